This design comes from an exercise in tuning for small area, a short achievable clock period and few clock cycles per item on the open sky130 flow, not from production work. Where RTL was checked, it was by simulation tests only, not by an equivalence proof against the original. Runs are listed by start time; runs that overlapped did not see each other's results, and the first one shown may already differ from the original design. Not every run is shown, and edits may drop behaviour that the tests do not exercise. Function not checked in runs 4 to 8, 11 and 17 to 19: the RTL went through the layout flow alone. Power is estimated from default activity; no workload was simulated.

==> flow/design.v <==
module chi_md5 (
    input  wire         clk,
    input  wire         rst,           
    input  wire         in_valid,
    output wire         in_ready,
    input  wire         in_first,
    input  wire [511:0] in_block,      
    output reg          out_valid,
    output wire [127:0] out_digest     
);
    localparam [31:0] IV_A = 32'h67452301;
    localparam [31:0] IV_B = 32'hefcdab89;
    localparam [31:0] IV_C = 32'h98badcfe;
    localparam [31:0] IV_D = 32'h10325476;
    localparam [2047:0] K_TAB = {
        32'heb86d391, 32'h2ad7d2bb, 32'hbd3af235, 32'hf7537e82,
        32'h4e0811a1, 32'ha3014314, 32'hfe2ce6e0, 32'h6fa87e4f,
        32'h85845dd1, 32'hffeff47d, 32'h8f0ccc92, 32'h655b59c3,
        32'hfc93a039, 32'hab9423a7, 32'h432aff97, 32'hf4292244,
        32'hc4ac5665, 32'h1fa27cf8, 32'he6db99e5, 32'hd9d4d039,
        32'h04881d05, 32'hd4ef3085, 32'heaa127fa, 32'h289b7ec6,
        32'hbebfbc70, 32'hf6bb4b60, 32'h4bdecfa9, 32'ha4beea44,
        32'hfde5380c, 32'h6d9d6122, 32'h8771f681, 32'hfffa3942,
        32'h8d2a4c8a, 32'h676f02d9, 32'hfcefa3f8, 32'ha9e3e905,
        32'h455a14ed, 32'hf4d50d87, 32'hc33707d6, 32'h21e1cde6,
        32'he7d3fbc8, 32'hd8a1e681, 32'h02441453, 32'hd62f105d,
        32'he9b6c7aa, 32'h265e5a51, 32'hc040b340, 32'hf61e2562,
        32'h49b40821, 32'ha679438e, 32'hfd987193, 32'h6b901122,
        32'h895cd7be, 32'hffff5bb1, 32'h8b44f7af, 32'h698098d8,
        32'hfd469501, 32'ha8304613, 32'h4787c62a, 32'hf57c0faf,
        32'hc1bdceee, 32'h242070db, 32'he8c7b756, 32'hd76aa478
    };
    localparam [79:0] R_TAB = {
        5'd21, 5'd15, 5'd10, 5'd6, 5'd23, 5'd16, 5'd11, 5'd4, 5'd20, 5'd14, 5'd9, 5'd5, 5'd22, 5'd17, 5'd12, 5'd7
    };
    reg  [31:0]  a, b, c, d;         
    reg  [31:0]  h0, h1, h2, h3;     
    reg  [511:0] m;                  
    reg  [5:0]   step;
    reg          busy;
    assign in_ready   = !busy;
    assign out_digest = {h3, h2, h1, h0};
    wire accept = in_valid && in_ready;
    wire [3:0] ridx = {step[5:4], step[1:0]};
    wire [4:0] rval = R_TAB[7'd5 * ridx +: 5];
    reg  [3:0] gval;
    always @(*) begin
        case (step[5:4])
            2'd0: gval = step[3:0];
            2'd1: gval = 4'd1 + {step[3:0], 2'b00} + step[3:0];   
            2'd2: gval = 4'd5 + {step[3:0], 1'b0} + step[3:0];    
            default: gval = {step[3:0], 3'b000} - step[3:0];      
        endcase
    end
    wire [31:0] kval = K_TAB[{step, 5'b00000} +: 32];
    reg  [31:0] f;
    always @(*) begin
        case (step[5:4])
            2'd0:    f = (b & c) | (~b & d);
            2'd1:    f = (d & b) | (~d & c);
            2'd2:    f = b ^ c ^ d;
            default: f = c ^ (b | ~d);
        endcase
    end
    wire [3:0]  g     = gval;
    wire [31:0] mw    = m[{g, 5'b00000} +: 32];
    wire [31:0] sum   = a + f + kval + mw;
    wire [4:0]  r     = rval;
    wire [63:0] sum2  = {sum, sum} << r;
    wire [31:0] b_new = b + sum2[63:32];
    always @(posedge clk) begin
        if (rst) begin
            busy      <= 1'b0;
            out_valid <= 1'b0;
            step      <= 6'd0;
            h0        <= IV_A;
            h1        <= IV_B;
            h2        <= IV_C;
            h3        <= IV_D;
        end else begin
            out_valid <= 1'b0;
            if (accept) begin
                busy <= 1'b1;
                step <= 6'd0;
                m    <= in_block;
                if (in_first) begin
                    a  <= IV_A;  b  <= IV_B;  c  <= IV_C;  d  <= IV_D;
                    h0 <= IV_A;  h1 <= IV_B;  h2 <= IV_C;  h3 <= IV_D;
                end else begin
                    a <= h0;  b <= h1;  c <= h2;  d <= h3;
                end
            end else if (busy) begin
                a    <= d;
                b    <= b_new;
                c    <= b;
                d    <= c;
                step <= step + 6'd1;
                if (step == 6'd63) begin
                    busy      <= 1'b0;
                    out_valid <= 1'b1;
                    h0 <= h0 + d;
                    h1 <= h1 + b_new;
                    h2 <= h2 + b;
                    h3 <= h3 + c;
                end
            end
        end
    end
endmodule
==> flow/config.mk <==
export PLATFORM = sky130hd
export DESIGN_NAME = chi_md5
export DESIGN_NICKNAME = chi_md5
export VERILOG_FILES = /design/flow/design.v
export SDC_FILE = /design/flow/constraint.sdc
export NUM_CORES = 4
export LEC_CHECK = 0
export CAP_MARGIN = 20
export CORE_MARGIN = 2
export CORE_UTILIZATION = 40
export SLEW_MARGIN = 20
==> flow/run.sh <==
#!/bin/bash
# synth_recipe.tcl (not shown) runs the flow's synth.tcl, then flattens the netlist and writes it again
# the make line also repeats each setting of config.mk as NAME=value (left out here)
make -C /OpenROAD-flow-scripts/flow DESIGN_CONFIG=/design/flow/config.mk WORK_HOME=/design/flow/orfs CLKGATE_MAP_FILE= SYNTH_SCRIPT=/design/flow/synth_recipe.tcl finish
==> flow/constraint.sdc <==
create_clock -name core_clock -period 13.0 [get_ports {clk}]
set_input_delay 2.6000 -clock core_clock [delete_from_list [all_inputs] [get_ports {clk}]]
set_output_delay 2.6000 -clock core_clock [all_outputs]
set_load 0.01 [all_outputs]
==> impl_metrics.env, run 1 <==
export IMPL_fin_cells=7022
export IMPL_hold_path_class="reg2reg"
export IMPL_core_area_um2=120000
export IMPL_synth_top_area_share_pct=39.6
export IMPL_start_util_pct=40.4
export IMPL_root_buffer="clkbuf_16"
export IMPL_dr_pass1_iters=6
export IMPL_worst_setup_path_type="reg2reg"
export IMPL_vias_per_cell=5.85
export IMPL_cp_end_kind="register"
export IMPL_place_hpwl_mm=150
export IMPL_dpl_cell_count=6829
export IMPL_p_per_area_nw_per_um2=275
export IMPL_io_pins=646
export IMPL_cts_clk_slew_worst_paths_ns=0.06
export IMPL_drt_met1_wl_mm=82.4
export IMPL_start_kind="register"
export IMPL_grt_usage_pct=30.8
export IMPL_io_buffers=645
export IMPL_tightest_slew_ns=1.12
export IMPL_cp_slowest_cell="o311ai_1"
export IMPL_cp_data_required_time_ns=13.56
export IMPL_yosysWarnings=1
export IMPL_slowest_delay_ns=0.59
export IMPL_ir_drop_v=0.000426
export IMPL_cts_buffers=90
export IMPL_clk_latency_ns=0.73
export IMPL_synth_distinct_cells=91
export IMPL_yosys_area_top_type="edfxtp_1"
export IMPL_setup_tns_ns=0
export IMPL_final_common_cell="clkdlybuf4s50_1"
export IMPL_timing_final_crit_share_pct=94.7
export IMPL_whs_ns=0.484
export IMPL_cts_sinks=776
export IMPL_ys_seq_elements=776
export IMPL_ys_seq_area_share_pct=45.2
export IMPL_finalSetupViolCount=0
export IMPL_wl_mm=197
export IMPL_cp_data_arrival_time_ns=12.87
export IMPL_drt_iter0_drc=5040
export IMPL_synth_edf_count=640
export IMPL_leakage_nw=22.6
export IMPL_rsz0062_at_grt="false"
export IMPL_avgSynthCellArea_um2=10.3
export IMPL_die_h_um=352
export IMPL_ant_nets=0
export IMPL_synthArstFlopShare_pct=0
export IMPL_max_freq_mhz=81.2
export IMPL_drc=0
export IMPL_drive_above_1_share_pct=9.05
export IMPL_min_period_ns=12.31
export IMPL_wl_per_cell_um=28.0
export IMPL_cts_tree="done"
export IMPL_synth_area_top_cells="edfxtp_1 40%, mux4_2 6.2%, ha_1 5.7%"
export IMPL_syn_area_um2=48500
export IMPL_synthFlopType="edfxtp_1"
export IMPL_die_w_um=352
export IMPL_grt_max_degree=162
export IMPL_place_gp_congestion=0.988
export IMPL_cts_max_path_buffers=3
export IMPL_ctsHtreeMaxLevel=3
export IMPL_nets=6116
export IMPL_setup_ws_ns=0.687
export IMPL_grt_overflow_total=0
export IMPL_synth_nets=5532
export IMPL_wl_met2_mm=90.5
export IMPL_place_ws_ns=0.645
export IMPL_totalPowerFinal_mw=16.5
export IMPL_finClkSkew_ns=0.0383
export IMPL_cp_max_fo=32
export IMPL_rows=127
export IMPL_die_area_um2=124000
export IMPL_wl_met3_mm=15.8
export IMPL_grt_pass1_vias=39100
export IMPL_antenna_found_initial=41
export IMPL_max_cap_violations=0
export IMPL_dr_total_vias=41100
export IMPL_syn2layout_area_growth_pct=23.9
export IMPL_synthCells=4727
export IMPL_grt_pass1_wl_mm=279
export IMPL_status="timing/DRC/antenna clean"
export IMPL_relSlewSlack_pct=25.1
export IMPL_top_layer="met5"
export IMPL_slew_viol_final=0
export IMPL_final_cell_mix="643 x clkdlybuf4s50_1, 640 x edfxtp_1, 532 x nand2_1"
export IMPL_finalHoldViolCount=0
## sequential cells by signal (all words and copies together), names as in the netlist
| signal | flops |
|---|---|
| a | 32 |
| b | 32 |
| busy | 1 |
| c | 32 |
| d | 32 |
| h0 | 32 |
| h1 | 32 |
| h2 | 32 |
| h3 | 32 |
| m | 512 |
| out_valid | 1 |
| step | 6 |
## report_power, final
part           internal [mW]  switching [mW]  leakage, nW
sequential              2.97           0.323         7.05
combinational           4.44            6.28         14.1
clock                   1.41            1.13         1.41
total                   8.82            7.73         22.6
## metrics by stage
step	util [%]	instance area [um2]
2_1_floorplan	-	48500
3_3_place_gp	47.5	57100
3_5_place_dp	47.5	57100
4_1_cts	49.9	60000
5_1_grt	50.0	60100
6_report	50.1	60100
## critical path: cells and delay by family (launching register included)
kind,cells,cell delay (ns)
AO/OA/AOI/OAI,23,5.83
XOR/XNOR,5,0.77
adder cells (fa/ha/maj),6,2.19
buffers and inverters,4,0.78
flip-flops,1,0.55
multiplexers,3,0.75
AND/OR/NAND/NOR,7,1.24
## timing repair
item | in CTS | in global routing
setup buffers | 0 | 0
setup endpoints to repair | 0 | 3
hold buffers | 0 | 0
resized for setup | 0 | 8
## cell type report
type                       count  area, um2
clock buffer                 113       2370
fill                       11000      60000
multi-input combinational   3485      25000
inverter                     193        724
clock inverter                50        524
antenna                       28       70.1
timing repair buffer         765       7500
sequential                   776      22000
tap                         1612       2020
## cell families (layout without fill, tap and decap cells)
kind of cell | count (synthesis) | in the layout | synth area share (%)
adder cells (fa/ha/maj) | 289 | 289 | 8.50
AO/OA/AOI/OAI | 1213 | 1213 | 15.5
XOR/XNOR | 179 | 179 | 3.26
multiplexers | 287 | 287 | 9.50
buffers and inverters | 466 | 1121 | 3.63
flip-flops | 776 | 776 | 45.2
AND/OR/NAND/NOR | 1517 | 1517 | 14.4
other | 0 | 28 | 0
## cells in the mapped netlist, drive strengths merged (30+ instances only)
master,number
edfxtp,640
buf,75
nand2,535
xor2,54
mux2,50
ha,221
nor3,173
nor2b,34
o21ai,300
nor3b,41
fa,68
dfxtp,136
o21a,38
a211oi,51
a21oi,414
o211ai,30
a21o,79
mux2i,103
a31oi,71
mux4,134
inv,191
xnor2,124
clkbuf,198
nand3,109
nand3b,66
nor2,400
nand2b,47
## worst paths after layout
| kind | from | endpoint | slack [ns] | depth (start not counted) |
|---|---|---|---|---|
| setup reg to reg | step[2]$_SDFFE_PP0P_ | h1[29]$_SDFFE_PP1P_ | 0.69 | 48 |
| hold / removal | h2[31]$_SDFFE_PP1P_ | h2[31]$_SDFFE_PP1P_ | 0.48 | 2 |
| hold reg to reg | h2[31]$_SDFFE_PP1P_ | h2[31]$_SDFFE_PP1P_ | 0.48 | 2 |
| setup / recovery | step[2]$_SDFFE_PP0P_ | h1[29]$_SDFFE_PP1P_ | 0.69 | 48 |
## routing by layer
metal | up-vias | track usage, %
met3 | 300 | 5.67
met1 | 20200 | 42.0
met5 | - | 0
met2 | 1839 | 48.3
li1 | 18800 | -
met4 | 8 | 12.2
Testbench counts, summed over its fixed seeds: cycles 219,050, blocks 3,370.
==> run 2: changes to the inputs <==
==> flow/design.v (replaced) <==
module chi_md5 (
    input  wire         clk,
    input  wire         rst,           
    input  wire         in_valid,
    output wire         in_ready,
    input  wire         in_first,
    input  wire [511:0] in_block,      
    output reg          out_valid,
    output wire [127:0] out_digest     
);
    localparam [31:0] IV_A = 32'h67452301;
    localparam [31:0] IV_B = 32'hefcdab89;
    localparam [31:0] IV_C = 32'h98badcfe;
    localparam [31:0] IV_D = 32'h10325476;
    localparam [2047:0] K_TAB = {
        32'heb86d391, 32'h2ad7d2bb, 32'hbd3af235, 32'hf7537e82,
        32'h4e0811a1, 32'ha3014314, 32'hfe2ce6e0, 32'h6fa87e4f,
        32'h85845dd1, 32'hffeff47d, 32'h8f0ccc92, 32'h655b59c3,
        32'hfc93a039, 32'hab9423a7, 32'h432aff97, 32'hf4292244,
        32'hc4ac5665, 32'h1fa27cf8, 32'he6db99e5, 32'hd9d4d039,
        32'h04881d05, 32'hd4ef3085, 32'heaa127fa, 32'h289b7ec6,
        32'hbebfbc70, 32'hf6bb4b60, 32'h4bdecfa9, 32'ha4beea44,
        32'hfde5380c, 32'h6d9d6122, 32'h8771f681, 32'hfffa3942,
        32'h8d2a4c8a, 32'h676f02d9, 32'hfcefa3f8, 32'ha9e3e905,
        32'h455a14ed, 32'hf4d50d87, 32'hc33707d6, 32'h21e1cde6,
        32'he7d3fbc8, 32'hd8a1e681, 32'h02441453, 32'hd62f105d,
        32'he9b6c7aa, 32'h265e5a51, 32'hc040b340, 32'hf61e2562,
        32'h49b40821, 32'ha679438e, 32'hfd987193, 32'h6b901122,
        32'h895cd7be, 32'hffff5bb1, 32'h8b44f7af, 32'h698098d8,
        32'hfd469501, 32'ha8304613, 32'h4787c62a, 32'hf57c0faf,
        32'hc1bdceee, 32'h242070db, 32'he8c7b756, 32'hd76aa478
    };
    localparam [79:0] R_TAB = {
        5'd21, 5'd15, 5'd10, 5'd6, 5'd23, 5'd16, 5'd11, 5'd4, 5'd20, 5'd14, 5'd9, 5'd5, 5'd22, 5'd17, 5'd12, 5'd7
    };
    reg  [31:0] a, b, c, d;        
    reg  [31:0] q0, q1, q2, q3;    
    reg  [31:0] t;                 
    reg  [5:0]  cnt;               
    reg  [4:0]  srot;              
    reg  [1:0]  sfun;              
    reg         run;               
    reg         fin;               
    reg         fst;               
    reg         ivc;               
    assign out_digest = {q1, q2, q3, q0};
    wire start  = in_valid && !run;            
    wire ivld   = start && (in_first || ivc);  
    assign in_ready = run && (cnt == 6'd63);   
    reg  [3:0] g;
    always @(*) begin
        case (cnt[5:4])
            2'd0: g = cnt[3:0];
            2'd1: g = 4'd1 + {cnt[3:0], 2'b00} + cnt[3:0];
            2'd2: g = 4'd5 + {cnt[3:0], 1'b0} + cnt[3:0];
            default: g = {cnt[3:0], 3'b000} - cnt[3:0];
        endcase
    end
    wire [31:0] kval = K_TAB[{cnt, 5'b00000} +: 32];
    wire [31:0] mw   = in_block[{g, 5'b00000} +: 32];
    wire [31:0] asrc = run ? d : (ivld ? IV_A : (fin ? q1 : q0));
    wire [31:0] ak   = asrc + kval;
    wire [31:0] t_nx = ak + mw;
    reg  [31:0] f;
    always @(*) begin
        case (sfun)
            2'd0:    f = (b & c) | (~b & d);
            2'd1:    f = (d & b) | (~d & c);
            2'd2:    f = b ^ c ^ d;
            default: f = c ^ (b | ~d);
        endcase
    end
    wire [31:0] sum  = f + t;
    wire [63:0] sum2 = {sum, sum} << srot;
    wire [31:0] x    = b + sum2[63:32];
    wire        tail = fin || (run && (cnt == 6'd62 || cnt == 6'd63 || cnt == 6'd0));
    reg  [31:0] ivw;
    always @(*) begin
        casez ({fin, cnt[1:0]})
            3'b010:  ivw = IV_A;    
            3'b011:  ivw = IV_D;    
            3'b0??:  ivw = IV_C;    
            default: ivw = IV_B;    
        endcase
    end
    wire [31:0] hop  = fst ? ivw : q0;
    wire [31:0] hsum = hop + b;
    always @(posedge clk) begin
        srot <= R_TAB[7'd5 * {cnt[5:4], cnt[1:0]} +: 5];
        sfun <= cnt[5:4];
        t    <= t_nx;
        if (tail) begin
            q0 <= q1;  q1 <= q2;  q2 <= q3;  q3 <= hsum;
        end
        if (run) begin
            a <= d;  b <= x;  c <= b;  d <= c;
        end else if (ivld) begin
            a <= IV_A;  b <= IV_B;  c <= IV_C;  d <= IV_D;
        end else if (fin) begin
            a <= q1;  b <= hsum;  c <= q3;  d <= q2;
        end
        if (rst) begin
            run       <= 1'b0;
            fin       <= 1'b0;
            out_valid <= 1'b0;
            ivc       <= 1'b1;
            cnt       <= 6'd0;
        end else begin
            out_valid <= fin;
            fin       <= run && (cnt == 6'd0);
            if (run) begin
                cnt <= cnt + 6'd1;
                if (cnt == 6'd0) run <= 1'b0;
                if (cnt == 6'd0) cnt <= 6'd0;
            end else if (start) begin
                run <= 1'b1;
                cnt <= 6'd1;
                fst <= in_first || ivc;
                ivc <= 1'b0;
            end
        end
    end
endmodule
==> run 2 against run 1 <==
Clock power shrank 63%. Highest routed layer unchanged. Critical path depth shrank 19. Synthesized cell count shrank 29%. Total power shrank 43%. Via count shrank 26%. Still clean on timing, DRC and antenna. Final cell count shrank 31%. Critical path type unchanged. Die area shrank 39%. Routed wire length shrank 25%. Hold slack lost 0.035 ns. Clock skew shrank 0.0070 ns. Count of clock-buffer cells in the layout shrank 81.
==> impl_metrics.env, run 2 <==
export IMPL_status="timing/DRC/antenna clean"
export IMPL_start_kind="register"
export IMPL_antenna_found_initial=29
export IMPL_grt_pass1_wl_mm=203
export IMPL_yosysWarnings=1
export IMPL_reg2reg_to="b[27]$_DFFE_PP_"
export IMPL_clockPowerShare_pct=10.0
export IMPL_synth_xor_area_share_pct=3.27
export IMPL_crit_top_cell="a21oi_1"
export IMPL_io_buffers=645
export IMPL_finClkSkew_ns=0.0312
export IMPL_dr_total_vias=30400
export IMPL_min_period_ns=9.52
export IMPL_synth_nets=4060
export IMPL_holdPathStages=1
export IMPL_finalSetupViolCount=0
export IMPL_ir_drop_v=0.000198
export IMPL_die_h_um=274
export IMPL_path_buf_inv=1
export IMPL_nets=4557
export IMPL_cp_data_required_time_ns=13.33
export IMPL_place_gp_congestion=1.03
export IMPL_cts_max_path_buffers=3
export IMPL_timing_final_crit_share_pct=73.2
export IMPL_cp_data_arrival_time_ns=9.84
export IMPL_cts_tree="done"
export IMPL_slowest_delay_ns=0.81
export IMPL_wl_per_cell_um=30.6
export IMPL_relSlewSlack_pct=19.5
export IMPL_ys_seq_area_share_pct=26.5
export IMPL_combPwrFrac_pct=71.9
export IMPL_cts_clk_slew_worst_paths_ns=0.07
export IMPL_switching_share_pct=51.2
export IMPL_rows=99
export IMPL_start_util_pct=40.3
export IMPL_grt_pass1_vias=27700
export IMPL_grt_usage_pct=37.7
export IMPL_rsz0062_at_grt="false"
export IMPL_tightest_slew_ns=1.20
export IMPL_cts_buffers=31
export IMPL_grt_overflow_total=0
export IMPL_synth_compound_area_share_pct=23.3
export IMPL_leakage_nw=14.3
export IMPL_die_w_um=274
export IMPL_dr_pass1_iters=6
export IMPL_cp_end_kind="register"
export IMPL_die_area_um2=75200
export IMPL_drt_iter0_drc=3671
export IMPL_synth_top_area_share_pct=23.1
export IMPL_syn_area_um2=29200
export IMPL_synthSimpleGateAreaFrac_pct=15.3
export IMPL_root_buffer="clkbuf_16"
export IMPL_totalPowerFinal_mw=9.46
export IMPL_yosys_area_top_type="edfxtp_1"
export IMPL_fin_cells=4843
export IMPL_final_cell_mix="645 x clkdlybuf4s50_1, 433 x nand2_1, 396 x a21oi_1"
export IMPL_synth_comb_area_leader="compound AO/OA/AOI/OAI gates"
export IMPL_synth_fa_ha_area_share_pct=9.72
export IMPL_yosysMostFrequentCell="nand2_1"
export IMPL_cts_sinks=274
export IMPL_min_delay_start="ivc$_SDFFE_PP1P_"
export IMPL_internal_power_mw=4.62
export IMPL_max_freq_mhz=105
export IMPL_synthArstFlopShare_pct=0
export IMPL_syn2layout_area_growth_pct=28.6
export IMPL_synthFlopType="edfxtp_1"
export IMPL_wl_mm=148
export IMPL_reg2reg_depth=29
export IMPL_fin_util_pct=51.8
export IMPL_cts_resized=0
export IMPL_seqPwrFrac_pct=18.2
export IMPL_cp_max_fo=49
export IMPL_final_common_cell="clkdlybuf4s50_1"
export IMPL_worst_setup_path_type="reg2reg"
export IMPL_startpoint="sfun[0]$_DFF_P_"
export IMPL_drive_above_1_share_pct=9.14
export IMPL_crit_family="compound AO/OA/AOI/OAI gates"
export IMPL_cp_slowest_cell="a2111oi_4"
export IMPL_yosys_top_cells_count="435 x nand2_1, 396 x a21oi_1, 246 x o21ai_0, 237 x nor2_1, 225 x edfxtp_1"
export IMPL_finalHoldViolCount=0
export IMPL_vias_per_cell=6.27
export IMPL_max_cap_violations=0
export IMPL_p_per_area_nw_per_um2=252
export IMPL_synthCells=3341
export IMPL_dpl_cell_count=4764
export IMPL_hold_buffers=0
export IMPL_clk_latency_ns=0.62
export IMPL_setup_tns_ns=0
export IMPL_r2r_slack_ns=3.48
export IMPL_synth_mux_area_share_pct=17.3
export IMPL_ctsHtreeMaxLevel=1
export IMPL_place_hpwl_mm=119
export IMPL_io_pins=646
export IMPL_slew_viol_final=0
export IMPL_core_area_um2=72600
export IMPL_avgSynthCellArea_um2=8.75
export IMPL_ys_seq_elements=274
export IMPL_ant_nets=0
export IMPL_drc=0
export IMPL_synth_edf_count=225
export IMPL_rr_startpoint="sfun[0]$_DFF_P_"
export IMPL_p_switching_mw=4.84
export IMPL_grt_max_degree=142
export IMPL_cts_setup_buffers=0
export IMPL_synth_distinct_cells=94
export IMPL_synth_area_top_cells="edfxtp_1 23%, mux4_2 12%, ha_1 7.0%"
export IMPL_hold_end="ivc$_SDFFE_PP1P_"
export IMPL_hold_path_class="reg2reg"
run 2: changes by cell type after synthesis, sizes merged, moves of 28 or more:
cell / before / now
nand3: 109 / 51
fa: 68 / 40
nand2: 535 / 435
nor3: 173 / 99
clkbuf: 198 / 157
xnor2: 124 / 77
inv: 191 / 117
nand3b: 66 / 3
ha: 221 / 163
o21ai: 300 / 266
edfxtp: 640 / 225
dfxtp: 136 / 49
nor2: 400 / 237
run 2: cell families after synthesis:
logic type,after synthesis
flops,274
simple gates,1001
xor+xnor,109
buf+inv,351
fa+ha+maj,203
compound gates,1101
mux,302
run 2: cell type report:
cell class,instances,area (um2)
sequential,274,7760
timing repair buffer,694,6860
antenna,21,52.6
multi-input combinational,2716,20200
inverter,121,454
fill,6918,35000
clock buffer,32,779
clock inverter,26,282
tap,959,1200
run 2: how the worst max path moves through the flow:
stage	slack, ns	to	cells after the start
6_report	3.48	b[27]$_DFFE_PP_	29
3_3_place_gp	3.99	b[27]$_DFFE_PP_	29
4_1_cts	3.82	b[27]$_DFFE_PP_	29
3_5_place_dp	3.83	b[27]$_DFFE_PP_	29
5_1_grt	3.00	b[27]$_DFFE_PP_	29
2_1_floorplan	5.51	b[20]$_DFFE_PP_	31
run 2: routing by layer:
layer  routed length [um]  up-vias  GRT usage [%]
met5                   97        -              0
met4                 7310       16           16.5
met3                18100      235           12.5
met2                63200     1748           54.8
met1                59300    14800           50.9
li1                     -    13600              -
run 2: through the flow:
step	cell area (um2)	worst slack [ns]	hold slack, ns
floorplan	29200	5.51	0.342
global placement	36500	3.99	0.428
detailed placement	36500	3.83	0.436
CTS	37500	3.82	0.450
global route	37600	3.00	0.466
finish	37600	3.48	0.449
run 2: power by group through the flow:
| stage | combinational (mW) | sequential, mW | clock, mW |
|---|---|---|---|
| after floorplan | 4.57 | 1.58 | 0 |
| after global placement | 6.60 | 1.73 | 0 |
| after detailed placement | 6.57 | 1.72 | 0 |
| after CTS | 6.63 | 1.71 | 0.950 |
| after global routing | 7.33 | 1.74 | 0.980 |
| final | 6.80 | 1.72 | 0.941 |
Testbench counts for the RTL of run 2, summed over its fixed seeds: cycles 219,058, blocks 3,370.
==> run 3: changes to the inputs <==
==> flow/flow/run.sh (new file) <==
#!/bin/bash
set -euo pipefail
export BUFFER_PORTS_ARGS="-buffer_cell sky130_fd_sc_hd__buf_1"
bash standard.sh > standard.log 2>&1
==> flow/standard.sh (new file) <==
#!/bin/bash
# synth_recipe.tcl (not shown) runs the flow's synth.tcl, then flattens the netlist and writes it again
# the make line also repeats each setting of config.mk as NAME=value (left out here)
make -C /OpenROAD-flow-scripts/flow DESIGN_CONFIG=/design/flow/config.mk WORK_HOME=/design/flow/orfs CLKGATE_MAP_FILE= SYNTH_SCRIPT=/design/flow/synth_recipe.tcl "${@:-finish}"
removed: flow/run.sh
==> run 3 against run 2 <==
Still clean on timing, DRC and antenna. Hold slack got worse by 0.0016 ns. Die area did not move. Synthesized area did not move. Global-route usage fell by 0.78 points. Synthesized cell count did not move. Clock power fell by 1%. Register-to-register slack got worse by 0.14 ns. Cell area fell by 11%. Utilization fell by 5.5 points. Routed wire length fell by 1.8%. Sequential share of layout area rose by 2.5 points. Critical path type unchanged.
==> impl_metrics.env, run 3 <==
export IMPL_status="timing/DRC/antenna clean"
export IMPL_synth_distinct_cells=94
export IMPL_grt_max_degree=77
export IMPL_ir_drop_v=0.000193
export IMPL_grt_overflow_total=0
export IMPL_cp_max_fo=62
export IMPL_finClkSkew_ns=0.0151
export IMPL_synth_fa_ha_area_share_pct=9.72
export IMPL_finalHoldViolCount=0
export IMPL_r2r_slack_ns=3.35
export IMPL_rows=99
export IMPL_ys_seq_elements=274
export IMPL_seqPwrFrac_pct=18.5
export IMPL_max_cap_violations=0
export IMPL_io_pins=646
export IMPL_p_per_area_nw_per_um2=275
export IMPL_synth_comb_area_leader="compound AO/OA/AOI/OAI gates"
export IMPL_synth_xor_area_share_pct=3.27
export IMPL_grt_usage_pct=36.9
export IMPL_synth_mux_area_share_pct=17.3
export IMPL_drc=0
export IMPL_wl_per_cell_um=30.0
export IMPL_cts_buffers=31
export IMPL_yosys_top_cells_count="435 x nand2_1, 396 x a21oi_1, 246 x o21ai_0, 237 x nor2_1, 225 x edfxtp_1"
export IMPL_cts_tree="done"
export IMPL_final_common_cell="buf_1"
export IMPL_syn_area_um2=29200
export IMPL_syn2layout_area_growth_pct=14.9
export IMPL_ctsHtreeMaxLevel=1
export IMPL_whs_ns=0.447
export IMPL_leakage_nw=12.6
export IMPL_clk_latency_ns=0.62
export IMPL_relSlewSlack_pct=19.4
export IMPL_place_hpwl_mm=117
export IMPL_max_freq_mhz=104
export IMPL_die_area_um2=75200
export IMPL_cp_slowest_cell="dfxtp_4"
export IMPL_cp_data_required_time_ns=13.33
export IMPL_cp_data_arrival_time_ns=9.98
export IMPL_cp_end_kind="register"
export IMPL_final_cell_mix="645 x buf_1, 433 x nand2_1, 396 x a21oi_1"
export IMPL_synthCells=3341
export IMPL_slowest_delay_ns=0.78
export IMPL_synthFlopType="edfxtp_1"
export IMPL_combPwrFrac_pct=71.4
export IMPL_timing_final_crit_share_pct=74.2
export IMPL_root_buffer="clkbuf_16"
export IMPL_yosys_area_top_type="edfxtp_1"
export IMPL_internal_power_mw=4.40
export IMPL_rsz0062_at_grt="false"
export IMPL_wl_mm=145
export IMPL_hold_buffers=0
export IMPL_drt_iter0_drc=4180
export IMPL_synth_top_area_share_pct=23.1
export IMPL_synth_edf_count=225
export IMPL_totalPowerFinal_mw=9.23
export IMPL_dr_total_vias=30600
export IMPL_die_h_um=274
export IMPL_antenna_found_initial=35
export IMPL_ys_seq_area_share_pct=26.5
export IMPL_finish_instance_area_um2=33600
export IMPL_vias_per_cell=6.31
export IMPL_yosysWarnings=1
export IMPL_finalSetupViolCount=0
export IMPL_core_area_um2=72600
export IMPL_clockPowerShare_pct=10.1
export IMPL_synthSimpleGateAreaFrac_pct=15.3
export IMPL_crit_top_cell="a21oi_1"
export IMPL_setup_ws_ns=3.35
export IMPL_cts_clk_slew_worst_paths_ns=0.07
export IMPL_nets=4568
export IMPL_slew_viol_final=0
export IMPL_tightest_slew_ns=1.20
export IMPL_min_period_ns=9.65
export IMPL_switching_share_pct=52.3
export IMPL_grt_pass1_wl_mm=200
export IMPL_dpl_cell_count=4775
export IMPL_io_buffers=645
export IMPL_cts_setup_buffers=0
export IMPL_drive_above_1_share_pct=9.45
export IMPL_grt_pass1_vias=27300
export IMPL_die_w_um=274
export IMPL_place_ws_ns=3.72
export IMPL_dr_pass1_iters=6
export IMPL_synth_nets=4060
export IMPL_synthArstFlopShare_pct=0
export IMPL_synth_compound_area_share_pct=23.3
export IMPL_setup_tns_ns=0
export IMPL_ant_nets=0
export IMPL_start_kind="register"
export IMPL_avgSynthCellArea_um2=8.75
export IMPL_worst_setup_path_type="reg2reg"
export IMPL_placement_cell_area_um2=32500
export IMPL_synth_area_top_cells="edfxtp_1 23%, mux4_2 12%, ha_1 7.0%"
export IMPL_fin_cells=4853
export IMPL_hold_path_class="reg2reg"
export IMPL_fin_util_pct=46.3
export IMPL_yosysMostFrequentCell="nand2_1"
export IMPL_cts_sinks=274
export IMPL_p_switching_mw=4.83
export IMPL_cts_max_path_buffers=3
export IMPL_place_gp_congestion=1.08
export IMPL_cts_resized=0
export IMPL_start_util_pct=40.3
## run 3: worst paths after layout
check | from | to | depth (start not counted)
hold / removal | ivc$_SDFFE_PP1P_ | ivc$_SDFFE_PP1P_ | 1
setup reg to reg | sfun[0]$_DFF_P_ | b[27]$_DFFE_PP_ | 29
setup / recovery | sfun[0]$_DFF_P_ | b[27]$_DFFE_PP_ | 29
hold reg to reg | ivc$_SDFFE_PP1P_ | ivc$_SDFFE_PP1P_ | 1
## run 3: kinds of logic (layout without fill, tap and decap cells)
family / count (synthesis) / after routing
mux: 302 / 302
other cells: 0 / 20
fa+ha+maj: 203 / 203
buf+inv: 351 / 884
xor+xnor: 109 / 109
flops: 274 / 274
simple gates: 1001 / 1001
compound gates: 1101 / 1101
## run 3: power groups by stage
stage	sequential, mW	combinational (mW)	clock, mW
final	1.71	6.59	0.931
after global routing	1.73	7.12	0.967
after CTS	1.70	6.39	0.936
after detailed placement	1.71	6.34	0
after global placement	1.72	6.35	0
after floorplan	1.58	4.57	0
## run 3: area by class of cell
type                            instances  area [um2]
Antenna cell                           20        50.0
Clock buffer                           32         779
Clock inverter                         26         279
Fill cell                            7301       39000
Inverter                              121         454
Multi-Input combinational cell       2716       20200
Sequential cell                       274        7760
Tap cell                              959        1200
Timing Repair Buffer                  705        2880
## run 3: layer usage
metal  wire [um]  share of wire (%)  track usage (%)
met5          93              0.064                0
met1       58500                 40             50.4
met3       18500                 13             13.1
met4        6640                4.6             15.5
met2       61600                 42             52.6
## run 3: worst max-delay path, delay by kind of cell (launching register included)
family | cells | cell delay [ns]
flops | 1 | 0.78
compound gates | 19 | 5.57
simple gates | 3 | 0.37
mux | 2 | 1.06
buf+inv | 1 | 0.43
fa+ha+maj | 2 | 0.74
xor+xnor | 2 | 0.35
==> run 4: changes to the inputs <==
--- a/flow/design.v
+++ b/flow/design.v
@@ -30,23 +30,23 @@
         32'hfd469501, 32'ha8304613, 32'h4787c62a, 32'hf57c0faf,
         32'hc1bdceee, 32'h242070db, 32'he8c7b756, 32'hd76aa478
     };
-    localparam [79:0] R_TAB = {
-        5'd21, 5'd15, 5'd10, 5'd6, 5'd23, 5'd16, 5'd11, 5'd4, 5'd20, 5'd14, 5'd9, 5'd5, 5'd22, 5'd17, 5'd12, 5'd7
-    };
+    localparam [31:0] RI_TAB = 32'h56e801bf;
     reg  [31:0] a, b, c, d;        
     reg  [31:0] q0, q1, q2, q3;    
     reg  [31:0] t;                 
     reg  [5:0]  cnt;               
-    reg  [4:0]  srot;              
+    reg  [1:0]  ri;                
+    reg  [1:0]  rv;                
     reg  [1:0]  sfun;              
     reg         run;               
     reg         fin;               
+    reg         pend;              
     reg         fst;               
+    reg         fcur;              
     reg         ivc;               
     assign out_digest = {q1, q2, q3, q0};
-    wire start  = in_valid && !run;            
-    wire ivld   = start && (in_first || ivc);  
-    assign in_ready = run && (cnt == 6'd63);   
+    assign in_ready   = run && (cnt == 6'd63);   
+    wire start = pend && !run;                   
     reg  [3:0] g;
     always @(*) begin
         case (cnt[5:4])
@@ -58,7 +58,7 @@
     end
     wire [31:0] kval = K_TAB[{cnt, 5'b00000} +: 32];
     wire [31:0] mw   = in_block[{g, 5'b00000} +: 32];
-    wire [31:0] asrc = run ? d : (ivld ? IV_A : (fin ? q1 : q0));
+    wire [31:0] asrc = run ? d : (fst ? IV_A : (fin ? q1 : q0));
     wire [31:0] ak   = asrc + kval;
     wire [31:0] t_nx = ak + mw;
     reg  [31:0] f;
@@ -70,9 +70,23 @@
             default: f = c ^ (b | ~d);
         endcase
     end
-    wire [31:0] sum  = f + t;
-    wire [63:0] sum2 = {sum, sum} << srot;
-    wire [31:0] x    = b + sum2[63:32];
+    wire [31:0] sum = f + t;
+    reg  [31:0] r1, r2;
+    always @(*) begin
+        case (ri)
+            2'd0:    r1 = {sum[27:0], sum[31:28]};
+            2'd1:    r1 = {sum[26:0], sum[31:27]};
+            2'd2:    r1 = {sum[25:0], sum[31:26]};
+            default: r1 = {sum[24:0], sum[31:25]};
+        endcase
+        case (rv)
+            2'd0:    r2 = r1;
+            2'd1:    r2 = {r1[26:0], r1[31:27]};
+            2'd2:    r2 = {r1[21:0], r1[31:22]};
+            default: r2 = {r1[15:0], r1[31:16]};
+        endcase
+    end
+    wire [31:0] x = b + r2;
     wire        tail = fin || (run && (cnt == 6'd62 || cnt == 6'd63 || cnt == 6'd0));
     reg  [31:0] ivw;
     always @(*) begin
@@ -83,10 +97,11 @@
             default: ivw = IV_B;    
         endcase
     end
-    wire [31:0] hop  = fst ? ivw : q0;
+    wire [31:0] hop  = fcur ? ivw : q0;
     wire [31:0] hsum = hop + b;
     always @(posedge clk) begin
-        srot <= R_TAB[7'd5 * {cnt[5:4], cnt[1:0]} +: 5];
+        ri   <= RI_TAB[{cnt[5:4], cnt[1:0], 1'b0} +: 2];
+        rv   <= cnt[1:0];
         sfun <= cnt[5:4];
         t    <= t_nx;
         if (tail) begin
@@ -94,7 +109,7 @@
         end
         if (run) begin
             a <= d;  b <= x;  c <= b;  d <= c;
-        end else if (ivld) begin
+        end else if (start && fst) begin
             a <= IV_A;  b <= IV_B;  c <= IV_C;  d <= IV_D;
         end else if (fin) begin
             a <= q1;  b <= hsum;  c <= q3;  d <= q2;
@@ -102,6 +117,7 @@
         if (rst) begin
             run       <= 1'b0;
             fin       <= 1'b0;
+            pend      <= 1'b0;
             out_valid <= 1'b0;
             ivc       <= 1'b1;
             cnt       <= 6'd0;
@@ -110,13 +126,20 @@
             fin       <= run && (cnt == 6'd0);
             if (run) begin
                 cnt <= cnt + 6'd1;
-                if (cnt == 6'd0) run <= 1'b0;
-                if (cnt == 6'd0) cnt <= 6'd0;
+                if (cnt == 6'd0) begin
+                    run <= 1'b0;
+                    cnt <= 6'd0;
+                end
             end else if (start) begin
-                run <= 1'b1;
-                cnt <= 6'd1;
-                fst <= in_first || ivc;
-                ivc <= 1'b0;
+                run  <= 1'b1;
+                cnt  <= 6'd1;
+                pend <= 1'b0;
+                fcur <= fst;
+            end
+            if (in_valid && !pend && (run ? (cnt == 6'd0) : !start)) begin
+                pend <= 1'b1;
+                fst  <= in_first || ivc;
+                ivc  <= 1'b0;
             end
         end
     end
==> run 4 against run 3 <==
First-iteration DRC count fell by 11%. Sequential power fell by 9%. Non-clock buffer count fell by 16. Total power fell by 16%. Critical path depth fell by 1. Combinational power fell by 21%. Via count fell by 6.0%. Clock power rose by 2.9%. Die area fell by 4.9%. Critical path type unchanged. Highest routed layer unchanged.
==> impl_metrics.env, run 4 <==
export IMPL_yosys_top_cells_count="406 x a21oi_1, 287 x nand2_1, 266 x nor2_1, 226 x edfxtp_1, 203 x o21ai_0"
export IMPL_place_gp_congestion=1.10
export IMPL_io_pins=646
export IMPL_synthFlopType="edfxtp_1"
export IMPL_ys_seq_elements=275
export IMPL_die_w_um=267
export IMPL_vias_per_cell=6.28
export IMPL_max_cap_violations=0
export IMPL_synth_nets=3812
export IMPL_n_fill_cell=6863
export IMPL_drt_iter0_drc=3729
export IMPL_multi_input_area_um2=18800
export IMPL_ys_seq_area_share_pct=28.0
export IMPL_cp_end_kind="register"
export IMPL_syn_area_um2=27800
export IMPL_cts_clk_slew_worst_paths_ns=0.06
export IMPL_die_h_um=267
export IMPL_min_period_ns=9.01
export IMPL_grt_overflow_total=0
export IMPL_p_per_area_nw_per_um2=240
export IMPL_synth_mux_area_share_pct=15.2
export IMPL_timing_final_crit_share_pct=69.3
export IMPL_seq_area_um2=7780
export IMPL_antenna_found_initial=37
export IMPL_synth_compound_area_share_pct=24.4
export IMPL_cts_sinks=275
export IMPL_synthArstFlopShare_pct=0
export IMPL_core_area_um2=68700
export IMPL_dpl_cell_count=4509
export IMPL_max_freq_mhz=111
export IMPL_yosysWarnings=1
export IMPL_finalHoldViolCount=0
export IMPL_relSlewSlack_pct=13.2
export IMPL_place_ws_ns=4.29
export IMPL_synthCells=3100
export IMPL_nets=4323
export IMPL_ant_nets=0
export IMPL_synth_top_area_share_pct=24.4
export IMPL_root_buffer="clkbuf_16"
export IMPL_synth_area_top_cells="edfxtp_1 24%, mux4_2 12%, a21oi_1 7.3%"
export IMPL_synth_edf_count=226
export IMPL_grt_pass1_wl_mm=196
export IMPL_cp_slowest_cell="buf_4"
export IMPL_whs_ns=0.466
export IMPL_synth_fa_ha_area_share_pct=9.92
export IMPL_finClkSkew_ns=0.0298
export IMPL_cp_data_arrival_time_ns=9.52
export IMPL_synth_comb_area_leader="compound AO/OA/AOI/OAI gates"
export IMPL_fin_cells=4586
export IMPL_place_hpwl_mm=114
export IMPL_io_buffers=645
export IMPL_fin_util_pct=46.7
export IMPL_hold_buffers=0
export IMPL_ir_drop_v=0.000178
export IMPL_grt_pass1_vias=26100
export IMPL_yosysMostFrequentCell="a21oi_1"
export IMPL_clk_latency_ns=0.61
export IMPL_hold_path_class="reg2reg"
export IMPL_start_util_pct=40.4
export IMPL_slew_viol_final=0
export IMPL_grt_usage_pct=38.4
export IMPL_wl_mm=141
export IMPL_wl_per_cell_um=30.7
export IMPL_cp_max_fo=57
export IMPL_final_cell_mix="645 x buf_1, 404 x a21oi_1, 284 x nand2_1"
export IMPL_tightest_slew_ns=1.29
export IMPL_grt_max_degree=85
export IMPL_drc=0
export IMPL_syn2layout_area_growth_pct=15.6
export IMPL_status="timing/DRC/antenna clean"
export IMPL_synth_distinct_cells=85
export IMPL_slowest_delay_ns=0.75
export IMPL_setup_tns_ns=0
export IMPL_dr_pass1_iters=7
export IMPL_cts_setup_buffers=0
export IMPL_cts_max_path_buffers=3
export IMPL_rows=96
export IMPL_synth_xor_area_share_pct=3.74
export IMPL_cp_data_required_time_ns=13.50
export IMPL_ctsHtreeMaxLevel=1
export IMPL_avgSynthCellArea_um2=8.95
export IMPL_cts_tree="done"
export IMPL_leakage_nw=11.7
export IMPL_setup_ws_ns=3.99
export IMPL_yosys_area_top_type="edfxtp_1"
export IMPL_worst_setup_path_type="reg2reg"
export IMPL_rsz0062_at_grt="false"
export IMPL_drive_above_1_share_pct=8.50
export IMPL_finalSetupViolCount=0
export IMPL_synthSimpleGateAreaFrac_pct=14.2
export IMPL_final_common_cell="buf_1"
export IMPL_die_area_um2=71500
export IMPL_cts_resized=0
export IMPL_start_kind="register"
export IMPL_cts_buffers=31
export IMPL_dr_total_vias=28800
## run 4: cell count changes in the layout (fill, tap and decap cells not counted), sizes merged, moves of 16 or more
cell	previous run	this run
nand2	435	287
o21ai	266	206
a22o	6	35
mux2i	108	79
nor2	237	266
o22a	7	36
o31ai	33	13
mux2	37	19
nor3	99	82
buf	705	689
## run 4: per-stage QoR
| step | instance area (um2) | total power [mW] |
|---|---|---|
| after floorplan | 27800 | 5.25 |
| after global placement | 31000 | 6.62 |
| after detailed placement | 31000 | 6.61 |
| after CTS | 32000 | 7.60 |
| after global routing | 32100 | 8.26 |
| final | 32100 | 7.71 |
## run 4: cell type report
| type | instances | area share (%) |
|---|---|---|
| repair buffers | 689 | 8.61 |
| clock buffers | 32 | 2.43 |
| well taps | 931 | 3.63 |
| clock inverters | 26 | 0.947 |
| flip-flops and latches | 275 | 24.3 |
| diodes | 19 | 0.148 |
| multi-input cells | 2500 | 58.6 |
| inverters | 114 | 1.33 |
## run 4: final timing paths
check,cells past startpoint,slack (ns),end,from
setup / recovery,28,3.99,t[29]$_DFF_P_,cnt[1]$_SDFFE_PP0P_
hold / removal,2,0.47,ivc$_SDFFE_PP1P_,ivc$_SDFFE_PP1P_
setup reg to reg,28,3.99,t[29]$_DFF_P_,cnt[1]$_SDFFE_PP0P_
hold reg to reg,2,0.47,ivc$_SDFFE_PP1P_,ivc$_SDFFE_PP1P_
## run 4: worst max-delay path: cells and delay by family, from the launching register on
| kind | cells | cell delay [ns] |
|---|---|---|
| buf+inv | 5 | 2.14 |
| fa+ha+maj | 5 | 1.74 |
| xor+xnor | 3 | 0.43 |
| flops | 1 | 0.31 |
| simple gates | 2 | 0.17 |
| compound gates | 13 | 4.06 |
## run 4: layer usage
layer / routed length [um] / GRT usage [%] / vias up / share of wire [%]
li1: - / - / 12800 / -
met1: 58000 / 52.9 / 13900 / 41
met2: 58400 / 54.5 / 1745 / 41
met3: 16700 / 11.9 / 261 / 12
met4: 7610 / 18.1 / 22 / 5.4
met5: 145 / 0 / - / 0.10
## run 4: logic make-up after synthesis
| kind of cell | count (synthesis) |
|---|---|
| DFF | 275 |
| xor gates and xnor gates | 117 |
| and+or+nand+nor | 864 |
| adders and majority gates | 196 |
| muxes | 241 |
| AOI/OAI and AO/OA | 1082 |
| buffers and inverters | 325 |
## run 4: report_power, final
group,total (mW),internal (mW),switching [mW]
sequential,1.56,1.28,0.281
combinational,5.20,2.13,3.07
clock,0.958,0.557,0.400
total,7.71,3.96,3.75
==> run 5: changes to the inputs <==
--- a/flow/config.mk
+++ b/flow/config.mk
@@ -8,4 +8,5 @@
 export CAP_MARGIN = 20
 export CORE_MARGIN = 2
 export CORE_UTILIZATION = 40
+export SETUP_SLACK_MARGIN = 5
 export SLEW_MARGIN = 20
==> run 5 against run 4 <==
Via count rose by 0.54%. Die area unchanged. Synthesized area unchanged. Critical endpoint unchanged. Non-clock buffer count increased by 10. First-iteration DRC count grew 4.6%. Utilization up 0.43 points. Still clean on timing, DRC and antenna. Combinational power grew 1%. Hold slack barely moved. Sequential cell count stayed put. Register-to-register slack improved by 1.3 ns.
==> impl_metrics.env, run 5 <==
export IMPL_yosys_top_cells_count="406 x a21oi_1, 287 x nand2_1, 266 x nor2_1, 226 x edfxtp_1, 203 x o21ai_0"
export IMPL_die_h_um=267
export IMPL_dpl_cell_count=4509
export IMPL_core_area_um2=68700
export IMPL_cp_end_kind="register"
export IMPL_cp_max_fo=39
export IMPL_syn_area_um2=27800
export IMPL_die_area_um2=71500
export IMPL_ys_seq_area_share_pct=28.0
export IMPL_yosysMostFrequentCell="a21oi_1"
export IMPL_final_cell_mix="645 x buf_1, 402 x a21oi_1, 284 x nand2_1"
export IMPL_status="timing/DRC/antenna clean"
export IMPL_cts_clk_slew_worst_paths_ns=0.06
export IMPL_cp_data_required_time_ns=13.50
export IMPL_tightest_slew_ns=1.24
export IMPL_wl_per_cell_um=30.9
export IMPL_rsz0062_at_grt="true"
export IMPL_grt_usage_pct=38.6
export IMPL_finClkSkew_ns=0.0356
export IMPL_io_pins=646
export IMPL_rr_startpoint="cnt[1]$_SDFFE_PP0P_"
export IMPL_yosys_area_top_type="edfxtp_1"
export IMPL_slew_viol_final=0
export IMPL_synth_xor_area_share_pct=3.74
export IMPL_setup_tns_ns=0
export IMPL_totalPowerFinal_mw=7.77
export IMPL_grt_overflow_total=0
export IMPL_n_fill_cell=6849
export IMPL_ir_drop_v=0.000180
export IMPL_reg2reg_depth=21
export IMPL_cts_max_path_buffers=3
export IMPL_hold_path_class="reg2reg"
export IMPL_cts_sinks=275
export IMPL_hold_buffers=0
export IMPL_synth_nets=3812
export IMPL_ant_nets=0
export IMPL_relSlewSlack_pct=16.4
export IMPL_cp_data_arrival_time_ns=8.23
export IMPL_place_gp_congestion=1.10
export IMPL_synth_edf_count=226
export IMPL_rows=96
export IMPL_grt_pass1_wl_mm=197
export IMPL_wl_mm=142
export IMPL_ctsHtreeMaxLevel=1
export IMPL_syn2layout_area_growth_pct=16.7
export IMPL_synthSimpleGateAreaFrac_pct=14.2
export IMPL_grt_pass1_vias=26200
export IMPL_min_period_ns=7.74
export IMPL_drt_iter0_drc=3899
export IMPL_drive_above_1_share_pct=9.30
export IMPL_p_per_area_nw_per_um2=240
export IMPL_start_util_pct=40.4
export IMPL_max_cap_violations=0
export IMPL_die_w_um=267
export IMPL_leakage_nw=11.8
export IMPL_synthArstFlopShare_pct=0
export IMPL_finalHoldViolCount=0
export IMPL_dr_pass1_iters=6
export IMPL_synth_mux_area_share_pct=15.2
export IMPL_finalSetupViolCount=0
export IMPL_vias_per_cell=6.29
export IMPL_synth_distinct_cells=85
export IMPL_clk_latency_ns=0.61
export IMPL_synth_top_area_share_pct=24.4
export IMPL_avgSynthCellArea_um2=8.95
export IMPL_drc=0
export IMPL_synth_compound_area_share_pct=24.4
export IMPL_synthFlopType="edfxtp_1"
export IMPL_start_kind="register"
export IMPL_synth_area_top_cells="edfxtp_1 24%, mux4_2 12%, a21oi_1 7.3%"
export IMPL_r2r_slack_ns=5.26
export IMPL_cts_tree="done"
export IMPL_synth_fa_ha_area_share_pct=9.92
export IMPL_final_common_cell="buf_1"
export IMPL_synthCells=3100
export IMPL_reg2reg_to="t[29]$_DFF_P_"
export IMPL_place_hpwl_mm=114
export IMPL_worst_setup_path_type="reg2reg"
export IMPL_ys_seq_elements=275
export IMPL_endpoint="t[29]$_DFF_P_"
export IMPL_max_freq_mhz=129
export IMPL_grt_max_degree=85
export IMPL_dr_total_vias=28900
export IMPL_root_buffer="clkbuf_16"
export IMPL_cts_buffers=31
export IMPL_antenna_found_initial=36
export IMPL_fin_cells=4597
export IMPL_fin_util_pct=47.1
export IMPL_synth_comb_area_leader="compound AO/OA/AOI/OAI gates"
export IMPL_timing_final_crit_share_pct=59.5
export IMPL_startpoint="cnt[1]$_SDFFE_PP0P_"
export IMPL_nets=4334
export IMPL_holdPathStages=2
export IMPL_io_buffers=645
export IMPL_yosysWarnings=1
## run 5: final cells by class
type | instances | area, um2 | area share (%)
Sequential cell | 275 | 7780 | 24.0
Timing Repair Buffer | 699 | 2930 | 9.05
Inverter | 114 | 433 | 1.34
Antenna cell | 19 | 47.5 | 0.147
Clock inverter | 26 | 304 | 0.939
Multi-Input combinational cell | 2501 | 18900 | 58.5
Clock buffer | 32 | 779 | 2.41
Tap cell | 931 | 1160 | 3.60
## run 5: power breakdown
part / switching, mW / total, mW / internal [mW]
sequential: 0.281 / 1.56 / 1.28
clock: 0.402 / 0.959 / 0.557
combinational: 3.10 / 5.26 / 2.16
## run 5: kinds of logic (layout without fill, tap and decap cells)
kind of cell	Yosys count	in the layout
buf+inv	325	871
mux	241	241
other cells	0	19
simple gates	864	864
compound gates	1082	1083
flops	275	275
xor+xnor	117	117
fa+ha+maj	196	196
## run 5: timing repair
| action | 4_1_cts | 5_1_grt |
|---|---|---|
| setup buffers | 2 | 8 |
| pin swaps | 0 | 2 |
| setup endpoints to repair | 23 | 21 |
| endpoints found under the hold margin | 0 | 0 |
| gates cloned | 1 | 0 |
| gates resized for setup | 15 | 25 |
## run 5: routing by layer
metal	global-route usage, %	routed length (um)	vias to the layer above
li1	-	-	12800
met1	53.3	58400	14100
met2	55.2	59500	1757
met3	11.6	16700	246
met4	17.4	7250	24
met5	0	160	-
## run 5: worst min-delay path by stage
| stage | startpoint | to |
|---|---|---|
| floorplan | cnt[5]$_SDFFE_PP0P_ | sfun[1]$_DFF_P_ |
| global placement | ivc$_SDFFE_PP1P_ | ivc$_SDFFE_PP1P_ |
| detailed placement | ivc$_SDFFE_PP1P_ | ivc$_SDFFE_PP1P_ |
| CTS | ivc$_SDFFE_PP1P_ | ivc$_SDFFE_PP1P_ |
| global route | q1[7]$_DFFE_PP_ | q0[7]$_DFFE_PP_ |
| finish | ivc$_SDFFE_PP1P_ | ivc$_SDFFE_PP1P_ |
## run 5: metrics by stage
| stage | instance area [um2] | worst slack (ns) | hold WS, ns |
|---|---|---|---|
| detailed placement | 31000 | 4.29 | 0.458 |
| floorplan | 27800 | 5.82 | 0.329 |
| global route | 32400 | 4.87 | 0.491 |
| finish | 32400 | 5.26 | 0.466 |
| global placement | 31000 | 4.22 | 0.450 |
| CTS | 32100 | 5.05 | 0.472 |
## run 5: critical path, stage by stage, from the launching register on
cell and delay, ns:
dfxtp_1 0.31, buf_4 0.41, clkinv_2 0.40, ha_2 0.40, inv_1 0.25, fa_1 0.44
mux4_4 0.91, buf_4 0.37, mux2_2 0.34, o21ai_0 0.95, fa_1 0.58, inv_1 0.07
ha_1 0.25, o21ai_0 0.09, a21oi_1 0.08, o21ai_0 0.28, o21ai_1 0.23, a31oi_2 0.33
o2111ai_1 0.24, a31o_2 0.30, a21oi_1 0.18, xnor2_1 0.17
==> run 6: changes to the inputs <==
--- a/flow/design.v
+++ b/flow/design.v
@@ -34,6 +34,7 @@
     reg  [31:0] a, b, c, d;        
     reg  [31:0] q0, q1, q2, q3;    
     reg  [31:0] t;                 
+    reg  [31:0] mw;                
     reg  [5:0]  cnt;               
     reg  [1:0]  ri;                
     reg  [1:0]  rv;                
@@ -45,31 +46,25 @@
     reg         fcur;              
     reg         ivc;               
     assign out_digest = {q1, q2, q3, q0};
-    assign in_ready   = run && (cnt == 6'd63);   
+    assign in_ready   = run && (cnt == 6'd62);   
     wire start = pend && !run;                   
-    reg  [3:0] g;
+    localparam [255:0] G_TAB = 256'h92b4d6f81a3c5e702fc9630da741eb85c72d83e94fa50b61fedcba9876543210;
+    wire [5:0] cnt_nx = rst ? 6'd0 : (run ? ((cnt == 6'd0) ? 6'd0 : cnt + 6'd1) : (start ? 6'd1 : cnt));
+    wire [3:0] g = G_TAB[{cnt_nx, 2'b00} +: 4];   
+    wire [31:0] kval = K_TAB[{cnt, 5'b00000} +: 32];
+    wire [31:0] mw_nx = in_block[{g, 5'b00000} +: 32];
+    wire [31:0] asrc = run ? d : (fst ? IV_A : (fin ? q1 : q0));
+    wire [31:0] t_nx = asrc + kval + mw;
+    reg  [31:0] fu, fv;
     always @(*) begin
-        case (cnt[5:4])
-            2'd0: g = cnt[3:0];
-            2'd1: g = 4'd1 + {cnt[3:0], 2'b00} + cnt[3:0];
-            2'd2: g = 4'd5 + {cnt[3:0], 1'b0} + cnt[3:0];
-            default: g = {cnt[3:0], 3'b000} - cnt[3:0];
+        case (sfun)
+            2'd0:    begin fu = c;        fv = d;        end   
+            2'd1:    begin fu = c | d;    fv = c & ~d;   end   
+            2'd2:    begin fu = ~(c ^ d); fv = c ^ d;    end   
+            default: begin fu = ~c;       fv = ~(c ^ d); end   
         endcase
     end
-    wire [31:0] kval = K_TAB[{cnt, 5'b00000} +: 32];
-    wire [31:0] mw   = in_block[{g, 5'b00000} +: 32];
-    wire [31:0] asrc = run ? d : (fst ? IV_A : (fin ? q1 : q0));
-    wire [31:0] ak   = asrc + kval;
-    wire [31:0] t_nx = ak + mw;
-    reg  [31:0] f;
-    always @(*) begin
-        case (sfun)
-            2'd0:    f = (b & c) | (~b & d);
-            2'd1:    f = (d & b) | (~d & c);
-            2'd2:    f = b ^ c ^ d;
-            default: f = c ^ (b | ~d);
-        endcase
-    end
+    wire [31:0] f = (b & fu) | (~b & fv);
     wire [31:0] sum = f + t;
     reg  [31:0] r1, r2;
     always @(*) begin
@@ -104,6 +99,8 @@
         rv   <= cnt[1:0];
         sfun <= cnt[5:4];
         t    <= t_nx;
+        cnt  <= cnt_nx;
+        mw   <= mw_nx;
         if (tail) begin
             q0 <= q1;  q1 <= q2;  q2 <= q3;  q3 <= hsum;
         end
@@ -120,19 +117,13 @@
             pend      <= 1'b0;
             out_valid <= 1'b0;
             ivc       <= 1'b1;
-            cnt       <= 6'd0;
         end else begin
             out_valid <= fin;
             fin       <= run && (cnt == 6'd0);
             if (run) begin
-                cnt <= cnt + 6'd1;
-                if (cnt == 6'd0) begin
-                    run <= 1'b0;
-                    cnt <= 6'd0;
-                end
+                if (cnt == 6'd0) run <= 1'b0;
             end else if (start) begin
                 run  <= 1'b1;
-                cnt  <= 6'd1;
                 pend <= 1'b0;
                 fcur <= fst;
             end
--- a/flow/config.mk
+++ b/flow/config.mk
@@ -5,8 +5,8 @@
 export SDC_FILE = /design/flow/constraint.sdc
 export NUM_CORES = 4
 export LEC_CHECK = 0
+export ABC_AREA = 1
 export CAP_MARGIN = 20
 export CORE_MARGIN = 2
 export CORE_UTILIZATION = 40
-export SETUP_SLACK_MARGIN = 5
 export SLEW_MARGIN = 20
==> run 6 against run 5 <==
Still clean on timing, DRC and antenna. Clock power rose by 11%. Critical path depth rose by 16. Routed wire length rose by 22%. Synthesized area rose by 9.9%. First-iteration DRC count rose by 19%. Global-route usage rose by 4.2 points. Largest power group unchanged.
==> impl_metrics.env, run 6 <==
export IMPL_place_hpwl_mm=140
export IMPL_path_buf_inv=5
export IMPL_cts_resized=0
export IMPL_hold_buffers=0
export IMPL_synth_edf_count=226
export IMPL_finish_instance_area_um2=34900
export IMPL_cts_sinks=307
export IMPL_crit_top_cell="nand2_1"
export IMPL_wl_per_cell_um=29.0
export IMPL_finalSetupViolCount=0
export IMPL_synthCells=4424
export IMPL_ir_drop_v=0.000111
export IMPL_place_gp_congestion=1.08
export IMPL_grt_pass1_vias=33000
export IMPL_cp_end_kind="register"
export IMPL_synth_nets=5190
export IMPL_worst_setup_path_type="reg2reg"
export IMPL_synth_area_top_cells="edfxtp_1 22%, nand2_1 9.4%, o21ai_0 9.0%"
export IMPL_cts_setup_buffers=0
export IMPL_syn_area_um2=30500
export IMPL_cts_max_path_buffers=3
export IMPL_tightest_slew_ns=1.22
export IMPL_io_buffers=645
export IMPL_placement_cell_area_um2=33600
export IMPL_final_cell_mix="762 x nand2_1, 645 x buf_1, 628 x inv_1"
export IMPL_start_kind="register"
export IMPL_cts_clk_slew_worst_paths_ns=0.06
export IMPL_p_per_area_nw_per_um2=200
export IMPL_timing_final_crit_share_pct=59.7
export IMPL_drc=0
export IMPL_fin_cells=5971
export IMPL_cts_tree="done"
export IMPL_start_util_pct=40.3
export IMPL_nets=5705
export IMPL_status="timing/DRC/antenna clean"
export IMPL_ctsHtreeMaxLevel=2
export IMPL_max_cap_violations=0
export IMPL_core_area_um2=75700
export IMPL_leakage_nw=15.0
export IMPL_die_area_um2=78500
export IMPL_totalPowerFinal_mw=7.00
export IMPL_max_freq_mhz=129
export IMPL_syn2layout_area_growth_pct=14.5
export IMPL_yosys_area_top_type="edfxtp_1"
export IMPL_place_ws_ns=5.54
export IMPL_die_h_um=280
export IMPL_cts_buffers=38
export IMPL_crit_family="compound AO/OA/AOI/OAI gates"
export IMPL_whs_ns=0.447
export IMPL_ant_nets=0
export IMPL_antenna_found_initial=34
export IMPL_clk_latency_ns=0.59
export IMPL_setup_tns_ns=0
export IMPL_dr_total_vias=36100
export IMPL_finClkSkew_ns=0.0227
export IMPL_cp_max_fo=33
export IMPL_final_common_cell="nand2_1"
export IMPL_dr_pass1_iters=6
export IMPL_relSlewSlack_pct=17.7
export IMPL_finalHoldViolCount=0
export IMPL_grt_max_degree=132
export IMPL_yosysWarnings=1
export IMPL_yosys_top_cells_count="765 x nand2_1, 633 x inv_1, 548 x o21ai_0, 406 x nor2_1, 314 x a21oi_1"
export IMPL_yosysMostFrequentCell="nand2_1"
export IMPL_die_w_um=280
export IMPL_synth_distinct_cells=59
export IMPL_synth_top_area_share_pct=22.3
export IMPL_cp_data_arrival_time_ns=8.11
export IMPL_synthArstFlopShare_pct=0
export IMPL_min_period_ns=7.77
export IMPL_setup_ws_ns=5.23
export IMPL_ys_seq_elements=307
export IMPL_io_pins=646
export IMPL_grt_overflow_total=0
export IMPL_fin_util_pct=46.1
export IMPL_rows=101
export IMPL_dpl_cell_count=5877
export IMPL_cp_slowest_cell="o21ai_0"
export IMPL_drive_above_1_share_pct=3.40
export IMPL_slew_viol_final=0
export IMPL_cp_data_required_time_ns=13.34
export IMPL_hold_path_class="reg2reg"
export IMPL_root_buffer="clkbuf_16"
export IMPL_rsz0062_at_grt="false"
export IMPL_ys_seq_area_share_pct=27.6
export IMPL_grt_usage_pct=42.8
export IMPL_avgSynthCellArea_um2=6.89
export IMPL_grt_pass1_wl_mm=241
export IMPL_wl_mm=173
export IMPL_drt_iter0_drc=4644
export IMPL_vias_per_cell=6.05
export IMPL_synthFlopType="edfxtp_1"
export IMPL_slowest_delay_ns=0.52
==> run 6: cell types whose count changed after synthesis, sizes merged, moves of 41 or more <==
cell / before / now
buf: 65 / 113
nand2: 287 / 770
o211ai: 33 / 153
nor2: 266 / 410
o221ai: 10 / 54
ha: 156 / 215
a21o: 53 / 12
mux2i: 79 / 0
a21oi: 406 / 316
nor3: 82 / 32
inv: 111 / 638
mux4: 143 / 0
nand3: 39 / 203
o21ai: 206 / 624
==> run 6: path summary, 6_finish.rpt <==
kind                     from               end  slack, ns  cells past startpoint
min reg2reg  ivc$_SDFFE_PP1P_  ivc$_SDFFE_PP1P_       0.45                      2
max reg2reg   sfun[1]$_DFF_P_   b[17]$_DFFE_PP_       5.23                     37
min          ivc$_SDFFE_PP1P_  ivc$_SDFFE_PP1P_       0.45                      2
max           sfun[1]$_DFF_P_   b[17]$_DFFE_PP_       5.23                     37
==> run 6: power by group <==
group	internal [mW]	leakage (nW)	switching [mW]
combinational	1.40	11.6	3.11
sequential	1.27	2.77	0.157
clock	0.591	0.587	0.470
total	3.26	15.0	3.74
==> run 6: metal layers <==
metal,wire [um],up-vias,GRT usage (%)
met1,69900,17100,57.5
li1,-,16300,-
met2,70000,2341,59.8
met5,265,-,1.50
met3,20600,385,12.3
met4,12400,18,26.6
==> run 6: worst reg2reg max path: cells and delay by family (launching register included) <==
kind / cells / cell delay [ns]
flip-flops: 1 / 0.36
adder cells (fa/ha/maj): 2 / 0.67
buffers and inverters: 5 / 1.37
XOR/XNOR: 1 / 0.16
AO/OA/AOI/OAI: 13 / 3.24
AND/OR/NAND/NOR: 16 / 1.74
==> run 6: layout make-up <==
| type | instances | area [um2] |
|---|---|---|
| Antenna cell | 24 | 60.1 |
| Clock buffer | 44 | 983 |
| Timing Repair Buffer | 704 | 2860 |
| Multi-Input combinational cell | 3242 | 18700 |
| Clock inverter | 26 | 243 |
| Fill cell | 8164 | 40800 |
| Tap cell | 978 | 1220 |
| Sequential cell | 307 | 8410 |
| Inverter | 646 | 2430 |
==> run 6: cells by family (layout without fill, tap and decap cells) <==
logic type / Yosys count / in the layout / share of synthesized area, %
xor+xnor: 88 / 88 / 2.53
compound gates: 1429 / 1429 / 27.6
flops: 307 / 307 / 27.6
fa+ha+maj: 250 / 250 / 11.1
other cells: 0 / 24 / 0
simple gates: 1475 / 1475 / 19.8
buf+inv: 875 / 1420 / 11.4
==> run 7: changes to the inputs <==
==> flow/flow/run.sh (replaced) <==
#!/bin/bash
set -euo pipefail
export BUFFER_PORTS_ARGS="-buffer_cell sky130_fd_sc_hd__buf_1"
export SETUP_SLACK_MARGIN=8
bash standard.sh > standard.log 2>&1
==> run 7 against run 6 <==
Still clean. Sequential power increased by 3%. Clock power is essentially flat. Count of clock-buffer cells in the layout stayed put. Critical path depth grew 1. First-iteration DRC count is 12% higher. Non-clock buffer count increased by 189. Combinational power is 47% higher. Via count is 5.2% higher. Routed wire length rose by 7.8%. Sequential share of layout area fell by 3.2 points.
==> impl_metrics.env, run 7 <==
export IMPL_status="timing/DRC/antenna clean"
export IMPL_synth_nets=5190
export IMPL_hold_path_class="reg2reg"
export IMPL_crit_family="buffers and inverters"
export IMPL_ys_seq_area_share_pct=27.6
export IMPL_yosys_top_cells_count="765 x nand2_1, 633 x inv_1, 548 x o21ai_0, 406 x nor2_1, 314 x a21oi_1"
export IMPL_wl_mm=187
export IMPL_die_w_um=280
export IMPL_yosysWarnings=1
export IMPL_hold_buffers=0
export IMPL_wl_per_cell_um=30.3
export IMPL_timing_final_crit_share_pct=44.2
export IMPL_syn2layout_area_growth_pct=31.9
export IMPL_cts_clk_slew_worst_paths_ns=0.06
export IMPL_synth_top_area_share_pct=22.3
export IMPL_die_h_um=280
export IMPL_dpl_cell_count=5868
export IMPL_avgSynthCellArea_um2=6.89
export IMPL_final_common_cell="nand2_1"
export IMPL_antenna_found_initial=35
export IMPL_nets=5900
export IMPL_holdPathStages=2
export IMPL_reg2reg_to="b[4]$_DFFE_PP_"
export IMPL_cts_buffers=37
export IMPL_rsz0062_at_grt="true"
export IMPL_io_buffers=645
export IMPL_ctsHtreeMaxLevel=2
export IMPL_cp_max_fo=5
export IMPL_multi_input_area_um2=21800
export IMPL_finalHoldViolCount=0
export IMPL_rows=101
export IMPL_clk_latency_ns=0.58
export IMPL_finalSetupViolCount=0
export IMPL_place_gp_congestion=1.08
export IMPL_tightest_slew_ns=1.13
export IMPL_n_fill_cell=7508
export IMPL_synth_distinct_cells=59
export IMPL_slowest_delay_ns=0.36
export IMPL_cp_slowest_cell="dfxtp_4"
export IMPL_cts_max_path_buffers=3
export IMPL_max_freq_mhz=174
export IMPL_place_hpwl_mm=140
export IMPL_relSlewSlack_pct=24.5
export IMPL_ys_seq_elements=307
export IMPL_cp_data_arrival_time_ns=6.06
export IMPL_rr_startpoint="sfun[1]$_DFF_P_"
export IMPL_grt_pass1_wl_mm=255
export IMPL_cts_tree="done"
export IMPL_min_period_ns=5.74
export IMPL_die_area_um2=78500
export IMPL_syn_area_um2=30500
export IMPL_crit_top_cell="buf_4"
export IMPL_root_buffer="clkbuf_16"
export IMPL_r2r_slack_ns=7.26
export IMPL_start_kind="register"
export IMPL_grt_max_degree=104
export IMPL_core_area_um2=75700
export IMPL_cts_sinks=307
export IMPL_grt_pass1_vias=35000
export IMPL_max_cap_violations=0
export IMPL_cp_end_kind="register"
export IMPL_slew_viol_final=0
export IMPL_setup_tns_ns=0
export IMPL_synth_edf_count=226
export IMPL_yosysMostFrequentCell="nand2_1"
export IMPL_final_cell_mix="653 x nand2_1, 644 x buf_1, 574 x inv_1"
export IMPL_synthArstFlopShare_pct=0
export IMPL_grt_usage_pct=45.2
export IMPL_drive_above_1_share_pct=17.4
export IMPL_min_delay_start="ivc$_SDFFE_PP1P_"
export IMPL_synth_area_top_cells="edfxtp_1 22%, nand2_1 9.4%, o21ai_0 9.0%"
export IMPL_p_per_area_nw_per_um2=228
export IMPL_synthFlopType="edfxtp_1"
export IMPL_reg2reg_depth=38
export IMPL_dr_pass1_iters=7
export IMPL_finClkSkew_ns=0.0299
export IMPL_grt_overflow_total=0
export IMPL_ant_nets=0
export IMPL_worst_setup_path_type="reg2reg"
export IMPL_ir_drop_v=0.000153
export IMPL_path_buf_inv=13
export IMPL_drt_iter0_drc=5198
export IMPL_fin_util_pct=53.1
export IMPL_cp_data_required_time_ns=13.32
export IMPL_io_pins=646
export IMPL_hold_end="ivc$_SDFFE_PP1P_"
export IMPL_leakage_nw=16.7
export IMPL_synthCells=4424
export IMPL_yosys_area_top_type="edfxtp_1"
export IMPL_fin_cells=6160
export IMPL_vias_per_cell=6.16
export IMPL_drc=0
export IMPL_dr_total_vias=38000
export IMPL_seq_area_um2=8420
export IMPL_start_util_pct=40.3
[run 7: where the power goes]
part	switching, mW	leakage, nW	internal, mW	total, mW
clock network	0.454	0.598	0.630	1.08
logic	4.06	13.3	2.55	6.61
registers	0.195	2.77	1.27	1.47
[run 7: per-stage QoR]
| step | total power, mW | setup WS [ns] | hold WS [ns] | cell area [um2] |
|---|---|---|---|---|
| after floorplan | 4.34 | 8.01 | 0.332 | 30600 |
| after global placement | 5.80 | 6.03 | 0.430 | 33600 |
| after detailed placement | 5.78 | 5.98 | 0.433 | 33600 |
| after CTS | 8.15 | 7.54 | 0.452 | 38600 |
| after global routing | 9.59 | 7.08 | 0.465 | 40200 |
| final | 9.16 | 7.26 | 0.451 | 40200 |
[run 7: layer usage]
layer / track usage [%] / vias to the layer above / part of all wire, % / wire length (um)
li1: - / 16700 / - / -
met1: 58.7 / 17900 / 39 / 72100
met5: 0 / - / 0.12 / 220
met2: 62.8 / 2768 / 40 / 74400
met3: 16.0 / 616 / 13 / 24700
met4: 29.8 / 12 / 8.1 / 15100
[run 7: cell families after synthesis]
family	after synthesis	share of synthesized area [%]
AOI/OAI and AO/OA	1429	27.6
DFF	307	27.6
adders and majority gates	250	11.1
buffers and inverters	875	11.4
xor gates and xnor gates	88	2.53
and+or+nand+nor	1475	19.8
[run 7: area by class of cell]
type / instances / share of cell area, %
Multi-Input combinational cell: 3249 / 54.3
Clock inverter: 21 / 0.588
Inverter: 646 / 6.24
Timing Repair Buffer: 893 / 12.3
Sequential cell: 307 / 20.9
Tap cell: 978 / 3.04
Clock buffer: 44 / 2.47
Antenna cell: 22 / 0.137
[run 7: repair_timing]
| item | in CTS | in global routing |
|---|---|---|
| pin swaps | 170 | 105 |
| gates cloned | 14 | 6 |
| gates resized for setup | 581 | 245 |
| endpoints found under the setup margin | 97 | 74 |
| setup buffers | 141 | 44 |
[run 7: how the worst max path moves through the flow]
stage | start | end | slack, ns | cells past startpoint
after detailed placement | sfun[0]$_DFF_P_ | b[11]$_DFFE_PP_ | 5.98 | 32
final | sfun[1]$_DFF_P_ | b[4]$_DFFE_PP_ | 7.26 | 38
after floorplan | c[0]$_DFFE_PP_ | b[18]$_DFFE_PP_ | 8.01 | 36
after CTS | sfun[0]$_DFF_P_ | b[18]$_DFFE_PP_ | 7.54 | 38
after global routing | sfun[0]$_DFF_P_ | b[4]$_DFFE_PP_ | 7.08 | 38
after global placement | sfun[0]$_DFF_P_ | b[27]$_DFFE_PP_ | 6.03 | 34
[run 7: worst register-to-register path: cells and delay by family, from the launching register on]
| family | cells | cell delay [ns] |
|---|---|---|
| buffers and inverters | 13 | 1.60 |
| AND/OR/NAND/NOR | 13 | 1.31 |
| AO/OA/AOI/OAI | 8 | 1.31 |
| adder cells (fa/ha/maj) | 3 | 0.74 |
| flip-flops | 1 | 0.36 |
| XOR/XNOR | 1 | 0.18 |
==> run 8: changes to the inputs <==
--- a/flow/design.v
+++ b/flow/design.v
@@ -31,14 +31,15 @@
         32'hc1bdceee, 32'h242070db, 32'he8c7b756, 32'hd76aa478
     };
     localparam [31:0] RI_TAB = 32'h56e801bf;
-    reg  [31:0] a, b, c, d;        
+    localparam [255:0] G_TAB = 256'h92b4d6f81a3c5e702fc9630da741eb85c72d83e94fa50b61fedcba9876543210;
+    reg  [31:0] b, c, d;           
+    reg  [31:0] fu, fv;            
     reg  [31:0] q0, q1, q2, q3;    
     reg  [31:0] t;                 
     reg  [31:0] mw;                
     reg  [5:0]  cnt;               
     reg  [1:0]  ri;                
     reg  [1:0]  rv;                
-    reg  [1:0]  sfun;              
     reg         run;               
     reg         fin;               
     reg         pend;              
@@ -48,23 +49,13 @@
     assign out_digest = {q1, q2, q3, q0};
     assign in_ready   = run && (cnt == 6'd62);   
     wire start = pend && !run;                   
-    localparam [255:0] G_TAB = 256'h92b4d6f81a3c5e702fc9630da741eb85c72d83e94fa50b61fedcba9876543210;
     wire [5:0] cnt_nx = rst ? 6'd0 : (run ? ((cnt == 6'd0) ? 6'd0 : cnt + 6'd1) : (start ? 6'd1 : cnt));
     wire [3:0] g = G_TAB[{cnt_nx, 2'b00} +: 4];   
-    wire [31:0] kval = K_TAB[{cnt, 5'b00000} +: 32];
+    wire [31:0] kval  = K_TAB[{cnt, 5'b00000} +: 32];
     wire [31:0] mw_nx = in_block[{g, 5'b00000} +: 32];
-    wire [31:0] asrc = run ? d : (fst ? IV_A : (fin ? q1 : q0));
-    wire [31:0] t_nx = asrc + kval + mw;
-    reg  [31:0] fu, fv;
-    always @(*) begin
-        case (sfun)
-            2'd0:    begin fu = c;        fv = d;        end   
-            2'd1:    begin fu = c | d;    fv = c & ~d;   end   
-            2'd2:    begin fu = ~(c ^ d); fv = c ^ d;    end   
-            default: begin fu = ~c;       fv = ~(c ^ d); end   
-        endcase
-    end
-    wire [31:0] f = (b & fu) | (~b & fv);
+    wire [31:0] asrc  = run ? d : (fst ? IV_A : (fin ? q1 : q0));
+    wire [31:0] t_nx  = asrc + kval + mw;
+    wire [31:0] f   = (b & fu) | (~b & fv);
     wire [31:0] sum = f + t;
     reg  [31:0] r1, r2;
     always @(*) begin
@@ -94,23 +85,34 @@
     end
     wire [31:0] hop  = fcur ? ivw : q0;
     wire [31:0] hsum = hop + b;
+    wire        ld_iv = start && fst;
+    wire [31:0] c_nx  = run ? b : (ld_iv ? IV_C : (fin ? q3 : c));
+    wire [31:0] d_nx  = run ? c : (ld_iv ? IV_D : (fin ? q2 : d));
+    reg  [31:0] fu_nx, fv_nx;
+    always @(*) begin
+        case (cnt[5:4])
+            2'd0:    begin fu_nx = c_nx;            fv_nx = d_nx;            end   
+            2'd1:    begin fu_nx = c_nx | d_nx;     fv_nx = c_nx & ~d_nx;    end   
+            2'd2:    begin fu_nx = ~(c_nx ^ d_nx);  fv_nx = c_nx ^ d_nx;     end   
+            default: begin fu_nx = ~c_nx;           fv_nx = ~(c_nx ^ d_nx);  end   
+        endcase
+    end
     always @(posedge clk) begin
         ri   <= RI_TAB[{cnt[5:4], cnt[1:0], 1'b0} +: 2];
         rv   <= cnt[1:0];
-        sfun <= cnt[5:4];
         t    <= t_nx;
         cnt  <= cnt_nx;
         mw   <= mw_nx;
+        c    <= c_nx;
+        d    <= d_nx;
+        fu   <= fu_nx;
+        fv   <= fv_nx;
         if (tail) begin
             q0 <= q1;  q1 <= q2;  q2 <= q3;  q3 <= hsum;
         end
-        if (run) begin
-            a <= d;  b <= x;  c <= b;  d <= c;
-        end else if (start && fst) begin
-            a <= IV_A;  b <= IV_B;  c <= IV_C;  d <= IV_D;
-        end else if (fin) begin
-            a <= q1;  b <= hsum;  c <= q3;  d <= q2;
-        end
+        if (run)        b <= x;
+        else if (ld_iv) b <= IV_B;
+        else if (fin)   b <= hsum;
         if (rst) begin
             run       <= 1'b0;
             fin       <= 1'b0;
==> flow/flow/run.sh (replaced) <==
#!/bin/bash
set -euo pipefail
export BUFFER_PORTS_ARGS="-buffer_cell sky130_fd_sc_hd__buf_1"
bash standard.sh > standard.log 2>&1
--- a/flow/config.mk
+++ b/flow/config.mk
@@ -9,4 +9,5 @@
 export CAP_MARGIN = 20
 export CORE_MARGIN = 2
 export CORE_UTILIZATION = 40
+export SETUP_SLACK_MARGIN = 5
 export SLEW_MARGIN = 20
==> run 8 against run 7 <==
Cell area is 9.9% lower. Clock skew is 0.0013 ns higher. Routed wire length fell by 9.6%. Synthesized cell count grew 1.7%. Highest routed layer unchanged.
==> impl_metrics.env, run 8 <==
export IMPL_status="timing/DRC/antenna clean"
export IMPL_finalSetupViolCount=0
export IMPL_syn_area_um2=31500
export IMPL_die_area_um2=81100
export IMPL_ys_seq_elements=369
export IMPL_min_period_ns=6.42
export IMPL_ctsHtreeMaxLevel=2
export IMPL_synthFlopType="dfxtp_1"
export IMPL_wl_mm=169
export IMPL_synth_edf_count=162
export IMPL_dr_pass1_iters=7
export IMPL_cts_buffers=42
export IMPL_io_buffers=645
export IMPL_cp_data_required_time_ns=13.48
export IMPL_synth_xor_area_share_pct=2.49
export IMPL_core_area_um2=77700
export IMPL_p_switching_mw=3.74
export IMPL_worst_setup_path_type="reg2reg"
export IMPL_synth_mux_area_share_pct=1.17
export IMPL_place_hpwl_mm=134
export IMPL_io_pins=646
export IMPL_yosys_area_top_type="edfxtp_1"
export IMPL_synth_compound_area_share_pct=26.5
export IMPL_root_buffer="clkbuf_16"
export IMPL_avgSynthCellArea_um2=7.01
export IMPL_cp_slowest_cell="nor2_1"
export IMPL_cts_clk_slew_worst_paths_ns=0.06
export IMPL_leakage_nw=15.5
export IMPL_antenna_found_initial=24
export IMPL_whs_ns=0.444
export IMPL_cts_setup_buffers=0
export IMPL_yosys_top_cells_count="899 x nand2_1, 517 x inv_1, 453 x o21ai_0, 324 x nand3_1, 300 x nor2_1"
export IMPL_switching_share_pct=51.4
export IMPL_drive_above_1_share_pct=4.40
export IMPL_place_gp_congestion=1.06
export IMPL_rows=102
export IMPL_final_common_cell="nand2_1"
export IMPL_synth_area_top_cells="edfxtp_1 15%, dfxtp_1 13%, nand2_1 11%"
export IMPL_yosysMostFrequentCell="nand2_1"
export IMPL_die_w_um=285
export IMPL_start_util_pct=40.6
export IMPL_cp_max_fo=15
export IMPL_clk_latency_ns=0.61
export IMPL_cp_data_arrival_time_ns=6.90
export IMPL_holdPathStages=2
export IMPL_grt_pass1_wl_mm=237
export IMPL_synthArstFlopShare_pct=0
export IMPL_cp_end_kind="register"
export IMPL_hold_path_class="reg2reg"
export IMPL_n_fill_cell=8192
export IMPL_cts_sinks=369
export IMPL_fin_util_pct=46.6
export IMPL_synth_top_area_share_pct=15.4
export IMPL_crit_top_cell="o21ai_0"
export IMPL_p_per_area_nw_per_um2=201
export IMPL_drt_iter0_drc=5069
export IMPL_max_cap_violations=0
export IMPL_dr_total_vias=35900
export IMPL_wl_per_cell_um=27.7
export IMPL_tightest_slew_ns=1.27
export IMPL_final_cell_mix="897 x nand2_1, 645 x buf_1, 513 x inv_1"
export IMPL_crit_cells=23
export IMPL_cts_resized=0
export IMPL_internal_power_mw=3.54
export IMPL_rsz0062_at_grt="false"
export IMPL_syn2layout_area_growth_pct=14.9
export IMPL_hold_buffers=0
export IMPL_clockPowerShare_pct=16.8
export IMPL_yosysWarnings=1
export IMPL_path_buf_inv=4
export IMPL_ys_seq_area_share_pct=28.6
export IMPL_drc=0
export IMPL_nets=5775
export IMPL_setup_tns_ns=0
export IMPL_combPwrFrac_pct=60.6
export IMPL_vias_per_cell=5.89
export IMPL_max_freq_mhz=156
export IMPL_slowest_delay_ns=0.60
export IMPL_synthCells=4498
export IMPL_ant_nets=0
export IMPL_finalHoldViolCount=0
export IMPL_relSlewSlack_pct=14.7
export IMPL_start_kind="register"
export IMPL_cts_tree="done"
export IMPL_ir_drop_v=0.000118
export IMPL_slew_viol_final=0
export IMPL_timing_final_crit_share_pct=49.4
export IMPL_crit_path_cell_trace="buf_4 -> inv_1 -> ha_1 -> nor2_1 -> inv_1 -> nand2_1 -> o21ai_0 -> a21oi_1 -> nand3_1 -> fa_1 -> inv_1 -> ha_1 -> a21oi_1 -> nand2_1 -> a21oi_1 -> o21ai_0 -> a21boi_0 -> o21ai_0 -> a21boi_0 -> o21ai_0 -> nand3_1 -> nand2_1 -> xor2_1"
export IMPL_crit_family="compound AO/OA/AOI/OAI gates"
export IMPL_grt_usage_pct=39.8
export IMPL_synth_nets=5261
export IMPL_grt_overflow_total=0
export IMPL_reg2reg_depth=23
export IMPL_synth_fa_ha_area_share_pct=10.6
export IMPL_grt_pass1_vias=33100
export IMPL_synth_comb_area_leader="compound AO/OA/AOI/OAI gates"
export IMPL_synthSimpleGateAreaFrac_pct=21.3
export IMPL_grt_max_degree=188
export IMPL_synth_distinct_cells=59
export IMPL_die_h_um=285
export IMPL_finClkSkew_ns=0.0312
export IMPL_cts_max_path_buffers=3
export IMPL_seqPwrFrac_pct=22.6
run 8: changes by cell type after synthesis, moves of 40 or more:
cell	before	now
nand3_1	201	324
o21ai_1	76	136
o21ai_0	548	453
o2111ai_1	17	57
edfxtp_1	226	162
dfxtp_1	81	207
a21oi_1	314	222
nor2_1	406	300
o221ai_1	54	12
o211ai_1	153	53
nand2_1	765	899
inv_1	633	517
o21bai_1	36	249
run 8: cells by family after synthesis:
group	after synthesis
buffers and inverters	767
and+or+nand+nor	1619
muxes	33
DFF	369
AOI/OAI and AO/OA	1375
xor gates and xnor gates	88
adders and majority gates	247
run 8: power groups by stage:
stage | registers (mW) | clock network [mW] | logic (mW)
after floorplan | 1.58 | 0 | 2.94
after global placement | 1.66 | 0 | 4.28
after detailed placement | 1.66 | 0 | 4.26
after CTS | 1.64 | 1.23 | 4.28
after global routing | 1.66 | 1.27 | 4.85
final | 1.64 | 1.22 | 4.41
run 8: worst paths after layout:
| path | startpoint | to | slack (ns) |
|---|---|---|---|
| worst max-delay path | cnt[0]$_DFF_P_ | t[24]$_DFF_P_ | 6.58 |
| worst min-delay path | ivc$_SDFFE_PP1P_ | ivc$_SDFFE_PP1P_ | 0.44 |
| worst max register to register | cnt[0]$_DFF_P_ | t[24]$_DFF_P_ | 6.58 |
| worst min register to register | ivc$_SDFFE_PP1P_ | ivc$_SDFFE_PP1P_ | 0.44 |
run 8: stage by stage:
stage               instance area, um2  power, mW  setup slack (ns)  cells
global placement                 34800       5.94              6.30   6007
finish                           36200       7.28              6.58   6096
CTS                              36200       7.15              6.84   6085
detailed placement               34900       5.92              6.25   6008
global route                     36200       7.78              6.02   6093
floorplan                        31500       4.52              8.01   4498
run 8: worst min-delay path, cell delays in order, from the launching register on:
cell	delay, ns
dfxtp_1	0.32
nand2_1	0.05
nand2_1	0.05
run 8: cell type report:
cell class / count / area, um2 / share of cell area (%)
Timing Repair Buffer: 705 / 2900 / 7.99
Multi-Input combinational cell: 3362 / 19600 / 54.2
Sequential cell: 369 / 9010 / 24.9
Antenna cell: 11 / 27.5 / 0.0759
Inverter: 532 / 2000 / 5.52
Clock buffer: 52 / 1150 / 3.18
Clock inverter: 25 / 218 / 0.601
Tap cell: 1040 / 1300 / 3.59
run 8: routing by layer:
metal	track usage [%]	vias to the layer above	share of wire [%]
li1	-	16400	-
met1	53.1	17000	40
met2	60.7	2090	43
met3	7.50	364	10
met4	22.2	10	6.6
met5	0	-	0.039
==> run 9: changes to the inputs <==
--- a/flow/design.v
+++ b/flow/design.v
@@ -49,7 +49,7 @@
     assign out_digest = {q1, q2, q3, q0};
     assign in_ready   = run && (cnt == 6'd62);   
     wire start = pend && !run;                   
-    wire [5:0] cnt_nx = rst ? 6'd0 : (run ? ((cnt == 6'd0) ? 6'd0 : cnt + 6'd1) : (start ? 6'd1 : cnt));
+    wire [5:0] cnt_nx = run ? ((cnt == 6'd0) ? 6'd0 : cnt + 6'd1) : (start ? 6'd1 : cnt);
     wire [3:0] g = G_TAB[{cnt_nx, 2'b00} +: 4];   
     wire [31:0] kval  = K_TAB[{cnt, 5'b00000} +: 32];
     wire [31:0] mw_nx = in_block[{g, 5'b00000} +: 32];
@@ -101,7 +101,7 @@
         ri   <= RI_TAB[{cnt[5:4], cnt[1:0], 1'b0} +: 2];
         rv   <= cnt[1:0];
         t    <= t_nx;
-        cnt  <= cnt_nx;
+        cnt  <= rst ? 6'd0 : cnt_nx;
         mw   <= mw_nx;
         c    <= c_nx;
         d    <= d_nx;
==> flow/flow/run.sh (replaced) <==
#!/bin/bash
set -euo pipefail
export BUFFER_PORTS_ARGS="-buffer_cell sky130_fd_sc_hd__buf_1"
export SETUP_SLACK_MARGIN=7
bash standard.sh > standard.log 2>&1
--- a/flow/config.mk
+++ b/flow/config.mk
@@ -9,5 +9,4 @@
 export CAP_MARGIN = 20
 export CORE_MARGIN = 2
 export CORE_UTILIZATION = 40
-export SETUP_SLACK_MARGIN = 5
 export SLEW_MARGIN = 20
==> run 9 against run 8 <==
Hold slack improved by 0.012 ns. First-iteration DRC count fell by 18%. Die area rose by 0.84%. Critical endpoint is now mw[8]$_DFF_P_. Sequential share of layout area fell by 0.47 points. Routed wire length rose by 0.31%. Count of clock-buffer cells in the layout rose by 2. Synthesized cell count rose by 3.2%. Clock skew barely moved. Still clean. Largest power group unchanged. Non-clock buffer count rose by 34. Total power rose by 9.3%. Highest routed layer unchanged.
==> impl_metrics.env, run 9 <==
export IMPL_yosys_top_cells_count="875 x nand2_1, 642 x inv_1, 528 x o21ai_0, 475 x a21oi_1, 308 x nor2_1"
export IMPL_combPwrFrac_pct=62.8
export IMPL_reg2reg_depth=15
export IMPL_finalSetupViolCount=0
export IMPL_syn2layout_area_growth_pct=16.2
export IMPL_internal_power_mw=3.83
export IMPL_r2r_slack_ns=7.12
export IMPL_cp_end_kind="register"
export IMPL_final_common_cell="nand2_1"
export IMPL_cp_data_required_time_ns=13.53
export IMPL_antenna_found_initial=17
export IMPL_grt_pass1_vias=33900
export IMPL_ys_seq_elements=369
export IMPL_ys_seq_area_share_pct=28.3
export IMPL_finalHoldViolCount=0
export IMPL_cts_buffers=44
export IMPL_p_switching_mw=4.13
export IMPL_wl_mm=169
export IMPL_reg2reg_to="mw[8]$_DFF_P_"
export IMPL_start_kind="register"
export IMPL_relSlewSlack_pct=17.4
export IMPL_cts_tree="done"
export IMPL_hold_end="ivc$_SDFFE_PP1P_"
export IMPL_cts_sinks=369
export IMPL_rsz0062_at_grt="true"
export IMPL_nets=5941
export IMPL_yosysWarnings=1
export IMPL_drt_iter0_drc=4179
export IMPL_cp_max_fo=92
export IMPL_synthArstFlopShare_pct=0
export IMPL_p_per_area_nw_per_um2=215
export IMPL_place_gp_congestion=1.04
export IMPL_grt_usage_pct=39.4
export IMPL_tightest_slew_ns=1.23
export IMPL_io_buffers=645
export IMPL_switching_share_pct=51.8
export IMPL_status="timing/DRC/antenna clean"
export IMPL_grt_pass1_wl_mm=236
export IMPL_grt_overflow_total=0
export IMPL_max_freq_mhz=170
export IMPL_ir_drop_v=0.000119
export IMPL_worst_setup_path_type="reg2reg"
export IMPL_synth_distinct_cells=58
export IMPL_synth_area_top_cells="edfxtp_1 15%, dfxtp_1 13%, nand2_1 10%"
export IMPL_grt_max_degree=212
export IMPL_synth_edf_count=162
export IMPL_synth_nets=5405
export IMPL_vias_per_cell=5.83
export IMPL_clockPowerShare_pct=16.2
export IMPL_synthCells=4643
export IMPL_clk_latency_ns=0.61
export IMPL_cts_max_path_buffers=3
export IMPL_place_hpwl_mm=134
export IMPL_ctsHtreeMaxLevel=2
export IMPL_die_w_um=286
export IMPL_rows=103
export IMPL_drc=0
export IMPL_cp_data_arrival_time_ns=6.41
export IMPL_start_util_pct=40.3
export IMPL_fin_cells=6271
export IMPL_yosys_area_top_type="edfxtp_1"
export IMPL_yosysMostFrequentCell="nand2_1"
export IMPL_dr_pass1_iters=6
export IMPL_final_cell_mix="871 x nand2_1, 645 x buf_1, 639 x inv_1"
export IMPL_synthFlopType="dfxtp_1"
export IMPL_drive_above_1_share_pct=5.77
export IMPL_root_buffer="clkbuf_16"
export IMPL_hold_buffers=0
export IMPL_synth_top_area_share_pct=15.3
export IMPL_hold_path_class="reg2reg"
export IMPL_timing_final_crit_share_pct=45.2
export IMPL_syn_area_um2=31800
export IMPL_wl_per_cell_um=27.0
export IMPL_slew_viol_final=0
export IMPL_rr_startpoint="cnt[3]$_SDFF_PP0_"
export IMPL_leakage_nw=16.1
export IMPL_min_delay_start="ivc$_SDFFE_PP1P_"
export IMPL_holdPathStages=2
export IMPL_die_area_um2=81800
export IMPL_dr_total_vias=36600
export IMPL_setup_tns_ns=0
export IMPL_ant_nets=0
export IMPL_min_period_ns=5.88
export IMPL_avgSynthCellArea_um2=6.85
export IMPL_cts_clk_slew_worst_paths_ns=0.07
export IMPL_io_pins=646
export IMPL_dpl_cell_count=6148
export IMPL_core_area_um2=78900
export IMPL_die_h_um=286
export IMPL_max_cap_violations=0
export IMPL_seqPwrFrac_pct=21.0
export IMPL_finClkSkew_ns=0.0316
[run 9: cell types whose count changed after synthesis, moves of 9 or more]
cell,before,now
a21oi_1,222,475
a31oi_1,22,12
buf_1,35,26
buf_2,49,66
buf_4,5,18
inv_1,517,642
nand2_1,899,875
nand3_1,324,177
o211ai_1,53,133
o21ai_0,453,528
o21bai_1,249,8
[run 9: timing repair]
action | CTS | global route
pin swaps | 1 | 6
gates resized for setup | 15 | 49
setup buffers | 1 | 31
endpoints found under the hold margin | 0 | 0
cloned | 0 | 3
endpoints found under the setup margin | 32 | 40
[run 9: worst max path at each step]
stage | slack (ns) | start | end | depth (start not counted)
floorplan | 7.57 | cnt[2]$_SDFF_PP0_ | q0[0]$_DFFE_PP_ | 9
global placement | 6.68 | cnt[0]$_SDFF_PP0_ | mw[8]$_DFF_P_ | 15
detailed placement | 6.65 | cnt[0]$_SDFF_PP0_ | mw[8]$_DFF_P_ | 15
CTS | 7.02 | b[0]$_DFFE_PP_ | b[26]$_DFFE_PP_ | 35
global route | 6.94 | b[1]$_DFFE_PP_ | b[26]$_DFFE_PP_ | 39
finish | 7.12 | cnt[3]$_SDFF_PP0_ | mw[8]$_DFF_P_ | 15
[run 9: critical path, cell delays in order, from the launching register on]
cell and delay (ns):
dfxtp_1 0.31, buf_4 0.54, nor2_2 0.24, nand3_2 0.18, nand2_1 0.18, o21ai_1 0.39, inv_1 0.25, ha_1 0.28
nor2_2 0.49, nand3_4 0.47, nand2_8 0.43, clkbuf_8 0.50, o21ai_0 0.31, o211ai_1 0.47, nand3_1 0.41, o21ai_1 0.17
[run 9: final cells by class]
class                      count  area, um2
multi-input combinational   3370      19500
tap                         1050       1310
inverter                     655       2460
clock inverter                26        273
timing repair buffer         739       3170
sequential                   369       9020
fill                        8491      41900
clock buffer                  54       1180
antenna                        8       20.0
[run 9: kinds of logic after synthesis]
family	synth area share [%]
muxes	1.20
AOI/OAI and AO/OA	27.5
xor gates and xnor gates	2.42
and+or+nand+nor	18.9
buffers and inverters	11.2
adders and majority gates	10.5
DFF	28.3
[run 9: power groups by stage]
stage               Sequential [mW]  Combinational, mW  Clock, mW
floorplan                      1.61               3.25          0
global placement               1.70               4.71          0
detailed placement             1.70               4.70          0
CTS                            1.67               4.74       1.30
global route                   1.69               5.50       1.34
finish                         1.67               4.99       1.29
[run 9: layer usage]
layer / global-route usage, % / share of wire [%] / vias to the layer above
li1: - / - / 16900
met1: 52.1 / 41 / 17300
met2: 60.0 / 43 / 1938
met3: 6.93 / 8.9 / 383
met4: 23.3 / 7.0 / 8
met5: 0 / 0.033 / -
[run 9: through the flow]
stage / area [um2] / setup WS, ns / total power, mW / hold slack (ns) / util [%]
after CTS: 36500 / 7.02 / 7.71 / 0.457 / 46.3
after detailed placement: 35000 / 6.65 / 6.39 / 0.443 / 44.4
after global routing: 36900 / 6.94 / 8.53 / 0.497 / 46.8
after floorplan: 31800 / 7.57 / 4.86 / 0.396 / -
after global placement: 35000 / 6.68 / 6.41 / 0.429 / 44.4
final: 37000 / 7.12 / 7.96 / 0.456 / 46.9
Testbench counts for the RTL of run 9, summed over its fixed seeds: cycles 219,066, blocks 3,370.
==> run 10: changes to the inputs <==
==> flow/flow/run.sh (replaced) <==
#!/bin/bash
set -euo pipefail
export BUFFER_PORTS_ARGS="-buffer_cell sky130_fd_sc_hd__buf_1"
export SETUP_SLACK_MARGIN=8.5
bash standard.sh > standard.log 2>&1
==> run 10 against run 9 <==
Sequential power about the same. Critical endpoint is now b[18]$_DFFE_PP_. Routed wire length grew 3.7%. Critical path depth grew 17. Total power up 19%. Still clean on timing, DRC and antenna. Count of clock-buffer cells in the layout grew 5. Synthesized area unchanged.
==> impl_metrics.env, run 10 <==
export IMPL_status="timing/DRC/antenna clean"
export IMPL_slew_viol_final=0
export IMPL_yosysMostFrequentCell="nand2_1"
export IMPL_dr_total_vias=38100
export IMPL_drt_iter0_drc=4619
export IMPL_grt_pass1_vias=35400
export IMPL_synth_mux_area_share_pct=1.20
export IMPL_setup_tns_ns=0
export IMPL_grt_overflow_total=0
export IMPL_placement_cell_area_um2=35100
export IMPL_hold_path_class="reg2reg"
export IMPL_grt_max_degree=173
export IMPL_yosysWarnings=1
export IMPL_ys_seq_area_share_pct=28.3
export IMPL_synthArstFlopShare_pct=0
export IMPL_synth_nets=5405
export IMPL_clk_latency_ns=0.61
export IMPL_finClkSkew_ns=0.0189
export IMPL_synth_fa_ha_area_share_pct=10.5
export IMPL_wl_mm=175
export IMPL_yosys_area_top_type="edfxtp_1"
export IMPL_worst_setup_path_type="reg2reg"
export IMPL_ant_nets=0
export IMPL_synth_edf_count=162
export IMPL_cts_sinks=369
export IMPL_crit_top_cell="nand2_1"
export IMPL_cp_max_fo=4
export IMPL_core_area_um2=78900
export IMPL_synth_compound_area_share_pct=27.5
export IMPL_min_period_ns=5.32
export IMPL_cts_clk_slew_worst_paths_ns=0.07
export IMPL_antenna_found_initial=21
export IMPL_n_fill_cell=8110
export IMPL_wl_per_cell_um=27.5
export IMPL_slowest_delay_ns=0.52
export IMPL_syn2layout_area_growth_pct=25.9
export IMPL_tightest_slew_ns=1.16
export IMPL_synthSimpleGateAreaFrac_pct=18.9
export IMPL_nets=6050
export IMPL_finish_instance_area_um2=40000
export IMPL_dr_pass1_iters=10
export IMPL_avgSynthCellArea_um2=6.85
export IMPL_die_area_um2=81800
export IMPL_rsz0062_at_grt="true"
export IMPL_synth_comb_area_leader="compound AO/OA/AOI/OAI gates"
export IMPL_p_per_area_nw_per_um2=236
export IMPL_cts_max_path_buffers=3
export IMPL_ir_drop_v=0.000151
export IMPL_die_w_um=286
export IMPL_vias_per_cell=5.97
export IMPL_cts_tree="done"
export IMPL_ctsHtreeMaxLevel=2
export IMPL_cp_data_arrival_time_ns=5.64
export IMPL_cts_buffers=44
export IMPL_finalSetupViolCount=0
export IMPL_cp_end_kind="register"
export IMPL_start_kind="register"
export IMPL_io_buffers=645
export IMPL_io_pins=646
export IMPL_cp_data_required_time_ns=13.32
export IMPL_synthCells=4643
export IMPL_drive_above_1_share_pct=12.9
export IMPL_final_cell_mix="821 x nand2_1, 644 x buf_1, 617 x inv_1"
export IMPL_grt_pass1_wl_mm=245
export IMPL_relSlewSlack_pct=22.8
export IMPL_synth_distinct_cells=58
export IMPL_cp_slowest_cell="dfxtp_1"
export IMPL_start_util_pct=40.3
export IMPL_leakage_nw=17.2
export IMPL_grt_usage_pct=40.7
export IMPL_ys_seq_elements=369
export IMPL_die_h_um=286
export IMPL_rows=103
export IMPL_finalHoldViolCount=0
export IMPL_synth_area_top_cells="edfxtp_1 15%, dfxtp_1 13%, nand2_1 10%"
export IMPL_max_cap_violations=0
export IMPL_timing_final_crit_share_pct=40.9
export IMPL_synth_xor_area_share_pct=2.42
export IMPL_place_gp_congestion=1.07
export IMPL_drc=0
export IMPL_syn_area_um2=31800
export IMPL_hold_buffers=0
export IMPL_place_hpwl_mm=132
export IMPL_root_buffer="clkbuf_16"
export IMPL_synth_top_area_share_pct=15.3
export IMPL_final_common_cell="nand2_1"
export IMPL_max_freq_mhz=188
export IMPL_yosys_top_cells_count="875 x nand2_1, 642 x inv_1, 528 x o21ai_0, 475 x a21oi_1, 308 x nor2_1"
export IMPL_synthFlopType="dfxtp_1"
[run 10: per-layer routing]
layer	up-vias	part of all wire, %	global-route usage (%)
met4	6	8.5	27.4
met3	556	11	9.60
met1	18000	39	52.1
met5	-	0.025	0
li1	17100	-	-
met2	2401	42	61.0
[run 10: final cells by class]
type | count | area [um2] | share of cell area (%)
multi-input cells | 3371 | 21200 | 52.8
flip-flops and latches | 369 | 9040 | 22.6
repair buffers | 847 | 4370 | 10.9
inverters | 655 | 2500 | 6.24
well taps | 1050 | 1310 | 3.28
clock buffers | 59 | 1280 | 3.20
clock inverters | 23 | 357 | 0.890
diodes | 11 | 27.5 | 0.0687
[run 10: logic make-up (layout without fill, tap and decap cells)]
logic type,count (synthesis),in the layout
compound gates,1532,1532
xor+xnor,88,88
fa+ha+maj,246,246
buf+inv,907,1584
flops,369,369
mux,34,34
other cells,0,11
simple gates,1467,1471
[run 10: worst paths after layout]
check | start | to | slack (ns) | cells after the start
max | fv[0]$_DFF_P_ | b[18]$_DFFE_PP_ | 7.68 | 32
min | ivc$_SDFFE_PP1P_ | ivc$_SDFFE_PP1P_ | 0.44 | 2
max reg2reg | fv[0]$_DFF_P_ | b[18]$_DFFE_PP_ | 7.68 | 32
min reg2reg | ivc$_SDFFE_PP1P_ | ivc$_SDFFE_PP1P_ | 0.44 | 2
[run 10: where the power goes]
group	internal (mW)	switching, mW	total (mW)
registers	1.50	0.197	1.69
clock network	0.859	0.559	1.42
logic	2.34	3.98	6.32
total	4.70	4.74	9.43
[run 10: worst max-delay path: cells and delay by family (launching register included)]
| family | cells | cell delay, ns |
|---|---|---|
| muxes | 1 | 0.27 |
| AOI/OAI and AO/OA | 7 | 1.06 |
| buffers and inverters | 4 | 0.39 |
| xor gates and xnor gates | 1 | 0.07 |
| DFF | 1 | 0.52 |
| adders and majority gates | 4 | 1.09 |
| and+or+nand+nor | 15 | 1.62 |
[run 10: what timing repair did]
item                                    4_1_cts  5_1_grt
setup buffers                                84       57
cloned                                       10        3
endpoints found under the setup margin      106       74
gates resized for setup                     250      239
pin swaps                                    51       93
[run 10: per-stage QoR]
step           worst slack, ns  utilization, %  cells  hold WS [ns]  power, mW
2_1_floorplan             8.33               -   4643         0.396       4.96
3_3_place_gp              7.15            44.5   6138         0.426       6.55
3_5_place_dp              7.16            44.5   6138         0.435       6.52
4_1_cts                   7.81            48.9   6314         0.448       8.60
5_1_grt                   7.43            50.8   6381         0.474       9.98
6_report                  7.68            50.8   6385         0.445       9.43
==> run 11: changes to the inputs <==
--- a/flow/design.v
+++ b/flow/design.v
@@ -50,7 +50,9 @@
     assign in_ready   = run && (cnt == 6'd62);   
     wire start = pend && !run;                   
     wire [5:0] cnt_nx = run ? ((cnt == 6'd0) ? 6'd0 : cnt + 6'd1) : (start ? 6'd1 : cnt);
-    wire [3:0] g = G_TAB[{cnt_nx, 2'b00} +: 4];   
+    reg  [3:0] gn;                                 
+    wire [3:0] g = run ? ((cnt == 6'd0) ? 4'd0 : gn) : {3'b000, start};
+    wire [5:0] cnt_nx1 = cnt_nx + 6'd1;
     wire [31:0] kval  = K_TAB[{cnt, 5'b00000} +: 32];
     wire [31:0] mw_nx = in_block[{g, 5'b00000} +: 32];
     wire [31:0] asrc  = run ? d : (fst ? IV_A : (fin ? q1 : q0));
@@ -103,6 +105,7 @@
         t    <= t_nx;
         cnt  <= rst ? 6'd0 : cnt_nx;
         mw   <= mw_nx;
+        gn   <= G_TAB[{cnt_nx1, 2'b00} +: 4];
         c    <= c_nx;
         d    <= d_nx;
         fu   <= fu_nx;
==> flow/flow/run.sh (replaced) <==
#!/bin/bash
set -euo pipefail
export BUFFER_PORTS_ARGS="-buffer_cell sky130_fd_sc_hd__buf_1"
export SETUP_SLACK_MARGIN=7.5
bash standard.sh > standard.log 2>&1
==> run 11 against run 10 <==
Non-clock buffer count shrank 84. Count of clock-buffer cells in the layout grew 3. Final cell count shrank 0.72%. First-iteration DRC count shrank 7.3%. Clock skew grew 0.0091 ns. Die area grew 1.8%. Utilization shrank 3.0 points. Total power grew 14%. Sequential cell count grew 4. Clock power shrank 7%. Synthesized cell count grew 0.99%. Still clean on timing, DRC and antenna.
==> impl_metrics.env, run 11 <==
export IMPL_cts_clk_slew_worst_paths_ns=0.06
export IMPL_synth_mux_area_share_pct=0.553
export IMPL_start_kind="register"
export IMPL_die_area_um2=83200
export IMPL_vias_per_cell=5.86
export IMPL_switching_share_pct=53.9
export IMPL_r2r_slack_ns=7.61
export IMPL_synth_area_top_cells="edfxtp_1 15%, dfxtp_1 13%, nand2_1 11%"
export IMPL_rsz0062_at_grt="true"
export IMPL_min_period_ns=5.39
export IMPL_holdPathStages=0
export IMPL_rr_startpoint="b[5]$_DFFE_PP_"
export IMPL_ys_seq_area_share_pct=28.1
export IMPL_cts_sinks=373
export IMPL_clockPowerShare_pct=12.3
export IMPL_max_freq_mhz=185
export IMPL_yosys_area_top_type="edfxtp_1"
export IMPL_yosysMostFrequentCell="nand2_1"
export IMPL_hold_buffers=0
export IMPL_p_per_area_nw_per_um2=282
export IMPL_start_util_pct=40.3
export IMPL_finClkSkew_ns=0.0279
export IMPL_grt_usage_pct=40.3
export IMPL_ir_drop_v=0.000166
export IMPL_synth_nets=5455
export IMPL_ctsHtreeMaxLevel=2
export IMPL_synth_compound_area_share_pct=23.6
export IMPL_syn2layout_area_growth_pct=18.5
export IMPL_max_cap_violations=0
export IMPL_yosys_top_cells_count="957 x nand2_1, 677 x inv_1, 415 x nor2_1, 340 x o21ai_0, 258 x a21oi_1"
export IMPL_place_hpwl_mm=138
export IMPL_cts_tree="done"
export IMPL_tightest_slew_ns=1.36
export IMPL_synth_edf_count=162
export IMPL_synth_xor_area_share_pct=2.61
export IMPL_finalSetupViolCount=0
export IMPL_wl_per_cell_um=27.5
export IMPL_grt_overflow_total=0
export IMPL_worst_setup_path_type="reg2reg"
export IMPL_grt_pass1_vias=33700
export IMPL_antenna_found_initial=9
export IMPL_use_met3_pct=6.62
export IMPL_drt_iter0_drc=4282
export IMPL_cp_data_arrival_time_ns=5.71
export IMPL_drc=0
export IMPL_status="timing/DRC/antenna clean"
export IMPL_synth_comb_area_leader="compound AO/OA/AOI/OAI gates"
export IMPL_combPwrFrac_pct=69.2
export IMPL_synthSimpleGateAreaFrac_pct=23.3
export IMPL_hold_path_class="reg2reg"
export IMPL_syn_area_um2=32400
export IMPL_nets=6006
export IMPL_place_gp_congestion=1.07
export IMPL_cp_data_required_time_ns=13.31
export IMPL_dr_total_vias=37200
export IMPL_internal_power_mw=4.98
export IMPL_finalHoldViolCount=0
export IMPL_io_pins=646
export IMPL_cp_max_fo=6
export IMPL_placement_cell_area_um2=35600
export IMPL_top_usage_layer="met2"
export IMPL_grt_max_degree=156
export IMPL_synth_top_area_share_pct=15.0
export IMPL_ys_seq_elements=373
export IMPL_p_switching_mw=5.82
export IMPL_synthArstFlopShare_pct=0
export IMPL_cp_end_kind="register"
export IMPL_synthCells=4689
export IMPL_hold_end="q1[27]$_DFFE_PP_"
export IMPL_synth_fa_ha_area_share_pct=10.5
export IMPL_final_common_cell="nand2_1"
export IMPL_wl_mm=174
export IMPL_rows=104
export IMPL_timing_final_crit_share_pct=41.5
export IMPL_ant_nets=0
export IMPL_met2_usage_pct=60.6
export IMPL_avgSynthCellArea_um2=6.91
export IMPL_clk_latency_ns=0.60
export IMPL_synthFlopType="dfxtp_1"
export IMPL_finish_instance_area_um2=38400
export IMPL_synth_distinct_cells=77
export IMPL_slew_viol_final=0
export IMPL_seqPwrFrac_pct=18.5
export IMPL_leakage_nw=16.6
export IMPL_grt_pass1_wl_mm=242
export IMPL_root_buffer="clkbuf_16"
export IMPL_die_w_um=289
export IMPL_io_buffers=645
export IMPL_drive_above_1_share_pct=8.40
export IMPL_totalPowerFinal_mw=10.8
export IMPL_reg2reg_to="b[30]$_DFFE_PP_"
export IMPL_dr_pass1_iters=6
export IMPL_grt_met1_usage_pct=54.1
export IMPL_cts_max_path_buffers=3
export IMPL_min_delay_start="q2[27]$_DFFE_PP_"
export IMPL_relSlewSlack_pct=8.43
export IMPL_reg2reg_depth=25
export IMPL_final_cell_mix="933 x nand2_1, 671 x inv_1, 645 x buf_1"
export IMPL_yosysWarnings=1
export IMPL_setup_tns_ns=0
export IMPL_cts_buffers=44
export IMPL_core_area_um2=80300
export IMPL_die_h_um=289
## run 11: cell types whose count changed in the layout (fill, tap and decap cells not counted), sizes merged, moves of 76 or more
cell    delta
nor2     +107
a21oi    -211
nor3     +151
nand2     +89
o311ai   +125
buf       -76
o21ai    -281
## run 11: cell type report
type	count	area, um2
Multi-Input combinational cell	3362	20400
Antenna cell	3	7.51
Clock inverter	20	204
Inverter	696	2630
Sequential cell	373	9100
Fill cell	8369	41900
Tap cell	1060	1330
Timing Repair Buffer	763	3380
Clock buffer	62	1310
## run 11: cell families (layout without fill, tap and decap cells)
kind of cell / Yosys count / count (layout)
XOR/XNOR: 94 / 94
other: 0 / 3
AO/OA/AOI/OAI: 1194 / 1194
multiplexers: 16 / 16
buffers and inverters: 954 / 1541
flip-flops: 373 / 373
AND/OR/NAND/NOR: 1808 / 1808
adder cells (fa/ha/maj): 250 / 250
## run 11: timing repair
| action | CTS | global route |
|---|---|---|
| setup buffers | 14 | 42 |
| pin swaps | 6 | 31 |
| setup endpoints to repair | 34 | 38 |
| gates resized for setup | 28 | 165 |
## run 11: per-layer routing
metal | routed length [um] | up-vias
met3 | 16700 | 364
met1 | 70600 | 17600
met5 | 0 | -
met2 | 74100 | 2153
li1 | - | 17100
met4 | 13000 | 0
## run 11: worst max-delay path by stage
stage                           start         endpoint  slack, ns
global route          b[13]$_DFFE_PP_  b[30]$_DFFE_PP_       7.44
global placement    cnt[1]$_SDFF_PP0_    t[31]$_DFF_P_       6.92
floorplan              b[0]$_DFFE_PP_  b[22]$_DFFE_PP_       8.15
finish                 b[5]$_DFFE_PP_  b[30]$_DFFE_PP_       7.61
detailed placement     b[0]$_DFFE_PP_  b[22]$_DFFE_PP_       6.95
CTS                    b[0]$_DFFE_PP_  b[22]$_DFFE_PP_       7.48
## run 11: critical path, stage by stage, from the launching register on
cell	delay, ns
edfxtp_1	0.51
mux2_4	0.37
ha_4	0.32
nand2_2	0.09
nor2_2	0.11
nand3b_1	0.10
nand2_2	0.13
xor2_1	0.27
inv_1	0.14
nand2_1	0.09
o21ai_0	0.10
nand2_1	0.09
o221ai_1	0.21
o221ai_1	0.27
nor2_1	0.09
a21oi_1	0.46
ha_1	0.44
a21oi_1	0.26
o21a_1	0.23
nor2_1	0.07
nor2_1	0.14
nand3_1	0.19
nand2_1	0.11
nand3_1	0.09
o21ai_0	0.15
nand3_1	0.08
## run 11: power groups by stage
stage / clock network [mW] / registers (mW) / logic [mW]
2_1_floorplan: 0 / 1.84 / 4.45
3_3_place_gp: 0 / 2.01 / 6.52
3_5_place_dp: 0 / 2.01 / 6.50
4_1_cts: 1.34 / 1.98 / 6.66
5_1_grt: 1.37 / 2.01 / 8.10
6_report: 1.32 / 2.00 / 7.48
## run 11: stage by stage
stage	hold WS, ns	worst slack (ns)	util (%)	std cells
finish	0.476	7.61	47.8	6339
global route	0.494	7.44	47.8	6337
CTS	0.478	7.48	46.4	6294
detailed placement	0.468	6.95	44.3	6198
global placement	0.460	6.92	44.3	6198
floorplan	0.418	8.15	-	4689
==> run 12: changes to the inputs <==
--- a/flow/design.v
+++ b/flow/design.v
@@ -88,6 +88,7 @@
     wire [31:0] hop  = fcur ? ivw : q0;
     wire [31:0] hsum = hop + b;
     wire        ld_iv = start && fst;
+    wire [31:0] b_nx  = run ? x : (ld_iv ? IV_B : (fin ? hsum : q3));
     wire [31:0] c_nx  = run ? b : (ld_iv ? IV_C : (fin ? q3 : c));
     wire [31:0] d_nx  = run ? c : (ld_iv ? IV_D : (fin ? q2 : d));
     reg  [31:0] fu_nx, fv_nx;
@@ -113,9 +114,7 @@
         if (tail) begin
             q0 <= q1;  q1 <= q2;  q2 <= q3;  q3 <= hsum;
         end
-        if (run)        b <= x;
-        else if (ld_iv) b <= IV_B;
-        else if (fin)   b <= hsum;
+        b    <= b_nx;
         if (rst) begin
             run       <= 1'b0;
             fin       <= 1'b0;
==> run 12 against run 11 <==
Still clean on timing, DRC and antenna. Utilization shrank 1.4 points. Critical path type unchanged. Total power shrank 1.0%. Clock skew grew 0.0035 ns. Combinational power shrank 0.5%. Worst setup slack gained 0.023 ns. Clock power shrank 9%.
==> impl_metrics.env, run 12 <==
export IMPL_die_w_um=288
export IMPL_placement_cell_area_um2=35400
export IMPL_cp_data_arrival_time_ns=5.86
export IMPL_status="timing/DRC/antenna clean"
export IMPL_cts_max_path_buffers=3
export IMPL_finalSetupViolCount=0
export IMPL_io_pins=646
export IMPL_grt_pass1_wl_mm=242
export IMPL_antenna_found_initial=21
export IMPL_die_area_um2=82800
export IMPL_final_cell_mix="961 x nand2_1, 645 x buf_1, 638 x inv_1"
export IMPL_fin_cells=6329
export IMPL_wl_mm=174
export IMPL_cp_slowest_cell="fa_1"
export IMPL_totalPowerFinal_mw=10.7
export IMPL_p_per_area_nw_per_um2=287
export IMPL_synthFlopType="dfxtp_1"
export IMPL_tightest_slew_ns=1.14
export IMPL_crit_top_cell="nand2_1"
export IMPL_seqPwrFrac_pct=19.2
export IMPL_hold_buffers=0
export IMPL_slew_viol_final=0
export IMPL_ctsHtreeMaxLevel=2
export IMPL_start_kind="register"
export IMPL_cp_max_fo=4
export IMPL_grt_overflow_total=0
export IMPL_place_hpwl_mm=139
export IMPL_setup_tns_ns=0
export IMPL_synthCells=4725
export IMPL_ys_seq_elements=373
export IMPL_start_util_pct=40.2
export IMPL_cp_data_required_time_ns=13.49
export IMPL_max_cap_violations=0
export IMPL_fin_util_pct=46.4
export IMPL_yosysWarnings=1
export IMPL_combPwrFrac_pct=69.6
export IMPL_synth_edf_count=130
export IMPL_cp_end_kind="register"
export IMPL_cts_sinks=373
export IMPL_grt_max_degree=229
export IMPL_final_common_cell="nand2_1"
export IMPL_yosysMostFrequentCell="nand2_1"
export IMPL_rsz0062_at_grt="true"
export IMPL_synth_distinct_cells=74
export IMPL_grt_usage_pct=40.4
export IMPL_timing_final_crit_share_pct=41.3
export IMPL_avgSynthCellArea_um2=6.82
export IMPL_dr_pass1_iters=6
export IMPL_place_ws_ns=7.40
export IMPL_cts_buffers=43
export IMPL_drc=0
export IMPL_leakage_nw=16.0
export IMPL_cts_clk_slew_worst_paths_ns=0.07
export IMPL_internal_power_mw=4.80
export IMPL_vias_per_cell=5.86
export IMPL_rows=104
export IMPL_synthArstFlopShare_pct=0
export IMPL_core_area_um2=80200
export IMPL_yosys_area_top_type="dfxtp_1"
export IMPL_whs_ns=0.485
export IMPL_syn2layout_area_growth_pct=15.5
export IMPL_p_switching_mw=5.89
export IMPL_synth_nets=5491
export IMPL_root_buffer="clkbuf_16"
export IMPL_hold_path_class="reg2reg"
export IMPL_slowest_delay_ns=0.44
export IMPL_nets=5991
export IMPL_synth_area_top_cells="dfxtp_1 15%, edfxtp_1 12%, nand2_1 11%"
export IMPL_dr_total_vias=37100
export IMPL_wl_per_cell_um=27.5
export IMPL_ant_nets=0
export IMPL_drive_above_1_share_pct=6.79
export IMPL_place_gp_congestion=1.12
export IMPL_setup_ws_ns=7.63
export IMPL_finClkSkew_ns=0.0315
export IMPL_clockPowerShare_pct=11.2
export IMPL_dpl_cell_count=6223
export IMPL_yosys_top_cells_count="967 x nand2_1, 641 x inv_1, 414 x nor2_1, 328 x o21ai_0, 272 x a21oi_1"
export IMPL_drt_iter0_drc=4569
export IMPL_clk_latency_ns=0.60
export IMPL_cts_tree="done"
export IMPL_max_freq_mhz=186
export IMPL_finish_instance_area_um2=37200
export IMPL_ir_drop_v=0.000166
export IMPL_relSlewSlack_pct=23.2
export IMPL_syn_area_um2=32200
export IMPL_n_fill_cell=8683
export IMPL_min_period_ns=5.37
export IMPL_ys_seq_area_share_pct=27.2
export IMPL_finalHoldViolCount=0
export IMPL_die_h_um=288
export IMPL_grt_pass1_vias=34100
export IMPL_io_buffers=645
export IMPL_switching_share_pct=55.1
export IMPL_worst_setup_path_type="reg2reg"
export IMPL_synth_top_area_share_pct=15.1
run 12: changes by cell type after synthesis, sizes merged, moves of 10 or more:
| cell | change |
|---|---|
| clkbuf | +30 |
| edfxtp | -32 |
| a21oi | +14 |
| nand2 | +11 |
| o21ai | +10 |
| nand3 | -11 |
| o22ai | +13 |
| dfxtp | +32 |
| buf | -29 |
run 12: layout make-up:
| cell class | instances | area [um2] | share of cell area [%] |
|---|---|---|---|
| antenna | 10 | 25.0 | 0.0673 |
| clock buffer | 58 | 1170 | 3.15 |
| clock inverter | 21 | 176 | 0.474 |
| inverter | 691 | 2610 | 7.01 |
| multi-input combinational | 3402 | 20100 | 54.1 |
| sequential | 373 | 8800 | 23.7 |
| tap | 1060 | 1330 | 3.57 |
| timing repair buffer | 714 | 2960 | 7.97 |
run 12: power by group through the flow:
stage	logic (mW)	registers [mW]	clock network, mW
2_1_floorplan	4.81	1.85	0
3_5_place_dp	6.93	2.03	0
5_1_grt	8.18	2.06	1.25
4_1_cts	6.98	2.01	1.21
3_3_place_gp	6.92	2.03	0
6_report	7.44	2.05	1.20
run 12: path summary, 6_finish.rpt:
kind	start	depth (start not counted)	endpoint	slack [ns]
worst max-delay path	b[0]$_DFF_P_	31	b[22]$_DFF_P_	7.63
worst min-delay path	q1[14]$_DFFE_PP_	0	q0[14]$_DFFE_PP_	0.49
worst max register to register	b[0]$_DFF_P_	31	b[22]$_DFF_P_	7.63
worst min register to register	q1[14]$_DFFE_PP_	0	q0[14]$_DFFE_PP_	0.49
run 12: per-layer routing:
layer | global-route usage [%] | part of all wire [%] | vias to the layer above
li1 | - | - | 17100
met1 | 51.9 | 39 | 17400
met2 | 60.1 | 42 | 2137
met3 | 10.9 | 11 | 419
met4 | 25.0 | 7.7 | 6
met5 | 0 | 0.028 | -
run 12: worst max-delay path, delay by kind of cell (launching register included):
family                     cells  cell delay [ns]
muxes                          1             0.30
and+or+nand+nor               13             1.30
adders and majority gates      4             1.32
DFF                            1             0.36
AOI/OAI and AO/OA              7             1.36
xor gates and xnor gates       2             0.27
buffers and inverters          4             0.33
run 12: kinds of logic (layout without fill, tap and decap cells):
group / count (synthesis) / in the layout / synth area share [%]
simple gates: 1800 / 1800 / 23.2
compound gates: 1238 / 1238 / 24.5
buf+inv: 950 / 1484 / 11.4
flops: 373 / 373 / 27.2
fa+ha+maj: 250 / 250 / 10.5
xor+xnor: 98 / 98 / 2.69
mux: 16 / 16 / 0.556
other cells: 0 / 10 / 0
run 12: repair_timing:
item | 4_1_cts | 5_1_grt
resized for setup | 7 | 92
pin swaps | 0 | 6
setup buffers | 0 | 17
setup endpoints to repair | 11 | 31
hold endpoints to repair | 0 | 0
Testbench counts for the RTL of run 12, summed over its fixed seeds: cycles 219,066, blocks 3,370.
==> run 13: changes to the inputs <==
--- a/flow/config.mk
+++ b/flow/config.mk
@@ -6,7 +6,8 @@
 export NUM_CORES = 4
 export LEC_CHECK = 0
 export ABC_AREA = 1
-export CAP_MARGIN = 20
+export CAP_MARGIN = 0
 export CORE_MARGIN = 2
 export CORE_UTILIZATION = 40
-export SLEW_MARGIN = 20
+export CTS_BUF_LIST = sky130_fd_sc_hd__clkbuf_4 sky130_fd_sc_hd__clkbuf_8
+export SLEW_MARGIN = 0
==> run 13 against run 12 <==
Still clean on timing, DRC and antenna. Non-clock buffer count decreased by 3. Clock skew is 0.037 ns higher. Combinational power is essentially flat. Via count rose by 1.1%. Clock power increased by 7%. Maximum frequency up 0.87%. Total power grew 0.69%. Global-route usage rose by 0.15 points. Largest cell class unchanged. Highest routed layer unchanged.
==> impl_metrics.env, run 13 <==
export IMPL_grt_pass1_vias=34400
export IMPL_n_fill_cell=8673
export IMPL_die_h_um=288
export IMPL_clk_latency_ns=0.69
export IMPL_slew_viol_final=0
export IMPL_synth_edf_count=130
export IMPL_ir_drop_v=0.000155
export IMPL_ys_seq_area_share_pct=27.2
export IMPL_cts_max_path_buffers=3
export IMPL_synth_nets=5491
export IMPL_rsz0062_at_grt="true"
export IMPL_ctsHtreeMaxLevel=3
export IMPL_whs_ns=0.481
export IMPL_synthFlopType="dfxtp_1"
export IMPL_synthArstFlopShare_pct=0
export IMPL_antenna_found_initial=20
export IMPL_yosysWarnings=1
export IMPL_dr_total_vias=37500
export IMPL_grt_overflow_total=0
export IMPL_tightest_slew_ns=1.22
export IMPL_ys_seq_elements=373
export IMPL_final_cell_mix="960 x nand2_1, 645 x buf_1, 637 x inv_1"
export IMPL_wl_per_cell_um=27.3
export IMPL_max_freq_mhz=188
export IMPL_worst_setup_path_type="reg2out"
export IMPL_crit_family="buffers and inverters"
export IMPL_cts_tree="done"
export IMPL_io_pins=646
export IMPL_die_w_um=288
export IMPL_place_hpwl_mm=139
export IMPL_yosys_top_cells_count="967 x nand2_1, 641 x inv_1, 414 x nor2_1, 328 x o21ai_0, 272 x a21oi_1"
export IMPL_setup_tns_ns=0
export IMPL_vias_per_cell=5.88
export IMPL_syn_area_um2=32200
export IMPL_path_buf_inv=3
export IMPL_synth_top_area_share_pct=15.1
export IMPL_core_area_um2=80200
export IMPL_avgSynthCellArea_um2=6.82
export IMPL_io_buffers=645
export IMPL_die_area_um2=82800
export IMPL_timing_final_crit_share_pct=41.0
export IMPL_yosys_area_top_type="dfxtp_1"
export IMPL_status="timing/DRC/antenna clean"
export IMPL_finalSetupViolCount=0
export IMPL_rows=104
export IMPL_grt_pass1_wl_mm=243
export IMPL_cp_slowest_cell="dfxtp_1"
export IMPL_cts_clk_slew_worst_paths_ns=0.06
export IMPL_dr_pass1_iters=8
export IMPL_leakage_nw=16.2
export IMPL_start_util_pct=40.2
export IMPL_drc=0
export IMPL_synth_area_top_cells="dfxtp_1 15%, edfxtp_1 12%, nand2_1 11%"
export IMPL_wl_mm=174
export IMPL_start_kind="register"
export IMPL_hold_path_class="reg2reg"
export IMPL_cp_data_arrival_time_ns=2.72
export IMPL_cp_max_fo=23
export IMPL_cts_sinks=373
export IMPL_max_cap_violations=0
export IMPL_drive_above_1_share_pct=7.90
export IMPL_relSlewSlack_pct=18.0
export IMPL_synthCells=4725
export IMPL_synth_distinct_cells=74
export IMPL_crit_path_cell_trace="nand2_2 -> clkinv_1 -> buf_4 -> nand3_1 -> nor2_1 -> buf_1"
export IMPL_min_period_ns=5.32
export IMPL_drt_iter0_drc=4602
export IMPL_yosysMostFrequentCell="nand2_1"
export IMPL_place_gp_congestion=1.12
export IMPL_cp_data_required_time_ns=10.40
export IMPL_cp_end_kind="output port"
export IMPL_grt_max_degree=229
export IMPL_syn2layout_area_growth_pct=16.1
export IMPL_nets=6015
export IMPL_finalHoldViolCount=0
export IMPL_ant_nets=0
export IMPL_root_buffer="clkbuf_8"
export IMPL_finClkSkew_ns=0.0680
export IMPL_final_common_cell="nand2_1"
export IMPL_p_per_area_nw_per_um2=288
export IMPL_grt_usage_pct=40.6
export IMPL_cts_buffers=70
export IMPL_slowest_delay_ns=0.61
[run 13: what timing repair did]
action | in CTS | in global routing
setup buffers | 0 | 13
gates cloned | 0 | 0
pin swaps | 0 | 7
endpoints found under the setup margin | 11 | 32
hold buffers | 0 | 0
hold endpoints to repair | 0 | 0
resized for setup | 8 | 102
[run 13: final timing paths]
| kind | startpoint | end | slack (ns) | depth (start not counted) |
|---|---|---|---|---|
| worst max-delay path | cnt[5]$_SDFF_PP0_ | in_ready | 7.68 | 6 |
| worst min-delay path | q1[24]$_DFFE_PP_ | q0[24]$_DFFE_PP_ | 0.48 | 0 |
| worst max register to register | cnt[0]$_SDFF_PP0_ | t[31]$_DFF_P_ | 7.69 | 25 |
| worst min register to register | q1[24]$_DFFE_PP_ | q0[24]$_DFFE_PP_ | 0.48 | 0 |
[run 13: cell type report]
cell class / count / area, um2 / share of cell area (%)
Multi-Input combinational cell: 3402 / 20100 / 53.9
Sequential cell: 373 / 8810 / 23.6
Timing Repair Buffer: 711 / 2940 / 7.87
Inverter: 691 / 2610 / 6.98
Tap cell: 1060 / 1330 / 3.55
Clock buffer: 108 / 1300 / 3.47
Clock inverter: 21 / 230 / 0.616
Antenna cell: 15 / 37.5 / 0.100
[run 13: logic make-up (layout without fill, tap and decap cells)]
kind of cell / after synthesis / after routing / synth area share (%)
DFF: 373 / 373 / 27.2
xor gates and xnor gates: 98 / 98 / 2.69
muxes: 16 / 16 / 0.556
adders and majority gates: 250 / 250 / 10.5
and+or+nand+nor: 1800 / 1800 / 23.2
other: 0 / 15 / 0
AOI/OAI and AO/OA: 1238 / 1238 / 24.5
buffers and inverters: 950 / 1531 / 11.4
[run 13: metal layers]
layer / vias up / wire [um] / global-route usage (%)
li1: 17200 / - / -
met1: 17700 / 68900 / 51.7
met2: 2199 / 74700 / 60.6
met3: 428 / 18700 / 11.4
met4: 2 / 11900 / 24.5
met5: - / 11 / 0
[run 13: per-stage QoR]
stage          instances  utilization [%]  total power, mW  setup WS (ns)  instance area, um2
6_report            6381             46.7             10.8           7.68               37400
5_1_grt             6370             46.6             11.6           7.44               37400
4_1_cts             6352             46.0             10.3           7.51               36900
3_5_place_dp        6223             44.1             8.96           7.41               35400
3_3_place_gp        6223             44.1             8.95           7.43               35400
2_1_floorplan       4725                -             6.67           8.29               32200
[run 13: where the power goes]
group          internal [mW]  switching, mW
clock network          0.706          0.570
logic                   2.47           4.97
registers               1.67          0.382
total                   4.84           5.92
==> run 14: changes to the inputs <==
==> flow/flow/run.sh (replaced) <==
#!/bin/bash
set -euo pipefail
export BUFFER_PORTS_ARGS="-buffer_cell sky130_fd_sc_hd__buf_1"
export SETUP_SLACK_MARGIN=8.5
bash standard.sh > standard.log 2>&1
==> flow/config.mk (replaced) <==
export PLATFORM = sky130hd
export DESIGN_NAME = chi_md5
export DESIGN_NICKNAME = chi_md5
export VERILOG_FILES = /design/flow/design.v
export SDC_FILE = /design/flow/constraint.sdc
export NUM_CORES = 4
export LEC_CHECK = 0
export ABC_AREA = 1
export CAP_MARGIN = 20
export CORE_MARGIN = 2
export CORE_UTILIZATION = 40
export SLEW_MARGIN = 20
==> run 14 against run 13 <==
Still clean. Non-clock buffer count increased by 120. Clock skew decreased by 0.041 ns. Total power increased by 21%. Critical path type is now reg2reg. Largest power group unchanged.
==> impl_metrics.env, run 14 <==
export IMPL_crit_top_cell="nand2_2"
export IMPL_antenna_found_initial=17
export IMPL_die_w_um=288
export IMPL_wl_mm=188
export IMPL_synth_comb_area_leader="compound AO/OA/AOI/OAI gates"
export IMPL_slew_viol_final=0
export IMPL_synth_distinct_cells=74
export IMPL_cp_end_kind="register"
export IMPL_reg2reg_to="b[26]$_DFF_P_"
export IMPL_ys_seq_elements=373
export IMPL_synth_xor_area_share_pct=2.69
export IMPL_status="timing/DRC/antenna clean"
export IMPL_rsz0062_at_grt="true"
export IMPL_cts_clk_slew_worst_paths_ns=0.07
export IMPL_path_buf_inv=5
export IMPL_place_hpwl_mm=147
export IMPL_ys_seq_area_share_pct=27.2
export IMPL_seq_area_um2=8890
export IMPL_synth_fa_ha_area_share_pct=10.5
export IMPL_dr_pass1_iters=6
export IMPL_hold_buffers=0
export IMPL_multi_input_area_um2=22000
export IMPL_grt_max_degree=129
export IMPL_synth_compound_area_share_pct=24.5
export IMPL_setup_tns_ns=0
export IMPL_min_delay_start="q2[11]$_DFFE_PP_"
export IMPL_cp_data_arrival_time_ns=5.33
export IMPL_crit_family="simple AND/OR/NAND/NOR gates"
export IMPL_final_cell_mix="914 x nand2_1, 644 x buf_1, 613 x inv_1"
export IMPL_start_kind="register"
export IMPL_finalHoldViolCount=0
export IMPL_synthSimpleGateAreaFrac_pct=23.2
export IMPL_wl_per_cell_um=29.1
export IMPL_synth_area_top_cells="dfxtp_1 15%, edfxtp_1 12%, nand2_1 11%"
export IMPL_synth_mux_area_share_pct=0.556
export IMPL_max_cap_violations=0
export IMPL_ir_drop_v=0.000257
export IMPL_n_fill_cell=8176
export IMPL_root_buffer="clkbuf_16"
export IMPL_place_gp_congestion=1.14
export IMPL_yosys_area_top_type="dfxtp_1"
export IMPL_cts_tree="done"
export IMPL_avgSynthCellArea_um2=6.82
export IMPL_die_area_um2=82800
export IMPL_die_h_um=288
export IMPL_cts_buffers=42
export IMPL_finalSetupViolCount=0
export IMPL_cp_slowest_cell="fa_2"
export IMPL_yosysWarnings=1
export IMPL_clk_latency_ns=0.60
export IMPL_relSlewSlack_pct=22.0
export IMPL_leakage_nw=17.1
export IMPL_worst_setup_path_type="reg2reg"
export IMPL_p_per_area_nw_per_um2=323
export IMPL_max_freq_mhz=208
export IMPL_vias_per_cell=6.08
export IMPL_syn_area_um2=32200
export IMPL_tightest_slew_ns=1.17
export IMPL_crit_cells=32
export IMPL_synth_edf_count=130
export IMPL_drc=0
export IMPL_syn2layout_area_growth_pct=25.7
export IMPL_grt_pass1_wl_mm=258
export IMPL_io_buffers=645
export IMPL_startpoint="b[0]$_DFF_P_"
export IMPL_nets=6108
export IMPL_rr_startpoint="b[0]$_DFF_P_"
export IMPL_cts_sinks=373
export IMPL_core_area_um2=80200
export IMPL_cp_data_required_time_ns=13.52
export IMPL_synth_nets=5491
export IMPL_min_period_ns=4.80
export IMPL_grt_overflow_total=0
export IMPL_slowest_delay_ns=0.41
export IMPL_cts_max_path_buffers=3
export IMPL_yosys_top_cells_count="967 x nand2_1, 641 x inv_1, 414 x nor2_1, 328 x o21ai_0, 272 x a21oi_1"
export IMPL_cp_max_fo=4
export IMPL_finClkSkew_ns=0.0270
export IMPL_grt_pass1_vias=36200
export IMPL_start_util_pct=40.2
export IMPL_io_pins=646
export IMPL_final_common_cell="nand2_1"
export IMPL_fin_util_pct=50.5
export IMPL_drive_above_1_share_pct=14.8
export IMPL_ant_nets=0
export IMPL_rows=104
export IMPL_timing_final_crit_share_pct=37.0
export IMPL_synthCells=4725
export IMPL_yosysMostFrequentCell="nand2_1"
export IMPL_r2r_slack_ns=8.20
export IMPL_grt_usage_pct=43.3
export IMPL_ctsHtreeMaxLevel=2
export IMPL_dr_total_vias=39200
export IMPL_endpoint="b[26]$_DFF_P_"
export IMPL_synth_top_area_share_pct=15.1
export IMPL_reg2reg_depth=32
export IMPL_synthFlopType="dfxtp_1"
export IMPL_drt_iter0_drc=5114
export IMPL_hold_path_class="reg2reg"
export IMPL_synthArstFlopShare_pct=0
run 14: worst register-to-register path, delay by kind of cell, from the launching register on:
kind                       cells  cell delay [ns]
buffers and inverters          5             0.54
xor gates and xnor gates       1             0.11
and+or+nand+nor               14             1.37
DFF                            1             0.36
adders and majority gates      4             1.03
muxes                          1             0.32
AOI/OAI and AO/OA              7             1.03
run 14: what timing repair did:
item / CTS / global route
gates resized for setup: 419 / 186
setup buffers: 83 / 51
endpoints found under the hold margin: 0 / 0
setup endpoints to repair: 99 / 56
pin swaps: 92 / 89
cloned: 4 / 0
run 14: metrics by stage:
stage / area, um2 / setup WS, ns / std cells / hold slack (ns) / total power, mW
floorplan: 32200 / 8.55 / 4725 / 0.441 / 6.67
global placement: 35300 / 7.47 / 6219 / 0.466 / 8.87
detailed placement: 35300 / 7.45 / 6220 / 0.472 / 8.88
CTS: 39300 / 8.31 / 6384 / 0.476 / 12.0
global route: 40500 / 7.98 / 6439 / 0.500 / 13.8
finish: 40500 / 8.20 / 6451 / 0.482 / 13.1
run 14: worst min-delay path by stage:
| stage | endpoint | slack (ns) | cells after the start |
|---|---|---|---|
| final | q1[11]$_DFFE_PP_ | 0.48 | 0 |
| after detailed placement | q1[7]$_DFFE_PP_ | 0.47 | 0 |
| after global routing | q0[18]$_DFFE_PP_ | 0.50 | 0 |
| after global placement | q0[8]$_DFFE_PP_ | 0.47 | 0 |
| after CTS | rv[1]$_DFF_P_ | 0.48 | 0 |
| after floorplan | rv[0]$_DFF_P_ | 0.44 | 0 |
run 14: cells by family (layout without fill, tap and decap cells):
| logic type | Yosys count | count (layout) |
|---|---|---|
| buffers and inverters | 950 | 1600 |
| xor gates and xnor gates | 98 | 98 |
| AOI/OAI and AO/OA | 1238 | 1238 |
| DFF | 373 | 373 |
| other | 0 | 16 |
| muxes | 16 | 16 |
| and+or+nand+nor | 1800 | 1800 |
| adders and majority gates | 250 | 250 |
run 14: layout make-up:
class	count	area share, %
multi-input combinational	3402	54.5
sequential	373	22.0
timing repair buffer	831	9.97
inverter	691	6.59
tap	1060	3.28
clock buffer	59	3.21
clock inverter	18	0.408
antenna	16	0.0989
timing repair inverter	1	0.0185
run 14: power breakdown:
| group | switching, mW | leakage, nW | internal, mW |
|---|---|---|---|
| Clock | 0.562 | 0.725 | 0.727 |
| Combinational | 5.88 | 13.1 | 3.80 |
| Sequential | 0.423 | 3.25 | 1.68 |
run 14: routing by layer:
metal / track usage (%) / wire, um / part of all wire (%) / vias to the layer above
li1: - / - / - / 17400
met3: 11.8 / 21700 / 12 / 638
met2: 65.0 / 79600 / 42 / 2615
met1: 53.2 / 69900 / 37 / 18600
met4: 31.3 / 16700 / 8.9 / 2
met5: 0 / 13 / 0.0069 / -
==> run 15: changes to the inputs <==
==> flow/flow/run.sh (replaced) <==
#!/bin/bash
set -euo pipefail
export BUFFER_PORTS_ARGS="-buffer_cell sky130_fd_sc_hd__buf_1"
export SETUP_SLACK_MARGIN=9.5
bash standard.sh > standard.log 2>&1
==> run 15 against run 14 <==
Still clean. Sequential share of layout area down 2.2 points. Count of clock-buffer cells in the layout unchanged. Non-clock buffer count grew 282. Routed wire length up 4.2%. Combinational power increased by 16%. Global-route usage is 1.5 points higher. Critical path type unchanged. Critical endpoint is now b[22]$_DFF_P_. Largest power group unchanged.
==> impl_metrics.env, run 15 <==
export IMPL_status="timing/DRC/antenna clean"
export IMPL_seqPwrFrac_pct=13.8
export IMPL_cp_max_fo=16
export IMPL_cts_sinks=373
export IMPL_grt_max_degree=101
export IMPL_synthArstFlopShare_pct=0
export IMPL_p_per_area_nw_per_um2=323
export IMPL_cts_buffers=43
export IMPL_synthCells=4725
export IMPL_grt_pass1_vias=37300
export IMPL_yosys_area_top_type="dfxtp_1"
export IMPL_placement_cell_area_um2=35900
export IMPL_rsz0062_at_grt="true"
export IMPL_final_common_cell="nand2_1"
export IMPL_cp_end_kind="register"
export IMPL_die_h_um=288
export IMPL_place_hpwl_mm=144
export IMPL_ys_seq_elements=373
export IMPL_cts_max_path_buffers=3
export IMPL_totalPowerFinal_mw=14.6
export IMPL_io_pins=646
export IMPL_finalSetupViolCount=0
export IMPL_wl_mm=196
export IMPL_final_cell_mix="887 x nand2_1, 592 x inv_1, 514 x buf_1"
export IMPL_drt_iter0_drc=4396
export IMPL_grt_overflow_total=0
export IMPL_switching_share_pct=51.7
export IMPL_synthFlopType="dfxtp_1"
export IMPL_synth_top_area_share_pct=15.1
export IMPL_synth_edf_count=130
export IMPL_yosysMostFrequentCell="nand2_1"
export IMPL_clk_latency_ns=0.61
export IMPL_core_area_um2=80200
export IMPL_yosysWarnings=1
export IMPL_hold_path_class="reg2reg"
export IMPL_cts_clk_slew_worst_paths_ns=0.06
export IMPL_internal_power_mw=7.03
export IMPL_drive_above_1_share_pct=25.1
export IMPL_cp_data_required_time_ns=13.52
export IMPL_min_period_ns=4.83
export IMPL_die_w_um=288
export IMPL_start_util_pct=40.2
export IMPL_synth_nets=5491
export IMPL_multi_input_area_um2=23700
export IMPL_start_kind="register"
export IMPL_avgSynthCellArea_um2=6.82
export IMPL_place_gp_congestion=1.07
export IMPL_wl_per_cell_um=29.1
export IMPL_relSlewSlack_pct=25.4
export IMPL_seq_area_um2=8890
export IMPL_cp_data_arrival_time_ns=5.35
export IMPL_worst_setup_path_type="reg2reg"
export IMPL_max_freq_mhz=207
export IMPL_p_switching_mw=7.53
export IMPL_syn_area_um2=32200
export IMPL_slew_viol_final=0
export IMPL_antenna_found_initial=19
export IMPL_finalHoldViolCount=0
export IMPL_rows=104
export IMPL_grt_usage_pct=44.8
export IMPL_ys_seq_area_share_pct=27.2
export IMPL_timing_final_crit_share_pct=37.1
export IMPL_ir_drop_v=0.000322
export IMPL_whs_ns=0.482
export IMPL_tightest_slew_ns=1.11
export IMPL_dr_pass1_iters=9
export IMPL_fin_cells=6725
export IMPL_ant_nets=0
export IMPL_leakage_nw=19.4
export IMPL_finish_instance_area_um2=45000
export IMPL_drc=0
export IMPL_dpl_cell_count=6222
export IMPL_cts_tree="done"
export IMPL_io_buffers=645
export IMPL_ctsHtreeMaxLevel=2
export IMPL_syn2layout_area_growth_pct=39.9
export IMPL_combPwrFrac_pct=77.3
export IMPL_root_buffer="clkbuf_16"
export IMPL_vias_per_cell=6.00
export IMPL_synth_area_top_cells="dfxtp_1 15%, edfxtp_1 12%, nand2_1 11%"
export IMPL_clockPowerShare_pct=8.9
export IMPL_synth_distinct_cells=74
export IMPL_yosys_top_cells_count="967 x nand2_1, 641 x inv_1, 414 x nor2_1, 328 x o21ai_0, 272 x a21oi_1"
export IMPL_max_cap_violations=0
export IMPL_dr_total_vias=40400
export IMPL_finClkSkew_ns=0.0320
export IMPL_setup_tns_ns=0
export IMPL_die_area_um2=82800
export IMPL_grt_pass1_wl_mm=266
export IMPL_nets=6392
export IMPL_n_fill_cell=7789
run 15: final cells by class:
class	instances	share of cell area, %
repair inverters	1	0.0111
clock buffers	59	2.64
inverters	691	6.01
diodes	5	0.0278
repair buffers	1113	15.5
well taps	1060	2.94
clock inverters	20	0.603
flip-flops and latches	373	19.7
multi-input cells	3403	52.6
run 15: logic make-up after synthesis:
family,count (synthesis),share of synthesized area [%]
compound gates,1238,24.5
xor+xnor,98,2.69
fa+ha+maj,250,10.5
buf+inv,950,11.4
flops,373,27.2
mux,16,0.556
simple gates,1800,23.2
run 15: what timing repair did:
action,CTS,global route
setup buffers,294,113
gates cloned,9,3
gates resized for setup,696,356
endpoints found under the setup margin,389,346
hold buffers,0,0
hold endpoints to repair,0,0
pin swaps,174,141
run 15: power by group through the flow:
stage,sequential (mW),clock [mW],combinational (mW)
3_5_place_dp,2.04,0,7.21
3_3_place_gp,2.04,0,7.23
6_report,2.01,1.30,11.2
2_1_floorplan,1.86,0,5.11
5_1_grt,2.03,1.35,11.9
4_1_cts,1.98,1.31,9.45
run 15: critical path, stage by stage (launching register included):
cell      delay, ns
dfxtp_2        0.60
inv_1          0.34
nor2_2         0.48
inv_1          0.44
o221ai_1       0.35
a21oi_2        0.13
o21ai_0        0.18
nand2_1        0.10
a22oi_2        0.31
ha_1           0.38
a21oi_2        0.25
nor2_1         0.06
nor2_1         0.14
o221ai_2       0.14
a21oi_4        0.15
inv_2          0.06
a21oi_4        0.17
o21ai_2        0.09
xor2_1         0.22
nor2_1         0.06
a21oi_1        0.12
run 15: final timing paths:
check	start	to	cells past startpoint	slack, ns
setup / recovery	ri[1]$_DFF_P_	b[22]$_DFF_P_	20	8.17
hold / removal	q1[25]$_DFFE_PP_	q0[25]$_DFFE_PP_	0	0.48
setup reg to reg	ri[1]$_DFF_P_	b[22]$_DFF_P_	20	8.17
hold reg to reg	q1[25]$_DFFE_PP_	q0[25]$_DFFE_PP_	0	0.48
run 15: metal layers:
metal	global-route usage [%]	vias to the layer above	wire, um
met4	33.4	18	17500
met1	54.1	19300	71600
met5	0	-	135
li1	-	17900	-
met2	66.3	2490	83000
met3	14.7	612	23600
run 15: through the flow:
step	utilization (%)	setup slack, ns
6_report	56.2	8.17
5_1_grt	56.2	7.95
4_1_cts	53.4	8.43
3_5_place_dp	44.8	7.11
3_3_place_gp	44.8	7.12
2_1_floorplan	-	8.88
==> run 16: changes to the inputs <==
--- a/flow/config.mk
+++ b/flow/config.mk
@@ -10,3 +10,4 @@
 export CORE_MARGIN = 2
 export CORE_UTILIZATION = 40
 export SLEW_MARGIN = 20
+export TNS_END_PERCENT = 5
==> run 16 against run 15 <==
Still clean. Sequential share of layout area rose by 2.4 points. Via count decreased by 5.5%. Synthesized area unchanged. Clock skew down 0.0058 ns. Count of clock-buffer cells in the layout up 1. Die area stayed put. Routed wire length down 6.5%. Critical path depth down 2. Combinational power down 14%. Register-to-register slack better by 0.07 ns. Largest cell class unchanged. Largest power group unchanged.
==> impl_metrics.env, run 16 <==
export IMPL_placement_cell_area_um2=35400
export IMPL_holdPathStages=0
export IMPL_ys_seq_area_share_pct=27.2
export IMPL_met2_usage_pct=63.0
export IMPL_ys_seq_elements=373
export IMPL_cp_max_fo=6
export IMPL_yosysMostFrequentCell="nand2_1"
export IMPL_yosys_top_cells_count="967 x nand2_1, 641 x inv_1, 414 x nor2_1, 328 x o21ai_0, 272 x a21oi_1"
export IMPL_core_area_um2=80200
export IMPL_synthCells=4725
export IMPL_reg2reg_depth=18
export IMPL_grt_met1_usage_pct=54.7
export IMPL_r2r_slack_ns=8.24
export IMPL_finish_instance_area_um2=40300
export IMPL_wl_mm=183
export IMPL_internal_power_mw=6.11
export IMPL_finalHoldViolCount=0
export IMPL_clk_latency_ns=0.61
export IMPL_syn_area_um2=32200
export IMPL_hold_end="q0[24]$_DFFE_PP_"
export IMPL_worst_setup_path_type="reg2reg"
export IMPL_min_delay_start="q1[24]$_DFFE_PP_"
export IMPL_wl_per_cell_um=28.4
export IMPL_syn2layout_area_growth_pct=25.1
export IMPL_timing_final_crit_share_pct=36.6
export IMPL_synth_edf_count=130
export IMPL_ir_drop_v=0.000310
export IMPL_start_util_pct=40.2
export IMPL_cts_tree="done"
export IMPL_cts_sinks=373
export IMPL_synth_top_area_share_pct=15.1
export IMPL_reg2reg_to="t[22]$_DFF_P_"
export IMPL_io_pins=646
export IMPL_cts_buffers=44
export IMPL_synth_distinct_cells=74
export IMPL_synthArstFlopShare_pct=0
export IMPL_leakage_nw=17.0
export IMPL_synth_nets=5491
export IMPL_hold_path_class="reg2reg"
export IMPL_min_period_ns=4.76
export IMPL_finClkSkew_ns=0.0262
export IMPL_clockPowerShare_pct=10.1
export IMPL_setup_ws_ns=8.24
export IMPL_nets=6104
export IMPL_final_common_cell="nand2_1"
export IMPL_die_w_um=288
export IMPL_synth_area_top_cells="dfxtp_1 15%, edfxtp_1 12%, nand2_1 11%"
export IMPL_yosysWarnings=1
export IMPL_io_buffers=645
export IMPL_vias_per_cell=5.92
export IMPL_drt_iter0_drc=5109
export IMPL_dr_total_vias=38200
export IMPL_grt_pass1_wl_mm=255
export IMPL_start_kind="register"
export IMPL_switching_share_pct=53.3
export IMPL_yosys_area_top_type="dfxtp_1"
export IMPL_drc=0
export IMPL_cp_data_required_time_ns=13.48
export IMPL_die_h_um=288
export IMPL_slew_viol_final=0
export IMPL_rsz0062_at_grt="true"
export IMPL_final_cell_mix="906 x nand2_1, 645 x buf_1, 618 x inv_1"
export IMPL_grt_usage_pct=42.5
export IMPL_setup_tns_ns=0
export IMPL_cts_clk_slew_worst_paths_ns=0.06
export IMPL_ant_nets=0
export IMPL_use_met3_pct=11.4
export IMPL_n_fill_cell=8284
export IMPL_seqPwrFrac_pct=16.0
export IMPL_synthFlopType="dfxtp_1"
export IMPL_grt_overflow_total=0
export IMPL_dr_pass1_iters=6
export IMPL_totalPowerFinal_mw=13.1
export IMPL_status="timing/DRC/antenna clean"
export IMPL_finalSetupViolCount=0
export IMPL_cp_data_arrival_time_ns=5.24
export IMPL_max_freq_mhz=210
export IMPL_cts_max_path_buffers=3
export IMPL_antenna_found_initial=19
export IMPL_p_switching_mw=6.96
export IMPL_ctsHtreeMaxLevel=2
export IMPL_grt_pass1_vias=35300
export IMPL_top_usage_layer="met2"
export IMPL_max_cap_violations=0
export IMPL_place_ws_ns=7.22
export IMPL_p_per_area_nw_per_um2=324
export IMPL_drive_above_1_share_pct=14.3
export IMPL_cp_end_kind="register"
export IMPL_rows=104
export IMPL_rr_startpoint="cnt[2]$_SDFF_PP0_"
export IMPL_grt_max_degree=188
export IMPL_die_area_um2=82800
export IMPL_relSlewSlack_pct=14.8
export IMPL_place_hpwl_mm=142
export IMPL_avgSynthCellArea_um2=6.82
export IMPL_combPwrFrac_pct=73.9
export IMPL_place_gp_congestion=1.03
export IMPL_root_buffer="clkbuf_16"
export IMPL_tightest_slew_ns=1.26
## run 16: changes by cell type in the layout (fill, tap and decap cells not counted), moves of 19 or more
cell	delta
buf_6	-80
inv_1	+26
o21ai_2	-20
clkbuf_2	-100
buf_4	-207
a21oi_2	-20
o21ai_0	+43
nand2_1	+19
buf_1	+131
a21oi_1	+34
nor2_1	+28
ha_1	+28
## run 16: repair_timing
action,CTS,global route
setup buffers,84,40
hold buffers,0,0
pin swaps,95,91
endpoints found under the setup margin,389,270
gates cloned,2,0
gates resized for setup,428,132
## run 16: critical path, cell delays in order (launching register included)
cell and delay (ns):
dfxtp_4 0.38, nor2_1 0.61, nor2_1 0.28, o21ai_0 0.29, o21ai_0 0.25, a221oi_1 0.30
nand2_1 0.14, fa_1 0.57, inv_1 0.06, ha_1 0.27, nand3_1 0.08, nand2_1 0.09
a31oi_1 0.27, o21ai_2 0.17, a21oi_1 0.24, o21ai_1 0.13, a31oi_1 0.22, o21ai_0 0.13
xor2_1 0.15
## run 16: cell type report
| type | instances | area, um2 | area share, % |
|---|---|---|---|
| inverters | 691 | 2650 | 6.57 |
| flip-flops and latches | 373 | 8900 | 22.1 |
| clock inverters | 21 | 200 | 0.497 |
| well taps | 1060 | 1330 | 3.29 |
| diodes | 9 | 22.5 | 0.0559 |
| multi-input cells | 3404 | 22000 | 54.5 |
| clock buffers | 60 | 1270 | 3.17 |
| repair buffers | 824 | 3950 | 9.81 |
## run 16: routing by layer
metal  up-vias  wire [um]
met5         -         35
met4         6      13900
met3       422      21000
met2      2354      77200
met1     18000      71100
li1      17300          -
## run 16: cells by family (layout without fill, tap and decap cells)
logic type	Yosys count	after routing	share of synthesized area [%]
AO/OA/AOI/OAI	1238	1238	24.5
other	0	9	0
buffers and inverters	950	1596	11.4
XOR/XNOR	98	98	2.69
adder cells (fa/ha/maj)	250	250	10.5
flip-flops	373	373	27.2
AND/OR/NAND/NOR	1800	1802	23.2
multiplexers	16	16	0.556
## run 16: worst max-delay path by stage
| stage | start | to | slack (ns) | depth (start not counted) |
|---|---|---|---|---|
| 6_report | cnt[2]$_SDFF_PP0_ | t[22]$_DFF_P_ | 8.24 | 18 |
| 3_3_place_gp | cnt[2]$_SDFF_PP0_ | t[29]$_DFF_P_ | 7.24 | 21 |
| 3_5_place_dp | cnt[1]$_SDFF_PP0_ | t[29]$_DFF_P_ | 7.22 | 22 |
| 2_1_floorplan | cnt[0]$_SDFF_PP0_ | t[29]$_DFF_P_ | 8.42 | 23 |
| 5_1_grt | b[0]$_DFF_P_ | b[31]$_DFF_P_ | 8.03 | 36 |
| 4_1_cts | b[0]$_DFF_P_ | b[19]$_DFF_P_ | 8.31 | 32 |
## run 16: power groups by stage
| stage | registers [mW] | logic [mW] | clock network [mW] |
|---|---|---|---|
| floorplan | 1.85 | 4.81 | 0 |
| global placement | 2.03 | 6.97 | 0 |
| detailed placement | 2.04 | 6.96 | 0 |
| CTS | 2.07 | 8.43 | 1.32 |
| global route | 2.11 | 10.4 | 1.37 |
| finish | 2.09 | 9.66 | 1.31 |
## run 16: stage by stage
stage	utilization, %	hold WS [ns]	instances
after floorplan	-	0.441	4725
after global placement	44.2	0.462	6225
after detailed placement	44.2	0.461	6225
after CTS	49.1	0.474	6392
after global routing	50.2	0.493	6439
final	50.2	0.479	6442
==> run 17: changes to the inputs <==
--- a/flow/design.v
+++ b/flow/design.v
@@ -50,11 +50,18 @@
     assign in_ready   = run && (cnt == 6'd62);   
     wire start = pend && !run;                   
     wire [5:0] cnt_nx = run ? ((cnt == 6'd0) ? 6'd0 : cnt + 6'd1) : (start ? 6'd1 : cnt);
-    reg  [3:0] gn;                                 
-    wire [3:0] g = run ? ((cnt == 6'd0) ? 4'd0 : gn) : {3'b000, start};
+    reg  [15:0] gh;                                
+    wire        gx = run && (cnt != 6'd0);
+    wire [15:0] gsel = ({16{gx}} & gh) | {14'd0, !run && start, !gx && !(!run && start)};
+    reg  [31:0] mw_nx;
+    integer j;
+    always @(*) begin
+        mw_nx = 32'd0;
+        for (j = 0; j < 16; j = j + 1)
+            mw_nx = mw_nx | (in_block[32*j +: 32] & {32{gsel[j]}});
+    end
     wire [5:0] cnt_nx1 = cnt_nx + 6'd1;
     wire [31:0] kval  = K_TAB[{cnt, 5'b00000} +: 32];
-    wire [31:0] mw_nx = in_block[{g, 5'b00000} +: 32];
     wire [31:0] asrc  = run ? d : (fst ? IV_A : (fin ? q1 : q0));
     wire [31:0] t_nx  = asrc + kval + mw;
     wire [31:0] f   = (b & fu) | (~b & fv);
@@ -106,7 +113,7 @@
         t    <= t_nx;
         cnt  <= rst ? 6'd0 : cnt_nx;
         mw   <= mw_nx;
-        gn   <= G_TAB[{cnt_nx1, 2'b00} +: 4];
+        gh   <= 16'd1 << G_TAB[{cnt_nx1, 2'b00} +: 4];
         c    <= c_nx;
         d    <= d_nx;
         fu   <= fu_nx;
==> flow/flow/run.sh (replaced) <==
#!/bin/bash
set -euo pipefail
export BUFFER_PORTS_ARGS="-buffer_cell sky130_fd_sc_hd__buf_1"
export SETUP_SLACK_MARGIN=9
bash standard.sh > standard.log 2>&1
==> run 17 against run 16 <==
Routed wire length grew 4.7%. Combinational power down 12%. Via count shrank 1.8%. Cell area shrank 0.82%. Synthesized area decreased by 5.6%. Count of clock-buffer cells in the layout shrank 5.
==> impl_metrics.env, run 17 <==
export IMPL_worst_setup_path_type="reg2reg"
export IMPL_tightest_slew_ns=1.10
export IMPL_dr_pass1_iters=6
export IMPL_synth_distinct_cells=70
export IMPL_synth_area_top_cells="dfxtp_1 17%, nand2_1 16%, edfxtp_1 13%"
export IMPL_io_pins=646
export IMPL_slew_viol_final=0
export IMPL_core_area_um2=75600
export IMPL_final_common_cell="nand2_1"
export IMPL_cts_buffers=45
export IMPL_cts_clk_slew_worst_paths_ns=0.06
export IMPL_rsz0062_at_grt="true"
export IMPL_rows=101
export IMPL_grt_overflow_total=0
export IMPL_dr_total_vias=37500
export IMPL_multi_input_area_um2=21400
export IMPL_nets=5899
export IMPL_n_fill_cell=7487
export IMPL_slowest_delay_ns=0.36
export IMPL_io_buffers=645
export IMPL_die_area_um2=78200
export IMPL_finalSetupViolCount=0
export IMPL_yosys_area_top_type="dfxtp_1"
export IMPL_setup_tns_ns=0
export IMPL_grt_pass1_vias=35000
export IMPL_min_period_ns=5.06
export IMPL_finClkSkew_ns=0.0244
export IMPL_finish_instance_area_um2=39900
export IMPL_synthCells=4406
export IMPL_cp_end_kind="register"
export IMPL_seq_area_um2=9140
export IMPL_grt_usage_pct=47.0
export IMPL_crit_family="simple AND/OR/NAND/NOR gates"
export IMPL_synth_top_area_share_pct=16.8
export IMPL_wl_mm=192
export IMPL_synth_edf_count=130
export IMPL_status="timing/DRC/antenna clean"
export IMPL_yosysMostFrequentCell="nand2_1"
export IMPL_cp_data_arrival_time_ns=5.61
export IMPL_grt_max_degree=72
export IMPL_path_buf_inv=5
export IMPL_cts_tree="done"
export IMPL_synthFlopType="dfxtp_1"
export IMPL_ir_drop_v=0.000223
export IMPL_grt_pass1_wl_mm=260
export IMPL_wl_per_cell_um=31.0
export IMPL_drc=0
export IMPL_placement_cell_area_um2=33700
export IMPL_start_util_pct=40.2
export IMPL_synthArstFlopShare_pct=0
export IMPL_synth_nets=5172
export IMPL_syn_area_um2=30400
export IMPL_root_buffer="clkbuf_16"
export IMPL_max_cap_violations=0
export IMPL_finalHoldViolCount=0
export IMPL_hold_path_class="reg2reg"
export IMPL_place_hpwl_mm=148
export IMPL_drt_iter0_drc=4780
export IMPL_ctsHtreeMaxLevel=2
export IMPL_p_per_area_nw_per_um2=295
export IMPL_start_kind="register"
export IMPL_vias_per_cell=6.07
export IMPL_antenna_found_initial=40
export IMPL_hold_buffers=0
export IMPL_cts_sinks=385
export IMPL_ys_seq_elements=385
export IMPL_timing_final_crit_share_pct=38.9
export IMPL_max_freq_mhz=198
export IMPL_place_gp_congestion=1.12
export IMPL_ant_nets=0
export IMPL_avgSynthCellArea_um2=6.90
export IMPL_relSlewSlack_pct=26.2
export IMPL_cp_data_required_time_ns=13.55
export IMPL_final_cell_mix="1180 x nand2_1, 644 x buf_1, 492 x inv_1"
export IMPL_yosysWarnings=1
export IMPL_cts_max_path_buffers=3
export IMPL_syn2layout_area_growth_pct=31.4
export IMPL_cp_max_fo=4
export IMPL_yosys_top_cells_count="1277 x nand2_1, 533 x inv_1, 307 x nor2_1, 304 x a21oi_1, 302 x o21ai_0"
export IMPL_leakage_nw=17.1
export IMPL_cp_slowest_cell="dfxtp_4"
export IMPL_die_h_um=280
export IMPL_drive_above_1_share_pct=17.0
export IMPL_clk_latency_ns=0.62
export IMPL_ys_seq_area_share_pct=29.6
export IMPL_die_w_um=280
[run 17: metrics by stage]
stage / total power, mW / worst slack (ns) / cells / hold slack (ns) / utilization, %
after floorplan: 5.47 / 8.42 / 4406 / 0.413 / -
after global placement: 7.40 / 7.08 / 5882 / 0.433 / 44.6
after detailed placement: 7.40 / 7.06 / 5882 / 0.441 / 44.6
after CTS: 10.3 / 8.30 / 6100 / 0.457 / 51.2
after global routing: 12.3 / 7.87 / 6166 / 0.483 / 52.8
final: 11.8 / 7.94 / 6178 / 0.456 / 52.9
[run 17: area by class of cell]
class                           count  area share (%)
Clock inverter                     28           0.839
Timing Repair Buffer              869            11.0
Sequential cell                   385            22.9
Multi-Input combinational cell   3281            53.5
Timing Repair inverter              1          0.0219
Inverter                          550            5.38
Antenna cell                       31           0.194
Clock buffer                       55            3.09
Tap cell                          978            3.06
[run 17: logic make-up (layout without fill, tap and decap cells)]
logic type	count (synthesis)	count (layout)	synth area share, %
buffers and inverters	741	1503	9.33
AO/OA/AOI/OAI	1004	1004	20.3
flip-flops	385	385	29.6
other	0	31	0
XOR/XNOR	98	98	2.90
multiplexers	33	33	1.21
AND/OR/NAND/NOR	1895	1896	25.4
adder cells (fa/ha/maj)	250	250	11.2
[run 17: final timing paths]
kind	from	end	slack, ns	cells past startpoint
worst max-delay path	b[0]$_DFF_P_	b[30]$_DFF_P_	7.94	34
worst min-delay path	ivc$_SDFFE_PP1P_	ivc$_SDFFE_PP1P_	0.46	2
worst max register to register	b[0]$_DFF_P_	b[30]$_DFF_P_	7.94	34
worst min register to register	ivc$_SDFFE_PP1P_	ivc$_SDFFE_PP1P_	0.46	2
[run 17: tightest hold or removal path: stages, from the launching register on]
cell and delay (ns):
dfxtp_1 0.32, a21oi_1 0.06, inv_1 0.05
[run 17: repair_timing]
action / 4_1_cts / 5_1_grt
pin swaps: 140 / 119
gates cloned: 7 / 0
gates resized for setup: 541 / 205
setup buffers: 128 / 47
endpoints found under the setup margin: 271 / 168
[run 17: report_power, final]
part,switching [mW],internal [mW]
clock network,0.586,0.800
logic,5.17,3.34
registers,0.277,1.60
[run 17: per-layer routing]
metal / vias up / GRT usage (%) / part of all wire, %
met4: 12 / 40.5 / 10
met5: - / 0 / 0.047
li1: 16300 / - / -
met1: 17800 / 54.8 / 36
met2: 2621 / 69.4 / 42
met3: 664 / 15.5 / 12
==> run 18: changes to the inputs <==
--- a/flow/config.mk
+++ b/flow/config.mk
@@ -8,6 +8,6 @@
 export ABC_AREA = 1
 export CAP_MARGIN = 20
 export CORE_MARGIN = 2
-export CORE_UTILIZATION = 40
+export CORE_UTILIZATION = 50
 export SLEW_MARGIN = 20
 export TNS_END_PERCENT = 5
==> run 18 against run 17 <==
Synthesized area unchanged. Cell area down 3.0%. Largest cell class unchanged. Critical path depth down 6. Total power down 2.9%.
==> impl_metrics.env, run 18 <==
export IMPL_cts_tree="done"
export IMPL_clk_latency_ns=0.61
export IMPL_crit_family="compound AO/OA/AOI/OAI gates"
export IMPL_drive_above_1_share_pct=14.9
export IMPL_worst_setup_path_type="reg2reg"
export IMPL_tightest_slew_ns=1.19
export IMPL_synthFlopType="dfxtp_1"
export IMPL_top_usage_layer="met2"
export IMPL_synth_top_area_share_pct=16.8
export IMPL_max_freq_mhz=200
export IMPL_grt_pass1_wl_mm=247
export IMPL_synthArstFlopShare_pct=0
export IMPL_n_fill_cell=5182
export IMPL_cts_clk_slew_worst_paths_ns=0.07
export IMPL_ir_drop_v=0.000219
export IMPL_max_cap_violations=0
export IMPL_rr_startpoint="b[0]$_DFF_P_"
export IMPL_ctsHtreeMaxLevel=2
export IMPL_cp_end_kind="register"
export IMPL_ys_seq_area_share_pct=29.6
export IMPL_synthCells=4406
export IMPL_wl_per_cell_um=30.4
export IMPL_finalSetupViolCount=0
export IMPL_die_h_um=251
export IMPL_cp_slowest_cell="o211ai_1"
export IMPL_dr_pass1_iters=13
export IMPL_place_ws_ns=7.27
export IMPL_io_pins=646
export IMPL_cp_data_required_time_ns=13.45
export IMPL_start_util_pct=50.4
export IMPL_ys_seq_elements=385
export IMPL_final_common_cell="nand2_1"
export IMPL_setup_tns_ns=0
export IMPL_cp_data_arrival_time_ns=5.46
export IMPL_syn_area_um2=30400
export IMPL_hold_end="rv[1]$_DFF_P_"
export IMPL_wl_mm=180
export IMPL_slowest_delay_ns=0.43
export IMPL_grt_max_degree=129
export IMPL_r2r_slack_ns=7.99
export IMPL_slew_viol_final=0
export IMPL_status="timing/DRC/antenna clean"
export IMPL_ant_nets=0
export IMPL_cp_max_fo=4
export IMPL_min_delay_start="cnt[1]$_SDFF_PP0_"
export IMPL_final_cell_mix="1195 x nand2_1, 644 x buf_1, 507 x inv_1"
export IMPL_synth_edf_count=130
export IMPL_timing_final_crit_share_pct=38.5
export IMPL_totalPowerFinal_mw=11.4
export IMPL_grt_pass1_vias=35800
export IMPL_nets=5850
export IMPL_synth_area_top_cells="dfxtp_1 17%, nand2_1 16%, edfxtp_1 13%"
export IMPL_hold_path_class="reg2reg"
export IMPL_min_period_ns=5.01
export IMPL_use_met3_pct=24.5
export IMPL_holdPathStages=0
export IMPL_vias_per_cell=6.53
export IMPL_hold_buffers=0
export IMPL_finClkSkew_ns=0.0297
export IMPL_start_kind="register"
export IMPL_synth_nets=5172
export IMPL_place_gp_congestion=1.09
export IMPL_rows=90
export IMPL_cts_max_path_buffers=3
export IMPL_place_hpwl_mm=137
export IMPL_drc=0
export IMPL_path_buf_inv=5
export IMPL_io_buffers=645
export IMPL_relSlewSlack_pct=20.4
export IMPL_die_w_um=251
export IMPL_core_area_um2=60200
export IMPL_avgSynthCellArea_um2=6.90
export IMPL_reg2reg_depth=28
export IMPL_p_per_area_nw_per_um2=295
export IMPL_cts_sinks=385
export IMPL_grt_met1_usage_pct=64.7
export IMPL_grt_overflow_total=0
export IMPL_rsz0062_at_grt="true"
export IMPL_yosys_area_top_type="dfxtp_1"
export IMPL_reg2reg_to="b[29]$_DFF_P_"
export IMPL_root_buffer="clkbuf_16"
export IMPL_antenna_found_initial=24
export IMPL_synth_distinct_cells=70
export IMPL_yosysWarnings=1
export IMPL_yosys_top_cells_count="1277 x nand2_1, 533 x inv_1, 307 x nor2_1, 304 x a21oi_1, 302 x o21ai_0"
export IMPL_leakage_nw=16.7
export IMPL_yosysMostFrequentCell="nand2_1"
export IMPL_cts_buffers=43
export IMPL_grt_usage_pct=54.5
export IMPL_die_area_um2=62800
export IMPL_setup_ws_ns=7.99
export IMPL_syn2layout_area_growth_pct=27.5
export IMPL_startpoint="b[0]$_DFF_P_"
export IMPL_whs_ns=0.412
export IMPL_drt_iter0_drc=6306
export IMPL_dr_total_vias=38600
export IMPL_finalHoldViolCount=0
export IMPL_met2_usage_pct=76.6
[run 18: kinds of logic after synthesis]
logic type	Yosys count	share of synthesized area (%)
AO/OA/AOI/OAI	1004	20.3
XOR/XNOR	98	2.90
adder cells (fa/ha/maj)	250	11.2
buffers and inverters	741	9.33
flip-flops	385	29.6
multiplexers	33	1.21
AND/OR/NAND/NOR	1895	25.4
[run 18: cell type report]
cell class,count,area [um2],area share (%)
sequential,385,9140,23.6
inverter,550,2120,5.46
clock buffer,59,1230,3.17
clock inverter,21,225,0.581
timing repair buffer,823,3990,10.3
antenna,14,35.0,0.0904
tap,782,978,2.53
multi-input combinational,3280,21000,54.3
timing repair inverter,1,7.51,0.0194
[run 18: layer usage]
layer  up-vias  part of all wire [%]
met5         -                 0.026
met4         8                    10
met3      1020                    16
met2      3534                    39
met1     17900                    34
li1      16200                     -
[run 18: stage by stage]
stage                     area, um2  utilization, %  std cells
final                         38700            64.3       5915
after detailed placement      33400            55.5       5680
after CTS                     37800            62.8       5873
after floorplan               30400               -       4406
after global placement        33400            55.5       5680
after global routing          38700            64.3       5912
[run 18: worst max path at each step]
stage / end / cells after the start
finish: b[29]$_DFF_P_ / 28
global route: b[30]$_DFF_P_ / 34
CTS: in_ready / 6
detailed placement: b[22]$_DFF_P_ / 33
global placement: b[22]$_DFF_P_ / 36
floorplan: b[22]$_DFF_P_ / 38
[run 18: what timing repair did]
item                       CTS  global route
gates cloned                 4             0
setup endpoints to repair  163            91
setup buffers              109            28
resized for setup          488           150
pin swaps                  109           112
[run 18: report_power, final]
group	total (mW)	internal (mW)	switching [mW]
logic	8.28	3.14	5.14
clock network	1.28	0.713	0.569
registers	1.87	1.60	0.268
total	11.4	5.46	5.98
==> run 19: changes to the inputs <==
==> flow/flow/run.sh (replaced) <==
#!/bin/bash
set -euo pipefail
export BUFFER_PORTS_ARGS="-buffer_cell sky130_fd_sc_hd__buf_1"
export SETUP_SLACK_MARGIN=8.5
bash standard.sh > standard.log 2>&1
--- a/flow/config.mk
+++ b/flow/config.mk
@@ -8,6 +8,6 @@
 export ABC_AREA = 1
 export CAP_MARGIN = 20
 export CORE_MARGIN = 2
-export CORE_UTILIZATION = 50
+export CORE_UTILIZATION = 40
 export SLEW_MARGIN = 20
 export TNS_END_PERCENT = 5
==> run 19 against run 18 <==
Cell area grew 3.2%. Critical path depth is the same. Global-route usage shrank 7.8 points. Still clean. Combinational power grew 6.0%. Highest routed layer unchanged. Largest power group unchanged. Clock skew grew 0.0050 ns. Final cell count grew 4.3%. Count of clock-buffer cells in the layout shrank 4.
==> impl_metrics.env, run 19 <==
export IMPL_status="timing/DRC/antenna clean"
export IMPL_ys_seq_area_share_pct=29.6
export IMPL_min_period_ns=4.88
export IMPL_die_area_um2=78200
export IMPL_rsz0062_at_grt="true"
export IMPL_cts_sinks=385
export IMPL_ant_nets=0
export IMPL_drc=0
export IMPL_nets=5889
export IMPL_setup_ws_ns=8.12
export IMPL_synth_area_top_cells="dfxtp_1 17%, nand2_1 16%, edfxtp_1 13%"
export IMPL_setup_tns_ns=0
export IMPL_syn2layout_area_growth_pct=31.5
export IMPL_synthCells=4406
export IMPL_die_w_um=280
export IMPL_wl_mm=192
export IMPL_dr_total_vias=37400
export IMPL_place_gp_congestion=1.12
export IMPL_timing_final_crit_share_pct=37.5
export IMPL_synthArstFlopShare_pct=0
export IMPL_synth_distinct_cells=70
export IMPL_synth_nets=5172
export IMPL_final_common_cell="nand2_1"
export IMPL_cp_max_fo=4
export IMPL_yosysMostFrequentCell="nand2_1"
export IMPL_hold_buffers=0
export IMPL_grt_max_degree=72
export IMPL_placement_cell_area_um2=33700
export IMPL_die_h_um=280
export IMPL_hold_path_class="reg2reg"
export IMPL_start_kind="register"
export IMPL_finish_instance_area_um2=40000
export IMPL_worst_setup_path_type="reg2reg"
export IMPL_rows=101
export IMPL_synthFlopType="dfxtp_1"
export IMPL_max_freq_mhz=205
export IMPL_crit_top_cell="nand3_4"
export IMPL_slew_viol_final=0
export IMPL_relSlewSlack_pct=23.1
export IMPL_cp_end_kind="register"
export IMPL_synth_top_area_share_pct=16.8
export IMPL_cts_buffers=45
export IMPL_start_util_pct=40.2
export IMPL_yosysWarnings=1
export IMPL_io_buffers=645
export IMPL_grt_pass1_wl_mm=258
export IMPL_leakage_nw=17.1
export IMPL_yosys_area_top_type="dfxtp_1"
export IMPL_ys_seq_elements=385
export IMPL_finClkSkew_ns=0.0348
export IMPL_slowest_delay_ns=0.47
export IMPL_dr_pass1_iters=10
export IMPL_synth_edf_count=130
export IMPL_cts_max_path_buffers=3
export IMPL_drt_iter0_drc=4741
export IMPL_vias_per_cell=6.06
export IMPL_core_area_um2=75600
export IMPL_clk_latency_ns=0.62
export IMPL_cp_slowest_cell="o2111ai_1"
export IMPL_io_pins=646
export IMPL_max_cap_violations=0
export IMPL_tightest_slew_ns=1.15
export IMPL_p_per_area_nw_per_um2=301
export IMPL_cp_data_required_time_ns=13.55
export IMPL_cp_data_arrival_time_ns=5.43
export IMPL_place_hpwl_mm=148
export IMPL_syn_area_um2=30400
export IMPL_root_buffer="clkbuf_16"
export IMPL_cts_clk_slew_worst_paths_ns=0.06
export IMPL_ir_drop_v=0.000223
export IMPL_final_cell_mix="1174 x nand2_1, 644 x buf_1, 496 x inv_1"
export IMPL_grt_usage_pct=46.7
export IMPL_place_ws_ns=7.06
export IMPL_drive_above_1_share_pct=16.8
export IMPL_grt_pass1_vias=34800
export IMPL_ctsHtreeMaxLevel=2
export IMPL_finalHoldViolCount=0
export IMPL_yosys_top_cells_count="1277 x nand2_1, 533 x inv_1, 307 x nor2_1, 304 x a21oi_1, 302 x o21ai_0"
export IMPL_wl_per_cell_um=31.0
export IMPL_avgSynthCellArea_um2=6.90
export IMPL_finalSetupViolCount=0
export IMPL_antenna_found_initial=47
export IMPL_cts_tree="done"
export IMPL_grt_overflow_total=0
## run 19: cell counts after synthesis
No cell type changed its count.
## run 19: report_power, final
group	switching (mW)	total, mW	internal [mW]	leakage (nW)
clock network	0.582	1.38	0.800	0.740
registers	0.279	1.88	1.60	3.33
logic	5.28	8.78	3.50	13.0
total	6.14	12.0	5.90	17.1
## run 19: timing repair
action                     in CTS  in global routing
setup buffers                 104                 62
setup endpoints to repair     159                 64
cloned                          6                  0
pin swaps                     114                158
gates resized for setup       459                284
## run 19: final timing paths
| kind | startpoint | to | slack, ns | depth (start not counted) |
|---|---|---|---|---|
| max | b[0]$_DFF_P_ | b[30]$_DFF_P_ | 8.12 | 28 |
| min | ivc$_SDFFE_PP1P_ | ivc$_SDFFE_PP1P_ | 0.46 | 2 |
| max reg2reg | b[0]$_DFF_P_ | b[30]$_DFF_P_ | 8.12 | 28 |
| min reg2reg | ivc$_SDFFE_PP1P_ | ivc$_SDFFE_PP1P_ | 0.46 | 2 |
## run 19: logic make-up after synthesis
logic type               count (synthesis)  synth area share (%)
XOR/XNOR                                98                  2.90
multiplexers                            33                  1.21
AO/OA/AOI/OAI                         1004                  20.3
adder cells (fa/ha/maj)                250                  11.2
buffers and inverters                  741                  9.33
flip-flops                             385                  29.6
AND/OR/NAND/NOR                       1895                  25.4
## run 19: metrics by stage
stage                     total power [mW]  cells  hold slack, ns  utilization, %
final                                 12.0   6170           0.460            52.9
after global routing                  12.6   6159           0.483            52.8
after CTS                             10.2   6075           0.457            50.5
after detailed placement              7.40   5882           0.441            44.6
after global placement                7.40   5882           0.433            44.6
after floorplan                       5.47   4406           0.413               -
## run 19: per-layer routing
metal  global-route usage [%]  wire length [um]  up-vias
met3                     15.3             22600      678
met5                    0.188               103        -
met4                     40.3             20400       18
li1                         -                 -    16300
met1                     54.7             68500    17800
met2                     68.7             79900     2609
## run 19: worst max-delay path: cells and delay by family (launching register included)
family	cells	cell delay [ns]
flip-flops	1	0.36
multiplexers	1	0.33
buffers and inverters	5	0.49
AND/OR/NAND/NOR	12	1.24
AO/OA/AOI/OAI	5	1.25
XOR/XNOR	2	0.38
adder cells (fa/ha/maj)	3	0.73
## run 19: area by class of cell
cell class	instances	area (um2)
multi-input combinational	3281	21500
clock buffer	55	1230
antenna	33	82.6
sequential	385	9140
tap	978	1220
clock inverter	28	335
timing repair buffer	859	4350
fill	7470	35600
timing repair inverter	1	8.76
inverter	550	2140
==> run 20: changes to the inputs <==
--- a/flow/design.v
+++ b/flow/design.v
@@ -50,18 +50,11 @@
     assign in_ready   = run && (cnt == 6'd62);   
     wire start = pend && !run;                   
     wire [5:0] cnt_nx = run ? ((cnt == 6'd0) ? 6'd0 : cnt + 6'd1) : (start ? 6'd1 : cnt);
-    reg  [15:0] gh;                                
-    wire        gx = run && (cnt != 6'd0);
-    wire [15:0] gsel = ({16{gx}} & gh) | {14'd0, !run && start, !gx && !(!run && start)};
-    reg  [31:0] mw_nx;
-    integer j;
-    always @(*) begin
-        mw_nx = 32'd0;
-        for (j = 0; j < 16; j = j + 1)
-            mw_nx = mw_nx | (in_block[32*j +: 32] & {32{gsel[j]}});
-    end
+    reg  [3:0] gn;                                 
+    wire [3:0] g = run ? ((cnt == 6'd0) ? 4'd0 : gn) : {3'b000, start};
     wire [5:0] cnt_nx1 = cnt_nx + 6'd1;
     wire [31:0] kval  = K_TAB[{cnt, 5'b00000} +: 32];
+    wire [31:0] mw_nx = in_block[{g, 5'b00000} +: 32];
     wire [31:0] asrc  = run ? d : (fst ? IV_A : (fin ? q1 : q0));
     wire [31:0] t_nx  = asrc + kval + mw;
     wire [31:0] f   = (b & fu) | (~b & fv);
@@ -113,7 +106,7 @@
         t    <= t_nx;
         cnt  <= rst ? 6'd0 : cnt_nx;
         mw   <= mw_nx;
-        gh   <= 16'd1 << G_TAB[{cnt_nx1, 2'b00} +: 4];
+        gn   <= G_TAB[{cnt_nx1, 2'b00} +: 4];
         c    <= c_nx;
         d    <= d_nx;
         fu   <= fu_nx;
==> run 20 against run 19 <==
Clock skew is 0.0035 ns lower. Synthesized cell count rose by 7.2%. Hold slack better by 0.019 ns. Total power up 6.5%. Largest cell class unchanged.
==> impl_metrics.env, run 20 <==
export IMPL_min_period_ns=4.75
export IMPL_drt_iter0_drc=4855
export IMPL_start_util_pct=40.2
export IMPL_cts_clk_slew_worst_paths_ns=0.06
export IMPL_multi_input_area_um2=21800
export IMPL_core_area_um2=80200
export IMPL_yosys_area_top_type="dfxtp_1"
export IMPL_ys_seq_elements=373
export IMPL_totalPowerFinal_mw=12.8
export IMPL_final_cell_mix="908 x nand2_1, 645 x buf_1, 618 x inv_1"
export IMPL_grt_usage_pct=42.3
export IMPL_grt_overflow_total=0
export IMPL_reg2reg_depth=18
export IMPL_die_h_um=288
export IMPL_die_w_um=288
export IMPL_antenna_found_initial=21
export IMPL_synth_distinct_cells=74
export IMPL_fin_util_pct=49.7
export IMPL_drc=0
export IMPL_synth_area_top_cells="dfxtp_1 15%, edfxtp_1 12%, nand2_1 11%"
export IMPL_max_freq_mhz=210
export IMPL_dr_pass1_iters=6
export IMPL_yosysMostFrequentCell="nand2_1"
export IMPL_yosysWarnings=1
export IMPL_timing_final_crit_share_pct=36.6
export IMPL_syn_area_um2=32200
export IMPL_worst_setup_path_type="reg2reg"
export IMPL_place_hpwl_mm=142
export IMPL_finClkSkew_ns=0.0312
export IMPL_hold_path_class="reg2reg"
export IMPL_ctsHtreeMaxLevel=2
export IMPL_ant_nets=0
export IMPL_tightest_slew_ns=1.16
export IMPL_fin_cells=6410
export IMPL_endpoint="t[22]$_DFF_P_"
export IMPL_wl_per_cell_um=28.4
export IMPL_ir_drop_v=0.000271
export IMPL_whs_ns=0.480
export IMPL_slowest_delay_ns=0.51
export IMPL_cts_sinks=373
export IMPL_cp_slowest_cell="o2111ai_1"
export IMPL_reg2reg_to="t[22]$_DFF_P_"
export IMPL_synth_nets=5491
export IMPL_setup_tns_ns=0
export IMPL_yosys_top_cells_count="967 x nand2_1, 641 x inv_1, 414 x nor2_1, 328 x o21ai_0, 272 x a21oi_1"
export IMPL_finalHoldViolCount=0
export IMPL_cp_data_arrival_time_ns=5.23
export IMPL_cp_max_fo=18
export IMPL_cp_end_kind="register"
export IMPL_relSlewSlack_pct=22.0
export IMPL_hold_buffers=0
export IMPL_leakage_nw=16.8
export IMPL_die_area_um2=82800
export IMPL_crit_path_cell_trace="buf_12 -> clkinvlp_4 -> ha_4 -> nand2_1 -> clkinvlp_4 -> nor2_1 -> o21ai_0 -> o2111ai_1 -> fa_1 -> inv_1 -> ha_1 -> a21oi_1 -> o221ai_1 -> a21oi_1 -> o21ai_1 -> a31oi_1 -> o21ai_0 -> xor2_1"
export IMPL_r2r_slack_ns=8.25
export IMPL_grt_pass1_wl_mm=253
export IMPL_place_ws_ns=7.22
export IMPL_start_kind="register"
export IMPL_clk_latency_ns=0.61
export IMPL_place_gp_congestion=1.03
export IMPL_vias_per_cell=5.92
export IMPL_dr_total_vias=37900
export IMPL_slew_viol_final=0
export IMPL_io_pins=646
export IMPL_nets=6071
export IMPL_cts_max_path_buffers=3
export IMPL_p_per_area_nw_per_um2=322
export IMPL_cp_data_required_time_ns=13.47
export IMPL_max_cap_violations=0
export IMPL_synthCells=4725
export IMPL_final_common_cell="nand2_1"
export IMPL_synthArstFlopShare_pct=0
export IMPL_seq_area_um2=8890
export IMPL_n_fill_cell=8326
export IMPL_startpoint="cnt[0]$_SDFF_PP0_"
export IMPL_root_buffer="clkbuf_16"
export IMPL_avgSynthCellArea_um2=6.82
export IMPL_finish_instance_area_um2=39800
export IMPL_grt_max_degree=188
export IMPL_syn2layout_area_growth_pct=23.7
export IMPL_rsz0062_at_grt="true"
export IMPL_rr_startpoint="cnt[0]$_SDFF_PP0_"
export IMPL_status="timing/DRC/antenna clean"
export IMPL_dpl_cell_count=6225
export IMPL_cts_buffers=44
export IMPL_placement_cell_area_um2=35400
export IMPL_synth_edf_count=130
export IMPL_grt_pass1_vias=35000
export IMPL_cts_tree="done"
export IMPL_ys_seq_area_share_pct=27.2
export IMPL_synth_top_area_share_pct=15.1
export IMPL_finalSetupViolCount=0
export IMPL_setup_ws_ns=8.25
export IMPL_wl_mm=182
export IMPL_synthFlopType="dfxtp_1"
export IMPL_rows=104
export IMPL_io_buffers=645
export IMPL_drive_above_1_share_pct=13.4
run 20: how the worst min path moves through the flow:
stage | from | end | slack, ns | depth (start not counted)
2_1_floorplan | cnt[0]$_SDFF_PP0_ | rv[0]$_DFF_P_ | 0.44 | 0
3_3_place_gp | ivc$_SDFFE_PP1P_ | ivc$_SDFFE_PP1P_ | 0.46 | 2
4_1_cts | q1[1]$_DFFE_PP_ | q0[1]$_DFFE_PP_ | 0.47 | 0
5_1_grt | q1[1]$_DFFE_PP_ | q0[1]$_DFFE_PP_ | 0.49 | 0
3_5_place_dp | q1[1]$_DFFE_PP_ | q0[1]$_DFFE_PP_ | 0.46 | 0
6_report | q1[1]$_DFFE_PP_ | q0[1]$_DFFE_PP_ | 0.48 | 0
run 20: kinds of logic (layout without fill, tap and decap cells):
group	count (synthesis)	in the layout	share of synthesized area [%]
compound gates	1238	1238	24.5
simple gates	1800	1801	23.2
flops	373	373	27.2
fa+ha+maj	250	250	10.5
buf+inv	950	1564	11.4
mux	16	16	0.556
xor+xnor	98	98	2.69
other cells	0	10	0
run 20: power by group:
| group | switching [mW] | total [mW] | internal [mW] |
|---|---|---|---|
| Combinational | 5.85 | 9.41 | 3.56 |
| Sequential | 0.414 | 2.10 | 1.68 |
| Clock | 0.577 | 1.31 | 0.737 |
run 20: cell type report:
cell class / count / share of cell area [%]
clock inverter: 21 / 0.502
inverter: 691 / 6.62
clock buffer: 60 / 3.20
timing repair buffer: 792 / 9.21
tap: 1060 / 3.33
sequential: 373 / 22.3
multi-input combinational: 3403 / 54.7
antenna: 10 / 0.0628
run 20: critical path, delay by kind of cell, from the launching register on:
family	cells	cell delay, ns
XOR/XNOR	1	0.15
adder cells (fa/ha/maj)	3	1.15
AO/OA/AOI/OAI	8	1.74
buffers and inverters	4	0.71
AND/OR/NAND/NOR	2	0.49
flip-flops	1	0.36
run 20: routing by layer:
layer  global-route usage [%]  wire [um]  up-vias
met5                        0         56        -
met4                     24.9      12500        8
met3                     10.6      19500      399
met2                     63.3      77800     2265
met1                     54.9      72100    18000
li1                         -          -    17200
run 20: repair_timing:
action / 4_1_cts / 5_1_grt
resized for setup: 374 / 146
endpoints found under the setup margin: 109 / 88
cloned: 1 / 0
setup buffers: 58 / 34
pin swaps: 72 / 101
Testbench counts for the RTL of run 20, summed over its fixed seeds: cycles 219,066, blocks 3,370.
==> run 21: changes to the inputs <==
==> flow/flow/run.sh (replaced) <==
#!/bin/bash
set -euo pipefail
export BUFFER_PORTS_ARGS="-buffer_cell sky130_fd_sc_hd__buf_1"
export SETUP_SLACK_MARGIN=8.5
export SKIP_GATE_CLONING=1
bash standard.sh > standard.log 2>&1
==> run 21 against run 20 <==
Critical path depth rose by 10. Via count rose by 0.85%. Sequential power barely moved. Highest routed layer unchanged. Still clean. Sequential share of layout area fell by 0.19 points. Worst setup slack got worse by 0.16 ns. Utilization rose by 0.44 points. Final cell count rose by 0.33%. Synthesized cell count did not move. Maximum frequency fell by 3.2%. Die area did not move. Synthesized area did not move. Cell area rose by 0.89%.
==> impl_metrics.env, run 21 <==
export IMPL_status="timing/DRC/antenna clean"
export IMPL_rr_startpoint="b[16]$_DFF_P_"
export IMPL_finalSetupViolCount=0
export IMPL_drive_above_1_share_pct=14.0
export IMPL_wl_per_cell_um=28.5
export IMPL_place_gp_congestion=1.03
export IMPL_reg2reg_depth=28
export IMPL_syn_area_um2=32200
export IMPL_root_buffer="clkbuf_16"
export IMPL_die_area_um2=82800
export IMPL_cts_max_path_buffers=3
export IMPL_nets=6092
export IMPL_antenna_found_initial=19
export IMPL_worst_setup_path_type="reg2reg"
export IMPL_cts_tree="done"
export IMPL_io_pins=646
export IMPL_io_buffers=645
export IMPL_cp_data_arrival_time_ns=5.43
export IMPL_yosysMostFrequentCell="nand2_1"
export IMPL_placement_cell_area_um2=35400
export IMPL_leakage_nw=17.0
export IMPL_min_delay_start="q1[1]$_DFFE_PP_"
export IMPL_grt_pass1_vias=35100
export IMPL_clk_latency_ns=0.61
export IMPL_drt_iter0_drc=4660
export IMPL_dr_total_vias=38300
export IMPL_reg2reg_to="b[12]$_DFF_P_"
export IMPL_ys_seq_elements=373
export IMPL_cp_end_kind="register"
export IMPL_totalPowerFinal_mw=13.1
export IMPL_hold_end="q0[1]$_DFFE_PP_"
export IMPL_rsz0062_at_grt="true"
export IMPL_hold_path_class="reg2reg"
export IMPL_ant_nets=0
export IMPL_syn2layout_area_growth_pct=24.8
export IMPL_final_common_cell="nand2_1"
export IMPL_cp_data_required_time_ns=13.52
export IMPL_setup_tns_ns=0
export IMPL_synth_top_area_share_pct=15.1
export IMPL_ctsHtreeMaxLevel=2
export IMPL_grt_max_degree=188
export IMPL_vias_per_cell=5.95
export IMPL_holdPathStages=0
export IMPL_cts_sinks=373
export IMPL_whs_ns=0.478
export IMPL_p_per_area_nw_per_um2=327
export IMPL_avgSynthCellArea_um2=6.82
export IMPL_wl_mm=183
export IMPL_place_hpwl_mm=142
export IMPL_drc=0
export IMPL_timing_final_crit_share_pct=37.8
export IMPL_rows=104
export IMPL_slowest_delay_ns=0.42
export IMPL_synth_distinct_cells=74
export IMPL_ir_drop_v=0.000269
export IMPL_core_area_um2=80200
export IMPL_yosysWarnings=1
export IMPL_die_w_um=288
export IMPL_finish_instance_area_um2=40200
export IMPL_yosys_area_top_type="dfxtp_1"
export IMPL_die_h_um=288
export IMPL_max_cap_violations=0
export IMPL_cp_slowest_cell="xor2_1"
export IMPL_cts_clk_slew_worst_paths_ns=0.06
export IMPL_grt_usage_pct=42.5
export IMPL_synth_edf_count=130
export IMPL_start_kind="register"
export IMPL_finalHoldViolCount=0
export IMPL_max_freq_mhz=204
export IMPL_cp_max_fo=4
export IMPL_grt_overflow_total=0
export IMPL_min_period_ns=4.91
export IMPL_r2r_slack_ns=8.09
export IMPL_grt_pass1_wl_mm=254
export IMPL_synth_nets=5491
export IMPL_slew_viol_final=0
export IMPL_yosys_top_cells_count="967 x nand2_1, 641 x inv_1, 414 x nor2_1, 328 x o21ai_0, 272 x a21oi_1"
export IMPL_synth_area_top_cells="dfxtp_1 15%, edfxtp_1 12%, nand2_1 11%"
export IMPL_relSlewSlack_pct=21.0
export IMPL_final_cell_mix="901 x nand2_1, 645 x buf_1, 619 x inv_1"
export IMPL_synthFlopType="dfxtp_1"
export IMPL_fin_util_pct=50.1
export IMPL_synthCells=4725
export IMPL_synthArstFlopShare_pct=0
export IMPL_finClkSkew_ns=0.0346
export IMPL_dr_pass1_iters=8
export IMPL_tightest_slew_ns=1.18
export IMPL_start_util_pct=40.2
export IMPL_ys_seq_area_share_pct=27.2
export IMPL_hold_buffers=0
export IMPL_cts_buffers=44
## run 21: cell type report
type / count / area (um2)
Clock buffer: 60 / 1270
Clock inverter: 21 / 200
Multi-Input combinational cell: 3402 / 22000
Tap cell: 1060 / 1330
Antenna cell: 10 / 25.0
Fill cell: 8296 / 40000
Timing Repair Buffer: 814 / 3850
Sequential cell: 373 / 8890
Inverter: 691 / 2660
## run 21: worst max-delay path: cells and delay by family, from the launching register on
kind	cells	cell delay, ns
buffers and inverters	5	0.47
flip-flops	1	0.41
AO/OA/AOI/OAI	9	1.34
AND/OR/NAND/NOR	10	1.16
multiplexers	1	0.38
XOR/XNOR	1	0.42
adder cells (fa/ha/maj)	2	0.61
## run 21: cells by family (layout without fill, tap and decap cells)
group | count (synthesis) | in the layout | synth area share (%)
XOR/XNOR | 98 | 98 | 2.69
buffers and inverters | 950 | 1586 | 11.4
AND/OR/NAND/NOR | 1800 | 1800 | 23.2
AO/OA/AOI/OAI | 1238 | 1238 | 24.5
flip-flops | 373 | 373 | 27.2
multiplexers | 16 | 16 | 0.556
adder cells (fa/ha/maj) | 250 | 250 | 10.5
other | 0 | 10 | 0
## run 21: per-layer routing
layer / up-vias / global-route usage, % / share of wire [%] / routed length, um
met5: - / 0 / 0.022 / 40
met4: 6 / 26.0 / 7.2 / 13200
met3: 395 / 11.4 / 11 / 20600
met2: 2298 / 63.0 / 42 / 77600
met1: 18200 / 54.8 / 39 / 71700
li1: 17300 / - / - / -
## run 21: what timing repair did
item / CTS / global route
setup buffers: 54 / 60
hold endpoints to repair: 0 / 0
resized for setup: 367 / 191
gates cloned: 0 / 0
setup endpoints to repair: 109 / 90
pin swaps: 79 / 107
## run 21: where the power goes
part	internal (mW)	switching, mW
registers	1.69	0.400
clock network	0.737	0.577
logic	3.72	6.02
## run 21: worst max path at each step
stage                     to         startpoint
2_1_floorplan  t[29]$_DFF_P_  cnt[0]$_SDFF_PP0_
3_3_place_gp   t[29]$_DFF_P_  cnt[2]$_SDFF_PP0_
3_5_place_dp   t[29]$_DFF_P_  cnt[1]$_SDFF_PP0_
4_1_cts             in_ready  cnt[4]$_SDFF_PP0_
5_1_grt        b[12]$_DFF_P_       b[8]$_DFF_P_
6_report       b[12]$_DFF_P_      b[16]$_DFF_P_
## run 21: stage by stage
step | cells | worst slack [ns]
after floorplan | 4725 | 8.42
after global placement | 6225 | 7.24
after detailed placement | 6225 | 7.22
after CTS | 6360 | 8.25
after global routing | 6426 | 7.96
final | 6431 | 8.09
==> run 22: changes to the inputs <==
==> flow/flow/run.sh (replaced) <==
#!/bin/bash
set -euo pipefail
export BUFFER_PORTS_ARGS="-buffer_cell sky130_fd_sc_hd__buf_1"
export SETUP_SLACK_MARGIN=8.5
bash standard.sh > standard.log 2>&1
--- a/flow/config.mk
+++ b/flow/config.mk
@@ -10,4 +10,4 @@
 export CORE_MARGIN = 2
 export CORE_UTILIZATION = 40
 export SLEW_MARGIN = 20
-export TNS_END_PERCENT = 5
+export TNS_END_PERCENT = 0
==> run 22 against run 21 <==
Still clean on timing, DRC and antenna. Register-to-register slack improved by 0.03 ns. Sequential cell count unchanged. Non-clock buffer count decreased by 14. Maximum frequency increased by 0.63%. Clock skew decreased by 0.0060 ns. Count of clock-buffer cells in the layout unchanged. Sequential power about the same. Die area unchanged. Routed wire length decreased by 0.68%. Clock power about the same. First-iteration DRC count increased by 3.7%. Final cell count decreased by 0.19%. Highest routed layer unchanged.
==> impl_metrics.env, run 22 <==
export IMPL_ant_nets=0
export IMPL_totalPowerFinal_mw=12.9
export IMPL_finalSetupViolCount=0
export IMPL_synth_top_area_share_pct=15.1
export IMPL_hold_path_class="reg2reg"
export IMPL_reg2reg_to="b[12]$_DFF_P_"
export IMPL_final_cell_mix="906 x nand2_1, 645 x buf_1, 621 x inv_1"
export IMPL_slowest_delay_ns=0.46
export IMPL_place_hpwl_mm=142
export IMPL_rows=104
export IMPL_cts_sinks=373
export IMPL_cts_clk_slew_worst_paths_ns=0.06
export IMPL_cp_max_fo=6
export IMPL_worst_setup_path_type="reg2reg"
export IMPL_syn_area_um2=32200
export IMPL_holdPathStages=0
export IMPL_crit_top_cell="nand2_1"
export IMPL_finClkSkew_ns=0.0286
export IMPL_finalHoldViolCount=0
export IMPL_rr_startpoint="b[14]$_DFF_P_"
export IMPL_drc=0
export IMPL_ys_seq_elements=373
export IMPL_yosysWarnings=1
export IMPL_place_gp_congestion=1.03
export IMPL_r2r_slack_ns=8.12
export IMPL_dr_total_vias=38000
export IMPL_io_pins=646
export IMPL_relSlewSlack_pct=17.2
export IMPL_ys_seq_area_share_pct=27.2
export IMPL_dpl_cell_count=6225
export IMPL_ir_drop_v=0.000298
export IMPL_synth_nets=5491
export IMPL_cts_max_path_buffers=3
export IMPL_cp_end_kind="register"
export IMPL_syn2layout_area_growth_pct=24.1
export IMPL_hold_buffers=0
export IMPL_dr_pass1_iters=6
export IMPL_wl_mm=182
export IMPL_cp_data_arrival_time_ns=5.40
export IMPL_grt_max_degree=188
export IMPL_tightest_slew_ns=1.24
export IMPL_min_delay_start="q1[24]$_DFFE_PP_"
export IMPL_yosys_area_top_type="dfxtp_1"
export IMPL_cp_slowest_cell="dfxtp_4"
export IMPL_synth_area_top_cells="dfxtp_1 15%, edfxtp_1 12%, nand2_1 11%"
export IMPL_p_per_area_nw_per_um2=323
export IMPL_vias_per_cell=5.93
export IMPL_io_buffers=645
export IMPL_nets=6080
export IMPL_final_common_cell="nand2_1"
export IMPL_cts_tree="done"
export IMPL_max_cap_violations=0
export IMPL_synth_edf_count=130
export IMPL_setup_tns_ns=0
export IMPL_start_kind="register"
export IMPL_max_freq_mhz=205
export IMPL_reg2reg_depth=31
export IMPL_hold_end="q0[24]$_DFFE_PP_"
export IMPL_leakage_nw=16.9
export IMPL_die_h_um=288
export IMPL_fin_cells=6419
export IMPL_min_period_ns=4.88
export IMPL_timing_final_crit_share_pct=37.5
export IMPL_grt_overflow_total=0
export IMPL_grt_pass1_wl_mm=252
export IMPL_drive_above_1_share_pct=13.5
export IMPL_slew_viol_final=0
export IMPL_ctsHtreeMaxLevel=2
export IMPL_avgSynthCellArea_um2=6.82
export IMPL_rsz0062_at_grt="true"
export IMPL_clk_latency_ns=0.61
export IMPL_die_area_um2=82800
export IMPL_yosysMostFrequentCell="nand2_1"
export IMPL_grt_usage_pct=42.1
export IMPL_wl_per_cell_um=28.4
export IMPL_synthFlopType="dfxtp_1"
export IMPL_yosys_top_cells_count="967 x nand2_1, 641 x inv_1, 414 x nor2_1, 328 x o21ai_0, 272 x a21oi_1"
export IMPL_die_w_um=288
export IMPL_synthArstFlopShare_pct=0
export IMPL_grt_pass1_vias=35100
export IMPL_root_buffer="clkbuf_16"
export IMPL_status="timing/DRC/antenna clean"
export IMPL_synthCells=4725
export IMPL_core_area_um2=80200
export IMPL_start_util_pct=40.2
export IMPL_fin_util_pct=49.8
export IMPL_drt_iter0_drc=4834
export IMPL_antenna_found_initial=21
export IMPL_cts_buffers=44
export IMPL_synth_distinct_cells=74
export IMPL_cp_data_required_time_ns=13.52
-- run 22: cell type report --
class | count | area (um2)
Fill cell | 8308 | 40200
Multi-Input combinational cell | 3404 | 21900
Sequential cell | 373 | 8900
Timing Repair Buffer | 800 | 3730
Inverter | 691 | 2640
Tap cell | 1060 | 1330
Clock buffer | 60 | 1270
Clock inverter | 21 | 200
Antenna cell | 10 | 25.0
-- run 22: per-layer routing --
layer | part of all wire, % | vias to the layer above | track usage (%)
met5 | 0.014 | - | 0
met4 | 7.6 | 4 | 26.6
met3 | 11 | 436 | 11.5
met2 | 42 | 2260 | 62.4
met1 | 39 | 18100 | 54.0
li1 | - | 17300 | -
-- run 22: metrics by stage --
stage | setup WS (ns) | hold WS, ns | instance area (um2)
2_1_floorplan | 8.42 | 0.441 | 32200
3_3_place_gp | 7.24 | 0.462 | 35400
3_5_place_dp | 7.22 | 0.461 | 35400
4_1_cts | 8.30 | 0.474 | 38700
5_1_grt | 7.94 | 0.493 | 39900
6_report | 8.12 | 0.479 | 40000
-- run 22: what timing repair did --
item / 4_1_cts / 5_1_grt
cloned: 1 / 1
pin swaps: 62 / 99
setup endpoints to repair: 109 / 90
resized for setup: 343 / 189
setup buffers: 51 / 49
-- run 22: worst max-delay path by stage --
stage	start	end	slack (ns)	cells after the start
floorplan	cnt[0]$_SDFF_PP0_	t[29]$_DFF_P_	8.42	23
finish	b[14]$_DFF_P_	b[12]$_DFF_P_	8.12	31
CTS	b[0]$_DFF_P_	b[19]$_DFF_P_	8.30	32
global route	b[20]$_DFF_P_	b[12]$_DFF_P_	7.94	29
detailed placement	cnt[1]$_SDFF_PP0_	t[29]$_DFF_P_	7.22	22
global placement	cnt[2]$_SDFF_PP0_	t[29]$_DFF_P_	7.24	21
-- run 22: cell families after synthesis --
logic type / count (synthesis) / synth area share (%)
simple gates: 1800 / 23.2
compound gates: 1238 / 24.5
buf+inv: 950 / 11.4
flops: 373 / 27.2
fa+ha+maj: 250 / 10.5
xor+xnor: 98 / 2.69
mux: 16 / 0.556
-- run 22: report_power, final --
| group | switching, mW | leakage, nW | internal [mW] |
|---|---|---|---|
| logic | 5.90 | 12.9 | 3.59 |
| clock network | 0.577 | 0.738 | 0.737 |
| registers | 0.406 | 3.25 | 1.69 |
| total | 6.88 | 16.9 | 6.02 |
-- run 22: critical path: cells and delay by family, from the launching register on --
kind | cells | cell delay (ns)
AO/OA/AOI/OAI | 9 | 1.38
AND/OR/NAND/NOR | 15 | 1.48
flip-flops | 1 | 0.46
XOR/XNOR | 1 | 0.35
adder cells (fa/ha/maj) | 2 | 0.58
buffers and inverters | 4 | 0.51
==> run 23: changes to the inputs <==
--- a/flow/design.v
+++ b/flow/design.v
@@ -37,26 +37,38 @@
     reg  [31:0] q0, q1, q2, q3;    
     reg  [31:0] t;                 
     reg  [31:0] mw;                
+    reg  [31:0] kv;                
     reg  [5:0]  cnt;               
     reg  [1:0]  ri;                
     reg  [1:0]  rv;                
     reg         run;               
+    reg         rdy;               
     reg         fin;               
     reg         pend;              
     reg         fst;               
     reg         fcur;              
+    reg  [3:0]  ivs;               
     reg         ivc;               
     assign out_digest = {q1, q2, q3, q0};
-    assign in_ready   = run && (cnt == 6'd62);   
+    assign in_ready   = rdy;                     
     wire start = pend && !run;                   
+    wire run_nx  = !rst && (run ? (cnt != 6'd0) : start);
+    wire fin_nx  = !rst && run && (cnt == 6'd0);
+    wire fcur_nx = (!run && start) ? fst : fcur;
     wire [5:0] cnt_nx = run ? ((cnt == 6'd0) ? 6'd0 : cnt + 6'd1) : (start ? 6'd1 : cnt);
-    reg  [3:0] gn;                                 
-    wire [3:0] g = run ? ((cnt == 6'd0) ? 4'd0 : gn) : {3'b000, start};
+    reg  [15:0] gh;                                
+    wire        gx = run && (cnt != 6'd0);
+    wire [15:0] gsel = ({16{gx}} & gh) | {14'd0, !run && start, !gx && !(!run && start)};
+    reg  [31:0] mw_nx;
+    integer j;
+    always @(*) begin
+        mw_nx = 32'd0;
+        for (j = 0; j < 16; j = j + 1)
+            mw_nx = mw_nx | (in_block[32*j +: 32] & {32{gsel[j]}});
+    end
     wire [5:0] cnt_nx1 = cnt_nx + 6'd1;
-    wire [31:0] kval  = K_TAB[{cnt, 5'b00000} +: 32];
-    wire [31:0] mw_nx = in_block[{g, 5'b00000} +: 32];
     wire [31:0] asrc  = run ? d : (fst ? IV_A : (fin ? q1 : q0));
-    wire [31:0] t_nx  = asrc + kval + mw;
+    wire [31:0] t_nx  = asrc + kv + mw;
     wire [31:0] f   = (b & fu) | (~b & fv);
     wire [31:0] sum = f + t;
     reg  [31:0] r1, r2;
@@ -76,15 +88,8 @@
     end
     wire [31:0] x = b + r2;
     wire        tail = fin || (run && (cnt == 6'd62 || cnt == 6'd63 || cnt == 6'd0));
-    reg  [31:0] ivw;
-    always @(*) begin
-        casez ({fin, cnt[1:0]})
-            3'b010:  ivw = IV_A;    
-            3'b011:  ivw = IV_D;    
-            3'b0??:  ivw = IV_C;    
-            default: ivw = IV_B;    
-        endcase
-    end
+    wire [31:0] ivw  = ({32{ivs[0]}} & IV_A) | ({32{ivs[1]}} & IV_D)
+                     | ({32{ivs[2]}} & IV_C) | ({32{ivs[3]}} & IV_B);
     wire [31:0] hop  = fcur ? ivw : q0;
     wire [31:0] hsum = hop + b;
     wire        ld_iv = start && fst;
@@ -106,7 +111,9 @@
         t    <= t_nx;
         cnt  <= rst ? 6'd0 : cnt_nx;
         mw   <= mw_nx;
-        gn   <= G_TAB[{cnt_nx1, 2'b00} +: 4];
+        kv   <= K_TAB[{cnt_nx, 5'b00000} +: 32];
+        ivs  <= {4{fcur_nx}} & {fin_nx, run_nx && (cnt_nx == 6'd0), run_nx && (cnt_nx == 6'd63), run_nx && (cnt_nx == 6'd62)};
+        gh   <= 16'd1 << G_TAB[{cnt_nx1, 2'b00} +: 4];
         c    <= c_nx;
         d    <= d_nx;
         fu   <= fu_nx;
@@ -120,9 +127,11 @@
             fin       <= 1'b0;
             pend      <= 1'b0;
             out_valid <= 1'b0;
+            rdy       <= 1'b0;
             ivc       <= 1'b1;
         end else begin
             out_valid <= fin;
+            rdy       <= run && (cnt == 6'd61);
             fin       <= run && (cnt == 6'd0);
             if (run) begin
                 if (cnt == 6'd0) run <= 1'b0;
--- a/flow/config.mk
+++ b/flow/config.mk
@@ -10,4 +10,4 @@
 export CORE_MARGIN = 2
 export CORE_UTILIZATION = 40
 export SLEW_MARGIN = 20
-export TNS_END_PERCENT = 0
+export TNS_END_PERCENT = 5
==> run 23 against run 22 <==
Sequential cell count increased by 49. Critical path depth is 1 lower. Largest cell class unchanged. Critical path type unchanged. Combinational power down about 20%.
==> impl_metrics.env, run 23 <==
export IMPL_cts_buffers=51
export IMPL_yosys_area_top_type="dfxtp_1"
export IMPL_rsz0062_at_grt="true"
export IMPL_grt_pass1_wl_mm=253
export IMPL_ir_drop_v=0.000222
export IMPL_grt_usage_pct=43.6
export IMPL_finalHoldViolCount=0
export IMPL_synth_edf_count=130
export IMPL_tightest_slew_ns=1.14
export IMPL_cp_max_fo=4
export IMPL_max_cap_violations=0
export IMPL_ys_seq_area_share_pct=31.2
export IMPL_die_h_um=283
export IMPL_p_per_area_nw_per_um2=283
export IMPL_max_freq_mhz=205
export IMPL_cts_tree="done"
export IMPL_synth_top_area_share_pct=18.7
export IMPL_ys_seq_elements=422
export IMPL_synth_area_top_cells="dfxtp_1 19%, nand2_1 15%, edfxtp_1 13%"
export IMPL_setup_ws_ns=8.12
export IMPL_cts_sinks=422
export IMPL_grt_overflow_total=0
export IMPL_min_period_ns=4.88
export IMPL_ant_nets=0
export IMPL_drive_above_1_share_pct=11.9
export IMPL_yosysMostFrequentCell="nand2_1"
export IMPL_place_gp_congestion=1.06
export IMPL_worst_setup_path_type="reg2reg"
export IMPL_status="timing/DRC/antenna clean"
export IMPL_nets=5899
export IMPL_hold_buffers=0
export IMPL_hold_path_class="reg2reg"
export IMPL_avgSynthCellArea_um2=6.97
export IMPL_place_ws_ns=6.90
export IMPL_cp_data_required_time_ns=13.53
export IMPL_synthArstFlopShare_pct=0
export IMPL_wl_per_cell_um=29.4
export IMPL_crit_top_cell="nand2_1"
export IMPL_slew_viol_final=0
export IMPL_start_util_pct=40.4
export IMPL_antenna_found_initial=34
export IMPL_cp_slowest_cell="dfxtp_4"
export IMPL_setup_tns_ns=0
export IMPL_syn2layout_area_growth_pct=24.3
export IMPL_leakage_nw=16.5
export IMPL_synth_distinct_cells=60
export IMPL_syn_area_um2=31200
export IMPL_final_cell_mix="1234 x nand2_1, 645 x buf_1, 454 x inv_1"
export IMPL_relSlewSlack_pct=23.9
export IMPL_io_pins=646
export IMPL_die_area_um2=80300
export IMPL_grt_max_degree=80
export IMPL_synthCells=4477
export IMPL_die_w_um=283
export IMPL_clk_latency_ns=0.62
export IMPL_synth_nets=5244
export IMPL_ctsHtreeMaxLevel=2
export IMPL_vias_per_cell=5.92
export IMPL_synthFlopType="dfxtp_1"
export IMPL_rows=102
export IMPL_dr_total_vias=36900
export IMPL_place_hpwl_mm=146
export IMPL_cp_end_kind="register"
export IMPL_start_kind="register"
export IMPL_cts_max_path_buffers=3
export IMPL_io_buffers=645
export IMPL_drt_iter0_drc=5133
export IMPL_dr_pass1_iters=6
export IMPL_cp_data_arrival_time_ns=5.41
export IMPL_slowest_delay_ns=0.41
export IMPL_finClkSkew_ns=0.0245
export IMPL_finalSetupViolCount=0
export IMPL_grt_pass1_vias=34200
export IMPL_core_area_um2=77300
export IMPL_final_common_cell="nand2_1"
export IMPL_drc=0
export IMPL_cts_clk_slew_worst_paths_ns=0.06
export IMPL_timing_final_crit_share_pct=37.6
export IMPL_wl_mm=183
export IMPL_root_buffer="clkbuf_16"
export IMPL_yosys_top_cells_count="1288 x nand2_1, 475 x inv_1, 366 x nor2_1, 348 x a21oi_1, 292 x dfxtp_1"
export IMPL_yosysWarnings=1
==> run 23: repair_timing <==
item,CTS,global route
cloned,0,0
setup buffers,55,33
setup endpoints to repair,89,54
gates resized for setup,296,147
pin swaps,65,83
==> run 23: stage by stage <==
step | instance area, um2 | utilization, % | power [mW] | hold WS, ns | cells
6_report | 38800 | 50.2 | 11.0 | 0.460 | 6234
2_1_floorplan | 31200 | - | 5.62 | 0.409 | 4477
5_1_grt | 38800 | 50.1 | 11.6 | 0.464 | 6222
3_5_place_dp | 34700 | 44.9 | 7.51 | 0.439 | 6031
3_3_place_gp | 34700 | 44.9 | 7.54 | 0.428 | 6031
4_1_cts | 38000 | 49.1 | 9.99 | 0.453 | 6181
==> run 23: kinds of logic (layout without fill, tap and decap cells) <==
kind of cell	Yosys count	after routing	share of synthesized area, %
simple gates	1998	1998	26.3
compound gates	998	998	19.3
buf+inv	675	1372	8.20
flops	422	422	31.2
fa+ha+maj	251	251	10.9
xor+xnor	100	100	2.88
mux	33	33	1.18
other cells	0	20	0
==> run 23: worst paths after layout <==
kind | from | to | slack [ns] | cells after the start
setup / recovery | b[14]$_DFF_P_ | b[29]$_DFF_P_ | 8.12 | 30
setup reg to reg | b[14]$_DFF_P_ | b[29]$_DFF_P_ | 8.12 | 30
hold / removal | ivc$_SDFFE_PP1P_ | ivc$_SDFFE_PP1P_ | 0.46 | 2
hold reg to reg | ivc$_SDFFE_PP1P_ | ivc$_SDFFE_PP1P_ | 0.46 | 2
==> run 23: critical path, delay by kind of cell (launching register included) <==
| kind | cells | cell delay (ns) |
|---|---|---|
| AOI/OAI and AO/OA | 6 | 0.97 |
| adders and majority gates | 2 | 0.70 |
| muxes | 1 | 0.36 |
| and+or+nand+nor | 17 | 1.95 |
| buffers and inverters | 4 | 0.45 |
| DFF | 1 | 0.41 |
==> run 23: final cells by class <==
cell class	instances	area (um2)
Fill cell	8103	38500
Multi-Input combinational cell	3380	20600
Sequential cell	422	9860
Timing Repair Buffer	791	3550
Inverter	486	1840
Clock buffer	67	1410
Tap cell	1040	1300
Clock inverter	28	195
Antenna cell	20	50.0
==> run 23: layer usage <==
metal | part of all wire (%) | track usage [%] | vias to the layer above | routed length (um)
li1 | - | - | 16400 | -
met4 | 7.1 | 24.2 | 18 | 12900
met3 | 12 | 12.6 | 451 | 22000
met5 | 0.063 | 0 | - | 115
met1 | 40 | 58.0 | 17600 | 73400
met2 | 41 | 63.2 | 2365 | 74800
==> run 23: report_power, final <==
group	switching, mW	leakage (nW)	total, mW	internal (mW)
clock network	0.625	0.790	1.41	0.783
registers	0.291	3.64	2.01	1.72
logic	4.74	12.1	7.57	2.83
total	5.65	16.5	11.0	5.33
Testbench counts for the RTL of run 23, summed over its fixed seeds: cycles 219,066, blocks 3,370.
==> run 24: changes to the inputs <==
==> flow/flow/run.sh (replaced) <==
#!/bin/bash
set -euo pipefail
export BUFFER_PORTS_ARGS="-buffer_cell sky130_fd_sc_hd__buf_1"
export SETUP_SLACK_MARGIN=9
bash standard.sh > standard.log 2>&1
==> run 24 against run 23 <==
First-iteration DRC count fell by 2.6%. Worst setup slack got worse by 0.0024 ns. Non-clock buffer count rose by 3. Combinational power rose by 0.7%. Largest cell class unchanged.
==> impl_metrics.env, run 24 <==
export IMPL_min_period_ns=4.89
export IMPL_place_hpwl_mm=146
export IMPL_start_util_pct=40.4
export IMPL_cts_sinks=422
export IMPL_ys_seq_elements=422
export IMPL_synth_distinct_cells=60
export IMPL_start_kind="register"
export IMPL_io_pins=646
export IMPL_nets=5902
export IMPL_antenna_found_initial=33
export IMPL_synth_nets=5244
export IMPL_ant_nets=0
export IMPL_grt_overflow_total=0
export IMPL_tightest_slew_ns=1.15
export IMPL_p_switching_mw=5.69
export IMPL_synth_edf_count=130
export IMPL_ir_drop_v=0.000229
export IMPL_synth_top_area_share_pct=18.7
export IMPL_cp_max_fo=4
export IMPL_totalPowerFinal_mw=11.0
export IMPL_dr_total_vias=36900
export IMPL_cts_clk_slew_worst_paths_ns=0.06
export IMPL_crit_top_cell="nand2_1"
export IMPL_dr_pass1_iters=9
export IMPL_fin_cells=6235
export IMPL_root_buffer="clkbuf_16"
export IMPL_die_w_um=283
export IMPL_syn2layout_area_growth_pct=24.6
export IMPL_switching_share_pct=51.5
export IMPL_fin_util_pct=50.3
export IMPL_p_per_area_nw_per_um2=284
export IMPL_synthFlopType="dfxtp_1"
export IMPL_yosysMostFrequentCell="nand2_1"
export IMPL_multi_input_area_um2=20600
export IMPL_yosysWarnings=1
export IMPL_grt_pass1_vias=34100
export IMPL_timing_final_crit_share_pct=37.6
export IMPL_core_area_um2=77300
export IMPL_worst_setup_path_type="reg2reg"
export IMPL_clockPowerShare_pct=12.7
export IMPL_internal_power_mw=5.35
export IMPL_leakage_nw=16.6
export IMPL_relSlewSlack_pct=23.2
export IMPL_combPwrFrac_pct=69.1
export IMPL_grt_max_degree=80
export IMPL_drt_iter0_drc=4999
export IMPL_syn_area_um2=31200
export IMPL_final_common_cell="nand2_1"
export IMPL_wl_mm=183
export IMPL_rr_startpoint="fu[13]$_DFF_P_"
export IMPL_cts_max_path_buffers=3
export IMPL_seqPwrFrac_pct=18.2
export IMPL_drive_above_1_share_pct=12.1
export IMPL_wl_per_cell_um=29.4
export IMPL_finClkSkew_ns=0.0293
export IMPL_finalHoldViolCount=0
export IMPL_final_cell_mix="1227 x nand2_1, 645 x buf_1, 454 x inv_1"
export IMPL_synthArstFlopShare_pct=0
export IMPL_rows=102
export IMPL_cp_data_required_time_ns=13.49
export IMPL_reg2reg_depth=33
export IMPL_io_buffers=645
export IMPL_ys_seq_area_share_pct=31.2
export IMPL_dpl_cell_count=6031
export IMPL_holdPathStages=2
export IMPL_n_fill_cell=8092
export IMPL_max_freq_mhz=205
export IMPL_place_gp_congestion=1.06
export IMPL_vias_per_cell=5.92
export IMPL_synth_area_top_cells="dfxtp_1 19%, nand2_1 15%, edfxtp_1 13%"
export IMPL_finalSetupViolCount=0
export IMPL_reg2reg_to="b[23]$_DFF_P_"
export IMPL_cts_tree="done"
export IMPL_cp_end_kind="register"
export IMPL_cp_data_arrival_time_ns=5.38
export IMPL_rsz0062_at_grt="true"
export IMPL_cts_buffers=51
export IMPL_whs_ns=0.460
export IMPL_die_area_um2=80300
export IMPL_synthCells=4477
export IMPL_yosys_top_cells_count="1288 x nand2_1, 475 x inv_1, 366 x nor2_1, 348 x a21oi_1, 292 x dfxtp_1"
export IMPL_cp_slowest_cell="dfxtp_1"
export IMPL_status="timing/DRC/antenna clean"
export IMPL_ctsHtreeMaxLevel=2
export IMPL_seq_area_um2=9860
export IMPL_slew_viol_final=0
export IMPL_hold_end="ivc$_SDFFE_PP1P_"
export IMPL_slowest_delay_ns=0.38
export IMPL_grt_usage_pct=43.6
export IMPL_min_delay_start="ivc$_SDFFE_PP1P_"
export IMPL_hold_path_class="reg2reg"
export IMPL_yosys_area_top_type="dfxtp_1"
export IMPL_clk_latency_ns=0.62
export IMPL_setup_tns_ns=0
export IMPL_r2r_slack_ns=8.11
export IMPL_die_h_um=283
export IMPL_grt_pass1_wl_mm=253
export IMPL_drc=0
export IMPL_avgSynthCellArea_um2=6.97
export IMPL_max_cap_violations=0
[run 24: kinds of logic after synthesis]
logic type	share of synthesized area, %
AND/OR/NAND/NOR	26.3
AO/OA/AOI/OAI	19.3
buffers and inverters	8.20
flip-flops	31.2
adder cells (fa/ha/maj)	10.9
XOR/XNOR	2.88
multiplexers	1.18
[run 24: per-layer routing]
| layer | track usage [%] | wire length (um) | vias to the layer above |
|---|---|---|---|
| li1 | - | - | 16500 |
| met1 | 58.0 | 73500 | 17700 |
| met2 | 63.2 | 75200 | 2342 |
| met3 | 12.6 | 21900 | 435 |
| met4 | 24.2 | 12500 | 16 |
| met5 | 0 | 107 | - |
[run 24: worst max-delay path: cells and delay by family (launching register included)]
family	cells	cell delay, ns
buffers and inverters	3	0.32
adder cells (fa/ha/maj)	2	0.64
XOR/XNOR	1	0.13
AND/OR/NAND/NOR	17	1.53
multiplexers	1	0.35
flip-flops	1	0.38
AO/OA/AOI/OAI	9	1.41
[run 24: worst max path at each step]
stage,end,startpoint,cells past startpoint
2_1_floorplan,b[30]$_DFF_P_,b[1]$_DFF_P_,33
3_5_place_dp,b[30]$_DFF_P_,b[14]$_DFF_P_,30
5_1_grt,b[23]$_DFF_P_,b[0]$_DFF_P_,34
3_3_place_gp,b[30]$_DFF_P_,b[14]$_DFF_P_,30
6_report,b[23]$_DFF_P_,fu[13]$_DFF_P_,33
4_1_cts,b[25]$_DFF_P_,b[16]$_DFF_P_,30
[run 24: repair_timing]
action,in CTS,in global routing
hold buffers,0,0
pin swaps,65,87
endpoints found under the hold margin,0,0
endpoints found under the setup margin,139,138
setup buffers,55,36
resized for setup,299,158
[run 24: final cells by class]
class                           instances  share of cell area, %
Antenna cell                           18                  0.116
Clock buffer                           67                   3.62
Clock inverter                         28                  0.502
Inverter                              486                   4.74
Multi-Input combinational cell       3380                   53.1
Sequential cell                       422                   25.4
Tap cell                             1040                   3.35
Timing Repair Buffer                  794                   9.20
[run 24: per-stage QoR]
stage	cell area [um2]	worst slack, ns
after floorplan	31200	8.37
after detailed placement	34700	6.90
after CTS	38000	8.21
after global routing	38900	7.92
final	38900	8.11
after global placement	34700	7.00
[run 24: power by group through the flow]
| stage | sequential [mW] | combinational [mW] | clock, mW |
|---|---|---|---|
| 3_5_place_dp | 1.99 | 5.51 | 0 |
| 5_1_grt | 2.02 | 8.15 | 1.46 |
| 2_1_floorplan | 1.85 | 3.77 | 0 |
| 4_1_cts | 1.99 | 6.60 | 1.41 |
| 3_3_place_gp | 1.99 | 5.54 | 0 |
| 6_report | 2.01 | 7.62 | 1.40 |
==> run 25: changes to the inputs <==
==> flow/flow/run.sh (replaced) <==
#!/bin/bash
set -euo pipefail
export BUFFER_PORTS_ARGS="-buffer_cell sky130_fd_sc_hd__buf_1"
export SETUP_SLACK_MARGIN=7
bash standard.sh > standard.log 2>&1
==> run 25 against run 24 <==
Cell area shrank 5.7%. Largest power group unchanged. Maximum frequency decreased by 16%. Final cell count fell by 1.3%. Largest cell class unchanged.
==> impl_metrics.env, run 25 <==
export IMPL_status="timing/DRC/antenna clean"
export IMPL_cts_tree="done"
export IMPL_finClkSkew_ns=0.0354
export IMPL_syn_area_um2=31200
export IMPL_die_h_um=283
export IMPL_ys_seq_area_share_pct=31.2
export IMPL_synthCells=4477
export IMPL_yosys_area_top_type="dfxtp_1"
export IMPL_synthArstFlopShare_pct=0
export IMPL_finalHoldViolCount=0
export IMPL_grt_pass1_wl_mm=251
export IMPL_cp_slowest_cell="o2111ai_1"
export IMPL_synth_edf_count=130
export IMPL_slowest_delay_ns=0.47
export IMPL_min_period_ns=5.80
export IMPL_tightest_slew_ns=1.29
export IMPL_grt_usage_pct=43.4
export IMPL_synthFlopType="dfxtp_1"
export IMPL_n_fill_cell=8256
export IMPL_synth_top_area_share_pct=18.7
export IMPL_rows=102
export IMPL_die_area_um2=80300
export IMPL_place_hpwl_mm=147
export IMPL_slew_viol_final=0
export IMPL_finalSetupViolCount=0
export IMPL_ir_drop_v=0.000205
export IMPL_place_gp_congestion=1.08
export IMPL_root_buffer="clkbuf_16"
export IMPL_cts_max_path_buffers=3
export IMPL_dr_pass1_iters=7
export IMPL_ys_seq_elements=422
export IMPL_whs_ns=0.452
export IMPL_rsz0062_at_grt="true"
export IMPL_grt_max_degree=104
export IMPL_leakage_nw=15.8
export IMPL_max_cap_violations=0
export IMPL_dr_total_vias=36100
export IMPL_ctsHtreeMaxLevel=2
export IMPL_cp_data_arrival_time_ns=6.33
export IMPL_drc=0
export IMPL_grt_pass1_vias=33700
export IMPL_clk_latency_ns=0.64
export IMPL_cp_data_required_time_ns=13.52
export IMPL_relSlewSlack_pct=13.7
export IMPL_final_cell_mix="1287 x nand2_1, 645 x buf_1, 469 x inv_1"
export IMPL_grt_overflow_total=0
export IMPL_drive_above_1_share_pct=5.17
export IMPL_cts_clk_slew_worst_paths_ns=0.06
export IMPL_hold_buffers=0
export IMPL_io_pins=646
export IMPL_setup_tns_ns=0
export IMPL_avgSynthCellArea_um2=6.97
export IMPL_antenna_found_initial=43
export IMPL_syn2layout_area_growth_pct=17.5
export IMPL_cts_buffers=49
export IMPL_cp_max_fo=5
export IMPL_core_area_um2=77300
export IMPL_die_w_um=283
export IMPL_ant_nets=0
export IMPL_max_freq_mhz=172
export IMPL_drt_iter0_drc=4665
export IMPL_synth_nets=5244
export IMPL_crit_top_cell="nand2_1"
export IMPL_io_buffers=645
export IMPL_worst_setup_path_type="reg2reg"
export IMPL_hold_path_class="reg2reg"
export IMPL_synth_distinct_cells=60
export IMPL_yosys_top_cells_count="1288 x nand2_1, 475 x inv_1, 366 x nor2_1, 348 x a21oi_1, 292 x dfxtp_1"
export IMPL_wl_mm=181
export IMPL_path_buf_inv=5
export IMPL_start_kind="register"
export IMPL_p_per_area_nw_per_um2=254
export IMPL_cts_sinks=422
export IMPL_crit_family="compound AO/OA/AOI/OAI gates"
export IMPL_synth_area_top_cells="dfxtp_1 19%, nand2_1 15%, edfxtp_1 13%"
export IMPL_nets=5810
export IMPL_yosysWarnings=1
export IMPL_wl_per_cell_um=29.4
export IMPL_final_common_cell="nand2_1"
export IMPL_start_util_pct=40.4
export IMPL_timing_final_crit_share_pct=44.6
export IMPL_cp_end_kind="register"
export IMPL_vias_per_cell=5.87
export IMPL_yosysMostFrequentCell="nand2_1"
-- run 25: cell counts after synthesis --
Identical to the previous run, type by type.
-- run 25: path summary, 6_finish.rpt --
path                    startpoint          endpoint  slack (ns)  depth (start not counted)
setup reg to reg      b[0]$_DFF_P_     b[31]$_DFF_P_        7.20                         31
hold / removal    ivc$_SDFFE_PP1P_  ivc$_SDFFE_PP1P_        0.45                          2
hold reg to reg   ivc$_SDFFE_PP1P_  ivc$_SDFFE_PP1P_        0.45                          2
setup / recovery      b[0]$_DFF_P_     b[31]$_DFF_P_        7.20                         31
-- run 25: area by class of cell --
| type | count | area (um2) | share of cell area (%) |
|---|---|---|---|
| clock inverter | 28 | 452 | 1.23 |
| tap | 1040 | 1300 | 3.55 |
| antenna | 32 | 80.1 | 0.218 |
| sequential | 422 | 9760 | 26.6 |
| inverter | 486 | 1830 | 4.98 |
| clock buffer | 63 | 1320 | 3.60 |
| multi-input combinational | 3380 | 19000 | 51.9 |
| timing repair buffer | 704 | 2890 | 7.88 |
-- run 25: cell families (layout without fill, tap and decap cells) --
family / Yosys count / count (layout) / share of synthesized area [%]
AND/OR/NAND/NOR: 1998 / 1998 / 26.3
flip-flops: 422 / 422 / 31.2
adder cells (fa/ha/maj): 251 / 251 / 10.9
AO/OA/AOI/OAI: 998 / 998 / 19.3
XOR/XNOR: 100 / 100 / 2.88
buffers and inverters: 675 / 1281 / 8.20
multiplexers: 33 / 33 / 1.18
other: 0 / 32 / 0
-- run 25: what timing repair did --
action / CTS / global route
pin swaps: 0 / 1
endpoints found under the setup margin: 6 / 18
setup buffers: 0 / 0
resized for setup: 2 / 17
-- run 25: stage by stage --
stage | cell area [um2] | setup WS [ns] | utilization (%) | power [mW] | std cells
2_1_floorplan | 31200 | 8.33 | - | 5.63 | 4477
3_3_place_gp | 34800 | 6.96 | 45.0 | 7.58 | 6032
3_5_place_dp | 34800 | 6.95 | 45.0 | 7.53 | 6032
4_1_cts | 36500 | 7.02 | 47.2 | 9.11 | 6123
5_1_grt | 36600 | 6.87 | 47.4 | 9.94 | 6137
6_report | 36700 | 7.20 | 47.4 | 9.32 | 6155
-- run 25: layer usage --
metal	share of wire [%]	track usage, %	routed length [um]	vias up
met5	0.062	0	113	-
met4	7.1	25.2	12800	18
met3	13	14.9	22700	396
met2	40	61.0	72200	2261
met1	40	57.4	73100	17200
li1	-	-	-	16300
-- run 25: worst min-delay path, stage by stage, from the launching register on --
cell	delay (ns)
dfxtp_1	0.32
nand2_1	0.05
nand2_1	0.05
-- run 25: report_power, final --
| part | internal (mW) | leakage [nW] | total [mW] | switching [mW] |
|---|---|---|---|---|
| combinational | 1.83 | 11.3 | 5.77 | 3.94 |
| clock | 0.923 | 0.858 | 1.55 | 0.632 |
| sequential | 1.69 | 3.63 | 2.00 | 0.302 |
==> run 26: changes to the inputs <==
==> flow/flow/run.sh (replaced) <==
#!/bin/bash
set -euo pipefail
export BUFFER_PORTS_ARGS="-buffer_cell sky130_fd_sc_hd__buf_1"
export SETUP_SLACK_MARGIN=8
bash standard.sh > standard.log 2>&1
==> run 26 against run 25 <==
Cell area up 3.8%. Critical path depth down 20. Final cell count up 0.39%. Non-clock buffer count up 31. Sequential cell count unchanged. Critical endpoint is now kv[2]$_DFF_P_. Highest routed layer unchanged.
==> impl_metrics.env, run 26 <==
export IMPL_status="timing/DRC/antenna clean"
export IMPL_relSlewSlack_pct=17.1
export IMPL_die_h_um=283
export IMPL_place_gp_congestion=1.08
export IMPL_syn_area_um2=31200
export IMPL_cp_slowest_cell="o311ai_0"
export IMPL_internal_power_mw=5.01
export IMPL_whs_ns=0.454
export IMPL_wl_per_cell_um=29.6
export IMPL_leakage_nw=16.2
export IMPL_avgSynthCellArea_um2=6.97
export IMPL_p_switching_mw=5.28
export IMPL_io_pins=646
export IMPL_grt_max_degree=104
export IMPL_min_period_ns=5.01
export IMPL_vias_per_cell=5.93
export IMPL_final_common_cell="nand2_1"
export IMPL_yosysWarnings=1
export IMPL_cp_end_kind="register"
export IMPL_synthCells=4477
export IMPL_cp_max_fo=17
export IMPL_place_ws_ns=6.95
export IMPL_worst_setup_path_type="reg2reg"
export IMPL_die_w_um=283
export IMPL_nets=5841
export IMPL_path_buf_inv=3
export IMPL_synth_top_area_share_pct=18.7
export IMPL_synth_edf_count=130
export IMPL_timing_final_crit_share_pct=38.5
export IMPL_yosysMostFrequentCell="nand2_1"
export IMPL_synthArstFlopShare_pct=0
export IMPL_grt_overflow_total=0
export IMPL_cts_max_path_buffers=3
export IMPL_clockPowerShare_pct=15.1
export IMPL_combPwrFrac_pct=65.0
export IMPL_finalSetupViolCount=0
export IMPL_synth_distinct_cells=60
export IMPL_crit_family="compound AO/OA/AOI/OAI gates"
export IMPL_drt_iter0_drc=4738
export IMPL_max_cap_violations=0
export IMPL_yosys_top_cells_count="1288 x nand2_1, 475 x inv_1, 366 x nor2_1, 348 x a21oi_1, 292 x dfxtp_1"
export IMPL_tightest_slew_ns=1.24
export IMPL_synthFlopType="dfxtp_1"
export IMPL_rows=102
export IMPL_grt_usage_pct=43.6
export IMPL_holdPathStages=2
export IMPL_cts_sinks=422
export IMPL_grt_pass1_wl_mm=252
export IMPL_drc=0
export IMPL_ctsHtreeMaxLevel=2
export IMPL_yosys_area_top_type="dfxtp_1"
export IMPL_place_hpwl_mm=147
export IMPL_finClkSkew_ns=0.0306
export IMPL_cts_tree="done"
export IMPL_grt_pass1_vias=33900
export IMPL_root_buffer="clkbuf_16"
export IMPL_reg2reg_depth=11
export IMPL_rsz0062_at_grt="true"
export IMPL_core_area_um2=77300
export IMPL_antenna_found_initial=41
export IMPL_n_fill_cell=8124
export IMPL_synth_nets=5244
export IMPL_cp_data_arrival_time_ns=5.36
export IMPL_slew_viol_final=0
export IMPL_seqPwrFrac_pct=19.8
export IMPL_ys_seq_elements=422
export IMPL_cp_data_required_time_ns=13.35
export IMPL_ant_nets=0
export IMPL_crit_cells=11
export IMPL_setup_ws_ns=7.99
export IMPL_dr_total_vias=36600
export IMPL_cts_buffers=49
export IMPL_dr_pass1_iters=7
export IMPL_p_per_area_nw_per_um2=270
export IMPL_slowest_delay_ns=0.70
export IMPL_start_kind="register"
export IMPL_final_cell_mix="1269 x nand2_1, 645 x buf_1, 465 x inv_1"
export IMPL_drive_above_1_share_pct=9.29
export IMPL_die_area_um2=80300
export IMPL_ir_drop_v=0.000221
export IMPL_ys_seq_area_share_pct=31.2
export IMPL_io_buffers=645
export IMPL_finalHoldViolCount=0
export IMPL_hold_path_class="reg2reg"
export IMPL_syn2layout_area_growth_pct=21.9
export IMPL_synth_area_top_cells="dfxtp_1 19%, nand2_1 15%, edfxtp_1 13%"
export IMPL_crit_top_cell="inv_1"
export IMPL_crit_path_cell_trace="inv_1 -> ha_1 -> nand3_4 -> nand2_4 -> o21ai_4 -> inv_1 -> ha_1 -> inv_1 -> nor2_1 -> o311ai_0 -> o211ai_1"
export IMPL_setup_tns_ns=0
export IMPL_max_freq_mhz=200
export IMPL_wl_mm=183
export IMPL_clk_latency_ns=0.63
export IMPL_cts_clk_slew_worst_paths_ns=0.07
export IMPL_switching_share_pct=51.3
export IMPL_start_util_pct=40.4
==> run 26: final timing paths <==
kind	endpoint	slack, ns	from
min reg2reg	ivc$_SDFFE_PP1P_	0.45	ivc$_SDFFE_PP1P_
max reg2reg	kv[2]$_DFF_P_	7.99	cnt[1]$_SDFF_PP0_
max	kv[2]$_DFF_P_	7.99	cnt[1]$_SDFF_PP0_
min	ivc$_SDFFE_PP1P_	0.45	ivc$_SDFFE_PP1P_
==> run 26: power by group through the flow <==
stage	combinational, mW	clock (mW)	sequential [mW]
detailed placement	5.52	0	2.01
floorplan	3.77	0	1.85
CTS	5.85	1.57	2.00
global route	7.24	1.62	2.05
global placement	5.58	0	2.01
finish	6.69	1.56	2.04
==> run 26: logic make-up (layout without fill, tap and decap cells) <==
family          after synthesis  in the layout  share of synthesized area (%)
compound gates              998            998                           19.3
xor+xnor                    100            100                           2.88
fa+ha+maj                   251            251                           10.9
buf+inv                     675           1312                           8.20
flops                       422            422                           31.2
mux                          33             33                           1.18
other cells                   0             25                              0
simple gates               1998           1998                           26.3
==> run 26: through the flow <==
step	area, um2	utilization, %	instances	total power, mW
6_report	38100	49.2	6179	10.3
5_1_grt	38000	49.2	6167	10.9
4_1_cts	37000	47.9	6133	9.42
3_5_place_dp	34800	45.0	6032	7.53
3_3_place_gp	34800	45.0	6032	7.58
2_1_floorplan	31200	-	4477	5.63
==> run 26: layout make-up <==
cell class | count | area [um2] | share of cell area [%]
clock buffers | 63 | 1320 | 3.46
diodes | 25 | 62.6 | 0.164
clock inverters | 28 | 452 | 1.19
repair buffers | 735 | 3160 | 8.29
inverters | 486 | 1840 | 4.83
well taps | 1040 | 1300 | 3.42
flip-flops and latches | 422 | 9830 | 25.8
multi-input cells | 3380 | 20100 | 52.8
==> run 26: repair_timing <==
item                                    4_1_cts  5_1_grt
pin swaps                                     9       41
hold buffers                                  0        0
endpoints found under the hold margin         0        0
setup buffers                                10       20
gates resized for setup                     119      187
endpoints found under the setup margin       42       39
==> run 26: worst min-delay path, cell delays in order, from the launching register on <==
cell	delay [ns]
dfxtp_1	0.32
nand2_1	0.05
nand2_1	0.05
==> run 26: metal layers <==
layer / vias to the layer above / GRT usage [%] / part of all wire [%] / wire length (um)
li1: 16400 / - / - / -
met1: 17500 / 57.3 / 40 / 72800
met2: 2300 / 61.2 / 40 / 72500
met3: 452 / 15.3 / 13 / 23900
met4: 18 / 25.6 / 7.4 / 13600
met5: - / 0 / 0.068 / 124
==> run 27: changes to the inputs <==
==> flow/flow/run.sh (replaced) <==
#!/bin/bash
set -euo pipefail
export BUFFER_PORTS_ARGS="-buffer_cell sky130_fd_sc_hd__buf_1"
export SETUP_SLACK_MARGIN=8.5
bash standard.sh > standard.log 2>&1
--- a/flow/config.mk
+++ b/flow/config.mk
@@ -8,6 +8,6 @@
 export ABC_AREA = 1
 export CAP_MARGIN = 20
 export CORE_MARGIN = 2
-export CORE_UTILIZATION = 40
+export CORE_UTILIZATION = 50
 export SLEW_MARGIN = 20
 export TNS_END_PERCENT = 5
==> run 27 against run 26 <==
Global-route usage is 9.0 points higher. Cell area up 2.5%. Non-clock buffer count increased by 69. Sequential share of layout area decreased by 0.57 points. Synthesized area unchanged. Critical path type unchanged. Critical path depth is 17 higher. Maximum frequency shrank 2.8%. Die area down 20%. Count of clock-buffer cells in the layout up 1. Routed wire length down 1.3%. Largest power group unchanged. Utilization grew 14 points. Highest routed layer unchanged. Hold slack got worse by 0.0015 ns.
==> impl_metrics.env, run 27 <==
export IMPL_synth_edf_count=130
export IMPL_yosysWarnings=1
export IMPL_synth_top_area_share_pct=18.7
export IMPL_final_common_cell="nand2_1"
export IMPL_synthCells=4477
export IMPL_placement_cell_area_um2=34500
export IMPL_cts_sinks=422
export IMPL_max_cap_violations=0
export IMPL_root_buffer="clkbuf_16"
export IMPL_die_w_um=254
export IMPL_worst_setup_path_type="reg2reg"
export IMPL_cp_data_required_time_ns=13.49
export IMPL_clk_latency_ns=0.63
export IMPL_fin_cells=6043
export IMPL_wl_mm=180
export IMPL_cp_max_fo=5
export IMPL_ir_drop_v=0.000229
export IMPL_switching_share_pct=51.8
export IMPL_synthArstFlopShare_pct=0
export IMPL_cp_data_arrival_time_ns=5.64
export IMPL_grt_overflow_total=0
export IMPL_nets=5908
export IMPL_die_h_um=254
export IMPL_avgSynthCellArea_um2=6.97
export IMPL_synth_nets=5244
export IMPL_max_freq_mhz=194
export IMPL_finalSetupViolCount=0
export IMPL_min_period_ns=5.15
export IMPL_yosys_top_cells_count="1288 x nand2_1, 475 x inv_1, 366 x nor2_1, 348 x a21oi_1, 292 x dfxtp_1"
export IMPL_status="timing/DRC/antenna clean"
export IMPL_dpl_cell_count=5824
export IMPL_leakage_nw=16.6
export IMPL_slew_viol_final=0
export IMPL_grt_pass1_vias=36000
export IMPL_grt_usage_pct=52.5
export IMPL_dr_total_vias=39400
export IMPL_synthFlopType="dfxtp_1"
export IMPL_tightest_slew_ns=1.32
export IMPL_io_buffers=645
export IMPL_synth_distinct_cells=60
export IMPL_cts_tree="done"
export IMPL_core_area_um2=61700
export IMPL_p_per_area_nw_per_um2=296
export IMPL_final_cell_mix="1228 x nand2_1, 645 x buf_1, 455 x inv_1"
export IMPL_drc=0
export IMPL_dr_pass1_iters=21
export IMPL_cts_buffers=45
export IMPL_timing_final_crit_share_pct=39.6
export IMPL_cp_slowest_cell="ha_2"
export IMPL_start_util_pct=50.6
export IMPL_internal_power_mw=5.57
export IMPL_finish_instance_area_um2=39000
export IMPL_hold_path_class="reg2reg"
export IMPL_place_hpwl_mm=130
export IMPL_seqPwrFrac_pct=17.4
export IMPL_synth_area_top_cells="dfxtp_1 19%, nand2_1 15%, edfxtp_1 13%"
export IMPL_io_pins=646
export IMPL_ys_seq_area_share_pct=31.2
export IMPL_rows=91
export IMPL_finalHoldViolCount=0
export IMPL_slowest_delay_ns=0.60
export IMPL_grt_pass1_wl_mm=243
export IMPL_place_gp_congestion=1.21
export IMPL_path_buf_inv=5
export IMPL_clockPowerShare_pct=11.5
export IMPL_relSlewSlack_pct=11.1
export IMPL_yosys_area_top_type="dfxtp_1"
export IMPL_grt_max_degree=129
export IMPL_cp_end_kind="register"
export IMPL_yosysMostFrequentCell="nand2_1"
export IMPL_setup_tns_ns=0
export IMPL_fin_util_pct=63.2
export IMPL_drt_iter0_drc=7417
export IMPL_p_switching_mw=5.98
export IMPL_ctsHtreeMaxLevel=2
export IMPL_drive_above_1_share_pct=12.8
export IMPL_ys_seq_elements=422
export IMPL_crit_family="compound AO/OA/AOI/OAI gates"
export IMPL_cts_max_path_buffers=3
export IMPL_finClkSkew_ns=0.0417
export IMPL_vias_per_cell=6.52
export IMPL_cts_clk_slew_worst_paths_ns=0.07
export IMPL_antenna_found_initial=23
export IMPL_wl_per_cell_um=29.9
export IMPL_start_kind="register"
export IMPL_die_area_um2=64400
export IMPL_syn2layout_area_growth_pct=25.0
export IMPL_combPwrFrac_pct=71.1
export IMPL_rsz0062_at_grt="true"
export IMPL_ant_nets=0
export IMPL_syn_area_um2=31200
export IMPL_hold_buffers=0
[run 27: cell types whose count changed in the layout (fill, tap and decap cells not counted), moves of 13 or more]
cell,previous run,this run
ha_4,28,44
nand2_4,5,18
a21oi_1,316,300
buf_4,81,147
dfxtp_2,15,2
nand2_1,1269,1228
nand2_2,21,48
o21ai_0,256,234
ha_1,181,167
[run 27: timing repair]
action                                  CTS  global route
setup buffers                            33            70
pin swaps                                41           111
endpoints found under the setup margin   71            72
gates cloned                              2             0
gates resized for setup                 240           288
[run 27: worst reg2reg max path: cells and delay by family, from the launching register on]
family	cells	cell delay, ns
AND/OR/NAND/NOR	11	1.34
multiplexers	1	0.34
AO/OA/AOI/OAI	8	1.38
adder cells (fa/ha/maj)	2	0.89
flip-flops	1	0.36
XOR/XNOR	1	0.18
buffers and inverters	5	0.52
[run 27: layout make-up]
cell class,count,area (um2)
Antenna cell,28,70.1
Fill cell,5235,22700
Sequential cell,422,9860
Clock inverter,20,209
Tap cell,837,1050
Timing Repair Buffer,804,3730
Multi-Input combinational cell,3382,21000
Inverter,486,1840
Clock buffer,64,1280
[run 27: cell families (layout without fill, tap and decap cells)]
logic type,count (synthesis),in the layout,synth area share (%)
other,0,28,0
adders and majority gates,251,251,10.9
AOI/OAI and AO/OA,998,998,19.3
and+or+nand+nor,1998,2000,26.3
DFF,422,422,31.2
xor gates and xnor gates,100,100,2.88
muxes,33,33,1.18
buffers and inverters,675,1374,8.20
[run 27: worst paths after layout]
path | start | to | slack [ns] | depth (start not counted)
max | b[7]$_DFF_P_ | b[24]$_DFF_P_ | 7.85 | 28
min | ivc$_SDFFE_PP1P_ | ivc$_SDFFE_PP1P_ | 0.45 | 2
max reg2reg | b[7]$_DFF_P_ | b[24]$_DFF_P_ | 7.85 | 28
min reg2reg | ivc$_SDFFE_PP1P_ | ivc$_SDFFE_PP1P_ | 0.45 | 2
[run 27: metrics by stage]
| stage | hold WS (ns) | power (mW) | setup slack (ns) |
|---|---|---|---|
| after floorplan | 0.409 | 5.62 | 8.37 |
| after global placement | 0.424 | 7.23 | 7.32 |
| after detailed placement | 0.436 | 7.29 | 7.17 |
| after CTS | 0.449 | 9.38 | 8.25 |
| after global routing | 0.477 | 11.9 | 7.75 |
| final | 0.452 | 11.5 | 7.85 |
[run 27: metal layers]
metal  share of wire [%]  up-vias  global-route usage [%]
met5                0.28        -                    3.94
met4                  12       16                    45.1
met3                  16     1315                    26.0
met2                  40     3774                    75.8
met1                  32    17800                    56.9
li1                    -    16500                       -
[run 27: power by group through the flow]
stage / sequential, mW / combinational [mW] / clock, mW
2_1_floorplan: 1.85 / 3.77 / 0
3_3_place_gp: 1.95 / 5.28 / 0
3_5_place_dp: 1.95 / 5.33 / 0
4_1_cts: 1.97 / 6.11 / 1.30
5_1_grt: 2.01 / 8.54 / 1.36
6_report: 2.01 / 8.21 / 1.32
==> run 28: changes to the inputs <==
--- a/flow/config.mk
+++ b/flow/config.mk
@@ -8,6 +8,6 @@
 export ABC_AREA = 1
 export CAP_MARGIN = 20
 export CORE_MARGIN = 2
-export CORE_UTILIZATION = 50
+export CORE_UTILIZATION = 45
 export SLEW_MARGIN = 20
 export TNS_END_PERCENT = 5
==> run 28 against run 27 <==
Register-to-register slack better by 0.23 ns. Sequential cell count unchanged. Synthesized area is the same. Critical path type unchanged. Critical endpoint is now mw[26]$_DFF_P_.
==> impl_metrics.env, run 28 <==
export IMPL_grt_pass1_vias=35800
export IMPL_wl_mm=191
export IMPL_root_buffer="clkbuf_16"
export IMPL_place_hpwl_mm=145
export IMPL_vias_per_cell=6.28
export IMPL_finClkSkew_ns=0.0184
export IMPL_synthFlopType="dfxtp_1"
export IMPL_yosysWarnings=1
export IMPL_cts_sinks=422
export IMPL_grt_overflow_total=0
export IMPL_synth_edf_count=130
export IMPL_nets=5937
export IMPL_syn2layout_area_growth_pct=26.9
export IMPL_grt_pass1_wl_mm=257
export IMPL_io_pins=646
export IMPL_finalSetupViolCount=0
export IMPL_combPwrFrac_pct=70.4
export IMPL_max_cap_violations=0
export IMPL_leakage_nw=16.9
export IMPL_synthCells=4477
export IMPL_avgSynthCellArea_um2=6.97
export IMPL_seqPwrFrac_pct=17.3
export IMPL_min_period_ns=4.92
export IMPL_syn_area_um2=31200
export IMPL_setup_tns_ns=0
export IMPL_cp_data_arrival_time_ns=5.31
export IMPL_ant_nets=0
export IMPL_ys_seq_area_share_pct=31.2
export IMPL_tightest_slew_ns=1.40
export IMPL_max_freq_mhz=203
export IMPL_clk_latency_ns=0.62
export IMPL_cts_tree="done"
export IMPL_synth_nets=5244
export IMPL_grt_usage_pct=50.9
export IMPL_p_switching_mw=5.91
export IMPL_fin_util_pct=57.7
export IMPL_io_buffers=645
export IMPL_yosysMostFrequentCell="nand2_1"
export IMPL_drive_above_1_share_pct=14.0
export IMPL_rows=96
export IMPL_timing_final_crit_share_pct=37.9
export IMPL_yosys_area_top_type="dfxtp_1"
export IMPL_cp_max_fo=32
export IMPL_cts_buffers=47
export IMPL_final_cell_mix="1215 x nand2_1, 645 x buf_1, 447 x inv_1"
export IMPL_synthArstFlopShare_pct=0
export IMPL_clockPowerShare_pct=12.3
export IMPL_placement_cell_area_um2=34600
export IMPL_core_area_um2=68600
export IMPL_synth_distinct_cells=60
export IMPL_worst_setup_path_type="reg2reg"
export IMPL_drc=0
export IMPL_p_per_area_nw_per_um2=295
export IMPL_wl_per_cell_um=30.9
export IMPL_dr_pass1_iters=8
export IMPL_cp_data_required_time_ns=13.38
export IMPL_switching_share_pct=50.5
export IMPL_cp_end_kind="register"
export IMPL_rsz0062_at_grt="true"
export IMPL_final_common_cell="nand2_1"
export IMPL_antenna_found_initial=44
export IMPL_drt_iter0_drc=6285
export IMPL_internal_power_mw=5.79
export IMPL_cts_max_path_buffers=3
export IMPL_ctsHtreeMaxLevel=2
export IMPL_relSlewSlack_pct=6.49
export IMPL_dr_total_vias=38800
export IMPL_yosys_top_cells_count="1288 x nand2_1, 475 x inv_1, 366 x nor2_1, 348 x a21oi_1, 292 x dfxtp_1"
export IMPL_place_gp_congestion=1.12
export IMPL_synth_top_area_share_pct=18.7
export IMPL_totalPowerFinal_mw=11.7
export IMPL_slew_viol_final=0
export IMPL_cts_clk_slew_worst_paths_ns=0.07
export IMPL_synth_area_top_cells="dfxtp_1 19%, nand2_1 15%, edfxtp_1 13%"
export IMPL_ys_seq_elements=422
export IMPL_status="timing/DRC/antenna clean"
export IMPL_die_w_um=267
export IMPL_finalHoldViolCount=0
export IMPL_start_kind="register"
export IMPL_ir_drop_v=0.000213
export IMPL_grt_max_degree=129
export IMPL_finish_instance_area_um2=39600
export IMPL_hold_path_class="reg2reg"
export IMPL_hold_buffers=0
export IMPL_die_h_um=267
export IMPL_die_area_um2=71500
export IMPL_start_util_pct=45.5
## run 28: cell types whose count changed in the layout (fill, tap and decap cells not counted), sizes merged
cell / previous run / this run
buf: 804 / 830
clkbuf: 64 / 67
clkinvlp: 2 / 5
diode: 28 / 31
clkinv: 20 / 18
bufinv: 2 / 3
## run 28: timing repair
action | CTS | global route
setup endpoints to repair | 75 | 119
pin swaps | 96 | 129
gates cloned | 0 | 3
gates resized for setup | 357 | 199
hold endpoints to repair | 0 | 0
setup buffers | 82 | 47
## run 28: critical path: stages (launching register included)
cell and delay [ns]:
dfxtp_1 0.68, inv_1 0.18, ha_1 0.28, nand3_4 0.11, nand2_4 0.22, nor2_1 0.27, nor2_4 0.04, buf_4 0.31
nand2_1 0.13, nand4_1 0.17, a21oi_1 0.15, nand4_1 0.25, a21oi_1 0.28, nand4_1 0.14, a21oi_1 1.08, nand4_1 0.32
## run 28: per-stage QoR
step	setup WS [ns]	hold slack [ns]	cells
2_1_floorplan	8.37	0.409	4477
3_3_place_gp	7.36	0.429	5919
3_5_place_dp	7.11	0.443	5920
4_1_cts	8.15	0.457	6090
5_1_grt	8.02	0.467	6152
6_report	8.08	0.460	6171
## run 28: per-layer routing
| layer | up-vias | track usage, % | routed length (um) |
|---|---|---|---|
| li1 | 16600 | - | - |
| met3 | 925 | 23.7 | 28500 |
| met5 | - | 1.11 | 94 |
| met4 | 14 | 45.5 | 20600 |
| met1 | 18100 | 57.6 | 65300 |
| met2 | 3186 | 71.1 | 76400 |
## run 28: layout make-up
type	instances	area (um2)
timing repair buffer	831	3930
clock buffer	66	1400
tap	931	1160
clock inverter	22	238
sequential	422	9860
antenna	31	77.6
fill	6562	29000
multi-input combinational	3382	21100
inverter	486	1840
## run 28: logic make-up after synthesis
family	count (synthesis)	synth area share, %
compound gates	998	19.3
xor+xnor	100	2.88
fa+ha+maj	251	10.9
buf+inv	675	8.20
flops	422	31.2
mux	33	1.18
simple gates	1998	26.3
## run 28: final timing paths
check | startpoint | endpoint | slack [ns] | cells past startpoint
min | ivc$_SDFFE_PP1P_ | ivc$_SDFFE_PP1P_ | 0.46 | 2
max reg2reg | cnt[0]$_SDFF_PP0_ | mw[26]$_DFF_P_ | 8.08 | 15
min reg2reg | ivc$_SDFFE_PP1P_ | ivc$_SDFFE_PP1P_ | 0.46 | 2
max | cnt[0]$_SDFF_PP0_ | mw[26]$_DFF_P_ | 8.08 | 15
## run 28: power groups by stage
stage	logic [mW]	clock network [mW]	registers, mW
after floorplan	3.77	0	1.85
after detailed placement	5.40	0	1.98
after global routing	8.67	1.47	2.03
after global placement	5.39	0	1.98
final	8.24	1.44	2.02
after CTS	6.90	1.42	1.99

re-timing with driven ports:
The results above use ideal ports. As a check the final layouts listed here were re-extracted and re-timed, cells and wires unchanged. Step 1: set_driving_cell puts a clkbuf_16 on clk and a buf_2 on each other input, an assumption about the parent block. Step 2, shift: input delay + t, output delay - t, t = (earliest + latest rising clock arrival at the registers) / 2. This alone moves slack from input paths to output paths. Three values: ideal ports, drivers, drivers and shift; two values: the first two.
run | t (ns) | slack for setup (ns) | worst hold slack (ns) | worst setup path at the end
run 1 | 0.786 | 0.687 / 0.687 / 0.687 | 0.484 / 0.484 / 0.484 | register to register
run 2 | 0.659 | 3.485 / 3.485 / 3.485 | 0.449 / 0.449 / 0.449 | register to register
run 3 | 0.669 | 3.349 / 3.349 / 3.349 | 0.447 / 0.447 / 0.447 | register to register
run 4 | 0.662 | 3.988 / 3.988 / 3.988 | 0.466 / 0.466 / 0.466 | register to register
run 5 | 0.660 | 5.263 / 5.263 / 5.263 | 0.466 / 0.466 / 0.466 | register to register
run 6 | 0.643 | 5.233 / 5.233 / 5.233 | 0.447 / 0.447 / 0.447 | register to register
run 7 | 0.630 | 7.258 / 7.258 / 7.258 | 0.451 / 0.451 / 0.451 | register to register
run 8 | 0.655 | 6.577 / 6.577 / 6.146 | 0.444 / 0.444 / 0.444 | input to register
run 9 | 0.664 | 7.122 / 7.122 / 7.122 | 0.456 / 0.456 / 0.456 | register to register
run 10 | 0.671 | 7.683 / 7.683 / 7.683 | 0.445 / 0.445 / 0.445 | register to register
run 11 | 0.653 | 7.606 / 7.606 / 7.606 | 0.476 / 0.476 / 0.476 | register to register
run 12 | 0.650 | 7.629 / 7.629 / 7.629 | 0.485 / 0.485 / 0.485 | register to register
run 13 | 0.722 | 7.675 / 7.613 / 7.691 | 0.481 / 0.481 / 0.481 | register to register
run 14 | 0.655 | 8.196 / 8.196 / 7.878 | 0.482 / 0.482 / 0.482 | input to register
run 15 | 0.659 | 8.172 / 8.172 / 8.172 | 0.482 / 0.482 / 0.482 | register to register
run 16 | 0.661 | 8.241 / 8.222 / 8.241 | 0.479 / 0.479 / 0.479 | register to register
run 17 | 0.672 | 7.945 / 7.945 / 7.945 | 0.456 / 0.456 / 0.456 | register to register
run 18 | 0.668 | 7.991 / 7.991 / 7.991 | 0.412 / 0.412 / 0.412 | register to register
run 19 | 0.668 | 8.121 / 8.121 / 8.121 | 0.460 / 0.460 / 0.460 | register to register
run 20 | 0.663 | 8.247 / 8.227 / 8.247 | 0.480 / 0.480 / 0.480 | register to register
run 21 | 0.661 | 8.088 / 8.088 / 8.088 | 0.478 / 0.478 / 0.478 | register to register
run 22 | 0.663 | 8.119 / 8.119 / 8.119 | 0.479 / 0.479 / 0.479 | register to register
run 23 | 0.676 | 8.116 / 8.116 / 7.785 | 0.460 / 0.460 / 0.460 | input to register
run 24 | 0.677 | 8.114 / 8.114 / 7.756 | 0.460 / 0.460 / 0.460 | input to register
run 25 | 0.684 | 7.197 / 7.197 / 7.197 | 0.452 / 0.452 / 0.452 | register to register
run 26 | 0.684 | 7.992 / 7.992 / 7.574 | 0.454 / 0.454 / 0.454 | input to register
run 27 | 0.689 | 7.850 / 7.850 / 7.850 | 0.452 / 0.452 / 0.452 | register to register
run 28 | 0.679 | 8.078 / 8.078 / 7.493 | 0.460 / 0.460 / 0.460 | input to register
After both steps setup and hold are still met in every run listed. For run 28, which loses most, drivers alone change the setup slack by 0.000 ns; drivers and shift together by -0.585 ns.
